This design comes from an exercise in tuning for small area on the open sky130 flow, not from production work.
Only simulation tests tie the RTL to the original design; equivalence was not proved.
The runs stand in the order in which they began. Some may have run side by side, so a run need not build on the results above it, and the first need not be the original design.
Some runs may be left out. An edit can pass the tests and still lose a function that they never use.

==> flow/design.v <==
module tfg_pwmgen #(
    parameter integer TICK_DIV     = 4,    
    parameter integer BTN_DEBOUNCE = 5,    
    parameter integer BTN_HOLD     = 40    
) (
    input  wire        CLK,
    input  wire        RST,
    input  wire [11:0] BUS_ADDR,
    input  wire [1:0]  BUS_SIZE,
    input  wire        BUS_WE,
    input  wire        BUS_RE,
    input  wire [31:0] BUS_WDATA,
    output reg  [31:0] BUS_RDATA,
    output reg         BUS_ERR,
    input  wire        ENC_A,
    input  wire        ENC_B,
    input  wire        BTN,
    input  wire        SERIAL_FRAME,
    input  wire        TIMEBASE,
    output wire [7:0]  PWM_OUT,
    output wire [7:0]  PWM_OE
);
    localparam [31:0] K = 32'd200000;    
    reg [1:0]  ch_mode  [0:7];
    reg [15:0] ch_freq  [0:7];
    reg [7:0]  ch_duty  [0:7];
    reg [7:0]  ch_phase [0:7];    
    reg [31:0] ch_total [0:7];
    reg [31:0] ch_on    [0:7];
    reg [31:0] ch_count [0:7];
    reg [7:0]  ch_out;
    reg [7:0]  ch_oe;
    reg        tick_run;
    reg [1:0]  tick_div;
    reg        cmd_err;
    reg [2:0]  q [0:31];
    reg [4:0]  qhead;
    reg [4:0]  qtail;
    reg [2:0]  rot_state;
    reg [1:0]  rot_last;
    reg        btn_last;
    reg        btn_pressed;
    reg [31:0] btn_t0;
    reg [31:0] time_cnt;
    assign PWM_OUT = ch_out;
    assign PWM_OE  = ch_oe;
    function signed [26:0] phase_frac;
        input [7:0]  p;
        input [17:0] t;
        reg signed [26:0] prod;
        begin
            prod = $signed(p) * $signed({1'b0, t});
            phase_frac = prod / 27'sd100;
        end
    endfunction
    wire [31:0] time_n = TIMEBASE ? time_cnt + 32'd1 : time_cnt;
    localparam [2:0] R_START = 3'd0, R_CW_FINAL = 3'd1, R_CW_BEGIN = 3'd2,
                     R_CW_NEXT = 3'd3, R_CCW_BEGIN = 3'd4, R_CCW_FINAL = 3'd5,
                     R_CCW_NEXT = 3'd6;
    wire [1:0] rot_p    = {ENC_A, ENC_B};
    wire       rot_edge = (rot_p != rot_last);
    reg  [2:0] rot_next;
    reg        rot_cw, rot_ccw;
    always @* begin
        rot_next = R_START;
        rot_cw   = 1'b0;
        rot_ccw  = 1'b0;
        case (rot_state)
            R_START:     case (rot_p)
                             2'd0: rot_next = R_START;
                             2'd1: rot_next = R_CCW_BEGIN;
                             2'd2: rot_next = R_CW_BEGIN;
                             2'd3: rot_next = R_START;
                         endcase
            R_CW_FINAL:  case (rot_p)
                             2'd0: begin rot_next = R_START; rot_cw = 1'b1; end
                             2'd1: rot_next = R_CW_FINAL;
                             2'd2: rot_next = R_START;
                             2'd3: rot_next = R_CW_NEXT;
                         endcase
            R_CW_BEGIN:  case (rot_p)
                             2'd0: rot_next = R_START;
                             2'd1: rot_next = R_START;
                             2'd2: rot_next = R_CW_BEGIN;
                             2'd3: rot_next = R_CW_NEXT;
                         endcase
            R_CW_NEXT:   case (rot_p)
                             2'd0: rot_next = R_START;
                             2'd1: rot_next = R_CW_FINAL;
                             2'd2: rot_next = R_CW_BEGIN;
                             2'd3: rot_next = R_CW_NEXT;
                         endcase
            R_CCW_BEGIN: case (rot_p)
                             2'd0: rot_next = R_START;
                             2'd1: rot_next = R_CCW_BEGIN;
                             2'd2: rot_next = R_START;
                             2'd3: rot_next = R_CCW_NEXT;
                         endcase
            R_CCW_FINAL: case (rot_p)
                             2'd0: begin rot_next = R_START; rot_ccw = 1'b1; end
                             2'd1: rot_next = R_START;
                             2'd2: rot_next = R_CCW_FINAL;
                             2'd3: rot_next = R_CCW_NEXT;
                         endcase
            R_CCW_NEXT:  case (rot_p)
                             2'd0: rot_next = R_START;
                             2'd1: rot_next = R_CCW_BEGIN;
                             2'd2: rot_next = R_CCW_FINAL;
                             2'd3: rot_next = R_CCW_NEXT;
                         endcase
            default:     rot_next = R_START;
        endcase
    end
    wire       rot_push = rot_edge && (rot_cw || rot_ccw);
    wire [2:0] rot_code = rot_cw ? 3'd2 : 3'd1;
    wire        btn_edge    = (BTN != btn_last);
    wire [31:0] btn_elapsed = time_n - btn_t0;
    wire        btn_accept  = btn_edge && BTN && (btn_elapsed >= BTN_DEBOUNCE);
    wire        btn_release = btn_edge && !BTN && btn_pressed;
    wire        btn_push    = btn_release;
    wire [2:0]  btn_code    = (btn_elapsed >= BTN_HOLD) ? 3'd4 : 3'd3;
    reg [2:0] q_n [0:31];
    reg [4:0] qhead_n;
    integer   k, kr;
    always @* begin
        for (k = 0; k < 32; k = k + 1)
            q_n[k] = q[k];
        qhead_n = qhead;
        if (rot_push && (qhead_n + 5'd1 != qtail)) begin
            q_n[qhead_n] = rot_code;
            qhead_n      = qhead_n + 5'd1;
        end
        if (btn_push && (qhead_n + 5'd1 != qtail)) begin
            q_n[qhead_n] = btn_code;
            qhead_n      = qhead_n + 5'd1;
        end
        if (SERIAL_FRAME && (qhead_n + 5'd1 != qtail)) begin
            q_n[qhead_n] = 3'd5;
            qhead_n      = qhead_n + 5'd1;
        end
    end
    wire tick = tick_run && (tick_div == TICK_DIV[1:0] - 2'd1);
    reg [31:0] cnt_t [0:7];    
    reg [7:0]  out_t;          
    integer    i, j, ir;
    always @* begin
        for (i = 0; i < 8; i = i + 1) begin
            cnt_t[i] = ch_count[i];
            out_t[i] = ch_out[i];
            if (tick) begin
                case (ch_mode[i])
                    2'd0: out_t[i] = 1'b0;
                    2'd2: out_t[i] = 1'b1;
                    2'd1: begin
                        if (ch_count[i] >= ch_total[i]) begin
                            cnt_t[i] = 32'd0;
                            if (ch_on[i] != 32'd0)
                                out_t[i] = 1'b1;
                        end else if (ch_count[i] == ch_on[i]) begin
                            out_t[i] = 1'b0;
                        end
                        cnt_t[i] = cnt_t[i] + 32'd1;
                    end
                    default: ;
                endcase
            end
        end
    end
    wire acc       = BUS_WE || BUS_RE;
    wire acc_legal = (BUS_SIZE == 2'd2) && (BUS_ADDR[1:0] == 2'b00);
    wire wr        = BUS_WE && acc_legal;
    wire rd        = !BUS_WE && BUS_RE && acc_legal;
    wire       cmd_wr = wr && (BUS_ADDR == 12'h000);
    wire [3:0] op     = BUS_WDATA[31:28];
    wire [2:0] cch    = BUS_WDATA[27:25];
    wire do_setcfg = cmd_wr && (op == 4'h1);
    wire do_setph  = cmd_wr && (op == 4'h2);
    wire do_setmod = cmd_wr && (op == 4'h3);
    wire do_sync   = cmd_wr && (op == 4'h4);
    wire do_tstop  = cmd_wr && (op == 4'h5);
    wire do_tstart = cmd_wr && (op == 4'h6);
    wire do_clrerr = cmd_wr && (op == 4'h7);
    wire do_rsvd   = cmd_wr && op[3];
    wire pop_rd    = rd && (BUS_ADDR == 12'h008);
    wire q_empty_n = (qhead_n == qtail);
    wire [15:0] f_in   = BUS_WDATA[23:8];
    wire [7:0]  d_in   = BUS_WDATA[7:0];
    wire [15:0] cfg_f  = (f_in > 16'd4000) ? 16'd4000 : f_in;
    wire [7:0]  cfg_d  = (d_in > 8'd100) ? 8'd100 : d_in;
    wire [17:0] cfg_t  = 18'd200000 / ((cfg_f == 16'd0) ? 12'd1 : cfg_f[11:0]);
    wire [24:0] cfg_td = cfg_t * cfg_d[6:0];
    wire [17:0] cfg_on = cfg_td / 25'd100;
    wire signed [7:0]  p_in   = BUS_WDATA[7:0];
    wire signed [7:0]  ph_p   = (p_in > 8'sd99) ? 8'sd99 :
                                (p_in < -8'sd99) ? -8'sd99 : p_in;
    wire [17:0]        ph_t   = ch_total[cch][17:0];
    wire [31:0]        ph_c   = cnt_t[cch];
    wire signed [26:0] ph_new = phase_frac(ph_p, ph_t);
    wire signed [26:0] ph_old = phase_frac(ch_phase[cch], ph_t);
    wire signed [21:0] ph_v   = $signed({3'd0, ph_c[18:0]}) + ph_new[21:0] - ph_old[21:0];
    wire signed [21:0] ph_t_s = $signed({4'd0, ph_t});
    wire signed [21:0] ph_rem = ph_v % ph_t_s;
    wire signed [21:0] ph_mod = (ph_rem < 0) ? ph_rem + ph_t_s : ph_rem;
    wire [31:0]        ph_cnt = ((ph_v < 0) || (ph_v > ph_t_s)) ? {14'd0, ph_mod[17:0]}
                                                                 : {10'd0, ph_v};
    reg [31:0] sync_off [0:7];
    reg signed [26:0] sync_s;
    always @* begin
        for (j = 0; j < 8; j = j + 1) begin
            sync_s = phase_frac(ch_phase[j], ch_total[j][17:0]);
            sync_off[j] = (sync_s < 0) ? {{5{sync_s[26]}}, sync_s} + ch_total[j]
                                       : {5'd0, sync_s};
        end
    end
    wire [4:0] evq_count = qhead_n - qtail;
    wire [2:0] chsel     = BUS_ADDR[7:5];
    reg  [31:0] rdata;
    always @* begin
        rdata = 32'd0;
        if (BUS_ADDR[11:8] == 4'h1) begin
            case (BUS_ADDR[4:2])
                3'd0: rdata = {30'd0, ch_mode[chsel]};
                3'd1: rdata = {16'd0, ch_freq[chsel]};
                3'd2: rdata = {24'd0, ch_duty[chsel]};
                3'd3: rdata = {{24{ch_phase[chsel][7]}}, ch_phase[chsel]};
                3'd4: rdata = ch_total[chsel];
                3'd5: rdata = ch_on[chsel];
                3'd6: rdata = cnt_t[chsel];
                3'd7: rdata = {30'd0, ch_oe[chsel], out_t[chsel]};
            endcase
        end else if (BUS_ADDR[11:8] == 4'h0) begin
            case (BUS_ADDR[7:0])
                8'h04: rdata = {23'd0, evq_count, cmd_err,
                                (qhead_n + 5'd1 == qtail), q_empty_n, tick_run};
                8'h08: rdata = q_empty_n ? 32'd0 : {1'b1, 28'd0, q_n[qtail]};
                8'h0C: rdata = time_n;
                8'h10: rdata = {22'd0, btn_pressed, btn_last, 2'd0, rot_last,
                                1'b0, rot_state};
                8'h14: rdata = btn_t0;
                default: rdata = 32'd0;
            endcase
        end
    end
    always @(posedge CLK) begin
        if (RST) begin
            for (ir = 0; ir < 8; ir = ir + 1) begin
                ch_mode[ir]  <= 2'd0;
                ch_freq[ir]  <= 16'd0;
                ch_duty[ir]  <= 8'd0;
                ch_phase[ir] <= 8'd0;
                ch_total[ir] <= K;
                ch_on[ir]    <= 32'd0;
                ch_count[ir] <= 32'd0;
            end
            ch_out      <= 8'd0;
            ch_oe       <= 8'd0;
            tick_run    <= 1'b1;
            tick_div    <= 2'd0;
            cmd_err     <= 1'b0;
            for (kr = 0; kr < 32; kr = kr + 1)
                q[kr] <= 3'd0;
            qhead       <= 5'd0;
            qtail       <= 5'd0;
            rot_state   <= R_START;
            rot_last    <= 2'b00;
            btn_last    <= 1'b0;
            btn_pressed <= 1'b0;
            btn_t0      <= 32'd0;
            time_cnt    <= 32'd0;
            BUS_RDATA   <= 32'd0;
            BUS_ERR     <= 1'b0;
        end else begin
            time_cnt <= time_n;
            if (rot_edge) begin
                rot_last  <= rot_p;
                rot_state <= rot_next;
            end
            if (btn_edge)
                btn_last <= BTN;
            if (btn_accept) begin
                btn_t0      <= time_n;
                btn_pressed <= 1'b1;
            end
            if (btn_release)
                btn_pressed <= 1'b0;
            for (kr = 0; kr < 32; kr = kr + 1)
                q[kr] <= q_n[kr];
            qhead <= qhead_n;
            if (pop_rd && !q_empty_n)
                qtail <= qtail + 5'd1;
            if (do_sync)
                tick_div <= 2'd0;
            else if (tick_run)
                tick_div <= tick ? 2'd0 : tick_div + 2'd1;
            ch_out <= out_t;
            for (ir = 0; ir < 8; ir = ir + 1) begin
                if (do_sync)
                    ch_count[ir] <= sync_off[ir];
                else if (do_setph && cch == ir[2:0])
                    ch_count[ir] <= ph_cnt;
                else
                    ch_count[ir] <= cnt_t[ir];
            end
            if (do_setcfg) begin
                ch_freq[cch]  <= cfg_f;
                ch_duty[cch]  <= cfg_d;
                ch_total[cch] <= {14'd0, cfg_t};
                ch_on[cch]    <= {14'd0, cfg_on};
                ch_oe[cch]    <= 1'b1;
            end
            if (do_setph)
                ch_phase[cch] <= ph_p;
            if (do_setmod)
                ch_mode[cch] <= (BUS_WDATA[1:0] == 2'd3) ? 2'd2 : BUS_WDATA[1:0];
            if (do_tstop)
                tick_run <= 1'b0;
            if (do_tstart || do_sync)
                tick_run <= 1'b1;
            if (do_clrerr)
                cmd_err <= 1'b0;
            if (do_rsvd)
                cmd_err <= 1'b1;
            BUS_ERR   <= acc && !acc_legal;
            BUS_RDATA <= rd ? rdata : 32'd0;
        end
    end
endmodule
==> flow/run.sh <==
#!/bin/bash
# synth_recipe.tcl (not shown) runs the flow's synth.tcl, then flattens the netlist and writes it again
# the make line also repeats each setting of config.mk as NAME=value (left out here)
make -C /OpenROAD-flow-scripts/flow DESIGN_CONFIG=/design/flow/config.mk WORK_HOME=/design/flow/orfs CLKGATE_MAP_FILE= SYNTH_SCRIPT=/design/flow/synth_recipe.tcl finish
==> flow/config.mk <==
export PLATFORM = sky130hd
export DESIGN_NAME = tfg_pwmgen
export DESIGN_NICKNAME = tfg_pwmgen
export VERILOG_FILES = /design/flow/design.v
export SDC_FILE = /design/flow/constraint.sdc
export NUM_CORES = 8
export LEC_CHECK = 0
export ABC_AREA = 1
export CAP_MARGIN = 20
export CORE_MARGIN = 2
export CORE_UTILIZATION = 40
export SLEW_MARGIN = 20
==> flow/constraint.sdc <==
create_clock -name core_clock -period 200.0 [get_ports {CLK}]
set_input_delay 40.0000 -clock core_clock [delete_from_list [all_inputs] [get_ports {CLK}]]
set_output_delay 40.0000 -clock core_clock [all_outputs]
set_load 0.01 [all_outputs]
==> impl_metrics.py, run 1 <==
metrics = {
    "timing": {
        "setup_tns_ns": 0,
        "skew_ns": 0.08563,
        "setup_viol": 0,
        "worst_slew_pin_slew_ns": 1.342,
        "finalCriticalPeriod_ns": 130.08,
        "relSlewSlack_pct": 9.586,
        "rsz0062_at_grt": "false",
        "hold_viol_final": 0,
        "period_share_pct": 65.04,
        "fmax_mhz": 7.688,
        "final_max_slew_viol_count": 0,
        "finalWorstSetupSlack_ns": 69.92,
    },
    "run": {
        "maxCapViolCount": 0,
    },
    "routing": {
        "ant_nets": 0,
        "totalWireLength_mm": 891.3,
        "drc": 0,
        "detail_route.wl_per_cell_um": 25.75,
        "viasPerCell": 5.564,
        "num_vias": 192606,
        "drtPass1Iterations": 9,
        "drt-initial-drc-count": 19592,
    },
    "synthesis": {
        "synth_area_um2": 184600,
        "avgSynthCellArea_um2": 6.519,
        "synthArstFlopShare_pct": 0,
        "synth_cell_types": 112,
        "yosysWarnings": 6,
        "ys.flop_type": "edfxtp_1",
        "ys_seq_area_share_pct": 14.38,
        "synth-edff-count": 560,
        "synth-seq-cells": 1046,
        "syn-instance-count": 28312,
    },
    "critical_path": {
        "regToRegEndpoint": "ch_count[7][17]$_SDFF_PP0_",
        "cp.depth": 531,
        "cp_common_cell": "nand2_1",
        "r2r-start": "ch_total[0][9]$_SDFFCE_PN0P_",
        "critPathCaptureType": "flip-flop",
        "reg2reg_slack_ns": 110.45,
        "path_delay_family": "compound AO/OA/AOI/OAI gates",
        "worstSetupEndpoint": "ch_count[7][17]$_SDFF_PP0_",
        "reg2reg_depth": 526,
        "critical_path_buf_inv_count": 73,
        "slowest_stage": "clkdlybuf4s50_1",
        "cp-start-kind": "input pin",
        "cp_slowest_stage_delay_ns": 1.05,
        "path_max_fanout": 40,
        "setup.worst_path.start": "BUS_WDATA[26]",
        "required_ns": 200.78,
        "crit_type": "in2reg",
        "cp.arrival_ns": 130.85,
    },
    "finish": {
        "drive_above_1_share_pct": 7.076,
        "instances_no_fill": 34616,
        "fin_nets": 30894,
        "final_common_cell": "nand2_1",
        "layout_common_cells": "nand2_1, inv_1, nor2_1, nand3_1, ha_1",
        "areaGrowthSynthToFinish_pct": 7.730,
        "fin_util_pct": 43.24,
    },
    "grt": {
        "grt_usage_pct": 36.91,
        "grt_antenna_before_repair": 120,
        "grt_pass1_wl_mm": 1257,
        "grt_max_degree": 169,
        "grt_pass1_vias": 178964,
        "grt_overflow": 0,
    },
    "hold_path": {
        "hold_depth": 2,
        "hold_class": "reg2reg",
        "min_to": "btn_t0[8]$_SDFFE_PP0P_",
        "hp-start": "btn_t0[8]$_SDFFE_PP0P_",
    },
    "clock_tree": {
        "h-tree-depth": 4,
        "cts_setup_buffers": 0,
        "numCtsBuffers": 139,
        "insertion_delay_ns": 0.91,
        "cts_resized": 0,
        "cts_root_buf": "clkbuf_16",
        "clk_pin_slew_ns": 0.06,
        "clock-sinks": 1046,
        "cts_max_path_buffers": 4,
        "cts_tree": "built",
        "cts_hold_buf": 0,
    },
    "die": {
        "initial_core_util_pct": 40.13,
        "ioPinCount": 104,
        "fp-row-count": 249,
        "die_area_um2": 466800,
        "design.core.area_um2": 459800,
        "die_width_um": 683.3,
        "chipHeight_um": 683.3,
    },
    "placed_design": {
        "place_inst": 34270,
        "dp_hpwl_mm": 710.5,
        "portBuffers": 102,
        "routabilityCongestion": 1.090,
        "place_ws_ns": 70.51,
    },
    "status": {
        "status": "timing/DRC/antenna clean",
    },
}
==> routing by layer <==
layer,vias to the layer above,wire (µm),global-route usage [%]
met3,1863,80550,8.427
met4,36,61460,22.09
met5,-,392,0
met1,92146,365300,46.92
met2,8351,383600,57.05
li1,90210,-,-
==> cell type report <==
class | count | area [µm²]
Sequential cell | 1046 | 26550
Antenna cell | 89 | 222.7
Fill cell | 49195 | 261000
Timing Repair Buffer | 596 | 4761
Clock inverter | 69 | 728.2
Inverter | 5654 | 21250
Clock buffer | 183 | 3985
Tap cell | 6149 | 7694
Multi-Input combinational cell | 20830 | 133600
==> synthesized netlist by cell type, types with 105 or more instances <==
cell type | instances | area [µm²]
buf_1 | 105 | 394.1
nor2_1 | 2627 | 9861
o21ai_1 | 174 | 870.8
o21ai_0 | 987 | 4940
ha_1 | 1492 | 18670
nand4_1 | 469 | 2934
edfxtp_1 | 560 | 16820
nand2_4 | 116 | 1306
nand2_1 | 6560 | 24620
xor2_1 | 1135 | 9941
a21oi_1 | 1401 | 7012
fa_1 | 1080 | 21620
dfxtp_1 | 486 | 9729
nand3_1 | 1503 | 7522
inv_1 | 5368 | 20150
or2_2 | 126 | 788.3
nand2_2 | 411 | 2571
xnor2_1 | 329 | 2882
a22oi_1 | 146 | 1096
o21bai_1 | 141 | 1059
inv_2 | 217 | 814.5
a221oi_1 | 157 | 1375
nor4_1 | 202 | 1264
clkbuf_1 | 583 | 2188
o22ai_1 | 294 | 1839
nor3_1 | 369 | 1847
==> sequential cells by signal, summed over array words and instances (netlist names), 64 cells and up <==
signal	flops
ch_count	256
ch_total	144
ch_on	144
ch_phase	64
ch_duty	64
q	96
ch_freq	128
==> cell families (layout without fill, tap and decap cells) <==
logic type	Yosys count	count (layout)	share of synthesized area, %
simple gates	12753	12753	30.31
other cells	1	129	0.002032
compound gates	3992	3992	12.89
flops	1046	1046	14.38
buf+inv	6475	6502	13.58
xor+xnor	1466	1466	6.971
fa+ha+maj	2572	2572	21.83
mux	7	7	0.04068
==> through the flow <==
step	instance area [µm²]	hold WS, ns
after floorplan	184700	0.4470
after global placement	193800	0.4680
after detailed placement	193800	0.4798
after CTS	198500	0.4892
after global routing	198600	0.5207
final	198800	0.4853
==> how the worst max path moves through the flow <==
| stage | from | end | slack (ns) | depth (start not counted) |
|---|---|---|---|---|
| 2_1_floorplan | BUS_WDATA[27] | ch_count[0][17]$_SDFF_PP0_ | 90.07 | 546 |
| 3_3_place_gp | BUS_WDATA[26] | ch_count[7][17]$_SDFF_PP0_ | 71.68 | 531 |
Power of run 1 is not shown: the default activity estimate is doubtful for this run.
==> run 2: changes to the inputs <==
==> flow/design.v (replaced) <==
module tfg_add #(parameter integer W = 8) (
    input  wire [W-1:0] a,
    input  wire [W-1:0] b,
    input  wire         ci,
    output wire [W-1:0] s,
    output wire         co
);
    wire [W:0] c;
    assign c[0] = ci;
    genvar i;
    generate
        for (i = 0; i < W; i = i + 1) begin : bit_
            assign s[i]   = a[i] ^ b[i] ^ c[i];
            assign c[i+1] = (a[i] & b[i]) | (c[i] & (a[i] ^ b[i]));
        end
    endgenerate
    assign co = c[W];
endmodule
module tfg_inc #(parameter integer W = 8) (
    input  wire [W-1:0] a,
    input  wire         ci,
    output wire [W-1:0] s
);
    wire [W:0] c;
    assign c[0] = ci;
    genvar i;
    generate
        for (i = 0; i < W; i = i + 1) begin : bit_
            assign s[i]   = a[i] ^ c[i];
            assign c[i+1] = a[i] & c[i];
        end
    endgenerate
endmodule
module tfg_ge #(parameter integer W = 8) (
    input  wire [W-1:0] a,
    input  wire [W-1:0] b,
    output wire         ge
);
    wire [W:0] c;
    assign c[0] = 1'b1;
    genvar i;
    generate
        for (i = 0; i < W; i = i + 1) begin : bit_
            assign c[i+1] = (a[i] & ~b[i]) | (c[i] & (a[i] | ~b[i]));
        end
    endgenerate
    assign ge = c[W];
endmodule
module tfg_d25 (input wire [4:0] r, input wire b, output wire q, output wire [4:0] ro);
    assign q = r[4] | (r[3] & r[2] & (r[1] | r[0] | b));
    wire c1 = b & q;
    wire c2 = (r[0] & q) | (c1 & (r[0] ^ q));
    wire c3 = (r[1] & q) | (c2 & (r[1] ^ q));
    wire c4 = r[2] & c3;
    assign ro = {r[3] ^ c4, r[2] ^ c3, r[1] ^ q ^ c2, r[0] ^ q ^ c1, b ^ q};
endmodule
module tfg_mul7 #(parameter integer W = 18) (input wire [W-1:0] x, input wire [6:0] a, output wire [W+6:0] p);
    wire [W+6:0] acc [0:6];
    assign acc[0] = {7'd0, x & {W{a[0]}}};
    genvar k;
    generate for (k = 1; k < 7; k = k + 1) begin : row
        wire [W-1:0] s; wire co;
        tfg_add #(W) add (.a(acc[k-1][k+W-1:k]), .b(x & {W{a[k]}}), .ci(1'b0), .s(s), .co(co));
        if (k < 6) begin : mid
            assign acc[k] = {{(6-k){1'b0}}, co, s, acc[k-1][k-1:0]};
        end else begin : last
            assign acc[k] = {co, s, acc[k-1][k-1:0]};
        end
    end endgenerate
    assign p = acc[6];
endmodule
module tfg_div25 #(parameter integer N = 23) (input wire [N-1:0] x, output wire [N-6:0] q, output wire [4:0] rem);
    wire [4:0] r [0:N-5];
    assign r[N-5] = x[N-1:N-5];
    genvar k;
    generate for (k = N-6; k >= 0; k = k - 1) begin : st
        tfg_d25 d (.r(r[k+1]), .b(x[k]), .q(q[k]), .ro(r[k]));
    end endgenerate
    assign rem = r[0];
endmodule
module tfg_pwmgen (
    input  wire        CLK,
    input  wire        RST,
    input  wire [11:0] BUS_ADDR,
    input  wire [1:0]  BUS_SIZE,
    input  wire        BUS_WE,
    input  wire        BUS_RE,
    input  wire [31:0] BUS_WDATA,
    output reg  [31:0] BUS_RDATA,
    output reg         BUS_ERR,
    input  wire        ENC_A,
    input  wire        ENC_B,
    input  wire        BTN,
    input  wire        SERIAL_FRAME,
    input  wire        TIMEBASE,
    output wire [7:0]  PWM_OUT,
    output wire [7:0]  PWM_OE
);
    reg        tick_run;
    reg [1:0]  tick_div;
    reg        cmd_err;
    reg [2:0]  q [0:31];
    reg [4:0]  qhead;
    reg [4:0]  qtail;
    reg [2:0]  rot_state;
    reg [1:0]  rot_last;
    reg        btn_last;
    reg        btn_pressed;
    reg [31:0] btn_t0;
    reg [31:0] time_cnt;
    wire [31:0] time_n;
    tfg_inc #(32) u_time (.a(time_cnt), .ci(TIMEBASE), .s(time_n));
    wire [1:0] rot_p    = {ENC_A, ENC_B};
    wire       rot_edge = (rot_p != rot_last);
    reg  [2:0] rot_next;
    reg        rot_cw, rot_ccw;
    always @* begin
        rot_next = 3'd0;
        rot_cw   = 1'b0;
        rot_ccw  = 1'b0;
        case (rot_state)
            3'd0: case (rot_p)
                      2'd1: rot_next = 3'd4;
                      2'd2: rot_next = 3'd2;
                      default: rot_next = 3'd0;
                  endcase
            3'd1: case (rot_p)
                      2'd0: begin rot_next = 3'd0; rot_cw = 1'b1; end
                      2'd1: rot_next = 3'd1;
                      2'd2: rot_next = 3'd0;
                      2'd3: rot_next = 3'd3;
                  endcase
            3'd2: case (rot_p)
                      2'd2: rot_next = 3'd2;
                      2'd3: rot_next = 3'd3;
                      default: rot_next = 3'd0;
                  endcase
            3'd3: case (rot_p)
                      2'd0: rot_next = 3'd0;
                      2'd1: rot_next = 3'd1;
                      2'd2: rot_next = 3'd2;
                      2'd3: rot_next = 3'd3;
                  endcase
            3'd4: case (rot_p)
                      2'd1: rot_next = 3'd4;
                      2'd3: rot_next = 3'd6;
                      default: rot_next = 3'd0;
                  endcase
            3'd5: case (rot_p)
                      2'd0: begin rot_next = 3'd0; rot_ccw = 1'b1; end
                      2'd1: rot_next = 3'd0;
                      2'd2: rot_next = 3'd5;
                      2'd3: rot_next = 3'd6;
                  endcase
            3'd6: case (rot_p)
                      2'd0: rot_next = 3'd0;
                      2'd1: rot_next = 3'd4;
                      2'd2: rot_next = 3'd5;
                      2'd3: rot_next = 3'd6;
                  endcase
            default: rot_next = 3'd0;
        endcase
    end
    wire       rot_push = rot_edge & (rot_cw | rot_ccw);
    wire [2:0] rot_code = rot_cw ? 3'd2 : 3'd1;
    wire        btn_edge = (BTN != btn_last);
    wire [31:0] btn_elapsed;
    wire        btn_nc;
    tfg_add #(32) u_btn (.a(time_n), .b(~btn_t0), .ci(1'b1), .s(btn_elapsed), .co(btn_nc));
    wire        el_hi     = |btn_elapsed[31:6];
    wire        el_ge5    = el_hi | (btn_elapsed[5:0] >= 6'd5);
    wire        el_ge40   = el_hi | (btn_elapsed[5:0] >= 6'd40);
    wire        btn_accept = btn_edge & BTN & el_ge5;
    wire        btn_push   = btn_edge & ~BTN & btn_pressed;
    wire [2:0]  btn_code   = el_ge40 ? 3'd4 : 3'd3;
    wire [4:0] qcnt   = qhead - qtail;                  
    wire [1:0] nreq   = {1'b0, rot_push} + {1'b0, btn_push} + {1'b0, SERIAL_FRAME};
    wire       sp1    = (qcnt != 5'd31);
    wire       sp2    = (qcnt < 5'd30);
    wire       sp3    = (qcnt < 5'd29);
    wire       acc0   = (nreq != 2'd0) & sp1;
    wire       acc1   = nreq[1] & sp2;
    wire       acc2   = (nreq == 2'd3) & sp3;
    wire [1:0] npush  = {1'b0, acc0} + {1'b0, acc1} + {1'b0, acc2};
    wire [4:0] qhead_n = qhead + {3'd0, npush};
    wire [2:0] code0  = rot_push ? rot_code : (btn_push ? btn_code : 3'd5);
    wire [2:0] code1  = (rot_push & btn_push) ? btn_code : 3'd5;
    wire [31:0] hdec  = 32'd1 << qhead;
    wire acc       = BUS_WE | BUS_RE;
    wire acc_legal = (BUS_SIZE == 2'd2) & (BUS_ADDR[1:0] == 2'b00);
    wire wr        = BUS_WE & acc_legal;
    wire rd        = ~BUS_WE & BUS_RE & acc_legal;
    wire cmd_wr    = wr & (BUS_ADDR[11:2] == 10'd0);
    wire [3:0] op  = BUS_WDATA[31:28];
    wire [2:0] cch = BUS_WDATA[27:25];
    wire do_setcfg = cmd_wr & (op == 4'h1);
    wire do_setph  = cmd_wr & (op == 4'h2);
    wire do_setmod = cmd_wr & (op == 4'h3);
    wire do_sync   = cmd_wr & (op == 4'h4);
    wire do_tstop  = cmd_wr & (op == 4'h5);
    wire do_tstart = cmd_wr & (op == 4'h6);
    wire do_clrerr = cmd_wr & (op == 4'h7);
    wire do_rsvd   = cmd_wr & op[3];
    wire q_empty_n = (qcnt == 5'd0) & ~acc0;
    wire pop       = rd & (BUS_ADDR == 12'h008) & ~q_empty_n;
    wire tick = tick_run & (tick_div == 2'd3);
    reg [1:0]  ch_mode  [0:7];
    reg [11:0] ch_freq  [0:7];
    reg [6:0]  ch_duty  [0:7];
    reg [7:0]  ch_phase [0:7];
    reg [17:0] ch_total [0:7];
    reg [17:0] ch_on    [0:7];
    reg [17:0] ch_off   [0:7];
    reg [17:0] ch_count [0:7];
    reg [7:0]  ch_out;
    reg [7:0]  ch_oe;
    assign PWM_OUT = ch_out;
    assign PWM_OE  = ch_oe;
    wire [17:0] cnt_t [0:7];
    wire [7:0]  out_t;
    genvar g;
    generate
        for (g = 0; g < 8; g = g + 1) begin : chn
            wire pwm = (ch_mode[g] == 2'd1);
            wire ge;
            tfg_ge #(18) u_ge (.a(ch_count[g]), .b(ch_total[g]), .ge(ge));
            wire eq  = ~|(ch_count[g] ^ ch_on[g]);
            wire onz = |ch_on[g];
            wire [17:0] inc;
            tfg_inc #(18) u_inc (.a(ch_count[g]), .ci(1'b1), .s(inc));
            assign cnt_t[g] = (tick & pwm) ? (ge ? 18'd1 : inc) : ch_count[g];
            assign out_t[g] = ~tick ? ch_out[g] :
                              (ch_mode[g] == 2'd0) ? 1'b0 :
                              ~pwm ? 1'b1 :
                              ge ? (onz | ch_out[g]) :
                              eq ? 1'b0 : ch_out[g];
        end
    endgenerate
    wire [2:0]  sel     = BUS_WE ? cch : BUS_ADDR[7:5];
    wire [17:0] total_s = ch_total[sel];
    wire [7:0]  phase_s = ch_phase[sel];
    wire [17:0] cnt_s   = cnt_t[sel];
    wire [15:0] f_in  = BUS_WDATA[23:8];
    wire [7:0]  d_in  = BUS_WDATA[7:0];
    wire [11:0] cfg_f = (f_in > 16'd4000) ? 12'd4000 : f_in[11:0];
    wire [6:0]  cfg_d = (d_in > 8'd100) ? 7'd100 : d_in[6:0];
    wire signed [7:0] p_in = BUS_WDATA[7:0];
    wire [7:0]  ph_p = (p_in > 8'sd99) ? 8'd99 :
                       (p_in < -8'sd99) ? 8'd157 : p_in;
    wire [6:0]  p_abs  = ph_p[7] ? (7'd0 - ph_p[6:0]) : ph_p[6:0];
    wire [6:0]  po_abs = phase_s[7] ? (7'd0 - phase_s[6:0]) : phase_s[6:0];
    wire [17:0] dv_num = do_setcfg ? 18'd200000 : cnt_s;
    wire [17:0] dv_den = do_setcfg ? {6'd0, cfg_f | {11'd0, (cfg_f == 12'd0)}} : total_s;
    wire [17:0] dv_r [0:18];
    wire [17:0] dv_q;
    assign dv_r[18] = dv_num;
    genvar j;
    generate
        for (j = 17; j >= 0; j = j - 1) begin : drow
            localparam integer W = 18 - j;
            wire [17:0] rin = dv_r[j+1];
            wire [W-1:0] x = rin[17:j];
            wire ok;
            wire [W-1:0] dif;
            wire co;
            tfg_add #(W) sub (.a(x), .b(~dv_den[W-1:0]), .ci(1'b1), .s(dif), .co(co));
            if (W == 18) begin : full
                assign ok = co;
            end else begin : part
                assign ok = co & ~|dv_den[17:W];
            end
            assign dv_q[j] = ok;
            if (j > 0) begin : lo
                assign dv_r[j] = {ok ? dif : x, rin[j-1:0]};
            end else begin : lo0
                assign dv_r[j] = ok ? dif : x;
            end
        end
    endgenerate
    wire [17:0] dv_rem = dv_r[0];
    wire [17:0] t_x = do_setcfg ? dv_q : total_s;
    wire [10:0] t1;
    wire [4:0]  t0r;
    tfg_div25 #(16) u_split (.x(t_x[17:2]), .q(t1), .rem(t0r));
    wire [6:0]  t0 = {t0r, t_x[1:0]};
    wire [6:0]  a1 = do_setcfg ? cfg_d : p_abs;
    wire [6:0]  a2 = po_abs;
    wire [17:0] h1, h2;
    wire [13:0] l1, l2;
    tfg_mul7 #(11) u_h1 (.x(t1), .a(a1), .p(h1));
    tfg_mul7 #(11) u_h2 (.x(t1), .a(a2), .p(h2));
    tfg_mul7 #(7)  u_l1 (.x(t0), .a(a1), .p(l1));
    tfg_mul7 #(7)  u_l2 (.x(t0), .a(a2), .p(l2));
    wire [6:0]  c1, c2;
    wire [4:0]  c1r, c2r;
    tfg_div25 #(12) u_c1 (.x(l1[13:2]), .q(c1), .rem(c1r));
    tfg_div25 #(12) u_c2 (.x(l2[13:2]), .q(c2), .rem(c2r));
    wire [17:0] u1, u2;
    wire        u1c, u2c;
    tfg_add #(18) u_u1 (.a(h1), .b({11'd0, c1}), .ci(1'b0), .s(u1), .co(u1c));
    tfg_add #(18) u_u2 (.a(h2), .b({11'd0, c2}), .ci(1'b0), .s(u2), .co(u2c));
    wire [17:0] ox      = do_setcfg ? u2 : u1;
    wire        n_new   = (do_setcfg ? phase_s[7] : ph_p[7]) & (|ox);
    wire [17:0] off_d;
    wire        off_c;
    tfg_add #(18) u_off (.a(t_x), .b(~ox), .ci(1'b1), .s(off_d), .co(off_c));
    wire [17:0] off_new = n_new ? off_d : ox;
    wire        n_old   = phase_s[7] & (|u2);
    wire [17:0] oo_d;
    wire        oo_c;
    tfg_add #(18) u_oo (.a(total_s), .b(~u2), .ci(1'b1), .s(oo_d), .co(oo_c));
    wire [17:0] off_old = n_old ? oo_d : u2;
    wire [18:0] d_off;
    wire        d_c;
    tfg_add #(19) u_doff (.a({1'b0, off_new}), .b(~{1'b0, off_old}), .ci(1'b1), .s(d_off), .co(d_c));
    wire [19:0] z;
    wire        z_c;
    tfg_add #(20) u_z (.a({2'b0, dv_rem}), .b({d_off[18], d_off}), .ci(1'b0), .s(z), .co(z_c));
    wire [19:0] zm, zp;
    wire        zm_c, zp_c;
    tfg_add #(20) u_zm (.a(z), .b(~{2'b0, total_s}), .ci(1'b1), .s(zm), .co(zm_c));
    tfg_add #(20) u_zp (.a(z), .b({2'b0, total_s}), .ci(1'b0), .s(zp), .co(zp_c));
    wire        j_neg = z[19];
    wire        j_pos = ~zm[19];
    wire [17:0] zr    = j_neg ? zp[17:0] : (j_pos ? zm[17:0] : z[17:0]);
    wire [2:0]  adj_p = {2'b0, n_old} + {2'b0, j_pos} + 3'd1;    
    wire [2:0]  adj_n = {2'b0, n_new} + {2'b0, j_neg};           
    wire [2:0]  qlo   = {1'b0, dv_q[1:0]};
    wire        kj1   = ~|dv_q[11:2] & (qlo + adj_p == adj_n + 3'd2);
    wire [17:0] ph_cnt = (kj1 & ~|zr) ? total_s : zr;
    reg [31:0] rdata;
    always @* begin
        rdata = 32'd0;
        if (BUS_ADDR[11:8] == 4'h1) begin
            case (BUS_ADDR[4:2])
                3'd0: rdata = {30'd0, ch_mode[sel]};
                3'd1: rdata = {20'd0, ch_freq[sel]};
                3'd2: rdata = {25'd0, ch_duty[sel]};
                3'd3: rdata = {{24{phase_s[7]}}, phase_s};
                3'd4: rdata = {14'd0, total_s};
                3'd5: rdata = {14'd0, ch_on[sel]};
                3'd6: rdata = {14'd0, cnt_s};
                3'd7: rdata = {30'd0, ch_oe[sel], out_t[sel]};
            endcase
        end else if (BUS_ADDR[11:8] == 4'h0) begin
            case (BUS_ADDR[7:0])
                8'h04: rdata = {23'd0, qhead_n - qtail, cmd_err,
                                (qhead_n + 5'd1 == qtail), q_empty_n, tick_run};
                8'h08: rdata = q_empty_n ? 32'd0 :
                               {1'b1, 28'd0, (qcnt == 5'd0) ? code0 : q[qtail]};
                8'h0C: rdata = time_n;
                8'h10: rdata = {22'd0, btn_pressed, btn_last, 2'd0, rot_last,
                                1'b0, rot_state};
                8'h14: rdata = btn_t0;
                default: rdata = 32'd0;
            endcase
        end
    end
    wire        nrst      = ~RST;
    wire [11:0] bus_freq  = cfg_f & {12{nrst}};
    wire [6:0]  bus_duty  = cfg_d & {7{nrst}};
    wire [17:0] bus_total = RST ? 18'd200000 : dv_q;
    wire [17:0] bus_on    = u1 & {18{nrst}};
    wire [17:0] bus_off   = off_new & {18{nrst}};
    wire [7:0]  bus_phase = ph_p & {8{nrst}};
    wire [1:0]  bus_mode  = ((BUS_WDATA[1:0] == 2'd3) ? 2'd2 : BUS_WDATA[1:0]) & {2{nrst}};
    wire [17:0] bus_cnt   = ph_cnt & {18{nrst}};
    wire        c_cfg     = do_setcfg & nrst;
    wire        c_ph      = do_setph & nrst;
    wire        c_mod     = do_setmod & nrst;
    wire        c_sync    = do_sync & nrst;
    integer i;
    always @(posedge CLK) begin
        for (i = 0; i < 32; i = i + 1) begin
            if (acc0 & hdec[i])
                q[i] <= code0;
            else if (acc1 & hdec[(i + 31) % 32])
                q[i] <= code1;
            else if (acc2 & hdec[(i + 30) % 32])
                q[i] <= 3'd5;
        end
        BUS_ERR   <= nrst & acc & ~acc_legal;
        BUS_RDATA <= (nrst & rd) ? rdata : 32'd0;
        for (i = 0; i < 8; i = i + 1) begin
            if (RST | (c_cfg & (cch == i))) begin
                ch_freq[i]  <= bus_freq;
                ch_duty[i]  <= bus_duty;
                ch_total[i] <= bus_total;
                ch_on[i]    <= bus_on;
                ch_oe[i]    <= nrst;
            end
            if (RST | ((c_cfg | c_ph) & (cch == i)))
                ch_off[i] <= bus_off;
            if (RST | (c_ph & (cch == i)))
                ch_phase[i] <= bus_phase;
            if (RST | (c_mod & (cch == i)))
                ch_mode[i] <= bus_mode;
            if (c_sync)
                ch_count[i] <= ch_off[i];
            else if (RST | (c_ph & (cch == i)))
                ch_count[i] <= bus_cnt;
            else
                ch_count[i] <= cnt_t[i];
            ch_out[i] <= nrst & out_t[i];
        end
        if (RST) begin
            tick_run    <= 1'b1;
            tick_div    <= 2'd0;
            cmd_err     <= 1'b0;
            qhead       <= 5'd0;
            qtail       <= 5'd0;
            rot_state   <= 3'd0;
            rot_last    <= 2'd0;
            btn_last    <= 1'b0;
            btn_pressed <= 1'b0;
            btn_t0      <= 32'd0;
            time_cnt    <= 32'd0;
        end else begin
            time_cnt <= time_n;
            if (rot_edge) begin
                rot_last  <= rot_p;
                rot_state <= rot_next;
            end
            if (btn_edge)
                btn_last <= BTN;
            if (btn_accept) begin
                btn_t0      <= time_n;
                btn_pressed <= 1'b1;
            end
            if (btn_push)
                btn_pressed <= 1'b0;
            qhead <= qhead_n;
            if (pop)
                qtail <= qtail + 5'd1;
            if (do_sync)
                tick_div <= 2'd0;
            else if (tick_run)
                tick_div <= tick_div + 2'd1;
            if (do_tstop)
                tick_run <= 1'b0;
            if (do_tstart | do_sync)
                tick_run <= 1'b1;
            if (do_clrerr)
                cmd_err <= 1'b0;
            if (do_rsvd)
                cmd_err <= 1'b1;
        end
    end
endmodule
==> impl_metrics.py, run 2 <==
metrics = {
    "synthesis": {
        "synth_cell_types": 75,
        "synth-seq-cells": 1038,
        "synth_area_um2": 71390,
        "synth_most_common_cell": "nand2_1",
        "synth_common_cells": "nand2_1, inv_1, nor2_1",
        "avgSynthCellArea_um2": 9.135,
        "synthTopCellsByArea": "edfxtp_1, fa_1, dfxtp_1",
        "yosysWarnings": 23,
        "yosysTopAreaCellShare_pct": 32.30,
        "ys_seq_area_share_pct": 39.88,
        "synthArstFlopShare_pct": 0,
        "yosysTopAreaCell": "edfxtp_1",
        "ys.flop_type": "edfxtp_1",
        "syn-instance-count": 7815,
        "synth-edff-count": 768,
    },
    "timing": {
        "fmax_mhz": 6.273,
        "finalWorstSetupSlack_ns": 40.59,
        "rsz0062_at_grt": "false",
        "worst_slew_pin_slew_ns": 1.294,
        "setup_viol": 0,
        "setup_tns_ns": 0,
        "hold_viol_final": 0,
        "final_max_slew_viol_count": 0,
        "finalCriticalPeriod_ns": 159.41,
        "relSlewSlack_pct": 12.93,
        "skew_ns": 0.04640,
        "period_share_pct": 79.71,
    },
    "die": {
        "die_area_um2": 181900,
        "design.core.area_um2": 177800,
        "chipHeight_um": 426.5,
        "fp-row-count": 155,
        "ioPinCount": 104,
        "die_width_um": 426.5,
        "initial_core_util_pct": 40.14,
    },
    "status": {
        "status": "timing/DRC/antenna clean",
    },
    "finish": {
        "drive_above_1_share_pct": 6.987,
        "areaGrowthSynthToFinish_pct": 11.38,
        "final_common_cell": "nand2_1",
        "layout_common_cells": "nand2_1, inv_1, nor2_1, edfxtp_1, fa_1",
        "fin_util_pct": 44.71,
        "fin_nets": 8783,
    },
    "critical_path": {
        "slowest_stage": "clkdlybuf4s50_1",
        "crit_type": "in2reg",
        "critPathCaptureType": "flip-flop",
        "reg2reg_slack_ns": 80.57,
        "cp_slowest_stage_delay_ns": 0.81,
        "required_ns": 200.69,
        "cp_common_cell": "fa_1",
        "path_max_fanout": 34,
        "cp-start-kind": "input pin",
        "cp.arrival_ns": 160.11,
    },
    "routing": {
        "ant_nets": 0,
        "detail_route.wl_per_cell_um": 27.19,
        "totalWireLength_mm": 281.3,
        "drc": 0,
        "drt-initial-drc-count": 7974,
        "num_vias": 60510,
        "drtPass1Iterations": 7,
        "viasPerCell": 5.848,
    },
    "grt": {
        "grt_pass1_wl_mm": 399.8,
        "grt_overflow": 0,
        "grt_usage_pct": 30.46,
        "grt_pass1_vias": 57387,
        "grt_antenna_before_repair": 17,
        "grt_max_degree": 64,
    },
    "clock_tree": {
        "insertion_delay_ns": 0.79,
        "cts_resized": 0,
        "h-tree-depth": 3,
        "clock-sinks": 1038,
        "cts_max_path_buffers": 3,
        "cts_hold_buf": 0,
        "numCtsBuffers": 110,
        "cts_root_buf": "clkbuf_16",
        "clk_pin_slew_ns": 0.06,
        "cts_tree": "built",
        "cts_setup_buffers": 0,
    },
    "placed_design": {
        "dp_hpwl_mm": 217.4,
        "routabilityCongestion": 1.046,
        "place_ws_ns": 40.25,
        "portBuffers": 102,
    },
    "run": {
        "maxCapViolCount": 0,
    },
    "hold_path": {
        "hold_class": "reg2reg",
    },
}
run 2: layout make-up:
type / instances / area [µm²]
diodes: 7 / 17.52
inverters: 1103 / 4148
clock buffers: 144 / 2975
clock inverters: 66 / 818.3
well taps: 2355 / 2947
repair buffers: 253 / 2236
fillers: 17075 / 98330
flip-flops and latches: 1038 / 28470
multi-input cells: 5382 / 37900
run 2: layer usage:
layer | vias up | track usage [%] | routed length, µm
met2 | 3545 | 45.32 | 120400
li1 | 26692 | - | -
met5 | - | 0.02646 | 70
met1 | 29576 | 40.66 | 111500
met4 | 12 | 17.32 | 18340
met3 | 685 | 7.197 | 31040
run 2: worst paths after layout:
path	from	cells past startpoint	end
worst max register to register	ch_count[1][0]$_DFF_P_	401	ch_count[6][17]$_DFF_P_
worst min-delay path	ch_off[0][5]$_DFFE_PP_	2	ch_count[0][5]$_DFF_P_
worst min register to register	ch_off[0][5]$_DFFE_PP_	2	ch_count[0][5]$_DFF_P_
worst max-delay path	BUS_WE	388	ch_count[6][17]$_DFF_P_
run 2: cells by family (layout without fill, tap and decap cells):
group / after synthesis / count (layout) / share of synthesized area, %
AO/OA/AOI/OAI: 1468 / 1468 / 13.03
XOR/XNOR: 130 / 130 / 1.595
adder cells (fa/ha/maj): 840 / 840 / 20.34
buffers and inverters: 1395 / 1566 / 7.464
flip-flops: 1038 / 1038 / 39.88
multiplexers: 9 / 9 / 0.1262
other: 0 / 7 / 0
AND/OR/NAND/NOR: 2935 / 2935 / 17.58
run 2: critical path: cells and delay by family:
kind,cells,cell delay (ns)
fa+ha+maj,229,86.77
buf+inv,69,14.73
simple gates,61,11.92
compound gates,28,6.19
mux,1,0.20
run 2: metrics by stage:
| stage | hold slack (ns) | area (µm²) | instances |
|---|---|---|---|
| after floorplan | 0.4340 | 71390 | 7815 |
| after global placement | 0.4414 | 75560 | 10126 |
| after detailed placement | 0.4430 | 75610 | 10128 |
| after CTS | 0.4373 | 79400 | 10338 |
| after global routing | 0.4611 | 79500 | 10343 |
| final | 0.4553 | 79510 | 10348 |
Power of run 2 is left out: the tool's default activity adds up to more than one toggle a clock period on the data nets, which glitch-free logic cannot reach.
==> run 3: changes to the inputs <==
--- a/flow/design.v
+++ b/flow/design.v
@@ -227,8 +227,9 @@
             wire eq  = ~|(ch_count[g] ^ ch_on[g]);
             wire onz = |ch_on[g];
             wire [17:0] inc;
-            tfg_inc #(18) u_inc (.a(ch_count[g]), .ci(1'b1), .s(inc));
-            assign cnt_t[g] = (tick & pwm) ? (ge ? 18'd1 : inc) : ch_count[g];
+            wire tmv = tick & pwm;
+            tfg_inc #(18) u_inc (.a(ch_count[g]), .ci(tmv), .s(inc));
+            assign cnt_t[g] = (tmv & ge) ? 18'd1 : inc;
             assign out_t[g] = ~tick ? ch_out[g] :
                               (ch_mode[g] == 2'd0) ? 1'b0 :
                               ~pwm ? 1'b1 :
@@ -237,9 +238,29 @@
         end
     endgenerate
     wire [2:0]  sel     = BUS_WE ? cch : BUS_ADDR[7:5];
-    wire [17:0] total_s = ch_total[sel];
-    wire [7:0]  phase_s = ch_phase[sel];
-    wire [17:0] cnt_s   = cnt_t[sel];
+    wire [7:0]  sel_oh  = 8'd1 << sel;
+    reg  [17:0] total_s, cnt_s, on_s;
+    reg  [7:0]  phase_s;
+    reg  [11:0] freq_s;
+    reg  [6:0]  duty_s;
+    reg  [1:0]  mode_s;
+    reg         oe_s, out_s;
+    integer     m;
+    always @* begin
+        total_s = 18'd0; cnt_s = 18'd0; on_s = 18'd0; phase_s = 8'd0;
+        freq_s = 12'd0; duty_s = 7'd0; mode_s = 2'd0; oe_s = 1'b0; out_s = 1'b0;
+        for (m = 0; m < 8; m = m + 1) begin
+            total_s = total_s | (ch_total[m] & {18{sel_oh[m]}});
+            cnt_s   = cnt_s   | (cnt_t[m]    & {18{sel_oh[m]}});
+            on_s    = on_s    | (ch_on[m]    & {18{sel_oh[m]}});
+            phase_s = phase_s | (ch_phase[m] & {8{sel_oh[m]}});
+            freq_s  = freq_s  | (ch_freq[m]  & {12{sel_oh[m]}});
+            duty_s  = duty_s  | (ch_duty[m]  & {7{sel_oh[m]}});
+            mode_s  = mode_s  | (ch_mode[m]  & {2{sel_oh[m]}});
+            oe_s    = oe_s    | (ch_oe[m]    & sel_oh[m]);
+            out_s   = out_s   | (out_t[m]    & sel_oh[m]);
+        end
+    end
     wire [15:0] f_in  = BUS_WDATA[23:8];
     wire [7:0]  d_in  = BUS_WDATA[7:0];
     wire [11:0] cfg_f = (f_in > 16'd4000) ? 12'd4000 : f_in[11:0];
@@ -306,41 +327,43 @@
     tfg_add #(18) u_off (.a(t_x), .b(~ox), .ci(1'b1), .s(off_d), .co(off_c));
     wire [17:0] off_new = n_new ? off_d : ox;
     wire        n_old   = phase_s[7] & (|u2);
-    wire [17:0] oo_d;
-    wire        oo_c;
-    tfg_add #(18) u_oo (.a(total_s), .b(~u2), .ci(1'b1), .s(oo_d), .co(oo_c));
-    wire [17:0] off_old = n_old ? oo_d : u2;
-    wire [18:0] d_off;
-    wire        d_c;
-    tfg_add #(19) u_doff (.a({1'b0, off_new}), .b(~{1'b0, off_old}), .ci(1'b1), .s(d_off), .co(d_c));
-    wire [19:0] z;
-    wire        z_c;
-    tfg_add #(20) u_z (.a({2'b0, dv_rem}), .b({d_off[18], d_off}), .ci(1'b0), .s(z), .co(z_c));
-    wire [19:0] zm, zp;
-    wire        zm_c, zp_c;
-    tfg_add #(20) u_zm (.a(z), .b(~{2'b0, total_s}), .ci(1'b1), .s(zm), .co(zm_c));
-    tfg_add #(20) u_zp (.a(z), .b({2'b0, total_s}), .ci(1'b0), .s(zp), .co(zp_c));
-    wire        j_neg = z[19];
-    wire        j_pos = ~zm[19];
-    wire [17:0] zr    = j_neg ? zp[17:0] : (j_pos ? zm[17:0] : z[17:0]);
-    wire [2:0]  adj_p = {2'b0, n_old} + {2'b0, j_pos} + 3'd1;    
-    wire [2:0]  adj_n = {2'b0, n_new} + {2'b0, j_neg};           
-    wire [2:0]  qlo   = {1'b0, dv_q[1:0]};
-    wire        kj1   = ~|dv_q[11:2] & (qlo + adj_p == adj_n + 3'd2);
-    wire [17:0] ph_cnt = (kj1 & ~|zr) ? total_s : zr;
+    wire [19:0] e;                                    
+    wire        e_c;
+    tfg_add #(20) u_e (.a({2'b0, off_new}), .b({2'b0, u2} ^ {20{~n_old}}), .ci(~n_old),
+                       .s(e), .co(e_c));
+    wire [19:0] y;
+    wire        y_c;
+    tfg_add #(20) u_y (.a({2'b0, dv_rem}), .b(e), .ci(1'b0), .s(y), .co(y_c));
+    wire        y_neg = y[19];
+    wire        y_ge1, y_ge2;
+    tfg_ge #(19) u_g1 (.a(y[18:0]), .b({1'b0, total_s}), .ge(y_ge1));
+    tfg_ge #(19) u_g2 (.a(y[18:0]), .b({total_s, 1'b0}), .ge(y_ge2));
+    wire        j_m1 = y_neg;
+    wire        j_p2 = ~y_neg & y_ge2;
+    wire        j_p1 = ~y_neg & y_ge1 & ~y_ge2;
+    wire [19:0] yo = j_m1 ? {2'b0, total_s} :
+                     j_p1 ? ~{2'b0, total_s} :
+                     j_p2 ? ~{1'b0, total_s, 1'b0} : 20'd0;
+    wire [19:0] yr;
+    wire        yr_c;
+    tfg_add #(20) u_yr (.a(y), .b(yo), .ci(j_p1 | j_p2), .s(yr), .co(yr_c));
+    wire [2:0]  lhs   = {1'b0, dv_q[1:0]} + {2'b0, j_p1} + {1'b0, j_p2, 1'b0};
+    wire [2:0]  rhs   = 3'd1 + {2'b0, n_new} + {2'b0, j_m1};
+    wire        kj1   = ~|dv_q[11:2] & (lhs == rhs);
+    wire [17:0] ph_cnt = (kj1 & ~|yr[17:0]) ? total_s : yr[17:0];
     reg [31:0] rdata;
     always @* begin
         rdata = 32'd0;
         if (BUS_ADDR[11:8] == 4'h1) begin
             case (BUS_ADDR[4:2])
-                3'd0: rdata = {30'd0, ch_mode[sel]};
-                3'd1: rdata = {20'd0, ch_freq[sel]};
-                3'd2: rdata = {25'd0, ch_duty[sel]};
+                3'd0: rdata = {30'd0, mode_s};
+                3'd1: rdata = {20'd0, freq_s};
+                3'd2: rdata = {25'd0, duty_s};
                 3'd3: rdata = {{24{phase_s[7]}}, phase_s};
                 3'd4: rdata = {14'd0, total_s};
-                3'd5: rdata = {14'd0, ch_on[sel]};
+                3'd5: rdata = {14'd0, on_s};
                 3'd6: rdata = {14'd0, cnt_s};
-                3'd7: rdata = {30'd0, ch_oe[sel], out_t[sel]};
+                3'd7: rdata = {30'd0, oe_s, out_s};
             endcase
         end else if (BUS_ADDR[11:8] == 4'h0) begin
             case (BUS_ADDR[7:0])
==> flow/flow/run.sh (new file) <==
#!/bin/bash
# Own layout flow: the standard ORFS flow (standard.sh) with three changes that
# only affect how the layout is built:
#   - an area-oriented ABC mapping script (flow/abc_area.script) in place of ORFS's,
#   - no full-adder extraction before ABC (ABC maps the adders itself),
#   - clock tree synthesis with clkbuf_8 buffers and no dummy loads.
# Synthesis is otherwise the standard flow's own (synth_recipe.tcl), so the registers are the same.
set -euo pipefail
W="$(pwd)"
S="$W/scripts_area"
rm -rf "$S"
cp -r "$FLOW_HOME/scripts" "$S"
cp "$W/flow/abc_area.script" "$S/abc_area.script"
bash "$W/standard.sh" \
  "SCRIPTS_DIR=$S" \
  "ADDER_MAP_FILE=" \
  "CTS_ARGS=-sink_clustering_enable -repair_clock_nets -dont_use_dummy_load -buf_list sky130_fd_sc_hd__clkbuf_8" \
  finish > "$W/orfs_make.log" 2>&1
==> flow/flow/abc_area.script (new file) <==
strash
dc2
dch -f
amap
strash
dc2
dch -f
amap
topo
dnsize
stime -c
==> flow/standard.sh (new file) <==
#!/bin/bash
# synth_recipe.tcl (not shown) runs the flow's synth.tcl, then flattens the netlist and writes it again
# the make line also repeats each setting of config.mk as NAME=value (left out here)
make -C /OpenROAD-flow-scripts/flow DESIGN_CONFIG=/design/flow/config.mk WORK_HOME=/design/flow/orfs CLKGATE_MAP_FILE= SYNTH_SCRIPT=/design/flow/synth_recipe.tcl "${@:-finish}"
--- a/flow/config.mk
+++ b/flow/config.mk
@@ -6,7 +6,7 @@
 export NUM_CORES = 8
 export LEC_CHECK = 0
 export ABC_AREA = 1
-export CAP_MARGIN = 20
+export CAP_MARGIN = 40
 export CORE_MARGIN = 2
-export CORE_UTILIZATION = 40
-export SLEW_MARGIN = 20
+export CORE_UTILIZATION = 50
+export SLEW_MARGIN = 30
removed: flow/run.sh
==> impl_metrics.py, run 3 <==
metrics = {
    "synthesis": {
        "yosysWarnings": 23,
        "synth-seq-cells": 1038,
        "synth_area_um2": 64780,
        "ys_seq_area_share_pct": 43.94,
        "synthArstFlopShare_pct": 0,
        "synth-edff-count": 768,
        "synthTopCellsByArea": "edfxtp_1, dfxtp_1, nor2_1",
        "synth_most_common_cell": "nor2_1",
        "syn-instance-count": 7917,
        "avgSynthCellArea_um2": 8.183,
        "synth_common_cells": "nor2_1, nand2_1, edfxtp_1",
        "ys.flop_type": "edfxtp_1",
        "synth_cell_types": 54,
        "yosysTopAreaCellShare_pct": 35.60,
        "yosysTopAreaCell": "edfxtp_1",
    },
    "grt": {
        "grt_overflow": 0,
        "grt_pass1_wl_mm": 433.5,
        "grt_use_met1_pct": 56.10,
        "grt_max_degree": 99,
        "grtUsageMet2_pct": 66.84,
        "grt_usage_pct": 45.83,
        "grt_pass1_vias": 62131,
        "grt_antenna_before_repair": 31,
        "grt.busiest_layer": "met2",
        "globalRouteMet3Util_pct": 15.08,
    },
    "timing": {
        "skew_ns": 0.1050,
        "setup_tns_ns": 0,
        "final_max_slew_viol_count": 0,
        "holdWs_ns": 0.3999,
        "rsz0062_at_grt": "false",
        "setup_viol": 0,
        "fmax_mhz": 8.117,
        "hold_viol_final": 0,
        "period_share_pct": 61.60,
        "relSlewSlack_pct": 30.11,
        "worst_slew_pin_slew_ns": 1.048,
        "finalCriticalPeriod_ns": 123.20,
    },
    "hold_path": {
        "hold_depth": 1,
        "hp-start": "ch_off[5][2]$_DFFE_PP_",
        "hold_class": "reg2reg",
        "min_to": "ch_count[5][2]$_DFF_P_",
    },
    "clock_tree": {
        "h-tree-depth": 4,
        "cts_tree": "built",
        "cts_resized": 0,
        "insertion_delay_ns": 0.95,
        "numCtsBuffers": 177,
        "cts_hold_buf": 0,
        "cts_setup_buffers": 0,
        "cts_root_buf": "clkbuf_8",
        "cts_max_path_buffers": 3,
        "clk_pin_slew_ns": 0.06,
        "clock-sinks": 1038,
    },
    "die": {
        "fp-row-count": 132,
        "design.core.area_um2": 129000,
        "ioPinCount": 104,
        "chipHeight_um": 364.0,
        "die_width_um": 364.0,
        "die_area_um2": 132500,
        "initial_core_util_pct": 50.23,
    },
    "routing": {
        "detail_route.wl_per_cell_um": 30.41,
        "drtPass1Iterations": 14,
        "totalWireLength_mm": 310.9,
        "ant_nets": 0,
        "drt-initial-drc-count": 11032,
        "num_vias": 70016,
        "drc": 0,
        "viasPerCell": 6.849,
    },
    "finish": {
        "drive_above_1_share_pct": 6.251,
        "areaGrowthSynthToFinish_pct": 13.03,
        "layout_common_cells": "nor2_1, nand2_1, edfxtp_1, o21ai_0, clkinv_1",
        "fin_nets": 8520,
        "fillers": 11617,
        "fin_util_pct": 56.77,
        "final_common_cell": "nor2_1",
    },
    "placed_design": {
        "routabilityCongestion": 1.106,
        "dp_hpwl_mm": 231.8,
        "portBuffers": 102,
    },
    "critical_path": {
        "critical_path_buf_inv_count": 49,
        "cp.depth": 587,
        "r2r-start": "ch_count[1][1]$_DFF_P_",
        "cp_common_cell": "nand2_1",
        "reg2reg_depth": 598,
        "cp_slowest_stage_delay_ns": 0.74,
        "cp.arrival_ns": 123.98,
        "required_ns": 200.78,
        "crit_type": "in2reg",
        "critPathCaptureType": "flip-flop",
        "path_delay_family": "simple AND/OR/NAND/NOR gates",
        "slowest_stage": "o221ai_1",
        "worstSetupEndpoint": "ch_count[7][10]$_DFF_P_",
        "reg2reg_slack_ns": 115.06,
        "path_max_fanout": 24,
        "regToRegEndpoint": "ch_count[7][10]$_DFF_P_",
        "setup.worst_path.start": "BUS_WE",
        "cp-start-kind": "input pin",
    },
    "run": {
        "maxCapViolCount": 0,
    },
    "status": {
        "status": "timing/DRC/antenna clean",
    },
}
## run 3: worst min-delay path by stage
stage                              to  cells after the start                    from  slack (ns)
2_1_floorplan  ch_count[0][0]$_DFF_P_                      1  ch_off[0][0]$_DFFE_PP_        0.43
3_3_place_gp   ch_count[0][6]$_DFF_P_                      1  ch_off[0][6]$_DFFE_PP_        0.43
## run 3: per-stage QoR
| stage | instance area [µm²] | setup slack [ns] | std cells |
|---|---|---|---|
| finish | 73230 | 76.80 | 10223 |
| floorplan | 64780 | 81.96 | 7917 |
| CTS | 72960 | 79.32 | 10184 |
| global route | 73190 | 66.10 | 10208 |
| global placement | 69860 | 79.60 | 9961 |
| detailed placement | 70520 | 78.77 | 10007 |
## run 3: routing by layer
layer	wire, µm	vias up
met5	115	-
met4	28840	16
met3	43520	1384
met2	128400	5263
met1	110000	32293
li1	-	31060
## run 3: cell families (layout without fill, tap and decap cells)
| kind of cell | after synthesis | count (layout) | synth area share, % |
|---|---|---|---|
| compound gates | 3137 | 3137 | 32.63 |
| other cells | 0 | 18 | 0 |
| xor+xnor | 1 | 1 | 0.01352 |
| buf+inv | 671 | 1217 | 3.888 |
| simple gates | 3070 | 3070 | 19.53 |
| flops | 1038 | 1038 | 43.94 |
## run 3: layout make-up
class / count / area (µm²) / area share [%]
clock buffers: 177 / 2436 / 3.327
inverters: 671 / 2521 / 3.443
well taps: 1742 / 2180 / 2.976
flip-flops and latches: 1038 / 28470 / 38.88
diodes: 18 / 45.04 / 0.06151
repair buffers: 369 / 3319 / 4.533
multi-input cells: 6208 / 34260 / 46.78
Power of run 3 is not shown: the default activity estimate is doubtful for this run.
==> run 4: changes to the inputs <==
--- a/flow/design.v
+++ b/flow/design.v
@@ -99,9 +99,11 @@
     reg        tick_run;
     reg [1:0]  tick_div;
     reg        cmd_err;
-    reg [2:0]  q [0:31];
-    reg [4:0]  qhead;
-    reg [4:0]  qtail;
+    reg [1:0]  q_hb, q_tb;      
+    reg [3:0]  q_hr, q_tr;      
+    reg [2:0]  qb0 [0:10];
+    reg [2:0]  qb1 [0:10];
+    reg [2:0]  qb2 [0:10];
     reg [2:0]  rot_state;
     reg [1:0]  rot_last;
     reg        btn_last;
@@ -173,7 +175,10 @@
     wire        btn_accept = btn_edge & BTN & el_ge5;
     wire        btn_push   = btn_edge & ~BTN & btn_pressed;
     wire [2:0]  btn_code   = el_ge40 ? 3'd4 : 3'd3;
-    wire [4:0] qcnt   = qhead - qtail;                  
+    wire [6:0] q_dr   = {3'd0, q_hr} - {3'd0, q_tr};
+    wire [6:0] q_d    = {q_dr[5:0], 1'b0} + q_dr + {5'd0, q_hb} - {5'd0, q_tb};
+    wire [6:0] q_dm   = q_d + 7'd33;
+    wire [4:0] qcnt   = q_d[6] ? q_dm[4:0] : q_d[4:0];     
     wire [1:0] nreq   = {1'b0, rot_push} + {1'b0, btn_push} + {1'b0, SERIAL_FRAME};
     wire       sp1    = (qcnt != 5'd31);
     wire       sp2    = (qcnt < 5'd30);
@@ -182,10 +187,37 @@
     wire       acc1   = nreq[1] & sp2;
     wire       acc2   = (nreq == 2'd3) & sp3;
     wire [1:0] npush  = {1'b0, acc0} + {1'b0, acc1} + {1'b0, acc2};
-    wire [4:0] qhead_n = qhead + {3'd0, npush};
+    wire [4:0] qcnt_n = qcnt + {3'd0, npush};
     wire [2:0] code0  = rot_push ? rot_code : (btn_push ? btn_code : 3'd5);
     wire [2:0] code1  = (rot_push & btn_push) ? btn_code : 3'd5;
-    wire [31:0] hdec  = 32'd1 << qhead;
+    wire [2:0] hsum   = {1'b0, q_hb} + {1'b0, npush};
+    wire       hcy    = (hsum >= 3'd3);
+    wire [1:0] q_hb_n = hcy ? hsum[1:0] - 2'd3 : hsum[1:0];
+    wire [3:0] q_hr1  = (q_hr == 4'd10) ? 4'd0 : q_hr + 4'd1;
+    wire [3:0] q_tr1  = (q_tr == 4'd10) ? 4'd0 : q_tr + 4'd1;
+    wire [1:0] bs  [0:2];
+    wire [3:0] brow [0:2];
+    wire       bwe [0:2];
+    wire [2:0] bdat [0:2];
+    genvar bq;
+    generate
+        for (bq = 0; bq < 3; bq = bq + 1) begin : qbank
+            wire [2:0] dd = {1'b0, bq[1:0]} + 3'd3 - {1'b0, q_hb};
+            assign bs[bq]   = (dd >= 3'd3) ? dd[1:0] - 2'd3 : dd[1:0];
+            assign brow[bq] = (bq < q_hb) ? q_hr1 : q_hr;
+            assign bwe[bq]  = (bs[bq] == 2'd0) ? acc0 : (bs[bq] == 2'd1) ? acc1 : acc2;
+            assign bdat[bq] = (bs[bq] == 2'd0) ? (code0 ^ 3'd5) :
+                              (bs[bq] == 2'd1) ? (code1 ^ 3'd5) : 3'd0;
+        end
+    endgenerate
+    reg [2:0] q_tail_code;
+    always @* begin
+        case (q_tb)
+            2'd0:    q_tail_code = qb0[q_tr];
+            2'd1:    q_tail_code = qb1[q_tr];
+            default: q_tail_code = qb2[q_tr];
+        endcase
+    end
     wire acc       = BUS_WE | BUS_RE;
     wire acc_legal = (BUS_SIZE == 2'd2) & (BUS_ADDR[1:0] == 2'b00);
     wire wr        = BUS_WE & acc_legal;
@@ -201,7 +233,7 @@
     wire do_tstart = cmd_wr & (op == 4'h6);
     wire do_clrerr = cmd_wr & (op == 4'h7);
     wire do_rsvd   = cmd_wr & op[3];
-    wire q_empty_n = (qcnt == 5'd0) & ~acc0;
+    wire q_empty_n = (qcnt_n == 5'd0);
     wire pop       = rd & (BUS_ADDR == 12'h008) & ~q_empty_n;
     wire tick = tick_run & (tick_div == 2'd3);
     reg [1:0]  ch_mode  [0:7];
@@ -367,10 +399,10 @@
             endcase
         end else if (BUS_ADDR[11:8] == 4'h0) begin
             case (BUS_ADDR[7:0])
-                8'h04: rdata = {23'd0, qhead_n - qtail, cmd_err,
-                                (qhead_n + 5'd1 == qtail), q_empty_n, tick_run};
+                8'h04: rdata = {23'd0, qcnt_n, cmd_err,
+                                (qcnt_n == 5'd31), q_empty_n, tick_run};
                 8'h08: rdata = q_empty_n ? 32'd0 :
-                               {1'b1, 28'd0, (qcnt == 5'd0) ? code0 : q[qtail]};
+                               {1'b1, 28'd0, (qcnt == 5'd0) ? code0 : (q_tail_code ^ 3'd5)};
                 8'h0C: rdata = time_n;
                 8'h10: rdata = {22'd0, btn_pressed, btn_last, 2'd0, rot_last,
                                 1'b0, rot_state};
@@ -394,13 +426,13 @@
     wire        c_sync    = do_sync & nrst;
     integer i;
     always @(posedge CLK) begin
-        for (i = 0; i < 32; i = i + 1) begin
-            if (acc0 & hdec[i])
-                q[i] <= code0;
-            else if (acc1 & hdec[(i + 31) % 32])
-                q[i] <= code1;
-            else if (acc2 & hdec[(i + 30) % 32])
-                q[i] <= 3'd5;
+        for (i = 0; i < 11; i = i + 1) begin
+            if (bwe[0] & (brow[0] == i))
+                qb0[i] <= bdat[0];
+            if (bwe[1] & (brow[1] == i))
+                qb1[i] <= bdat[1];
+            if (bwe[2] & (brow[2] == i))
+                qb2[i] <= bdat[2];
         end
         BUS_ERR   <= nrst & acc & ~acc_legal;
         BUS_RDATA <= (nrst & rd) ? rdata : 32'd0;
@@ -430,8 +462,10 @@
             tick_run    <= 1'b1;
             tick_div    <= 2'd0;
             cmd_err     <= 1'b0;
-            qhead       <= 5'd0;
-            qtail       <= 5'd0;
+            q_hb        <= 2'd0;
+            q_hr        <= 4'd0;
+            q_tb        <= 2'd0;
+            q_tr        <= 4'd0;
             rot_state   <= 3'd0;
             rot_last    <= 2'd0;
             btn_last    <= 1'b0;
@@ -452,9 +486,14 @@
             end
             if (btn_push)
                 btn_pressed <= 1'b0;
-            qhead <= qhead_n;
-            if (pop)
-                qtail <= qtail + 5'd1;
+            q_hb <= q_hb_n;
+            if (hcy)
+                q_hr <= q_hr1;
+            if (pop) begin
+                q_tb <= (q_tb == 2'd2) ? 2'd0 : q_tb + 2'd1;
+                if (q_tb == 2'd2)
+                    q_tr <= q_tr1;
+            end
             if (do_sync)
                 tick_div <= 2'd0;
             else if (tick_run)
==> flow/flow/run.sh (replaced) <==
#!/bin/bash
# Own layout flow: the standard ORFS flow (standard.sh), unchanged but for
# clock tree synthesis, which uses clkbuf_16 buffers, clusters of up to 24 sinks
# within 100 um, and no dummy loads.
set -euo pipefail
W="$(pwd)"
bash "$W/standard.sh" \
  "CTS_ARGS=-sink_clustering_enable -repair_clock_nets -dont_use_dummy_load -buf_list sky130_fd_sc_hd__clkbuf_16 -sink_clustering_size 24 -sink_clustering_max_diameter 100" \
  finish > "$W/orfs_make.log" 2>&1
--- a/flow/config.mk
+++ b/flow/config.mk
@@ -6,7 +6,7 @@
 export NUM_CORES = 8
 export LEC_CHECK = 0
 export ABC_AREA = 1
-export CAP_MARGIN = 40
+export CAP_MARGIN = 20
 export CORE_MARGIN = 2
 export CORE_UTILIZATION = 50
-export SLEW_MARGIN = 30
+export SLEW_MARGIN = 20
removed: flow/flow/abc_area.script
==> impl_metrics.py, run 4 <==
metrics = {
    "status": {
        "status": "timing/DRC/antenna clean",
    },
    "timing": {
        "finalCriticalPeriod_ns": 167.85,
        "period_share_pct": 83.93,
        "final_max_slew_viol_count": 0,
        "setup_viol": 0,
        "fmax_mhz": 5.958,
        "hold_viol_final": 0,
        "setup_tns_ns": 0,
        "worst_slew_pin_slew_ns": 1.248,
        "rsz0062_at_grt": "false",
        "skew_ns": 0.07536,
        "relSlewSlack_pct": 16.77,
    },
    "routing": {
        "drt-initial-drc-count": 8216,
        "detail_route.wl_per_cell_um": 31.56,
        "drtPass1Iterations": 6,
        "ant_nets": 0,
        "totalWireLength_mm": 301.8,
        "num_vias": 59652,
        "drc": 0,
        "viasPerCell": 6.237,
    },
    "synthesis": {
        "synthSimpleGateAreaFrac_pct": 19.27,
        "synth_area_um2": 70210,
        "yosysWarnings": 27,
        "synth_fa_ha_area_share_pct": 20.09,
        "synth-edff-count": 771,
        "synthArstFlopShare_pct": 0,
        "ys.flop_type": "edfxtp_1",
        "ys_seq_area_share_pct": 40.73,
        "muxShareOfSynthArea_pct": 0.1996,
        "synth_compound_area_share_pct": 10.03,
        "synth_common_cells": "nand2_1, inv_1, edfxtp_1",
        "avgSynthCellArea_um2": 9.203,
        "synth-seq-cells": 1043,
        "synth_comb_area_leader": "adder cells",
        "synthTopCellsByArea": "edfxtp_1, fa_1, dfxtp_1",
        "yosysTopAreaCell": "edfxtp_1",
        "synthXorXnorAreaFrac_pct": 1.834,
        "synth_cell_types": 76,
        "synth_most_common_cell": "nand2_1",
        "yosysTopAreaCellShare_pct": 32.98,
        "syn-instance-count": 7629,
    },
    "grt": {
        "grt_antenna_before_repair": 25,
        "grt_pass1_vias": 56005,
        "grt_usage_pct": 41.86,
        "grt_max_degree": 216,
        "grt_overflow": 0,
        "grt_pass1_wl_mm": 418.4,
    },
    "critical_path": {
        "worstSetupEndpoint": "ch_count[0][5]$_DFF_P_",
        "setup.worst_path.start": "BUS_WE",
        "path_delay_family": "adder cells",
        "cp_common_cell": "fa_1",
        "path_max_fanout": 36,
        "r2r-start": "tick_run$_SDFFE_PP1P_",
        "critPathCaptureType": "flip-flop",
        "cp-start-kind": "input pin",
        "cp_slowest_stage_delay_ns": 0.94,
        "crit_type": "in2reg",
        "reg2reg_depth": 415,
        "required_ns": 200.59,
        "reg2reg_slack_ns": 69.59,
        "slowest_stage": "o21ai_1",
        "cp.arrival_ns": 168.45,
        "critical_path_buf_inv_count": 69,
        "regToRegEndpoint": "ch_count[0][5]$_DFF_P_",
        "cp.depth": 405,
    },
    "clock_tree": {
        "h-tree-depth": 2,
        "cts_resized": 0,
        "cts_setup_buffers": 0,
        "clk_pin_slew_ns": 0.11,
        "cts_max_path_buffers": 3,
        "cts_hold_buf": 0,
        "insertion_delay_ns": 0.72,
        "cts_root_buf": "clkbuf_16",
        "cts_tree": "built",
        "clock-sinks": 1043,
        "numCtsBuffers": 51,
    },
    "finish": {
        "layout_common_cells": "nand2_1, inv_1, edfxtp_1, nor2_1, fa_1",
        "fin_nets": 8553,
        "drive_above_1_share_pct": 5.658,
        "final_common_cell": "nand2_1",
        "multiInputGateArea_um2": 36360,
        "ff_latch_area_um2": 28600,
        "fillers": 12907,
        "instances_no_fill": 9564,
        "areaGrowthSynthToFinish_pct": 7.258,
    },
    "run": {
        "maxCapViolCount": 0,
    },
    "die": {
        "die_area_um2": 143400,
        "initial_core_util_pct": 50.38,
        "die_width_um": 378.7,
        "design.core.area_um2": 139400,
        "chipHeight_um": 378.7,
        "fp-row-count": 137,
        "ioPinCount": 104,
    },
    "hold_path": {
        "hold_class": "reg2reg",
    },
    "placed_design": {
        "place_inst": 9494,
        "portBuffers": 102,
        "routabilityCongestion": 1.081,
        "dp_hpwl_mm": 231.5,
    },
}
run 4: changes by cell type after synthesis, sizes merged, moves of 185 or more:
cell    before   now
fa           0   504
nand3       67   508
o21a       657     6
clkbuf       0   189
nor2      1379   741
ha           0   321
inv          0  1153
o221ai     212    22
clkinv     671    19
o21ai      716   289
o22ai      321   136
run 4: kinds of logic (layout without fill, tap and decap cells):
logic type	Yosys count	in the layout
muxes	14	14
adders and majority gates	825	825
buffers and inverters	1445	1487
AOI/OAI and AO/OA	1105	1105
DFF	1043	1043
and+or+nand+nor	3050	3050
other	0	17
xor gates and xnor gates	147	147
run 4: stage by stage:
stage	utilization [%]	instance area, µm²	worst slack, ns	hold slack [ns]
floorplan	-	70210	48.81	0.4394
CTS	53.99	75230	32.97	0.4849
global placement	53.07	73950	33.53	0.4660
global route	54.01	75270	26.86	0.5094
detailed placement	53.07	73960	32.40	0.4716
finish	54.04	75310	32.15	0.4826
run 4: how the worst min path moves through the flow:
stage | from | end | slack, ns | cells past startpoint
after global routing | ch_off[1][15]$_DFFE_PP_ | ch_count[1][15]$_DFF_P_ | 0.51 | 2
after detailed placement | ch_off[4][9]$_DFFE_PP_ | ch_count[4][9]$_DFF_P_ | 0.47 | 2
after global placement | ch_off[1][13]$_DFFE_PP_ | ch_count[1][13]$_DFF_P_ | 0.47 | 2
final | ch_off[2][4]$_DFFE_PP_ | ch_count[2][4]$_DFF_P_ | 0.48 | 2
after CTS | ch_off[2][4]$_DFFE_PP_ | ch_count[2][4]$_DFF_P_ | 0.48 | 2
after floorplan | cmd_err$_SDFFE_PP0P_ | cmd_err$_SDFFE_PP0P_ | 0.44 | 2
run 4: worst register-to-register path, delay by kind of cell (launching register included):
kind	cells	cell delay (ns)
muxes	1	0.31
adders and majority gates	259	96.97
AOI/OAI and AO/OA	26	6.32
DFF	1	0.49
xor gates and xnor gates	2	0.21
and+or+nand+nor	65	15.17
buffers and inverters	62	10.96
run 4: per-layer routing:
metal	share of wire [%]	global-route usage (%)	up-vias
li1	-	-	25764
met1	38	54.73	29443
met2	43	61.63	3644
met3	13	12.94	781
met4	6.8	23.70	20
met5	0.056	0.06861	-
run 4: area by class of cell:
type,count,area share [%]
repair buffers,264,3.016
inverters,1172,5.855
well taps,1876,3.117
diodes,17,0.05649
flip-flops and latches,1043,37.97
multi-input cells,5141,48.29
clock buffers,51,1.695
Power of run 4 is left out: the tool's default activity adds up to more than one toggle a clock period on the data nets, which glitch-free logic cannot reach.
==> run 5: changes to the inputs <==
==> flow/flow/run.sh (replaced) <==
#!/bin/bash
# Own layout flow: the standard ORFS flow (standard.sh) with two changes that
# only affect how the layout is built:
#   - ABC maps with ORFS's own area script minus its buffering and upsizing
#     steps (flow/abc_area.script); OpenROAD's repair buffers the layout later,
#   - clock tree synthesis uses clkbuf_8 buffers, clusters of up to 12 sinks
#     within 60 um, and no dummy loads.
# Synthesis is otherwise the standard flow's own (synth_recipe.tcl), so the registers are the same.
set -euo pipefail
W="$(pwd)"
S="$W/scripts_area"
rm -rf "$S"
cp -r "$FLOW_HOME/scripts" "$S"
cp "$W/flow/abc_area.script" "$S/abc_area.script"
bash "$W/standard.sh" \
  "SCRIPTS_DIR=$S" \
  "CTS_ARGS=-sink_clustering_enable -repair_clock_nets -dont_use_dummy_load -buf_list sky130_fd_sc_hd__clkbuf_8 -sink_clustering_size 12 -sink_clustering_max_diameter 60" \
  finish > "$W/orfs_make.log" 2>&1
==> flow/flow/abc_area.script (new file) <==
strash
dch
map -B 0.9
topo
stime -c
dnsize -c
--- a/flow/config.mk
+++ b/flow/config.mk
@@ -6,7 +6,7 @@
 export NUM_CORES = 8
 export LEC_CHECK = 0
 export ABC_AREA = 1
-export CAP_MARGIN = 20
+export CAP_MARGIN = 40
 export CORE_MARGIN = 2
 export CORE_UTILIZATION = 50
-export SLEW_MARGIN = 20
+export SLEW_MARGIN = 30
==> impl_metrics.py, run 5 <==
metrics = {
    "hold_path": {
        "hold_class": "reg2reg",
    },
    "clock_tree": {
        "numCtsBuffers": 112,
        "insertion_delay_ns": 0.91,
        "cts_root_buf": "clkbuf_8",
        "h-tree-depth": 3,
        "cts_max_path_buffers": 3,
        "cts_resized": 0,
        "clk_pin_slew_ns": 0.09,
        "clock-sinks": 1043,
        "cts_hold_buf": 0,
        "cts_tree": "built",
        "cts_setup_buffers": 0,
    },
    "finish": {
        "fin_nets": 8675,
        "ff_latch_area_um2": 28600,
        "final_common_cell": "nand2_1",
        "fillers": 12481,
        "layout_common_cells": "nand2_1, clkinv_1, edfxtp_1, nor2_1, nand3_1",
        "multiInputGateArea_um2": 36040,
        "drive_above_1_share_pct": 6.301,
        "areaGrowthSynthToFinish_pct": 10.47,
    },
    "grt": {
        "grt_antenna_before_repair": 26,
        "grt_overflow": 0,
        "grt_pass1_vias": 56557,
        "grt_pass1_wl_mm": 420.1,
        "grt_usage_pct": 42.70,
        "grt_max_degree": 124,
    },
    "synthesis": {
        "synth_cell_types": 49,
        "synth-edff-count": 771,
        "yosysWarnings": 27,
        "synth_common_cells": "nand2_1, clkinv_1, edfxtp_1",
        "ys.flop_type": "edfxtp_1",
        "ys_seq_area_share_pct": 41.63,
        "synth_area_um2": 68690,
        "avgSynthCellArea_um2": 9.338,
        "yosysTopAreaCellShare_pct": 33.71,
        "synthArstFlopShare_pct": 0,
        "synthTopCellsByArea": "edfxtp_1, fa_1, dfxtp_1",
        "synth_most_common_cell": "nand2_1",
        "yosysTopAreaCell": "edfxtp_1",
        "syn-instance-count": 7356,
        "synth-seq-cells": 1043,
    },
    "routing": {
        "num_vias": 60366,
        "ant_nets": 0,
        "drtPass1Iterations": 7,
        "drc": 0,
        "detail_route.wl_per_cell_um": 31.45,
        "drt-initial-drc-count": 8711,
        "totalWireLength_mm": 302.0,
        "viasPerCell": 6.287,
    },
    "timing": {
        "fmax_mhz": 5.928,
        "rsz0062_at_grt": "false",
        "finalCriticalPeriod_ns": 168.69,
        "hold_viol_final": 0,
        "setup_tns_ns": 0,
        "skew_ns": 0.1628,
        "relSlewSlack_pct": 31.21,
        "setup_viol": 0,
        "period_share_pct": 84.35,
        "final_max_slew_viol_count": 0,
        "worst_slew_pin_slew_ns": 1.022,
    },
    "die": {
        "ioPinCount": 104,
        "design.core.area_um2": 137000,
        "initial_core_util_pct": 50.14,
        "fp-row-count": 136,
        "die_width_um": 374.6,
        "chipHeight_um": 374.6,
        "die_area_um2": 140400,
    },
    "critical_path": {
        "required_ns": 200.78,
        "path_max_fanout": 27,
        "cp.arrival_ns": 169.47,
        "cp_common_cell": "fa_1",
        "crit_type": "in2reg",
        "path_delay_family": "adder cells",
        "critical_path_buf_inv_count": 67,
        "slowest_stage": "clkinv_1",
        "critPathCaptureType": "flip-flop",
        "cp_slowest_stage_delay_ns": 0.79,
        "cp-start-kind": "input pin",
    },
    "placed_design": {
        "dp_hpwl_mm": 233.1,
        "routabilityCongestion": 1.099,
        "portBuffers": 102,
    },
    "run": {
        "maxCapViolCount": 0,
    },
    "status": {
        "status": "timing/DRC/antenna clean",
    },
}
-- run 5: cell types whose count changed in the layout (fill, tap and decap cells not counted), moves of 14 or more --
cell | previous run | this run
clkinv_1 | 18 | 1163
inv_1 | 1123 | 0
clkbuf_8 | 0 | 112
clkbuf_16 | 51 | 0
inv_2 | 29 | 7
nand3_1 | 487 | 506
nand3_2 | 21 | 2
o21ai_0 | 242 | 261
buf_4 | 158 | 175
nand2_1 | 1312 | 1329
o21ai_1 | 26 | 12
-- run 5: kinds of logic after synthesis --
group,Yosys count,synth area share [%]
buffers and inverters,1172,6.405
flip-flops,1043,41.63
multiplexers,14,0.2040
AND/OR/NAND/NOR,3050,19.21
XOR/XNOR,147,1.874
AO/OA/AOI/OAI,1105,10.13
adder cells (fa/ha/maj),825,20.54
-- run 5: cell type report --
class	count	area share, %
multi-input cells	5141	47.50
flip-flops and latches	1043	37.69
inverters	1172	5.810
repair buffers	325	3.969
well taps	1794	2.958
clock buffers	112	2.032
diodes	14	0.04617
-- run 5: worst paths after layout --
path | startpoint | slack [ns] | cells past startpoint | endpoint
worst max-delay path | BUS_WE | 31.31 | 406 | ch_count[1][5]$_DFF_P_
worst max register to register | tick_div[0]$_SDFFE_PP0P_ | 69.60 | 415 | ch_count[1][5]$_DFF_P_
worst min register to register | ch_off[2][10]$_DFFE_PP_ | 0.40 | 2 | ch_count[2][10]$_DFF_P_
worst min-delay path | ch_off[2][10]$_DFFE_PP_ | 0.40 | 2 | ch_count[2][10]$_DFF_P_
-- run 5: metrics by stage --
step / hold slack, ns / cell area, µm² / instances / setup WS [ns] / utilization [%]
2_1_floorplan: 0.4331 / 68690 / 7356 / 39.49 / -
3_3_place_gp: 0.4596 / 73480 / 9413 / 32.20 / 53.64
3_5_place_dp: 0.4732 / 74120 / 9455 / 31.22 / 54.11
4_1_cts: 0.4005 / 75660 / 9567 / 31.96 / 55.24
5_1_grt: 0.4358 / 75850 / 9591 / 24.84 / 55.37
6_report: 0.4046 / 75880 / 9601 / 31.31 / 55.39
-- run 5: metal layers --
metal  routed length [µm]  track usage [%]  share of wire, %
met1               116300            57.09                39
met2               125700            61.36                42
met3                42120            15.24                14
met4                17540            20.96               5.8
met5                  261           0.8233             0.086
-- run 5: worst reg2reg max path, delay by kind of cell, from the launching register on --
family,cells,cell delay (ns)
AOI/OAI and AO/OA,27,5.75
xor gates and xnor gates,2,0.31
adders and majority gates,260,95.39
buffers and inverters,61,12.54
DFF,1,0.33
muxes,1,0.27
and+or+nand+nor,64,15.68
Power of run 5 is left out for the same reason.
==> run 6: changes to the inputs <==
==> flow/flow/run.sh (replaced) <==
#!/bin/bash
# Own layout flow: the standard ORFS flow (standard.sh), unchanged but for
# clock tree synthesis, which uses clkbuf_8 buffers, clusters of up to 12 sinks
# within 60 um, and no dummy loads.
set -euo pipefail
W="$(pwd)"
bash "$W/standard.sh" \
  "CTS_ARGS=-sink_clustering_enable -repair_clock_nets -dont_use_dummy_load -buf_list sky130_fd_sc_hd__clkbuf_8 -sink_clustering_size 12 -sink_clustering_max_diameter 60" \
  finish > "$W/orfs_make.log" 2>&1
--- a/flow/config.mk
+++ b/flow/config.mk
@@ -6,7 +6,7 @@
 export NUM_CORES = 8
 export LEC_CHECK = 0
 export ABC_AREA = 1
-export CAP_MARGIN = 40
+export CAP_MARGIN = 20
 export CORE_MARGIN = 2
 export CORE_UTILIZATION = 50
-export SLEW_MARGIN = 30
+export SLEW_MARGIN = 20
removed: flow/flow/abc_area.script
==> impl_metrics.py, run 6 <==
metrics = {
    "finish": {
        "fillers": 12922,
        "fin_nets": 8615,
        "final_common_cell": "nand2_1",
        "multiInputGateArea_um2": 36360,
        "drive_above_1_share_pct": 6.414,
        "layout_common_cells": "nand2_1, inv_1, edfxtp_1, nor2_1, fa_1",
        "areaGrowthSynthToFinish_pct": 7.631,
        "ff_latch_area_um2": 28600,
    },
    "clock_tree": {
        "clock-sinks": 1043,
        "insertion_delay_ns": 0.91,
        "cts_hold_buf": 0,
        "cts_root_buf": "clkbuf_8",
        "h-tree-depth": 3,
        "clk_pin_slew_ns": 0.09,
        "numCtsBuffers": 113,
        "cts_max_path_buffers": 3,
        "cts_setup_buffers": 0,
        "cts_resized": 0,
        "cts_tree": "built",
    },
    "placed_design": {
        "routabilityCongestion": 1.081,
        "dp_hpwl_mm": 231.5,
        "portBuffers": 102,
    },
    "grt": {
        "grt_antenna_before_repair": 29,
        "grt_overflow": 0,
        "grt_pass1_wl_mm": 420.0,
        "grt_usage_pct": 42.08,
        "grt_pass1_vias": 56512,
        "grt_max_degree": 216,
    },
    "synthesis": {
        "ys_seq_area_share_pct": 40.73,
        "synth-seq-cells": 1043,
        "synthArstFlopShare_pct": 0,
        "ys.flop_type": "edfxtp_1",
        "yosysWarnings": 27,
        "yosysTopAreaCell": "edfxtp_1",
        "yosysTopAreaCellShare_pct": 32.98,
        "synthTopCellsByArea": "edfxtp_1, fa_1, dfxtp_1",
        "syn-instance-count": 7629,
        "avgSynthCellArea_um2": 9.203,
        "synth_common_cells": "nand2_1, inv_1, edfxtp_1",
        "synth-edff-count": 771,
        "synth_cell_types": 76,
        "synth_area_um2": 70210,
        "synth_most_common_cell": "nand2_1",
    },
    "routing": {
        "detail_route.wl_per_cell_um": 31.51,
        "drt-initial-drc-count": 8564,
        "drc": 0,
        "viasPerCell": 6.252,
        "num_vias": 60162,
        "ant_nets": 0,
        "drtPass1Iterations": 6,
        "totalWireLength_mm": 303.2,
    },
    "critical_path": {
        "cp.arrival_ns": 168.56,
        "path_max_fanout": 36,
        "cp_common_cell": "fa_1",
        "critPathCaptureType": "flip-flop",
        "slowest_stage": "o21ai_1",
        "cp-start-kind": "input pin",
        "cp_slowest_stage_delay_ns": 0.92,
        "required_ns": 200.73,
        "crit_type": "in2reg",
    },
    "timing": {
        "finalCriticalPeriod_ns": 167.83,
        "worst_slew_pin_slew_ns": 1.208,
        "fmax_mhz": 5.958,
        "hold_viol_final": 0,
        "final_max_slew_viol_count": 0,
        "period_share_pct": 83.92,
        "relSlewSlack_pct": 19.18,
        "setup_viol": 0,
        "skew_ns": 0.1482,
        "rsz0062_at_grt": "false",
        "setup_tns_ns": 0,
    },
    "die": {
        "ioPinCount": 104,
        "fp-row-count": 137,
        "initial_core_util_pct": 50.38,
        "design.core.area_um2": 139400,
        "chipHeight_um": 378.7,
        "die_width_um": 378.7,
        "die_area_um2": 143400,
    },
    "status": {
        "status": "timing/DRC/antenna clean",
    },
    "run": {
        "maxCapViolCount": 0,
    },
    "hold_path": {
        "hold_class": "reg2reg",
    },
}
==> run 6: layout make-up <==
class / instances / share of cell area (%)
Multi-Input combinational cell: 5141 / 48.12
Antenna cell: 14 / 0.04636
Inverter: 1172 / 5.835
Timing Repair Buffer: 264 / 2.992
Clock buffer: 113 / 2.058
Tap cell: 1876 / 3.106
Sequential cell: 1043 / 37.84
==> run 6: logic make-up after synthesis <==
kind of cell,share of synthesized area (%)
DFF,40.73
AOI/OAI and AO/OA,10.03
and+or+nand+nor,19.27
muxes,0.1996
adders and majority gates,20.09
buffers and inverters,7.841
xor gates and xnor gates,1.834
==> run 6: through the flow <==
step | util (%) | std cells | setup WS (ns) | hold WS (ns) | instance area (µm²)
finish | 54.23 | 9623 | 32.17 | 0.4226 | 75570
global route | 54.21 | 9612 | 27.06 | 0.4361 | 75540
CTS | 54.19 | 9607 | 33.13 | 0.4067 | 75510
detailed placement | 53.07 | 9494 | 32.40 | 0.4716 | 73960
global placement | 53.07 | 9494 | 33.53 | 0.4660 | 73950
floorplan | - | 7629 | 48.81 | 0.4394 | 70210
==> run 6: worst paths after layout <==
check / cells after the start / end / slack (ns) / start
worst max register to register: 415 / ch_count[6][5]$_DFF_P_ / 69.53 / tick_run$_SDFFE_PP1P_
worst min register to register: 2 / ch_count[2][8]$_DFF_P_ / 0.42 / ch_off[2][8]$_DFFE_PP_
worst max-delay path: 405 / ch_count[6][5]$_DFF_P_ / 32.17 / BUS_WE
worst min-delay path: 2 / ch_count[2][8]$_DFF_P_ / 0.42 / ch_off[2][8]$_DFFE_PP_
==> run 6: critical path, delay by kind of cell <==
family / cells / cell delay (ns)
xor+xnor: 1 / 0.13
compound gates: 29 / 7.20
fa+ha+maj: 241 / 93.13
buf+inv: 69 / 13.46
simple gates: 64 / 13.96
mux: 1 / 0.31
==> run 6: per-layer routing <==
layer / GRT usage [%] / part of all wire, %
met5: 0 / 0.036
met4: 24.84 / 7.0
met3: 13.25 / 13
met2: 61.64 / 42
met1: 54.74 / 38
Power of run 6 is left out for the same reason.
==> run 7: changes to the inputs <==
==> flow/flow/run.sh (replaced) <==
#!/bin/bash
# Own layout flow: the standard ORFS flow (standard.sh) with two changes that
# only affect how the layout is built:
#   - an area-oriented ABC mapping script (flow/abc_area.script) in place of
#     ORFS's, with no full-adder extraction before it (ABC maps the adders),
#   - clock tree synthesis uses clkbuf_8 buffers, clusters of up to 12 sinks
#     within 60 um, and no dummy loads.
# Synthesis is otherwise the standard flow's own (synth_recipe.tcl), so the registers are the same.
set -euo pipefail
W="$(pwd)"
S="$W/scripts_area"
rm -rf "$S"
cp -r "$FLOW_HOME/scripts" "$S"
cp "$W/flow/abc_area.script" "$S/abc_area.script"
bash "$W/standard.sh" \
  "SCRIPTS_DIR=$S" \
  "ADDER_MAP_FILE=" \
  "CTS_ARGS=-sink_clustering_enable -repair_clock_nets -dont_use_dummy_load -buf_list sky130_fd_sc_hd__clkbuf_8 -sink_clustering_size 12 -sink_clustering_max_diameter 60" \
  finish > "$W/orfs_make.log" 2>&1
==> flow/flow/abc_area.script (new file) <==
strash
dc2
dch -f
amap
strash
dc2
dch -f
amap
topo
dnsize
stime -c
--- a/flow/config.mk
+++ b/flow/config.mk
@@ -6,7 +6,7 @@
 export NUM_CORES = 8
 export LEC_CHECK = 0
 export ABC_AREA = 1
-export CAP_MARGIN = 20
+export CAP_MARGIN = 40
 export CORE_MARGIN = 2
 export CORE_UTILIZATION = 50
-export SLEW_MARGIN = 20
+export SLEW_MARGIN = 30
==> impl_metrics.py, run 7 <==
metrics = {
    "placed_design": {
        "dp_hpwl_mm": 225.8,
        "place_inst": 9734,
        "routabilityCongestion": 1.108,
        "portBuffers": 102,
    },
    "die": {
        "design.core.area_um2": 126100,
        "die_width_um": 361.0,
        "initial_core_util_pct": 50.56,
        "ioPinCount": 104,
        "die_area_um2": 130300,
        "chipHeight_um": 361.0,
        "fp-row-count": 130,
    },
    "synthesis": {
        "synthArstFlopShare_pct": 0,
        "synth-seq-cells": 1043,
        "avgSynthCellArea_um2": 8.236,
        "synth_most_common_cell": "nor2_1",
        "synthTopCellsByArea": "edfxtp_1, dfxtp_1, nor2_1",
        "synth_common_cells": "nor2_1, nand2_1, edfxtp_1",
        "yosysTopAreaCell": "edfxtp_1",
        "syn-instance-count": 7738,
        "yosysWarnings": 27,
        "ys_seq_area_share_pct": 44.87,
        "synth_area_um2": 63730,
        "yosysTopAreaCellShare_pct": 36.33,
        "ys.flop_type": "edfxtp_1",
        "synth-edff-count": 771,
        "synth_cell_types": 58,
    },
    "critical_path": {
        "worstSetupEndpoint": "ch_count[2][7]$_DFF_P_",
        "path_delay_family": "simple AND/OR/NAND/NOR gates",
        "cp.arrival_ns": 126.66,
        "cp-start-kind": "input pin",
        "cp.depth": 595,
        "critical_path_buf_inv_count": 46,
        "slowest_stage": "o21ai_0",
        "required_ns": 200.67,
        "r2r-start": "tick_div[0]$_SDFFE_PP0P_",
        "path_max_fanout": 28,
        "critPathCaptureType": "flip-flop",
        "regToRegEndpoint": "ch_count[2][7]$_DFF_P_",
        "setup.worst_path.start": "BUS_WE",
        "cp_slowest_stage_delay_ns": 0.82,
        "cp_common_cell": "nand2_1",
        "reg2reg_slack_ns": 112.75,
        "crit_type": "in2reg",
        "reg2reg_depth": 596,
    },
    "routing": {
        "num_vias": 66598,
        "drt-initial-drc-count": 9506,
        "ant_nets": 0,
        "detail_route.wl_per_cell_um": 30.33,
        "viasPerCell": 6.755,
        "drc": 0,
        "totalWireLength_mm": 299.0,
        "drtPass1Iterations": 10,
    },
    "grt": {
        "grt_usage_pct": 44.52,
        "grt_pass1_vias": 59389,
        "grt_pass1_wl_mm": 416.3,
        "grt_overflow": 0,
        "grt_antenna_before_repair": 25,
        "grt_max_degree": 103,
    },
    "hold_path": {
        "hold_depth": 1,
        "hold_class": "reg2reg",
        "hp-start": "ch_off[3][10]$_DFFE_PP_",
        "min_to": "ch_count[3][10]$_DFF_P_",
    },
    "timing": {
        "setup_viol": 0,
        "setup_tns_ns": 0,
        "skew_ns": 0.08981,
        "hold_viol_final": 0,
        "worst_slew_pin_slew_ns": 1.061,
        "rsz0062_at_grt": "false",
        "finalCriticalPeriod_ns": 125.99,
        "final_max_slew_viol_count": 0,
        "period_share_pct": 62.99,
        "fmax_mhz": 7.937,
        "relSlewSlack_pct": 28.86,
    },
    "finish": {
        "drive_above_1_share_pct": 5.331,
        "fin_nets": 8254,
        "areaGrowthSynthToFinish_pct": 11.13,
        "layout_common_cells": "nor2_1, nand2_1, edfxtp_1, o21ai_0, clkinv_1",
        "instances_no_fill": 9859,
        "final_common_cell": "nor2_1",
        "fillers": 11589,
    },
    "clock_tree": {
        "insertion_delay_ns": 0.86,
        "clock-sinks": 1043,
        "cts_hold_buf": 0,
        "cts_setup_buffers": 0,
        "cts_tree": "built",
        "cts_resized": 0,
        "cts_max_path_buffers": 3,
        "h-tree-depth": 3,
        "clk_pin_slew_ns": 0.09,
        "numCtsBuffers": 103,
        "cts_root_buf": "clkbuf_8",
    },
    "run": {
        "maxCapViolCount": 0,
    },
    "status": {
        "status": "timing/DRC/antenna clean",
    },
}
run 7: cell types whose count changed after synthesis, moves of 442 or more:
cell	before	now
inv_1	1125	0
clkinv_1	19	638
nor2_1	731	1398
nand3_1	488	46
fa_1	504	0
o21a_1	6	612
run 7: logic make-up (layout without fill, tap and decap cells):
family,count (synthesis),after routing,synth area share (%)
other,0,12,0
AOI/OAI and AO/OA,3013,3013,31.91
and+or+nand+nor,3038,3038,19.38
DFF,1043,1043,44.87
buffers and inverters,638,1097,3.758
xor gates and xnor gates,6,6,0.08245
run 7: final cells by class:
cell class,instances,area (µm²),area share [%]
Multi-Input combinational cell,6057,33200,46.87
Sequential cell,1043,28600,40.38
Timing Repair Buffer,356,3119,4.404
Inverter,638,2400,3.388
Tap cell,1650,2064,2.915
Clock buffer,103,1418,2.002
Antenna cell,12,30.03,0.04240
run 7: per-layer routing:
metal | vias up | share of wire [%] | GRT usage, %
met5 | - | 0.043 | 0
met4 | 16 | 9.4 | 34.70
met3 | 1089 | 13 | 13.79
met2 | 4401 | 42 | 67.63
met1 | 30922 | 35 | 52.52
li1 | 30170 | - | -
run 7: stage by stage:
| stage | setup WS (ns) | instance area, µm² | hold WS [ns] | util [%] |
|---|---|---|---|---|
| 2_1_floorplan | 78.48 | 63730 | 0.4340 | - |
| 3_3_place_gp | 76.38 | 68710 | 0.4354 | 54.51 |
| 3_5_place_dp | 75.84 | 69310 | 0.4382 | 54.98 |
| 4_1_cts | 76.32 | 70720 | 0.4205 | 56.10 |
| 5_1_grt | 62.77 | 70800 | 0.4355 | 56.16 |
| 6_report | 74.01 | 70830 | 0.4324 | 56.18 |
Power of run 7 is not shown: the default activity estimate is doubtful for this run.
==> run 8: changes to the inputs <==
==> flow/flow/run.sh (replaced) <==
#!/bin/bash
# Own layout flow: the standard ORFS flow (standard.sh), unchanged but for
#   - clock tree synthesis, which uses clkbuf_8 buffers, clusters of up to 12
#     sinks within 60 um, and no dummy loads,
#   - the port buffers, which are buf_1 cells (every port still gets one).
set -euo pipefail
W="$(pwd)"
bash "$W/standard.sh" \
  "CTS_ARGS=-sink_clustering_enable -repair_clock_nets -dont_use_dummy_load -buf_list sky130_fd_sc_hd__clkbuf_8 -sink_clustering_size 12 -sink_clustering_max_diameter 60" \
  "BUFFER_PORTS_ARGS=-buffer_cell sky130_fd_sc_hd__buf_1" \
  finish > "$W/orfs_make.log" 2>&1
--- a/flow/config.mk
+++ b/flow/config.mk
@@ -6,7 +6,7 @@
 export NUM_CORES = 8
 export LEC_CHECK = 0
 export ABC_AREA = 1
-export CAP_MARGIN = 40
+export CAP_MARGIN = 20
 export CORE_MARGIN = 2
 export CORE_UTILIZATION = 50
-export SLEW_MARGIN = 30
+export SLEW_MARGIN = 20
removed: flow/flow/abc_area.script
==> impl_metrics.py, run 8 <==
metrics = {
    "grt": {
        "grt_pass1_wl_mm": 413.8,
        "grt_overflow": 0,
        "grt_usage_pct": 41.28,
        "grt_antenna_before_repair": 22,
        "grt_max_degree": 203,
        "grt_pass1_vias": 56889,
    },
    "routing": {
        "drc": 0,
        "ant_nets": 0,
        "viasPerCell": 6.228,
        "drtPass1Iterations": 9,
        "totalWireLength_mm": 296.6,
        "drt-initial-drc-count": 8237,
        "num_vias": 59872,
        "detail_route.wl_per_cell_um": 30.86,
    },
    "critical_path": {
        "cp-start-kind": "input pin",
        "regToRegEndpoint": "ch_count[0][6]$_DFF_P_",
        "cp_common_cell": "fa_1",
        "crit_type": "in2reg",
        "r2r-start": "tick_run$_SDFFE_PP1P_",
        "required_ns": 200.74,
        "slowest_stage": "inv_1",
        "path_max_fanout": 34,
        "reg2reg_depth": 416,
        "critPathCaptureType": "flip-flop",
        "reg2reg_slack_ns": 70.77,
        "cp.arrival_ns": 166.73,
        "cp_slowest_stage_delay_ns": 0.64,
    },
    "finish": {
        "ff_latch_area_um2": 28600,
        "fillers": 12919,
        "layout_common_cells": "nand2_1, inv_1, edfxtp_1, nor2_1, fa_1",
        "finalInstanceArea_um2": 74870,
        "drive_above_1_share_pct": 6.307,
        "fin_nets": 8603,
        "final_common_cell": "nand2_1",
        "multiInputGateArea_um2": 36390,
        "areaGrowthSynthToFinish_pct": 6.642,
    },
    "clock_tree": {
        "cts_tree": "built",
        "cts_resized": 0,
        "clock-sinks": 1043,
        "numCtsBuffers": 109,
        "cts_root_buf": "clkbuf_8",
        "cts_max_path_buffers": 3,
        "h-tree-depth": 3,
        "clk_pin_slew_ns": 0.09,
        "insertion_delay_ns": 0.92,
        "cts_setup_buffers": 0,
        "cts_hold_buf": 0,
    },
    "die": {
        "die_area_um2": 143400,
        "chipHeight_um": 378.7,
        "ioPinCount": 104,
        "fp-row-count": 137,
        "design.core.area_um2": 139400,
        "initial_core_util_pct": 50.38,
        "die_width_um": 378.7,
    },
    "timing": {
        "setup_tns_ns": 0,
        "finalWorstSetupSlack_ns": 34.01,
        "period_share_pct": 82.99,
        "worst_slew_pin_slew_ns": 1.322,
        "setup_viol": 0,
        "final_max_slew_viol_count": 0,
        "hold_viol_final": 0,
        "rsz0062_at_grt": "false",
        "skew_ns": 0.1703,
        "finalCriticalPeriod_ns": 165.99,
        "relSlewSlack_pct": 11.08,
        "fmax_mhz": 6.024,
    },
    "placed_design": {
        "place_area_um2": 73280,
        "routabilityCongestion": 1.130,
        "place_ws_ns": 33.92,
        "portBuffers": 102,
        "dp_hpwl_mm": 225.2,
    },
    "status": {
        "status": "timing/DRC/antenna clean",
    },
    "synthesis": {
        "yosysWarnings": 27,
        "synth_area_um2": 70210,
        "ys.flop_type": "edfxtp_1",
        "avgSynthCellArea_um2": 9.203,
        "yosysTopAreaCell": "edfxtp_1",
        "synth-edff-count": 771,
        "syn-instance-count": 7629,
        "ys_seq_area_share_pct": 40.73,
        "synthArstFlopShare_pct": 0,
        "synth_cell_types": 76,
        "yosysTopAreaCellShare_pct": 32.98,
        "synth_most_common_cell": "nand2_1",
        "synthTopCellsByArea": "edfxtp_1, fa_1, dfxtp_1",
        "synth-seq-cells": 1043,
        "synth_common_cells": "nand2_1, inv_1, edfxtp_1",
    },
    "hold_path": {
        "hp-start": "ch_off[2][7]$_DFFE_PP_",
        "hold_class": "reg2reg",
        "min_to": "ch_count[2][7]$_DFF_P_",
        "hold_depth": 2,
    },
    "run": {
        "maxCapViolCount": 0,
    },
}
run 8: cell count changes in the layout (fill, tap and decap cells not counted), moves of 124 or more:
cell / before / now
o21a_1: 612 / 6
o21ai_0: 637 / 240
o221ai_1: 206 / 22
a222oi_1: 124 / 0
fa_1: 0 / 504
nand4_1: 33 / 216
nand3_1: 46 / 487
inv_1: 0 / 1124
clkinv_1: 627 / 18
a21oi_1: 422 / 294
o22ai_1: 349 / 136
nor2_1: 1385 / 716
ha_1: 0 / 321
run 8: kinds of logic (layout without fill, tap and decap cells):
kind of cell	Yosys count	in the layout	synth area share, %
buffers and inverters	1445	1537	7.841
adder cells (fa/ha/maj)	825	825	20.09
AO/OA/AOI/OAI	1105	1105	10.03
multiplexers	14	14	0.1996
XOR/XNOR	147	147	1.834
other	0	16	0
flip-flops	1043	1043	40.73
AND/OR/NAND/NOR	3050	3050	19.27
run 8: through the flow:
stage / utilization, % / cells / hold slack [ns]
finish: 53.73 / 9613 / 0.4428
global route: 53.71 / 9606 / 0.4733
CTS: 53.66 / 9595 / 0.4444
detailed placement: 52.59 / 9486 / 0.4717
global placement: 52.57 / 9485 / 0.4648
floorplan: - / 7629 / 0.4394
run 8: final cells by class:
type | count | area share, %
flip-flops and latches | 1043 | 38.19
well taps | 1876 | 3.135
inverters | 1172 | 5.889
multi-input cells | 5141 | 48.60
repair buffers | 256 | 2.126
diodes | 16 | 0.05347
clock buffers | 109 | 2.004
run 8: how the worst max path moves through the flow:
| stage | startpoint | end | cells past startpoint | slack [ns] |
|---|---|---|---|---|
| 3_3_place_gp | BUS_WE | ch_count[0][6]$_DFF_P_ | 406 | 35.09 |
| 3_5_place_dp | BUS_WE | ch_count[0][6]$_DFF_P_ | 403 | 33.92 |
| 5_1_grt | BUS_WE | ch_count[0][6]$_DFF_P_ | 407 | 28.70 |
| 6_report | BUS_WE | ch_count[0][6]$_DFF_P_ | 405 | 34.01 |
| 2_1_floorplan | BUS_ADDR[1] | ch_count[0][10]$_DFF_P_ | 392 | 48.81 |
| 4_1_cts | BUS_WE | ch_count[0][6]$_DFF_P_ | 403 | 34.76 |
run 8: metal layers:
layer / GRT usage (%) / wire, µm / vias to the layer above
met1: 53.87 / 111700 / 29354
met2: 59.93 / 123500 / 3789
met4: 25.19 / 22250 / 20
li1: - / - / 25865
met5: 0 / 148 / -
met3: 12.92 / 39100 / 844
run 8: critical path, delay by kind of cell:
| kind | cells | cell delay (ns) |
|---|---|---|
| AO/OA/AOI/OAI | 29 | 5.88 |
| XOR/XNOR | 1 | 0.14 |
| adder cells (fa/ha/maj) | 241 | 92.93 |
| buffers and inverters | 69 | 13.72 |
| multiplexers | 1 | 0.29 |
| AND/OR/NAND/NOR | 64 | 13.32 |
Power of run 8 is left out: the tool's default activity adds up to more than one toggle a clock period on the data nets, which glitch-free logic cannot reach.
==> run 9: changes to the inputs <==
==> flow/flow/run.sh (replaced) <==
#!/bin/bash
# Own layout flow: the standard ORFS flow (standard.sh) with changes that
# only affect how the layout is built:
#   - an area-oriented ABC mapping script (flow/abc_area.script) in place of
#     ORFS's, with no full-adder extraction before it (ABC maps the adders),
#   - clock tree synthesis uses clkbuf_8 buffers, clusters of up to 12 sinks
#     within 60 um, and no dummy loads,
#   - the port buffers are buf_1 cells (every port still gets one).
# Synthesis is otherwise the standard flow's own (synth_recipe.tcl), so the registers are the same.
set -euo pipefail
W="$(pwd)"
S="$W/scripts_area"
rm -rf "$S"
cp -r "$FLOW_HOME/scripts" "$S"
cp "$W/flow/abc_area.script" "$S/abc_area.script"
bash "$W/standard.sh" \
  "SCRIPTS_DIR=$S" \
  "ADDER_MAP_FILE=" \
  "CTS_ARGS=-sink_clustering_enable -repair_clock_nets -dont_use_dummy_load -buf_list sky130_fd_sc_hd__clkbuf_8 -sink_clustering_size 12 -sink_clustering_max_diameter 60" \
  "BUFFER_PORTS_ARGS=-buffer_cell sky130_fd_sc_hd__buf_1" \
  finish > "$W/orfs_make.log" 2>&1
==> flow/flow/abc_area.script (new file) <==
strash
dc2
dch -f
amap
strash
dc2
dch -f
amap
topo
dnsize
stime -c
--- a/flow/config.mk
+++ b/flow/config.mk
@@ -6,7 +6,7 @@
 export NUM_CORES = 8
 export LEC_CHECK = 0
 export ABC_AREA = 1
-export CAP_MARGIN = 20
+export CAP_MARGIN = 30
 export CORE_MARGIN = 2
 export CORE_UTILIZATION = 50
-export SLEW_MARGIN = 20
+export SLEW_MARGIN = 25
==> impl_metrics.py, run 9 <==
metrics = {
    "timing": {
        "fmax_mhz": 7.968,
        "relSlewSlack_pct": 16.88,
        "period_share_pct": 62.75,
        "hold_viol_final": 0,
        "setup_tns_ns": 0,
        "worst_slew_pin_slew_ns": 1.242,
        "skew_ns": 0.1096,
        "final_max_slew_viol_count": 0,
        "setup_viol": 0,
        "finalCriticalPeriod_ns": 125.50,
        "rsz0062_at_grt": "false",
    },
    "routing": {
        "num_vias": 66964,
        "totalWireLength_mm": 299.6,
        "drt-initial-drc-count": 9655,
        "highest_layer": "met5",
        "viasPerCell": 6.808,
        "wl_met3_mm": 38.68,
        "route.met2.wl_mm": 127.0,
        "detail_route.wl_per_cell_um": 30.46,
        "ant_nets": 0,
        "drc": 0,
        "drtPass1Iterations": 14,
        "wl_met1_mm": 103.8,
    },
    "critical_path": {
        "cp_common_cell": "nand2_1",
        "crit_type": "in2reg",
        "worstSetupEndpoint": "ch_count[2][7]$_DFF_P_",
        "cp_slowest_stage_delay_ns": 0.80,
        "reg2reg_slack_ns": 113.01,
        "critical_path_buf_inv_count": 48,
        "cp.depth": 599,
        "critPathCaptureType": "flip-flop",
        "required_ns": 200.73,
        "r2r-start": "tick_run$_SDFFE_PP1P_",
        "slowest_stage": "o32ai_1",
        "setup.worst_path.start": "BUS_WE",
        "regToRegEndpoint": "ch_count[2][7]$_DFF_P_",
        "path_delay_family": "simple AND/OR/NAND/NOR gates",
        "reg2reg_depth": 597,
        "cp.arrival_ns": 126.24,
        "path_max_fanout": 28,
        "cp-start-kind": "input pin",
    },
    "hold_path": {
        "hold_class": "reg2reg",
        "min_to": "ch_count[0][17]$_DFF_P_",
        "hold_depth": 1,
        "hp-start": "ch_off[0][17]$_DFFE_PP_",
    },
    "clock_tree": {
        "cts_resized": 0,
        "h-tree-depth": 3,
        "cts_root_buf": "clkbuf_8",
        "cts_setup_buffers": 0,
        "clk_pin_slew_ns": 0.09,
        "numCtsBuffers": 102,
        "insertion_delay_ns": 0.87,
        "cts_max_path_buffers": 3,
        "cts_tree": "built",
        "cts_hold_buf": 0,
        "clock-sinks": 1043,
    },
    "die": {
        "die_width_um": 361.0,
        "chipHeight_um": 361.0,
        "design.core.area_um2": 126100,
        "initial_core_util_pct": 50.56,
        "fp-row-count": 130,
        "die_area_um2": 130300,
        "ioPinCount": 104,
    },
    "grt": {
        "grt_pass1_wl_mm": 417.0,
        "grt_pass1_vias": 60091,
        "grt_usage_pct": 44.67,
        "grt_max_degree": 102,
        "grt_overflow": 0,
        "grt_antenna_before_repair": 21,
    },
    "synthesis": {
        "synthTopCellsByArea": "edfxtp_1, dfxtp_1, nor2_1",
        "syn-instance-count": 7738,
        "synth_most_common_cell": "nor2_1",
        "synth_common_cells": "nor2_1, nand2_1, edfxtp_1",
        "synthArstFlopShare_pct": 0,
        "avgSynthCellArea_um2": 8.236,
        "synth-seq-cells": 1043,
        "yosysWarnings": 27,
        "yosysTopAreaCell": "edfxtp_1",
        "ys.flop_type": "edfxtp_1",
        "synth_area_um2": 63730,
        "yosysTopAreaCellShare_pct": 36.33,
        "synth-edff-count": 771,
        "synth_cell_types": 58,
        "ys_seq_area_share_pct": 44.87,
    },
    "finish": {
        "drive_above_1_share_pct": 4.961,
        "fin_nets": 8220,
        "layout_common_cells": "nor2_1, nand2_1, edfxtp_1, o21ai_0, clkinv_1",
        "areaGrowthSynthToFinish_pct": 9.623,
        "final_common_cell": "nor2_1",
        "fillers": 11702,
    },
    "placed_design": {
        "portBuffers": 102,
        "routabilityCongestion": 1.123,
        "dp_hpwl_mm": 223.5,
    },
    "run": {
        "maxCapViolCount": 0,
    },
    "status": {
        "status": "timing/DRC/antenna clean",
    },
}
run 9: cell types whose count changed in the layout (fill, tap and decap cells not counted), moves of 396 or more:
| cell | delta |
|---|---|
| clkinv_1 | +608 |
| o21a_1 | +606 |
| o21ai_0 | +396 |
| fa_1 | -504 |
| inv_1 | -1124 |
| nand3_1 | -441 |
| nor2_1 | +668 |
run 9: cell families (layout without fill, tap and decap cells):
| logic type | Yosys count | after routing | share of synthesized area, % |
|---|---|---|---|
| AOI/OAI and AO/OA | 3013 | 3013 | 31.91 |
| and+or+nand+nor | 3038 | 3038 | 19.38 |
| DFF | 1043 | 1043 | 44.87 |
| buffers and inverters | 638 | 1063 | 3.758 |
| other | 0 | 23 | 0 |
| xor gates and xnor gates | 6 | 6 | 0.08245 |
run 9: worst max-delay path by stage:
stage | from | depth (start not counted) | end | slack, ns
2_1_floorplan | BUS_ADDR[2] | 561 | ch_count[1][10]$_DFF_P_ | 78.48
3_3_place_gp | BUS_WE | 594 | ch_count[2][7]$_DFF_P_ | 76.74
run 9: per-layer routing:
metal | global-route usage, % | vias up
li1 | - | 30156
met1 | 51.42 | 31005
met2 | 67.62 | 4536
met3 | 15.24 | 1249
met4 | 36.25 | 18
met5 | 0 | -
run 9: layout make-up:
cell class / count / area [µm²] / share of cell area, %
multi-input cells: 6057 / 33170 / 47.47
flip-flops and latches: 1043 / 28600 / 40.93
clock buffers: 102 / 1404 / 2.009
inverters: 638 / 2400 / 3.435
diodes: 23 / 57.56 / 0.08238
repair buffers: 323 / 2178 / 3.118
well taps: 1650 / 2064 / 2.955
run 9: per-stage QoR:
stage | hold WS, ns | setup WS, ns | area [µm²] | util [%] | instances
2_1_floorplan | 0.4340 | 78.48 | 63730 | - | 7738
6_report | 0.3607 | 74.50 | 69870 | 55.42 | 9836
3_3_place_gp | 0.4353 | 76.74 | 67960 | 53.91 | 9677
4_1_cts | 0.3757 | 75.80 | 69700 | 55.29 | 9804
3_5_place_dp | 0.4391 | 75.26 | 68290 | 54.18 | 9702
5_1_grt | 0.3849 | 62.64 | 69820 | 55.38 | 9816
Power of run 9 is not shown: the default activity estimate is doubtful for this run.
==> run 10: changes to the inputs <==
==> flow/flow/run.sh (replaced) <==
#!/bin/bash
# Own layout flow: the standard ORFS flow (standard.sh) with changes that
# only affect how the layout is built:
#   - after the standard synthesis, the logic outside the arithmetic
#     (outside the input cone of the SET_CONFIG / SET_PHASE result buses) is
#     mapped again with an area-oriented ABC script (flow/remap.ys,
#     flow/abc_remap.script); registers and arithmetic are left as they are,
#   - clock tree synthesis uses clkbuf_8 buffers, clusters of up to 12 sinks
#     within 60 um, and no dummy loads,
#   - the port buffers are buf_1 cells (every port still gets one).
# Each tool writes its full output to a log file in this folder (orfs_*.log,
# remap.log) or in orfs/logs/.
set -euo pipefail
W="$(pwd)"
R="$W/orfs/results/$FLOW_PLATFORM/tfg_pwmgen/base"
LIB="$FLOW_HOME/platforms/$FLOW_PLATFORM/lib/sky130_fd_sc_hd__tt_025C_1v80.lib"
YOSYS="$FLOW_HOME/../tools/install/yosys/bin/yosys"
[ -x "$YOSYS" ] || YOSYS=yosys

# 1. the standard synthesis
bash "$W/standard.sh" synth > "$W/orfs_synth.log" 2>&1

# 2. re-map the logic outside the arithmetic
python3 "$W/flow/mkmap.py" "$LIB" > "$W/remap_cells.v"
DONTUSE=$(grep -o -- '-dont_use [A-Za-z0-9_]*' "$W/orfs/logs/$FLOW_PLATFORM/tfg_pwmgen/base/1_2_yosys.log" | sort -u | tr '\n' ' ')
cp "$R/1_2_yosys.v" "$W/synth_standard.v"
sed -e "s#@LIB@#$LIB#g" -e "s#@IN@#$W/synth_standard.v#g" -e "s#@TOP@#$FLOW_TOP#g" \
    -e "s#@MAP@#$W/remap_cells.v#g" -e "s#@ABC@#$W/flow/abc_remap.script#g" \
    -e "s#@DONTUSE@#$DONTUSE#g" -e "s#@OUT@#$W/synth_remapped.v#g" \
    "$W/flow/remap.ys" > "$W/remap.ys"
"$YOSYS" -s "$W/remap.ys" > "$W/remap.log" 2>&1
cp "$W/synth_remapped.v" "$R/1_2_yosys.v"
rm -f "$R/1_synth.odb" "$R/1_synth.sdc"

# 3. the rest of the standard flow on the re-mapped netlist
bash "$W/standard.sh" \
  "CTS_ARGS=-sink_clustering_enable -repair_clock_nets -dont_use_dummy_load -buf_list sky130_fd_sc_hd__clkbuf_8 -sink_clustering_size 12 -sink_clustering_max_diameter 60" \
  "BUFFER_PORTS_ARGS=-buffer_cell sky130_fd_sc_hd__buf_1" \
  finish > "$W/orfs_make.log" 2>&1
==> flow/flow/abc_remap.script (new file) <==
strash
dc2
dch -f
amap
strash
dc2
dch -f
amap
topo
dnsize
stime -c
==> flow/flow/mkmap.py (new file) <==
#!/usr/bin/env python3
"""Write a Yosys techmap file that turns each combinational cell of the liberty
into its logic function (from the liberty's function strings).
usage: mkmap.py LIBERTY > map.v"""
import re
import sys

lib = open(sys.argv[1]).read()
out = []
for m in re.finditer(r'\n\s*cell\s*\(\s*"?(\w+)"?\s*\)\s*\{', lib):
    name = m.group(1)
    depth, i = 1, m.end()
    while depth:
        depth += {'{': 1, '}': -1}.get(lib[i], 0)
        i += 1
    body = lib[m.end():i]
    if re.search(r'\b(ff|latch|statetable)\s*\(', body):
        continue
    ins, outs = [], []
    for pn, pb in re.findall(r'\n\s*pin\s*\(\s*"?(\w+)"?\s*\)\s*\{(.*?)\n\s*\}', body, re.S):
        d = re.search(r'direction\s*:\s*"?(\w+)"?', pb)
        if not d:
            continue
        if d.group(1) == 'input':
            ins.append(pn)
        elif d.group(1) == 'output':
            f = re.search(r'function\s*:\s*"([^"]*)"', pb)
            if f:
                outs.append((pn, f.group(1)))
    if not ins or not outs:
        continue

    def conv(f):
        f = f.replace('!', '~').replace('*', '&').replace('+', '|')
        return re.sub(r'(\w|\))\s+(?=[\w~(])', r'\1 & ', f)

    s = f'(* techmap_celltype = "{name}" *)\n'
    s += f"module _map_{name} ({', '.join(ins + [o for o, _ in outs])});\n"
    s += ''.join(f'  input {p};\n' for p in ins)
    for o, f in outs:
        s += f'  output {o};\n  assign {o} = {conv(f)};\n'
    out.append(s + 'endmodule\n')
print('\n'.join(out))
==> flow/flow/remap.ys (new file) <==
# Re-map the logic outside the arithmetic: every combinational cell that is not
# in the input cone of the SET_CONFIG / SET_PHASE result buses (bus_total,
# bus_on, bus_off, bus_cnt). Registers and the arithmetic stay as the standard flow's
# standard synthesis made them.
read_liberty -lib @LIB@
read_verilog @IN@
hierarchy -top @TOP@
opt_clean
select -set ffs t:*df*
select -set arith w:bus_total* w:bus_on* %u w:bus_off* %u w:bus_cnt* %u %ci*:-sky130_fd_sc_hd__edfxtp_1:-sky130_fd_sc_hd__dfxtp_1
select -set rest t:* @ffs %d @arith %d t:sky130_fd_sc_hd__conb_1 %d
tee -o @OUT@.count select -count @rest
techmap -map @MAP@ @rest
select -clear
techmap
opt_clean
abc -script @ABC@ -liberty @LIB@ @DONTUSE@
splitnets
opt_clean -purge
hilomap -singleton -hicell sky130_fd_sc_hd__conb_1 HI -locell sky130_fd_sc_hd__conb_1 LO
insbuf -buf sky130_fd_sc_hd__buf_4 A X
check -assert
tee -o @OUT@.stat stat -liberty @LIB@
write_verilog -noattr -nohex -nodec @OUT@
--- a/flow/config.mk
+++ b/flow/config.mk
@@ -6,7 +6,7 @@
 export NUM_CORES = 8
 export LEC_CHECK = 0
 export ABC_AREA = 1
-export CAP_MARGIN = 30
+export CAP_MARGIN = 20
 export CORE_MARGIN = 2
 export CORE_UTILIZATION = 50
-export SLEW_MARGIN = 25
+export SLEW_MARGIN = 20
removed: flow/flow/abc_area.script
==> impl_metrics.py, run 10 <==
metrics = {
    "clock_tree": {
        "cts_max_path_buffers": 3,
        "cts_root_buf": "clkbuf_8",
        "cts_setup_buffers": 0,
        "numCtsBuffers": 104,
        "cts_resized": 0,
        "h-tree-depth": 3,
        "cts_tree": "built",
        "insertion_delay_ns": 0.83,
        "clock-sinks": 1043,
        "clk_pin_slew_ns": 0.09,
        "cts_hold_buf": 0,
    },
    "critical_path": {
        "reg2reg_depth": 419,
        "path_max_fanout": 27,
        "r2r-start": "tick_run$_SDFFE_PP1P_",
        "critPathCaptureType": "flip-flop",
        "required_ns": 200.73,
        "slowest_stage": "a221oi_1",
        "cp_slowest_stage_delay_ns": 0.98,
        "reg2reg_slack_ns": 76.39,
        "setup.worst_path.start": "BUS_WE",
        "cp_common_cell": "fa_1",
        "cp-start-kind": "input pin",
        "worstSetupEndpoint": "ch_count[7][12]$_DFF_P_",
        "crit_type": "in2reg",
        "cp.arrival_ns": 161.47,
        "regToRegEndpoint": "ch_count[7][12]$_DFF_P_",
    },
    "finish": {
        "areaGrowthSynthToFinish_pct": 7.193,
        "layout_common_cells": "nand2_1, nor2_1, edfxtp_1, inv_1, clkinv_1",
        "fin_nets": 8240,
        "finalInstanceArea_um2": 73150,
        "drive_above_1_share_pct": 5.961,
        "final_common_cell": "nand2_1",
    },
    "timing": {
        "relSlewSlack_pct": 16.39,
        "setup_tns_ns": 0,
        "finalWorstSetupSlack_ns": 39.26,
        "fmax_mhz": 6.221,
        "period_share_pct": 80.37,
        "final_max_slew_viol_count": 0,
        "worst_slew_pin_slew_ns": 1.254,
        "hold_viol_final": 0,
        "holdWs_ns": 0.4255,
        "rsz0062_at_grt": "false",
        "skew_ns": 0.08276,
        "setup_viol": 0,
        "finalCriticalPeriod_ns": 160.74,
    },
    "hold_path": {
        "hold_class": "reg2reg",
    },
    "routing": {
        "drc": 0,
        "totalWireLength_mm": 297.7,
        "detail_route.wl_per_cell_um": 31.98,
        "drt-initial-drc-count": 7729,
        "viasPerCell": 6.385,
        "drtPass1Iterations": 12,
        "num_vias": 59445,
        "ant_nets": 0,
    },
    "placed_design": {
        "routabilityCongestion": 1.075,
        "portBuffers": 102,
        "place_ws_ns": 38.81,
        "dp_hpwl_mm": 234.5,
        "place_area_um2": 71610,
    },
    "synthesis": {
        "synth_area_um2": 68240,
        "avgSynthCellArea_um2": 9.344,
        "syn-instance-count": 7303,
        "yosysWarnings": 27,
    },
    "grt": {
        "grt_max_degree": 155,
        "grt_antenna_before_repair": 23,
        "grt_pass1_vias": 57211,
        "grt_usage_pct": 42.07,
        "grt_pass1_wl_mm": 415.6,
        "grt_overflow": 0,
    },
    "run": {
        "maxCapViolCount": 0,
    },
    "die": {
        "chipHeight_um": 373.4,
        "ioPinCount": 104,
        "design.core.area_um2": 135500,
        "initial_core_util_pct": 50.37,
        "die_area_um2": 139500,
        "fp-row-count": 135,
        "die_width_um": 373.4,
    },
    "status": {
        "status": "timing/DRC/antenna clean",
    },
}
run 10: cell type report:
| cell class | count | area, µm² |
|---|---|---|
| Antenna cell | 14 | 35.03 |
| Clock buffer | 104 | 1431 |
| Fill cell | 12358 | 62320 |
| Inverter | 1149 | 4317 |
| Multi-Input combinational cell | 4969 | 35000 |
| Sequential cell | 1043 | 28600 |
| Tap cell | 1781 | 2228 |
| Timing Repair Buffer | 250 | 1534 |
run 10: metal layers:
metal / track usage [%] / share of wire, % / up-vias
met5: 0 / 0.050 / -
met4: 28.78 / 8.2 / 24
met3: 11.22 / 11 / 895
met2: 66.64 / 45 / 3404
met1: 50.18 / 36 / 29120
li1: - / - / 26002
run 10: worst max-delay path: cells and delay by family:
kind	cells	cell delay, ns
and+or+nand+nor	81	14.48
adders and majority gates	209	80.46
xor gates and xnor gates	1	0.19
buffers and inverters	57	10.91
AOI/OAI and AO/OA	64	15.10
run 10: metrics by stage:
step	utilization, %	cells
2_1_floorplan	-	7303
3_3_place_gp	52.84	9185
3_5_place_dp	52.86	9187
4_1_cts	53.92	9291
5_1_grt	53.97	9297
6_report	54.00	9310
run 10: how the worst min path moves through the flow:
| stage | endpoint | slack [ns] | depth (start not counted) | from |
|---|---|---|---|---|
| detailed placement | ch_count[3][4]$_DFF_P_ | 0.44 | 1 | ch_off[3][4]$_DFFE_PP_ |
| global route | ch_count[6][2]$_DFF_P_ | 0.44 | 1 | ch_off[6][2]$_DFFE_PP_ |
| floorplan | ch_count[0][0]$_DFF_P_ | 0.43 | 1 | ch_off[0][0]$_DFFE_PP_ |
| global placement | ch_count[1][4]$_DFF_P_ | 0.44 | 1 | ch_off[1][4]$_DFFE_PP_ |
| CTS | ch_count[4][15]$_DFF_P_ | 0.42 | 1 | ch_off[4][15]$_DFFE_PP_ |
| finish | ch_count[4][15]$_DFF_P_ | 0.43 | 1 | ch_off[4][15]$_DFFE_PP_ |
Power of run 10 is left out: the tool's default activity adds up to more than one toggle a clock period on the data nets, which glitch-free logic cannot reach.
==> run 11: changes to the inputs <==
--- a/flow/design.v
+++ b/flow/design.v
@@ -271,7 +271,7 @@
     endgenerate
     wire [2:0]  sel     = BUS_WE ? cch : BUS_ADDR[7:5];
     wire [7:0]  sel_oh  = 8'd1 << sel;
-    reg  [17:0] total_s, cnt_s, on_s;
+    reg  [17:0] total_s, cnt_r, on_s;
     reg  [7:0]  phase_s;
     reg  [11:0] freq_s;
     reg  [6:0]  duty_s;
@@ -279,11 +279,11 @@
     reg         oe_s, out_s;
     integer     m;
     always @* begin
-        total_s = 18'd0; cnt_s = 18'd0; on_s = 18'd0; phase_s = 8'd0;
+        total_s = 18'd0; cnt_r = 18'd0; on_s = 18'd0; phase_s = 8'd0;
         freq_s = 12'd0; duty_s = 7'd0; mode_s = 2'd0; oe_s = 1'b0; out_s = 1'b0;
         for (m = 0; m < 8; m = m + 1) begin
             total_s = total_s | (ch_total[m] & {18{sel_oh[m]}});
-            cnt_s   = cnt_s   | (cnt_t[m]    & {18{sel_oh[m]}});
+            cnt_r   = cnt_r   | (ch_count[m] & {18{sel_oh[m]}});
             on_s    = on_s    | (ch_on[m]    & {18{sel_oh[m]}});
             phase_s = phase_s | (ch_phase[m] & {8{sel_oh[m]}});
             freq_s  = freq_s  | (ch_freq[m]  & {12{sel_oh[m]}});
@@ -293,6 +293,12 @@
             out_s   = out_s   | (out_t[m]    & sel_oh[m]);
         end
     end
+    wire        ge_s;
+    tfg_ge #(18) u_ge_s (.a(cnt_r), .b(total_s), .ge(ge_s));
+    wire        tmv_s = tick & (mode_s == 2'd1);
+    wire [17:0] inc_s;
+    tfg_inc #(18) u_inc_s (.a(cnt_r), .ci(tmv_s), .s(inc_s));
+    wire [17:0] cnt_s = (tmv_s & ge_s) ? 18'd1 : inc_s;
     wire [15:0] f_in  = BUS_WDATA[23:8];
     wire [7:0]  d_in  = BUS_WDATA[7:0];
     wire [11:0] cfg_f = (f_in > 16'd4000) ? 12'd4000 : f_in[11:0];
==> impl_metrics.py, run 11 <==
metrics = {
    "grt": {
        "grt_usage_pct": 43.48,
        "grt_max_degree": 149,
        "grt_pass1_vias": 57111,
        "grt_antenna_before_repair": 28,
        "grt_overflow": 0,
        "grt_pass1_wl_mm": 421.7,
    },
    "timing": {
        "fmax_mhz": 6.152,
        "rsz0062_at_grt": "false",
        "finalCriticalPeriod_ns": 162.54,
        "setup_tns_ns": 0,
        "finalWorstSetupSlack_ns": 37.46,
        "setup_viol": 0,
        "worst_slew_pin_slew_ns": 1.382,
        "final_max_slew_viol_count": 0,
        "skew_ns": 0.07963,
        "period_share_pct": 81.27,
        "hold_viol_final": 0,
        "relSlewSlack_pct": 7.849,
    },
    "routing": {
        "drc": 0,
        "totalWireLength_mm": 303.4,
        "drt-initial-drc-count": 8344,
        "ant_nets": 0,
        "drtPass1Iterations": 10,
        "num_vias": 60948,
        "detail_route.wl_per_cell_um": 32.30,
        "viasPerCell": 6.489,
    },
    "hold_path": {
        "hp-start": "ch_off[2][0]$_DFFE_PP_",
        "hold_class": "reg2reg",
        "hold_depth": 1,
    },
    "clock_tree": {
        "cts_resized": 0,
        "cts_root_buf": "clkbuf_8",
        "cts_hold_buf": 0,
        "numCtsBuffers": 104,
        "clk_pin_slew_ns": 0.10,
        "h-tree-depth": 3,
        "clock-sinks": 1043,
        "cts_max_path_buffers": 3,
        "cts_setup_buffers": 0,
        "insertion_delay_ns": 0.86,
        "cts_tree": "built",
    },
    "die": {
        "fp-row-count": 135,
        "chipHeight_um": 372.1,
        "design.core.area_um2": 135000,
        "die_area_um2": 138500,
        "ioPinCount": 104,
        "die_width_um": 372.1,
        "initial_core_util_pct": 50.21,
    },
    "critical_path": {
        "cp_slowest_stage_delay_ns": 1.26,
        "cp.depth": 409,
        "cp.arrival_ns": 163.24,
        "crit_type": "in2reg",
        "r2r-start": "ch_mode[2][0]$_DFFE_PP_",
        "setup.worst_path.start": "BUS_WE",
        "reg2reg_depth": 404,
        "path_delay_family": "adder cells",
        "critPathCaptureType": "flip-flop",
        "path_max_fanout": 30,
        "cp_common_cell": "fa_1",
        "slowest_stage": "o221ai_2",
        "critical_path_buf_inv_count": 53,
        "cp-start-kind": "input pin",
        "required_ns": 200.70,
    },
    "finish": {
        "layout_common_cells": "nor2_1, nand2_1, edfxtp_1, o21ai_0, clkinv_1",
        "drive_above_1_share_pct": 6.529,
        "fin_nets": 8203,
        "fin_util_pct": 54.02,
        "areaGrowthSynthToFinish_pct": 7.591,
        "final_common_cell": "nor2_1",
    },
    "synthesis": {
        "avgSynthCellArea_um2": 9.219,
        "yosysWarnings": 27,
        "syn-instance-count": 7350,
        "synth_area_um2": 67760,
    },
    "status": {
        "status": "timing/DRC/antenna clean",
    },
    "placed_design": {
        "dp_hpwl_mm": 231.9,
        "place_ws_ns": 37.54,
        "portBuffers": 102,
        "routabilityCongestion": 1.088,
    },
    "run": {
        "maxCapViolCount": 0,
    },
}
-- run 11: cell count changes in the layout (fill, tap and decap cells not counted), sizes merged, moves of 107 or more --
| cell | change |
|---|---|
| o21ai | +248 |
| nor2 | +194 |
| nand3 | -161 |
| a21oi | +122 |
| nand2 | -122 |
| ha | -119 |
| inv | -107 |
-- run 11: final timing paths --
kind / to / slack [ns]
setup / recovery: ch_count[5][14]$_DFF_P_ / 37.46
hold reg to reg: ch_count[2][0]$_DFF_P_ / 0.41
hold / removal: ch_count[2][0]$_DFF_P_ / 0.41
setup reg to reg: ch_count[5][14]$_DFF_P_ / 78.06
-- run 11: area by class of cell --
type	count	area [µm²]
sequential	1043	28600
timing repair buffer	258	1583
antenna	15	37.54
inverter	1078	4054
fill	12465	62060
clock buffer	104	1431
multi-input combinational	5114	34970
tap	1781	2228
-- run 11: per-stage QoR --
stage | hold slack (ns) | instance area [µm²] | cells
final | 0.4121 | 72900 | 9393
after global routing | 0.4210 | 72870 | 9380
after CTS | 0.3941 | 72770 | 9375
after detailed placement | 0.4387 | 71340 | 9271
after global placement | 0.4361 | 71330 | 9270
after floorplan | 0.4340 | 67760 | 7350
-- run 11: worst register-to-register path: cells and delay by family, from the launching register on --
kind	cells	cell delay, ns
buffers and inverters	51	10.47
multiplexers	7	1.99
AO/OA/AOI/OAI	55	13.34
XOR/XNOR	1	0.36
flip-flops	1	0.36
adder cells (fa/ha/maj)	225	82.60
AND/OR/NAND/NOR	65	12.76
-- run 11: per-layer routing --
layer	vias up	GRT usage, %	share of wire [%]
met5	-	0	0.056
met4	18	28.97	8.0
met1	29642	54.40	37
li1	26422	-	-
met3	952	13.89	13
met2	3914	64.45	43
Power of run 11 is left out for the same reason.
==> run 12: changes to the inputs <==
==> flow/flow/run.sh (replaced) <==
#!/bin/bash
# Own layout flow: the standard ORFS flow (standard.sh) with changes that
# only affect how the layout is built:
#   - an area-oriented ABC mapping script (flow/abc_area.script) in place of
#     ORFS's, with no full-adder extraction before it (ABC maps the adders),
#   - clock tree synthesis uses clkbuf_8 buffers, clusters of up to 12 sinks
#     within 60 um, and no dummy loads,
#   - the port buffers are buf_1 cells (every port still gets one).
# Synthesis is otherwise the standard flow's own (synth_recipe.tcl), so the registers are the same.
set -euo pipefail
W="$(pwd)"
S="$W/scripts_area"
rm -rf "$S"
cp -r "$FLOW_HOME/scripts" "$S"
cp "$W/flow/abc_area.script" "$S/abc_area.script"
bash "$W/standard.sh" \
  "SCRIPTS_DIR=$S" \
  "ADDER_MAP_FILE=" \
  "CTS_ARGS=-sink_clustering_enable -repair_clock_nets -dont_use_dummy_load -buf_list sky130_fd_sc_hd__clkbuf_8 -sink_clustering_size 12 -sink_clustering_max_diameter 60" \
  "BUFFER_PORTS_ARGS=-buffer_cell sky130_fd_sc_hd__buf_1" \
  finish > "$W/orfs_make.log" 2>&1
==> flow/flow/abc_area.script (new file) <==
strash
dc2
dch -f
amap
strash
dc2
dch -f
amap
topo
dnsize
stime -c
--- a/flow/config.mk
+++ b/flow/config.mk
@@ -6,7 +6,7 @@
 export NUM_CORES = 8
 export LEC_CHECK = 0
 export ABC_AREA = 1
-export CAP_MARGIN = 20
+export CAP_MARGIN = 30
 export CORE_MARGIN = 2
 export CORE_UTILIZATION = 50
-export SLEW_MARGIN = 20
+export SLEW_MARGIN = 25
removed: flow/flow/abc_remap.script
removed: flow/flow/mkmap.py
removed: flow/flow/remap.ys
==> impl_metrics.py, run 12 <==
metrics = {
    "synthesis": {
        "synth_most_common_cell": "nor2_1",
        "synth_cell_types": 59,
        "synth-seq-cells": 1043,
        "ys.flop_type": "edfxtp_1",
        "ys_seq_area_share_pct": 44.58,
        "synthArstFlopShare_pct": 0,
        "yosysTopAreaCellShare_pct": 36.10,
        "avgSynthCellArea_um2": 8.113,
        "synth_area_um2": 64140,
        "synth-edff-count": 771,
        "syn-instance-count": 7906,
        "synth_common_cells": "nor2_1, nand2_1, clkinv_1",
        "yosysWarnings": 27,
        "synthTopCellsByArea": "edfxtp_1, nor2_1, dfxtp_1",
        "yosysTopAreaCell": "edfxtp_1",
    },
    "grt": {
        "grt_overflow": 0,
        "grt_pass1_wl_mm": 415.2,
        "grt_pass1_vias": 60339,
        "grt_antenna_before_repair": 28,
        "grt_usage_pct": 43.78,
        "grt_max_degree": 76,
    },
    "critical_path": {
        "cp-start-kind": "input pin",
        "r2r-start": "ch_count[0][1]$_DFF_P_",
        "crit_type": "in2reg",
        "required_ns": 200.68,
        "cp_slowest_stage_delay_ns": 0.80,
        "slowest_stage": "o21ai_1",
        "path_max_fanout": 25,
        "path_delay_family": "simple AND/OR/NAND/NOR gates",
        "regToRegEndpoint": "ch_count[2][3]$_DFF_P_",
        "cp.depth": 587,
        "reg2reg_slack_ns": 113.63,
        "critical_path_buf_inv_count": 44,
        "critPathCaptureType": "flip-flop",
        "setup.worst_path.start": "BUS_WE",
        "cp_common_cell": "nand2_1",
        "cp.arrival_ns": 128.99,
        "worstSetupEndpoint": "ch_count[2][3]$_DFF_P_",
        "reg2reg_depth": 585,
    },
    "die": {
        "initial_core_util_pct": 50.36,
        "die_width_um": 362.2,
        "fp-row-count": 131,
        "chipHeight_um": 362.2,
        "ioPinCount": 104,
        "design.core.area_um2": 127400,
        "die_area_um2": 131200,
    },
    "clock_tree": {
        "cts_tree": "built",
        "insertion_delay_ns": 0.91,
        "clk_pin_slew_ns": 0.08,
        "cts_resized": 0,
        "cts_max_path_buffers": 3,
        "cts_setup_buffers": 0,
        "h-tree-depth": 3,
        "clock-sinks": 1043,
        "numCtsBuffers": 108,
        "cts_hold_buf": 0,
        "cts_root_buf": "clkbuf_8",
    },
    "routing": {
        "drtPass1Iterations": 11,
        "viasPerCell": 6.703,
        "wl_met1_mm": 109.4,
        "highest_layer": "met5",
        "drc": 0,
        "route.met2.wl_mm": 122.1,
        "num_vias": 67167,
        "wl_met3_mm": 37.82,
        "ant_nets": 0,
        "totalWireLength_mm": 295.3,
        "detail_route.wl_per_cell_um": 29.46,
        "drt-initial-drc-count": 10100,
    },
    "placed_design": {
        "dp_hpwl_mm": 218.5,
        "routabilityCongestion": 1.054,
        "place_inst": 9888,
        "portBuffers": 102,
    },
    "hold_path": {
        "hold_class": "reg2reg",
        "hold_depth": 1,
        "min_to": "ch_count[7][3]$_DFF_P_",
        "hp-start": "ch_off[7][3]$_DFFE_PP_",
    },
    "finish": {
        "layout_common_cells": "nor2_1, nand2_1, clkinv_1, edfxtp_1, o21ai_0",
        "drive_above_1_share_pct": 5.056,
        "instances_no_fill": 10021,
        "fin_nets": 8404,
        "areaGrowthSynthToFinish_pct": 9.894,
        "final_common_cell": "nor2_1",
    },
    "timing": {
        "finalCriticalPeriod_ns": 128.31,
        "period_share_pct": 64.16,
        "skew_ns": 0.1525,
        "hold_viol_final": 0,
        "final_max_slew_viol_count": 0,
        "worst_slew_pin_slew_ns": 1.187,
        "setup_viol": 0,
        "holdWs_ns": 0.3772,
        "setup_tns_ns": 0,
        "relSlewSlack_pct": 20.21,
        "fmax_mhz": 7.794,
        "rsz0062_at_grt": "false",
    },
    "run": {
        "maxCapViolCount": 0,
    },
    "status": {
        "status": "timing/DRC/antenna clean",
    },
}
-- run 12: cell types whose count changed in the layout (fill, tap and decap cells not counted), moves of 131 or more --
cell	change
nand2_1	+271
ha_1	-134
o32a_1	+149
fa_1	-415
nor2_1	+510
clkinv_1	+258
a211oi_1	+131
inv_1	-514
o22ai_1	+158
o21a_1	+250
-- run 12: metal layers --
layer	vias up	global-route usage (%)
met5	-	0
li1	30504	-
met1	31297	54.81
met2	4264	64.68
met4	24	31.02
met3	1078	12.87
-- run 12: how the worst min path moves through the flow --
stage	slack (ns)	start	end	cells after the start
global placement	0.44	ch_off[7][17]$_DFFE_PP_	ch_count[7][17]$_DFF_P_	1
floorplan	0.43	ch_off[0][17]$_DFFE_PP_	ch_count[0][17]$_DFF_P_	1
-- run 12: layout make-up --
class	count	area [µm²]
Tap cell	1662	2079
Sequential cell	1043	28600
Clock buffer	108	1486
Fill cell	11856	56870
Inverter	787	2957
Timing Repair Buffer	333	2253
Antenna cell	12	30.03
Multi-Input combinational cell	6076	33080
-- run 12: metrics by stage --
step / cell area [µm²] / utilization (%) / worst slack (ns)
finish: 70490 / 55.35 / 71.69
CTS: 70280 / 55.19 / 73.65
floorplan: 64140 / - / 81.60
detailed placement: 68800 / 54.02 / 73.09
global placement: 68520 / 53.80 / 75.15
global route: 70470 / 55.33 / 60.73
-- run 12: kinds of logic after synthesis --
| kind of cell | count (synthesis) | share of synthesized area (%) |
|---|---|---|
| xor+xnor | 4 | 0.05461 |
| buf+inv | 787 | 4.606 |
| flops | 1043 | 44.58 |
| compound gates | 2935 | 31.03 |
| simple gates | 3137 | 19.73 |
Power of run 12 is not shown: the default activity estimate is doubtful for this run.
==> run 13: changes to the inputs <==
==> flow/flow/run.sh (replaced) <==
#!/bin/bash
# Own layout flow: the standard ORFS flow (standard.sh) with changes that
# only affect how the layout is built:
#   - after the standard synthesis, the logic outside the arithmetic
#     (outside the input cone of the SET_CONFIG / SET_PHASE result buses) is
#     mapped again with an area-oriented ABC script (flow/remap.ys,
#     flow/abc_remap.script); registers and arithmetic are left as they are,
#   - every combinational cell then gets the smallest drive strength of its
#     family (flow/downsize.py); OpenROAD's repair resizes where needed,
#   - clock tree synthesis uses clkbuf_8 buffers, clusters of up to 12 sinks
#     within 60 um, and no dummy loads,
#   - the port buffers are buf_1 cells (every port still gets one).
# Each tool writes its full output to a log file in this folder (orfs_*.log,
# remap.log) or in orfs/logs/.
set -euo pipefail
W="$(pwd)"
R="$W/orfs/results/$FLOW_PLATFORM/tfg_pwmgen/base"
LIB="$FLOW_HOME/platforms/$FLOW_PLATFORM/lib/sky130_fd_sc_hd__tt_025C_1v80.lib"
YOSYS="$FLOW_HOME/../tools/install/yosys/bin/yosys"
[ -x "$YOSYS" ] || YOSYS=yosys

# 1. the standard synthesis
bash "$W/standard.sh" synth > "$W/orfs_synth.log" 2>&1

# 2. re-map the logic outside the arithmetic
python3 "$W/flow/mkmap.py" "$LIB" > "$W/remap_cells.v"
DONTUSE=$(grep -o -- '-dont_use [A-Za-z0-9_]*' "$W/orfs/logs/$FLOW_PLATFORM/tfg_pwmgen/base/1_2_yosys.log" | sort -u | tr '\n' ' ')
cp "$R/1_2_yosys.v" "$W/synth_standard.v"
sed -e "s#@LIB@#$LIB#g" -e "s#@IN@#$W/synth_standard.v#g" -e "s#@TOP@#$FLOW_TOP#g" \
    -e "s#@MAP@#$W/remap_cells.v#g" -e "s#@ABC@#$W/flow/abc_remap.script#g" \
    -e "s#@DONTUSE@#$DONTUSE#g" -e "s#@OUT@#$W/synth_remapped.v#g" \
    "$W/flow/remap.ys" > "$W/remap.ys"
"$YOSYS" -s "$W/remap.ys" > "$W/remap.log" 2>&1
python3 "$W/flow/downsize.py" "$LIB" "$W/synth_remapped.v" "$W/synth_downsized.v" > "$W/downsize.log" 2>&1
cp "$W/synth_downsized.v" "$R/1_2_yosys.v"
rm -f "$R/1_synth.odb" "$R/1_synth.sdc"

# 3. the rest of the standard flow on the re-mapped netlist
bash "$W/standard.sh" \
  "CTS_ARGS=-sink_clustering_enable -repair_clock_nets -dont_use_dummy_load -buf_list sky130_fd_sc_hd__clkbuf_8 -sink_clustering_size 12 -sink_clustering_max_diameter 60" \
  "BUFFER_PORTS_ARGS=-buffer_cell sky130_fd_sc_hd__buf_1" \
  finish > "$W/orfs_make.log" 2>&1
==> flow/flow/abc_remap.script (new file) <==
strash
dc2
dch -f
amap
strash
dc2
dch -f
amap
topo
dnsize
stime -c
==> flow/flow/downsize.py (new file) <==
#!/usr/bin/env python3
"""Give every combinational cell of a netlist the smallest drive strength of its
family (sky130_fd_sc_hd__<family>_<drive>); registers are left as they are.
OpenROAD's repair then resizes or buffers where the layout needs it.
usage: downsize.py LIBERTY IN.v OUT.v"""
import re
import sys

lib = open(sys.argv[1]).read()
area = {m.group(1): float(m.group(2)) for m in re.finditer(
    r'\n\s*cell\s*\(\s*"?(\w+)"?\s*\)\s*\{.*?area\s*:\s*([\d.]+)', lib, re.S)}
dont = set(sys.argv[4:])
fam = {}
for c, a in area.items():
    m = re.match(r'(sky130_fd_sc_hd__[a-z0-9]+?)_(\d+)$', c)
    if m and c not in dont:
        fam.setdefault(m.group(1), []).append((a, int(m.group(2)), c))
smallest = {f: sorted(v)[0][2] for f, v in fam.items()}
seq = re.compile(r'df|dl|sdf|edf|buf|clk|conb|tap|fill|decap|diode')
text = open(sys.argv[2]).read()

def swap(m):
    c = m.group(1)
    f = re.match(r'(sky130_fd_sc_hd__[a-z0-9]+?)_(\d+)$', c)
    if not f or seq.search(f.group(1)):
        return m.group(0)
    return m.group(0).replace(c, smallest.get(f.group(1), c), 1)

open(sys.argv[3], 'w').write(re.sub(r'^\s*(sky130_fd_sc_hd__\w+)\s', swap, text, flags=re.M))
==> flow/flow/mkmap.py (new file) <==
#!/usr/bin/env python3
"""Write a Yosys techmap file that turns each combinational cell of the liberty
into its logic function (from the liberty's function strings).
usage: mkmap.py LIBERTY > map.v"""
import re
import sys

lib = open(sys.argv[1]).read()
out = []
for m in re.finditer(r'\n\s*cell\s*\(\s*"?(\w+)"?\s*\)\s*\{', lib):
    name = m.group(1)
    depth, i = 1, m.end()
    while depth:
        depth += {'{': 1, '}': -1}.get(lib[i], 0)
        i += 1
    body = lib[m.end():i]
    if re.search(r'\b(ff|latch|statetable)\s*\(', body):
        continue
    ins, outs = [], []
    for pn, pb in re.findall(r'\n\s*pin\s*\(\s*"?(\w+)"?\s*\)\s*\{(.*?)\n\s*\}', body, re.S):
        d = re.search(r'direction\s*:\s*"?(\w+)"?', pb)
        if not d:
            continue
        if d.group(1) == 'input':
            ins.append(pn)
        elif d.group(1) == 'output':
            f = re.search(r'function\s*:\s*"([^"]*)"', pb)
            if f:
                outs.append((pn, f.group(1)))
    if not ins or not outs:
        continue

    def conv(f):
        f = f.replace('!', '~').replace('*', '&').replace('+', '|')
        return re.sub(r'(\w|\))\s+(?=[\w~(])', r'\1 & ', f)

    s = f'(* techmap_celltype = "{name}" *)\n'
    s += f"module _map_{name} ({', '.join(ins + [o for o, _ in outs])});\n"
    s += ''.join(f'  input {p};\n' for p in ins)
    for o, f in outs:
        s += f'  output {o};\n  assign {o} = {conv(f)};\n'
    out.append(s + 'endmodule\n')
print('\n'.join(out))
==> flow/flow/remap.ys (new file) <==
# Re-map the logic outside the arithmetic: every combinational cell that is not
# in the input cone of the SET_CONFIG / SET_PHASE result buses (bus_total,
# bus_on, bus_off, bus_cnt). Registers and the arithmetic stay as the standard flow's
# standard synthesis made them.
read_liberty -lib @LIB@
read_verilog @IN@
hierarchy -top @TOP@
opt_clean
select -set ffs t:*df*
select -set arith w:bus_total* w:bus_on* %u w:bus_off* %u w:bus_cnt* %u %ci*:-sky130_fd_sc_hd__edfxtp_1:-sky130_fd_sc_hd__dfxtp_1
select -set rest t:* @ffs %d @arith %d t:sky130_fd_sc_hd__conb_1 %d
tee -o @OUT@.count select -count @rest
techmap -map @MAP@ @rest
select -clear
techmap
opt_clean
abc -script @ABC@ -liberty @LIB@ @DONTUSE@
splitnets
opt_clean -purge
hilomap -singleton -hicell sky130_fd_sc_hd__conb_1 HI -locell sky130_fd_sc_hd__conb_1 LO
insbuf -buf sky130_fd_sc_hd__buf_4 A X
check -assert
tee -o @OUT@.stat stat -liberty @LIB@
write_verilog -noattr -nohex -nodec @OUT@
--- a/flow/config.mk
+++ b/flow/config.mk
@@ -6,7 +6,7 @@
 export NUM_CORES = 8
 export LEC_CHECK = 0
 export ABC_AREA = 1
-export CAP_MARGIN = 30
+export CAP_MARGIN = 20
 export CORE_MARGIN = 2
 export CORE_UTILIZATION = 50
-export SLEW_MARGIN = 25
+export SLEW_MARGIN = 20
removed: flow/flow/abc_area.script
==> impl_metrics.py, run 13 <==
metrics = {
    "grt": {
        "grt_max_degree": 82,
        "grt_pass1_wl_mm": 420.3,
        "grt_pass1_vias": 56707,
        "grtUsageMet2_pct": 63.97,
        "grt_use_met1_pct": 55.51,
        "grt.busiest_layer": "met2",
        "grt_overflow": 0,
        "globalRouteMet3Util_pct": 14.17,
        "grt_usage_pct": 43.61,
        "grt_antenna_before_repair": 18,
    },
    "timing": {
        "worst_slew_pin_slew_ns": 1.420,
        "period_share_pct": 82.71,
        "finalCriticalPeriod_ns": 165.42,
        "skew_ns": 0.08911,
        "setup_tns_ns": 0,
        "relSlewSlack_pct": 4.556,
        "fmax_mhz": 6.045,
        "hold_viol_final": 0,
        "rsz0062_at_grt": "false",
        "final_max_slew_viol_count": 0,
        "setup_viol": 0,
    },
    "run": {
        "maxCapViolCount": 0,
    },
    "clock_tree": {
        "insertion_delay_ns": 0.85,
        "cts_resized": 0,
        "cts_max_path_buffers": 3,
        "h-tree-depth": 3,
        "clk_pin_slew_ns": 0.09,
        "cts_tree": "built",
        "cts_hold_buf": 0,
        "cts_root_buf": "clkbuf_8",
        "clock-sinks": 1043,
        "numCtsBuffers": 105,
        "cts_setup_buffers": 0,
    },
    "finish": {
        "instances_no_fill": 9384,
        "layout_common_cells": "nor2_1, nand2_1, edfxtp_1, o21ai_0, inv_1",
        "areaGrowthSynthToFinish_pct": 7.735,
        "fin_nets": 8215,
        "final_common_cell": "nor2_1",
        "drive_above_1_share_pct": 4.600,
    },
    "routing": {
        "drt-initial-drc-count": 9407,
        "detail_route.wl_per_cell_um": 32.29,
        "drtPass1Iterations": 10,
        "drc": 0,
        "totalWireLength_mm": 303.0,
        "viasPerCell": 6.477,
        "ant_nets": 0,
        "num_vias": 60777,
    },
    "critical_path": {
        "critPathCaptureType": "flip-flop",
        "slowest_stage": "o221ai_1",
        "path_max_fanout": 41,
        "cp_common_cell": "fa_1",
        "reg2reg_slack_ns": 75.90,
        "crit_type": "in2reg",
        "cp_slowest_stage_delay_ns": 1.19,
        "cp.arrival_ns": 166.15,
        "required_ns": 200.72,
        "cp-start-kind": "input pin",
    },
    "synthesis": {
        "syn-instance-count": 7350,
        "synth_area_um2": 67180,
        "avgSynthCellArea_um2": 9.140,
        "yosysWarnings": 27,
    },
    "die": {
        "die_width_um": 370.6,
        "die_area_um2": 137300,
        "chipHeight_um": 370.6,
        "initial_core_util_pct": 50.34,
        "design.core.area_um2": 133500,
        "fp-row-count": 134,
        "ioPinCount": 104,
    },
    "placed_design": {
        "routabilityCongestion": 1.116,
        "dp_hpwl_mm": 230.3,
        "portBuffers": 102,
        "place_inst": 9271,
    },
    "status": {
        "status": "timing/DRC/antenna clean",
    },
    "hold_path": {
        "hold_class": "reg2reg",
    },
}
run 13: path summary, 6_finish.rpt:
kind,startpoint,to,cells past startpoint
setup / recovery,BUS_WE,ch_count[0][1]$_DFF_P_,416
hold / removal,ch_off[6][9]$_DFFE_PP_,ch_count[6][9]$_DFF_P_,1
setup reg to reg,ch_mode[4][0]$_DFFE_PP_,ch_count[0][1]$_DFF_P_,409
hold reg to reg,ch_off[6][9]$_DFFE_PP_,ch_count[6][9]$_DFF_P_,1
run 13: area by class of cell:
| class | count | area (µm²) |
|---|---|---|
| timing repair buffer | 269 | 1658 |
| fill | 12462 | 61080 |
| tap | 1768 | 2212 |
| multi-input combinational | 5114 | 34400 |
| sequential | 1043 | 28600 |
| inverter | 1078 | 4050 |
| antenna | 7 | 17.52 |
| clock buffer | 105 | 1445 |
run 13: critical path: cells and delay by family:
kind / cells / cell delay, ns
buffers and inverters: 57 / 14.17
multiplexers: 7 / 2.00
AO/OA/AOI/OAI: 51 / 12.51
adder cells (fa/ha/maj): 224 / 81.16
XOR/XNOR: 2 / 0.33
AND/OR/NAND/NOR: 75 / 15.74
run 13: metal layers:
layer  routed length [µm]  vias up
met5                   97        -
met4                23690       14
met3                40600      940
met2               127100     3924
met1               111500    29478
li1                     -    26421
run 13: metrics by stage:
step	instance area, µm²	worst slack [ns]	hold slack, ns	util, %
after floorplan	67180	49.46	0.4340	-
after global placement	70850	36.51	0.4355	53.08
after detailed placement	70860	35.09	0.4412	53.09
after global routing	72370	28.21	0.4319	54.22
final	72380	34.58	0.4330	54.23
after CTS	72300	35.77	0.4206	54.18
Power of run 13 is left out: the tool's default activity adds up to more than one toggle a clock period on the data nets, which glitch-free logic cannot reach.
==> run 14: changes to the inputs <==
--- a/flow/flow/run.sh
+++ b/flow/flow/run.sh
@@ -7,8 +7,8 @@
 #     flow/abc_remap.script); registers and arithmetic are left as they are,
 #   - every combinational cell then gets the smallest drive strength of its
 #     family (flow/downsize.py); OpenROAD's repair resizes where needed,
-#   - clock tree synthesis uses clkbuf_8 buffers, clusters of up to 12 sinks
-#     within 60 um, and no dummy loads,
+#   - clock tree synthesis uses clkbuf_16 buffers, clusters of up to 20 sinks
+#     within 90 um, and no dummy loads,
 #   - the port buffers are buf_1 cells (every port still gets one).
 # Each tool writes its full output to a log file in this folder (orfs_*.log,
 # remap.log) or in orfs/logs/.
@@ -37,6 +37,6 @@
 
 # 3. the rest of the standard flow on the re-mapped netlist
 bash "$W/standard.sh" \
-  "CTS_ARGS=-sink_clustering_enable -repair_clock_nets -dont_use_dummy_load -buf_list sky130_fd_sc_hd__clkbuf_8 -sink_clustering_size 12 -sink_clustering_max_diameter 60" \
+  "CTS_ARGS=-sink_clustering_enable -repair_clock_nets -dont_use_dummy_load -buf_list sky130_fd_sc_hd__clkbuf_16 -sink_clustering_size 20 -sink_clustering_max_diameter 90" \
   "BUFFER_PORTS_ARGS=-buffer_cell sky130_fd_sc_hd__buf_1" \
   finish > "$W/orfs_make.log" 2>&1
==> impl_metrics.py, run 14 <==
metrics = {
    "finish": {
        "drive_above_1_share_pct": 3.994,
        "fin_nets": 8168,
        "areaGrowthSynthToFinish_pct": 7.790,
        "fin_util_pct": 54.26,
        "final_common_cell": "nor2_1",
        "layout_common_cells": "nor2_1, nand2_1, edfxtp_1, o21ai_0, inv_1",
    },
    "synthesis": {
        "synth_area_um2": 67180,
        "syn-instance-count": 7350,
        "yosysWarnings": 27,
        "avgSynthCellArea_um2": 9.140,
    },
    "critical_path": {
        "slowest_stage": "o221ai_1",
        "cp_common_cell": "fa_1",
        "cp_slowest_stage_delay_ns": 1.23,
        "path_max_fanout": 41,
        "cp-start-kind": "input pin",
        "setup.worst_path.start": "BUS_WE",
        "crit_type": "in2reg",
        "required_ns": 200.60,
        "r2r-start": "ch_mode[4][0]$_DFFE_PP_",
        "critPathCaptureType": "flip-flop",
        "cp.arrival_ns": 166.16,
    },
    "routing": {
        "ant_nets": 0,
        "drc": 0,
        "detail_route.wl_per_cell_um": 32.32,
        "viasPerCell": 6.497,
        "num_vias": 60729,
        "totalWireLength_mm": 302.1,
        "drtPass1Iterations": 9,
        "drt-initial-drc-count": 9411,
    },
    "timing": {
        "skew_ns": 0.05296,
        "rsz0062_at_grt": "false",
        "setup_tns_ns": 0,
        "relSlewSlack_pct": 8.000,
        "final_max_slew_viol_count": 0,
        "hold_viol_final": 0,
        "finalCriticalPeriod_ns": 165.56,
        "setup_viol": 0,
        "worst_slew_pin_slew_ns": 1.369,
        "period_share_pct": 82.78,
        "fmax_mhz": 6.040,
        "finalWorstSetupSlack_ns": 34.44,
    },
    "placed_design": {
        "dp_hpwl_mm": 230.3,
        "place_ws_ns": 35.09,
        "portBuffers": 102,
        "routabilityCongestion": 1.116,
    },
    "hold_path": {
        "hp-start": "ch_off[1][10]$_DFFE_PP_",
        "hold_class": "reg2reg",
    },
    "clock_tree": {
        "clk_pin_slew_ns": 0.10,
        "h-tree-depth": 2,
        "insertion_delay_ns": 0.71,
        "cts_hold_buf": 0,
        "cts_root_buf": "clkbuf_16",
        "cts_max_path_buffers": 3,
        "cts_resized": 0,
        "cts_setup_buffers": 0,
        "clock-sinks": 1043,
        "cts_tree": "built",
        "numCtsBuffers": 58,
    },
    "die": {
        "initial_core_util_pct": 50.34,
        "die_width_um": 370.6,
        "chipHeight_um": 370.6,
        "fp-row-count": 134,
        "ioPinCount": 104,
        "die_area_um2": 137300,
        "design.core.area_um2": 133500,
    },
    "grt": {
        "grt_pass1_wl_mm": 418.3,
        "grt_max_degree": 82,
        "grt_pass1_vias": 56172,
        "grt_overflow": 0,
        "grt_antenna_before_repair": 16,
        "grt_usage_pct": 43.32,
    },
    "run": {
        "maxCapViolCount": 0,
    },
    "status": {
        "status": "timing/DRC/antenna clean",
    },
}
## run 14: worst paths after layout
| kind | endpoint | slack [ns] | cells past startpoint |
|---|---|---|---|
| min reg2reg | ch_count[1][10]$_DFF_P_ | 0.45 | 1 |
| max | ch_count[6][1]$_DFF_P_ | 34.44 | 416 |
| max reg2reg | ch_count[6][1]$_DFF_P_ | 75.87 | 409 |
| min | ch_count[1][10]$_DFF_P_ | 0.45 | 1 |
## run 14: worst max-delay path, delay by kind of cell
kind / cells / cell delay [ns]
AOI/OAI and AO/OA: 51 / 12.48
adders and majority gates: 224 / 81.23
and+or+nand+nor: 75 / 15.62
buffers and inverters: 57 / 14.17
muxes: 7 / 2.02
xor gates and xnor gates: 2 / 0.33
## run 14: layer usage
metal | track usage, % | wire, µm
met5 | 0.4545 | 149
met4 | 26.65 | 24030
met2 | 63.97 | 126600
met1 | 55.35 | 112300
met3 | 13.78 | 39110
## run 14: metrics by stage
| step | hold WS (ns) | cells | instance area, µm² |
|---|---|---|---|
| global placement | 0.4355 | 9270 | 70850 |
| finish | 0.4543 | 9347 | 72420 |
| detailed placement | 0.4412 | 9271 | 70860 |
| floorplan | 0.4340 | 7350 | 67180 |
| CTS | 0.4534 | 9329 | 72310 |
| global route | 0.4740 | 9330 | 72370 |
## run 14: cell type report
type | count | area (µm²)
well taps | 1768 | 2212
repair buffers | 269 | 1658
fillers | 12398 | 61040
inverters | 1078 | 4050
multi-input cells | 5114 | 34400
flip-flops and latches | 1043 | 28600
clock buffers | 58 | 1451
diodes | 17 | 42.54
Power of run 14 is left out for the same reason.
==> run 15: changes to the inputs <==
--- a/flow/flow/run.sh
+++ b/flow/flow/run.sh
@@ -7,8 +7,8 @@
 #     flow/abc_remap.script); registers and arithmetic are left as they are,
 #   - every combinational cell then gets the smallest drive strength of its
 #     family (flow/downsize.py); OpenROAD's repair resizes where needed,
-#   - clock tree synthesis uses clkbuf_16 buffers, clusters of up to 20 sinks
-#     within 90 um, and no dummy loads,
+#   - clock tree synthesis uses clkbuf_8 buffers, clusters of up to 12 sinks
+#     within 60 um, and no dummy loads,
 #   - the port buffers are buf_1 cells (every port still gets one).
 # Each tool writes its full output to a log file in this folder (orfs_*.log,
 # remap.log) or in orfs/logs/.
@@ -37,6 +37,6 @@
 
 # 3. the rest of the standard flow on the re-mapped netlist
 bash "$W/standard.sh" \
-  "CTS_ARGS=-sink_clustering_enable -repair_clock_nets -dont_use_dummy_load -buf_list sky130_fd_sc_hd__clkbuf_16 -sink_clustering_size 20 -sink_clustering_max_diameter 90" \
+  "CTS_ARGS=-sink_clustering_enable -repair_clock_nets -dont_use_dummy_load -buf_list sky130_fd_sc_hd__clkbuf_8 -sink_clustering_size 12 -sink_clustering_max_diameter 60" \
   "BUFFER_PORTS_ARGS=-buffer_cell sky130_fd_sc_hd__buf_1" \
   finish > "$W/orfs_make.log" 2>&1
--- a/flow/config.mk
+++ b/flow/config.mk
@@ -8,5 +8,5 @@
 export ABC_AREA = 1
 export CAP_MARGIN = 20
 export CORE_MARGIN = 2
-export CORE_UTILIZATION = 50
+export CORE_UTILIZATION = 62
 export SLEW_MARGIN = 20
==> impl_metrics.py, run 15 <==
metrics = {
    "status": {
        "status": "timing/DRC/antenna clean",
    },
    "routing": {
        "drtPass1Iterations": 12,
        "detail_route.wl_per_cell_um": 32.89,
        "totalWireLength_mm": 296.5,
        "num_vias": 64199,
        "drc": 0,
        "viasPerCell": 7.122,
        "drt-initial-drc-count": 12020,
        "ant_nets": 0,
    },
    "critical_path": {
        "slowest_stage": "o221ai_1",
        "critPathCaptureType": "flip-flop",
        "cp_slowest_stage_delay_ns": 1.21,
        "required_ns": 200.62,
        "cp_common_cell": "fa_1",
        "path_max_fanout": 37,
        "reg2reg_depth": 404,
        "cp.arrival_ns": 166.51,
        "reg2reg_slack_ns": 75.23,
        "cp-start-kind": "input pin",
        "crit_type": "in2reg",
        "r2r-start": "ch_mode[0][0]$_DFFE_PP_",
        "regToRegEndpoint": "ch_count[1][6]$_DFF_P_",
    },
    "clock_tree": {
        "cts_max_path_buffers": 3,
        "cts_hold_buf": 0,
        "cts_tree": "built",
        "clock-sinks": 1043,
        "cts_setup_buffers": 0,
        "insertion_delay_ns": 0.83,
        "cts_root_buf": "clkbuf_8",
        "cts_resized": 0,
        "h-tree-depth": 3,
        "numCtsBuffers": 100,
        "clk_pin_slew_ns": 0.09,
    },
    "finish": {
        "drive_above_1_share_pct": 4.166,
        "fin_nets": 8191,
        "instances_no_fill": 9014,
        "layout_common_cells": "nor2_1, nand2_1, edfxtp_1, o21ai_0, inv_1",
        "final_common_cell": "nor2_1",
        "areaGrowthSynthToFinish_pct": 6.852,
        "fin_util_pct": 66.96,
    },
    "timing": {
        "setup_tns_ns": 0,
        "fmax_mhz": 6.028,
        "worst_slew_pin_slew_ns": 1.375,
        "skew_ns": 0.1144,
        "relSlewSlack_pct": 8.327,
        "hold_viol_final": 0,
        "period_share_pct": 82.95,
        "final_max_slew_viol_count": 0,
        "setup_viol": 0,
        "rsz0062_at_grt": "false",
        "finalCriticalPeriod_ns": 165.89,
    },
    "grt": {
        "grt_pass1_vias": 60301,
        "grt_max_degree": 149,
        "grt_overflow": 0,
        "grt_pass1_wl_mm": 414.9,
        "grt_usage_pct": 52.66,
        "grt_antenna_before_repair": 43,
    },
    "die": {
        "die_width_um": 333.2,
        "design.core.area_um2": 107200,
        "initial_core_util_pct": 62.67,
        "chipHeight_um": 333.2,
        "die_area_um2": 111000,
        "fp-row-count": 120,
        "ioPinCount": 104,
    },
    "hold_path": {
        "hold_class": "reg2reg",
        "hold_depth": 1,
        "hp-start": "ch_off[4][2]$_DFFE_PP_",
        "min_to": "ch_count[4][2]$_DFF_P_",
    },
    "placed_design": {
        "routabilityCongestion": 1.121,
        "portBuffers": 102,
        "dp_hpwl_mm": 220.1,
        "place_inst": 8883,
    },
    "synthesis": {
        "syn-instance-count": 7350,
        "synth_area_um2": 67180,
        "avgSynthCellArea_um2": 9.140,
        "yosysWarnings": 27,
    },
    "run": {
        "maxCapViolCount": 0,
    },
}
==> run 15: final cells by class <==
| type | instances | area, µm² |
|---|---|---|
| Sequential cell | 1043 | 28600 |
| Tap cell | 1403 | 1755 |
| Antenna cell | 26 | 65.06 |
| Clock buffer | 100 | 1376 |
| Timing Repair Buffer | 250 | 1569 |
| Multi-Input combinational cell | 5114 | 34370 |
| Inverter | 1078 | 4049 |
| Fill cell | 8434 | 35420 |
==> run 15: worst max path at each step <==
stage                                          to  slack (ns)   start  cells after the start
final                      ch_count[1][6]$_DFF_P_       34.11  BUS_WE                    412
after floorplan           ch_count[6][10]$_DFF_P_       49.46  BUS_WE                    412
after detailed placement  ch_count[0][14]$_DFF_P_       35.09  BUS_WE                    413
after CTS                  ch_count[1][6]$_DFF_P_       35.68  BUS_WE                    413
after global placement    ch_count[0][14]$_DFF_P_       37.31  BUS_WE                    413
after global routing       ch_count[1][6]$_DFF_P_       28.58  BUS_WE                    413
==> run 15: metrics by stage <==
stage / hold WS, ns / instance area (µm²) / setup WS, ns
after detailed placement: 0.4375 / 70230 / 35.09
final: 0.3934 / 71790 / 34.11
after global routing: 0.4229 / 71730 / 28.58
after floorplan: 0.4340 / 67180 / 49.46
after CTS: 0.4000 / 71610 / 35.68
after global placement: 0.4350 / 70170 / 37.31
==> run 15: critical path: cells and delay by family <==
kind,cells,cell delay (ns)
adders and majority gates,227,84.43
AOI/OAI and AO/OA,53,12.90
muxes,8,2.42
xor gates and xnor gates,1,0.21
and+or+nand+nor,69,13.93
buffers and inverters,54,12.44
==> run 15: metal layers <==
metal	share of wire, %	vias up	wire length [µm]	track usage, %
met4	9.8	36	28910	38.15
met1	32	30128	96170	62.70
met2	41	5933	120500	75.38
li1	-	26412	-	-
met5	0.14	-	423	1.129
met3	17	1690	50490	23.71
Power of run 15 is left out for the same reason.

static timing again, ports no longer ideal:
No port has a modelled driver above. Below, the same layouts with a new extraction and two added sets of constraints. Step 1 (the two cells are an assumption about what drives the block):
set clk [get_ports {CLK}]
set_driving_cell -lib_cell sky130_fd_sc_hd__clkbuf_16 $clk
set_driving_cell -lib_cell sky130_fd_sc_hd__buf_2 [delete_from_list [all_inputs] $clk]
Step 2 times the ports against the registers' clock, not the clock port: input delays grow and output delays shrink by t, the midpoint of the rising clock arrivals with the driver on. Three values: no drivers, after step 1, after step 2; two values: the first two.
run	t (ns)	slack for setup (ns)	hold WS [ns]	slew at the worst register clock pin (ns)	cell pins on the clock port's net
run 1	0.964	69.923 / 69.997 / 69.033	0.485 / 0.485 / 0.485	0.08 / 0.08	1
run 2	0.849	40.588 / 40.650 / 39.801	0.455 / 0.455 / 0.455	0.08 / 0.08	1
run 3	0.998	76.804 / 76.855 / 75.857	0.400 / 0.400 / 0.400	0.07 / 0.07	1
run 4	0.774	32.147 / 32.199 / 31.425	0.483 / 0.483 / 0.483	0.12 / 0.12	1
run 5	0.906	31.309 / 31.354 / 30.448	0.405 / 0.405 / 0.405	0.10 / 0.10	1
run 6	0.925	32.166 / 32.215 / 31.290	0.423 / 0.423 / 0.423	0.10 / 0.10	1
run 7	0.873	74.012 / 74.032 / 73.159	0.432 / 0.432 / 0.432	0.10 / 0.10	1
run 8	0.927	34.010 / 34.043 / 33.117	0.443 / 0.443 / 0.443	0.10 / 0.10	1
run 9	0.878	74.496 / 74.532 / 73.654	0.361 / 0.361 / 0.361	0.10 / 0.10	1
run 10	0.854	39.257 / 39.296 / 38.442	0.426 / 0.426 / 0.426	0.11 / 0.11	1
run 11	0.885	37.463 / 37.508 / 36.622	0.412 / 0.412 / 0.412	0.10 / 0.10	1
run 12	0.904	71.690 / 71.734 / 70.829	0.377 / 0.377 / 0.377	0.10 / 0.10	1
run 13	0.871	34.576 / 34.614 / 33.742	0.433 / 0.433 / 0.433	0.10 / 0.10	1
run 14	0.754	34.443 / 34.486 / 33.732	0.454 / 0.454 / 0.454	0.10 / 0.10	1
run 15	0.842	34.108 / 34.133 / 33.291	0.393 / 0.393 / 0.393	0.10 / 0.10	1
After both steps every run listed still meets setup and hold. For run 3, which loses most, drivers alone change the setup slack by +0.051 ns; drivers and shift together by -0.947 ns.
